Background: an optimization exercise with open tools, aiming at a short achievable clock period and few clock cycles per item. Do not read the settings as production practice. Where RTL was checked, it was by simulation tests only, not by an equivalence proof against the original. Order is by start time. A run may have started before the one above it ended, and the first run may already hold edits. Some runs may be left out. An edit can pass the tests and still lose a function that they never use. The RTL of runs 3, 9, 10, 12 and 14 was laid out without a check of its function. The clock cells of runs 15 to 20 come from the design's own scripts or RTL, not from TritonCTS. The clock input has no modelled driver; a real chip could not lean on it and would need a root buffer or a full tree.

==> flow/design.v <==
module consolls_core (
    input  wire        clk,
    input  wire        rst,
    input  wire        step_valid,
    output wire        step_ready,
    output wire        done,
    output reg         halted,
    output reg  [2:0]  cause,
    output reg  [15:0] fault_ip,
    output reg  [15:0] info,
    output reg  [2:0]  info_n,
    output reg         mem_req,
    output reg         mem_we,
    output reg  [15:0] mem_addr,
    output reg  [7:0]  mem_wdata,
    input  wire        mem_ready,
    input  wire [7:0]  mem_rdata
);
    localparam [16:0] MEM_SIZE = 17'h04000;
    localparam [2:0] C_NONE  = 3'd0,
                     C_OOB   = 3'd1,
                     C_INVOP = 3'd2,
                     C_DIV0  = 3'd3,
                     C_SHIFT = 3'd4;
    localparam [2:0] S_IDLE = 3'd0,
                     S_RREQ = 3'd1,    
                     S_RDAT = 3'd2,    
                     S_NEXT = 3'd3,    
                     S_WREQ = 3'd4,    
                     S_DONE = 3'd5;
    localparam [3:0] P_IP    = 4'd0,    
                     P_TAG   = 4'd1,    
                     P_DEC   = 4'd2,    
                     P_REC   = 4'd3,    
                     P_R1_GO = 4'd4,    
                     P_R1    = 4'd5,
                     P_R2_GO = 4'd6,    
                     P_R2    = 4'd7,
                     P_EX    = 4'd8;    
    reg [2:0]  state;
    reg [3:0]  phase;
    reg [15:0] ip;
    reg [7:0]  tag;
    reg [47:0] rec;        
    reg [15:0] x, y, p;    
    reg [15:0] rd_addr;
    reg [2:0]  rd_len;
    reg [2:0]  rd_cnt;
    reg [47:0] rd_buf;
    reg [15:0] wr_ip;
    reg [15:0] wr_dest;
    reg [15:0] wr_val;
    reg [1:0]  wr_n;
    reg [2:0]  wr_cnt;
    assign step_ready = (state == S_IDLE);
    assign done       = (state == S_DONE);
    wire tag_valid = (tag >= 8'h01) && (tag <= 8'h20);
    reg [2:0] width;
    always @(*) begin
        case (tag)
            8'h20:                         width = 3'd1;
            8'h12, 8'h13:                  width = 3'd3;
            8'h0F, 8'h18, 8'h19, 8'h1A,
            8'h1B, 8'h1C, 8'h1D, 8'h1E,
            8'h1F:                         width = 3'd5;
            default:                       width = 3'd7;
        endcase
    end
    reg wide;
    always @(*) begin
        case (tag)
            8'h08, 8'h09, 8'h0A, 8'h0B, 8'h0C, 8'h0D, 8'h0E,
            8'h15, 8'h17, 8'h19, 8'h1B, 8'h1D, 8'h1F: wide = 1'b1;
            default:                                  wide = 1'b0;
        endcase
    end
    wire [2:0] nbytes = wide ? 3'd2 : 3'd1;
    wire [15:0] f1 = rec[15:0];
    wire [15:0] f2 = rec[31:16];
    wire [15:0] f3 = rec[47:32];
    wire [15:0] nip = ip + {13'd0, width};    
    wire is_bin   = (tag >= 8'h01) && (tag <= 8'h0E);
    wire is_div   = (tag == 8'h04) || (tag == 8'h0B);
    wire is_not   = (tag == 8'h0F);
    wire is_shift = (tag == 8'h10) || (tag == 8'h11);
    wire is_jumpv = (tag == 8'h12);
    wire is_jump  = (tag == 8'h13);
    wire is_cjump = (tag == 8'h14) || (tag == 8'h15);
    wire is_cmp   = (tag == 8'h16) || (tag == 8'h17);
    wire is_setv  = (tag == 8'h18) || (tag == 8'h19);
    wire is_copy  = (tag == 8'h1A) || (tag == 8'h1B);
    wire is_get   = (tag == 8'h1C) || (tag == 8'h1D);
    wire is_set   = (tag == 8'h1E) || (tag == 8'h1F);
    function oob;
        input [15:0] a;
        input [2:0]  n;
        begin
            oob = ({1'b0, a} + {14'd0, n}) > MEM_SIZE;
        end
    endfunction
    reg        r1_en;
    reg [15:0] r1_addr;
    reg [2:0]  r1_len;
    always @(*) begin
        r1_en   = 1'b0;
        r1_addr = f1;
        r1_len  = nbytes;
        if (is_bin || is_cmp || is_not || is_shift || is_cjump || is_copy || is_set)
            r1_en = 1'b1;
        else if (is_jump || is_get) begin
            r1_en  = 1'b1;
            r1_len = 3'd2;
        end
    end
    reg        r2_en;
    reg [15:0] r2_addr;
    reg [2:0]  r2_len;
    always @(*) begin
        r2_en   = 1'b0;
        r2_addr = f2;
        r2_len  = nbytes;
        if (is_bin || is_cmp || is_cjump)
            r2_en = 1'b1;
        else if (is_get) begin
            r2_en   = 1'b1;
            r2_addr = p;
        end else if (is_set) begin
            r2_en  = 1'b1;
            r2_len = 3'd2;
        end
    end
    reg        dst_en;
    reg [15:0] dst_addr;
    always @(*) begin
        dst_en   = 1'b1;
        dst_addr = f3;
        if (is_not || is_copy || is_get)
            dst_addr = f2;
        else if (is_setv)
            dst_addr = f1;
        else if (is_set)
            dst_addr = p;
        else if (is_jumpv || is_jump || is_cjump || tag == 8'h20)
            dst_en = 1'b0;
    end
    reg [15:0] res;
    always @(*) begin
        case (tag)
            8'h01, 8'h08: res = x + y;
            8'h02, 8'h09: res = x - y;
            8'h03, 8'h0A: res = x * y;
            8'h04, 8'h0B: res = (y == 16'd0) ? 16'd0 : x / y;
            8'h05, 8'h0C: res = x & y;
            8'h06, 8'h0D: res = x | y;
            8'h07, 8'h0E: res = x ^ y;
            8'h0F:        res = ~x;
            8'h10:        res = x << f2[3:0];
            8'h11:        res = x >> f2[3:0];
            8'h16, 8'h17: res = (x < y) ? 16'hFFFF : ((x == y) ? 16'h0000 : 16'h0001);
            8'h18, 8'h19: res = f2;
            default:      res = x;    
        endcase
    end
    reg [15:0] new_ip;
    always @(*) begin
        new_ip = nip;
        if (is_jumpv)
            new_ip = f1;
        else if (is_jump)
            new_ip = x;
        else if (is_cjump && x == y)
            new_ip = f3;
    end
    wire [15:0] rd_cur  = rd_addr + {13'd0, rd_cnt};
    wire        fwd     = (phase == P_R1 || phase == P_R2) && (rd_cur < 16'd2);
    wire [7:0]  rd_byte = fwd ? (rd_cur[0] ? nip[15:8] : nip[7:0]) : mem_rdata;
    always @(*) begin
        mem_req   = 1'b0;
        mem_we    = 1'b0;
        mem_addr  = 16'd0;
        mem_wdata = 8'd0;
        if (state == S_RREQ) begin
            mem_req  = 1'b1;
            mem_addr = rd_cur;
        end else if (state == S_WREQ) begin
            mem_req = 1'b1;
            mem_we  = 1'b1;
            case (wr_cnt)
                3'd0: begin mem_addr = 16'd0;        mem_wdata = wr_ip[7:0];   end
                3'd1: begin mem_addr = 16'd1;        mem_wdata = wr_ip[15:8];  end
                3'd2: begin mem_addr = wr_dest;      mem_wdata = wr_val[7:0];  end
                default: begin mem_addr = wr_dest + 16'd1; mem_wdata = wr_val[15:8]; end
            endcase
        end
    end
    task start_read;
        input [3:0]  ph;
        input [15:0] a;
        input [2:0]  n;
        begin
            phase   <= ph;
            rd_addr <= a;
            rd_len  <= n;
            rd_cnt  <= 3'd0;
            rd_buf  <= 48'd0;
            state   <= S_RREQ;
        end
    endtask
    task fail;
        input [2:0]  c;
        input [15:0] inf;
        input [2:0]  n;
        begin
            halted   <= 1'b1;
            cause    <= c;
            fault_ip <= ip;
            info     <= inf;
            info_n   <= n;
            state    <= S_DONE;
        end
    endtask
    task finish_effect;
        begin
            if (dst_en && oob(dst_addr, nbytes))
                fail(C_OOB, dst_addr, nbytes);
            else if (is_div && y == 16'd0)
                fail(C_DIV0, 16'd0, 3'd0);
            else if (is_shift && f2 > 16'd8)
                fail(C_SHIFT, f2, 3'd0);
            else begin
                wr_ip   <= new_ip;
                wr_dest <= dst_addr;
                wr_val  <= res;
                wr_n    <= dst_en ? nbytes[1:0] : 2'd0;
                wr_cnt  <= 3'd0;
                state   <= S_WREQ;
            end
        end
    endtask
    always @(posedge clk) begin
        if (rst) begin
            state    <= S_IDLE;
            phase    <= P_IP;
            halted   <= 1'b0;
            cause    <= C_NONE;
            fault_ip <= 16'd0;
            info     <= 16'd0;
            info_n   <= 3'd0;
        end else begin
            case (state)
                S_IDLE: begin
                    if (step_valid) begin
                        if (halted)
                            state <= S_DONE;
                        else
                            start_read(P_IP, 16'd0, 3'd2);
                    end
                end
                S_RREQ: begin
                    if (mem_ready)
                        state <= S_RDAT;
                end
                S_RDAT: begin
                    rd_buf[8*rd_cnt +: 8] <= rd_byte;
                    rd_cnt <= rd_cnt + 3'd1;
                    if (rd_cnt + 3'd1 == rd_len)
                        state <= S_NEXT;
                    else
                        state <= S_RREQ;
                end
                S_NEXT: begin
                    case (phase)
                        P_IP: begin
                            ip <= rd_buf[15:0];
                            if (oob(rd_buf[15:0], 3'd1)) begin
                                halted   <= 1'b1;
                                cause    <= C_OOB;
                                fault_ip <= rd_buf[15:0];
                                info     <= rd_buf[15:0];
                                info_n   <= 3'd1;
                                state    <= S_DONE;
                            end else
                                start_read(P_TAG, rd_buf[15:0], 3'd1);
                        end
                        P_TAG: begin
                            tag   <= rd_buf[7:0];
                            rec   <= 48'd0;
                            phase <= P_DEC;
                        end
                        P_DEC: begin
                            if (!tag_valid)
                                fail(C_INVOP, {8'd0, tag}, 3'd0);
                            else if (oob(ip, width))
                                fail(C_OOB, ip + 16'd1, width - 3'd1);
                            else if (width == 3'd1)
                                phase <= P_EX;           
                            else
                                start_read(P_REC, ip + 16'd1, width - 3'd1);
                        end
                        P_REC: begin
                            rec   <= rd_buf;
                            phase <= P_R1_GO;
                        end
                        P_R1_GO: begin
                            if (!r1_en)
                                phase <= P_EX;
                            else if (oob(r1_addr, r1_len))
                                fail(C_OOB, r1_addr, r1_len);
                            else
                                start_read(P_R1, r1_addr, r1_len);
                        end
                        P_R1: begin
                            if (is_get) p <= rd_buf[15:0];
                            else        x <= rd_buf[15:0];
                            phase <= P_R2_GO;
                        end
                        P_R2_GO: begin
                            if (!r2_en)
                                phase <= P_EX;
                            else if (oob(r2_addr, r2_len))
                                fail(C_OOB, r2_addr, r2_len);
                            else
                                start_read(P_R2, r2_addr, r2_len);
                        end
                        P_R2: begin
                            if (is_get)      x <= rd_buf[15:0];
                            else if (is_set) p <= rd_buf[15:0];
                            else             y <= rd_buf[15:0];
                            phase <= P_EX;
                        end
                        default:  
                            finish_effect;
                    endcase
                end
                S_WREQ: begin
                    if (mem_ready) begin
                        wr_cnt <= wr_cnt + 3'd1;
                        if (wr_cnt == {1'b0, wr_n} + 3'd1)
                            state <= S_DONE;
                    end
                end
                default: begin  
                    state <= S_IDLE;
                end
            endcase
        end
    end
endmodule
==> flow/run.sh <==
#!/bin/bash
# synth_recipe.tcl (not shown) runs the flow's synth.tcl, then flattens the netlist and writes it again
# the make line also repeats each setting of config.mk as NAME=value (left out here)
make -C /OpenROAD-flow-scripts/flow DESIGN_CONFIG=/design/flow/config.mk WORK_HOME=/design/flow/orfs CLKGATE_MAP_FILE= SYNTH_SCRIPT=/design/flow/synth_recipe.tcl finish
==> flow/config.mk <==
export PLATFORM = sky130hd
export DESIGN_NAME = consolls_core
export DESIGN_NICKNAME = consolls_core
export VERILOG_FILES = /design/flow/design.v
export SDC_FILE = /design/flow/constraint.sdc
export NUM_CORES = 4
export LEC_CHECK = 0
export CAP_MARGIN = 20
export CORE_MARGIN = 2
export CORE_UTILIZATION = 40
export SLEW_MARGIN = 20
==> flow/constraint.sdc <==
create_clock -name core_clock -period 28.0 [get_ports {clk}]
set_input_delay 5.6000 -clock core_clock [delete_from_list [all_inputs] [get_ports {clk}]]
set_output_delay 5.6000 -clock core_clock [all_outputs]
set_load 0.01 [all_outputs]
==> results of run 1 <==
-- sequential cells by signal, summed over array words and instances, names as in the netlist, named ones only --
| register | flops |
|---|---|
| tag | 8 |
| ip | 16 |
| p | 16 |
| wr_cnt | 3 |
| fault_ip | 16 |
| cause | 3 |
| wr_val | 16 |
| rd_len | 3 |
| x | 16 |
| state | 3 |
| wr_n | 2 |
| rec | 48 |
| phase | 4 |
| rd_addr | 16 |
| info_n | 3 |
| y | 16 |
| rd_cnt | 3 |
| info | 16 |
| halted | 1 |
| rd_buf | 48 |
| wr_ip | 16 |
| wr_dest | 16 |
-- logic make-up after synthesis --
kind of cell | after synthesis | share of synthesized area
AOI/OAI and AO/OA | 991 | 0.220
xor gates and xnor gates | 142 | 0.0400
adders and majority gates | 351 | 0.162
DFF | 290 | 0.265
muxes | 118 | 0.0417
buffers and inverters | 458 | 0.0576
and+or+nand+nor | 1410 | 0.213
-- per-stage QoR --
stage / setup TNS [ns] / instances / setup slack, ns / instance area [µm²] / utilization
global placement: -0.264 / 4812 / -0.264 / 33500 / 0.434
finish: 0 / 4906 / 1.47 / 35300 / 0.457
CTS: 0 / 4872 / 0.0281 / 34700 / 0.450
detailed placement: -1.02 / 4812 / -1.02 / 33500 / 0.434
global route: -0.152 / 4904 / -0.152 / 35300 / 0.457
floorplan: 0 / 3760 / 0.0903 / 31100 / -
-- final timing paths --
path,startpoint,end
min,info[8],info[8]
max reg2reg,y[14],wr_val[0]
max,y[14],wr_val[0]
min reg2reg,info[8],info[8]
-- cells in the final DEF (no fill, tap or decap), types with 73 or more instances in the layout --
| cell | count |
|---|---|
| nor2_1 | 409 |
| o21ai_0 | 164 |
| nand2_1 | 418 |
| xnor2_1 | 84 |
| nand3_1 | 97 |
| or3_1 | 73 |
| fa_1 | 87 |
| buf_4 | 195 |
| edfxtp_1 | 243 |
| clkdlybuf4s50_1 | 77 |
| inv_1 | 217 |
| ha_1 | 262 |
| nor3_1 | 108 |
| a21oi_1 | 226 |
-- repair_timing --
item / CTS / global route
hold buffers: 0 / 0
setup buffers: 2 / 30
setup endpoints to repair: 1 / 2
resized for setup: 14 / 79
pin swaps: 3 / 31
-- per-layer routing --
metal | track usage | wire [µm]
met1 | 0.449 | 55300
met2 | 0.466 | 54400
met3 | 0.0725 | 14300
met4 | 0.141 | 6560
met5 | 0 | 49
-- critical path, delay by kind of cell, from the launching register on --
family / cells / cell delay, ns
AOI/OAI and AO/OA: 73 / 13.95
DFF: 1 / 0.43
adders and majority gates: 15 / 4.32
and+or+nand+nor: 22 / 3.91
buffers and inverters: 10 / 1.61
muxes: 7 / 1.96
-- layout make-up --
type	count	area share
multi-input cells	3012	0.610
clock inverters	22	0.00820
repair buffers	275	0.0644
inverters	228	0.0243
clock buffers	36	0.0228
well taps	1040	0.0369
flip-flops and latches	290	0.234
diodes	3	0.000213
==> flow_metrics.tcl, run 1 <==
set metrics [dict create \
    outcome "finished clean" \
    hold_slack_ns 0.466 \
    core_um2 77200 \
    cp_slowest_cell "edfxtp_1" \
    drv_slew 0 \
    synth_nets 4123 \
    hold_path.class "flip-flop to flip-flop" \
    synthFlopType "edfxtp_1" \
    start_util 0.402 \
    finalWeightedCongestion 1.05 \
    fp.dieH_um 283 \
    synth_top_area_frac 0.235 \
    cpMostUsedCell "o21a_1" \
    synth_cell_types 101 \
    synth_area_per_cell_um2 8.26 \
    rows 102 \
    maxCapViolCount 0 \
    grt_pass1_wl_um 190000 \
    nets 4201 \
    yosysMostFrequentCell "nand2_1" \
    grt_pass1_vias 28600 \
    htreeDepth 1 \
    ys_warn_count 1 \
    ant_nets 0 \
    vias_per_cell 6.26 \
    dr_total_vias 30700 \
    holdPathStages 2 \
    cp_data_arrival_time_ns 26.82 \
    synth_sequential_area_ratio 0.265 \
    portBuffers 78 \
    synth_commonest_cells "420 x nand2_1, 413 x nor2_1, 264 x ha_1, 243 x edfxtp_1, 235 x a21oi_1" \
    syn2layout_area_growth_pct 13.5 \
    end_kind "flip-flop" \
    cp_max_fo 12 \
    synthTopCellsByArea "edfxtp_1 23%, ha_1 11%, fa_1 5.6%" \
    ios 79 \
    synth-edff-count 243 \
    dr.first_iter.drc_count 3685 \
    antenna_found_initial 6 \
    synthArstFlopShare 0 \
    clk_pin_slew_ns 0.06 \
    slowest_delay_ns 0.43 \
    worstMarginPinSlew_ns 1.25 \
    grt_max_degree 71 \
    setup_violations 0 \
    drive_above_1_share 0.114 \
    insertion_delay_ns 0.62 \
    nFillCells 7671 \
    finalHoldViolCount 0 \
    grt.overflow.total 0 \
    synth_top_cell_by_area "edfxtp_1" \
    cts_buffers 31 \
    first_pass_iters 7 \
    crit_type "flip-flop to flip-flop" \
    fmax_mhz 37.7 \
    synth_cells 3760 \
    hpwl_um 96700 \
    cp-start-kind "flip-flop" \
    period_needed_ns 26.53 \
    multiInputGateArea_um2 21500 \
    die_w_um 283 \
    syn-cell-area_um2 31100 \
    cts.sink_count 290 \
    skew_ns 0.0207 \
    worst-r2r-setup-slack_ns 1.47 \
    routed_wl_um 131000 \
    r2r_cells 127 \
    track_usage 0.319 \
    drt-wirelength-per-cell_um 26.6 \
    synth_seq_cells 290 \
    cts_root_buf "clkbuf_16" \
    cts.path.max_buffers 3 \
    cts_tree "built" \
    relSlewSlack 0.156 \
    period_share 0.948 \
    die_area_um2 79900 \
    seq_area_um2 8240 \
    crit_required_ns 28.29 \
    drc 0 \
]
Testbench counts, summed over its fixed seeds: cycles 334,699, steps 9,600.
Power of run 1 is not shown: the default activity estimate is doubtful for this run.
==> inputs of run 2 (changes only) <==
==> flow/design.v (replaced) <==
module consolls_core (
    input  wire        clk,
    input  wire        rst,
    input  wire        step_valid,
    output wire        step_ready,
    output wire        done,
    output reg         halted,
    output reg  [2:0]  cause,
    output reg  [15:0] fault_ip,
    output reg  [15:0] info,
    output reg  [2:0]  info_n,
    output reg         mem_req,
    output reg         mem_we,
    output reg  [15:0] mem_addr,
    output reg  [7:0]  mem_wdata,
    input  wire        mem_ready,
    input  wire [7:0]  mem_rdata
);
    localparam [2:0] C_NONE  = 3'd0,
                     C_OOB   = 3'd1,
                     C_INVOP = 3'd2,
                     C_DIV0  = 3'd3,
                     C_SHIFT = 3'd4;
    localparam integer J_R0  = 0,  J_R1  = 1,  J_T   = 2,
                       J_F1L = 3,  J_F1H = 4,  J_F2L = 5,  J_F2H = 6,
                       J_F3L = 7,  J_F3H = 8,
                       J_XL  = 9,  J_XH  = 10, J_YL  = 11, J_YH  = 12,
                       J_PL  = 13, J_PH  = 14,
                       J_WIL = 15, J_WIH = 16, J_WRL = 17, J_WRH = 18;
    localparam integer NJ = 19;
    reg st_idle, st_run, st_done;
    assign step_ready = st_idle;
    assign done       = st_done;
    reg [NJ-1:0] iss;      
    reg [14:0]   vld;      
    reg [4:0]  rjob;       
    reg        rfwd;       
    reg        pend;       
    reg [4:0]  pjob;
    reg        pfwd;
    reg        psel;
    reg [15:0] ip;
    reg [7:0]  tag;
    reg [15:0] f1, f2, f3;
    reg [15:0] x, y, p;
    wire tag_ok = (tag >= 8'h01) && (tag <= 8'h20);
    reg [2:0] width;
    always @(*) begin
        case (tag)
            8'h20:                         width = 3'd1;
            8'h12, 8'h13:                  width = 3'd3;
            8'h0F, 8'h18, 8'h19, 8'h1A,
            8'h1B, 8'h1C, 8'h1D, 8'h1E,
            8'h1F:                         width = 3'd5;
            default:                       width = 3'd7;
        endcase
    end
    reg wide;
    always @(*) begin
        case (tag)
            8'h08, 8'h09, 8'h0A, 8'h0B, 8'h0C, 8'h0D, 8'h0E,
            8'h15, 8'h17, 8'h19, 8'h1B, 8'h1D, 8'h1F: wide = 1'b1;
            default:                                  wide = 1'b0;
        endcase
    end
    wire [2:0] nbytes = wide ? 3'd2 : 3'd1;
    wire is_bin   = (tag >= 8'h01) && (tag <= 8'h0E);
    wire is_div   = (tag == 8'h04) || (tag == 8'h0B);
    wire is_not   = (tag == 8'h0F);
    wire is_shift = (tag == 8'h10) || (tag == 8'h11);
    wire is_jumpv = (tag == 8'h12);
    wire is_jump  = (tag == 8'h13);
    wire is_cjump = (tag == 8'h14) || (tag == 8'h15);
    wire is_cmp   = (tag == 8'h16) || (tag == 8'h17);
    wire is_setv  = (tag == 8'h18) || (tag == 8'h19);
    wire is_copy  = (tag == 8'h1A) || (tag == 8'h1B);
    wire is_get   = (tag == 8'h1C) || (tag == 8'h1D);
    wire is_set   = (tag == 8'h1E) || (tag == 8'h1F);
    function oob;
        input [15:0] a;
        input [2:0]  n;
        begin
            oob = ({1'b0, a} + {14'd0, n}) > 17'h04000;
        end
    endfunction
    function inb;
        input [15:0] a;
        input [2:0]  k;
        begin
            inb = ({1'b0, a} + {14'd0, k}) < 17'h04000;
        end
    endfunction
    wire ipv  = vld[J_R0] & vld[J_R1];
    wire tagv = vld[J_T];
    wire fv1  = vld[J_F1L] & vld[J_F1H];
    wire fv2  = vld[J_F2L] & vld[J_F2H];
    wire fv3  = vld[J_F3L] & vld[J_F3H];
    wire pv   = vld[J_PL] & vld[J_PH];
    wire [15:0] nip = ip + {13'd0, width};
    wire fetch_go = tagv & tag_ok;            
    wire need_f1  = ~tagv | (tag_ok & width >= 3'd3);
    wire need_f2  = fetch_go & (width >= 3'd5);
    wire need_f3  = fetch_go & (width == 3'd7);
    wire use_x  = fetch_go & (is_bin | is_cmp | is_not | is_shift | is_jump |
                              is_cjump | is_copy | is_get | is_set);
    wire use_x2 = use_x & (wide | is_jump);
    wire use_y  = fetch_go & (is_bin | is_cmp | is_cjump);
    wire use_y2 = use_y & wide;
    wire use_p  = fetch_go & (is_get | is_set);
    wire xall = vld[J_XL] & (vld[J_XH] | ~use_x2);
    wire yall = vld[J_YL] & (vld[J_YH] | ~use_y2);
    wire [15:0] xbase = is_get ? p : f1;
    wire [15:0] pbase = is_get ? f1 : f2;
    wire        xbv   = is_get ? pv : fv1;
    wire        pbv   = is_get ? fv1 : fv2;
    reg [NJ-1:0] need;
    reg [NJ-1:0] rdy;
    always @(*) begin
        need = {NJ{1'b0}};
        rdy  = {NJ{1'b0}};
        need[J_R0]  = 1'b1;                 rdy[J_R0]  = 1'b1;
        need[J_R1]  = 1'b1;                 rdy[J_R1]  = 1'b1;
        need[J_T]   = 1'b1;
        rdy[J_T]    = ipv | (pend & pjob == J_R1);
        need[J_F1L] = need_f1;              rdy[J_F1L] = ipv & inb(ip, 3'd1);
        need[J_F1H] = need_f1;              rdy[J_F1H] = ipv & inb(ip, 3'd2);
        need[J_F2L] = need_f2;              rdy[J_F2L] = ipv & inb(ip, 3'd3);
        need[J_F2H] = need_f2;              rdy[J_F2H] = ipv & inb(ip, 3'd4);
        need[J_F3L] = need_f3;              rdy[J_F3L] = ipv & inb(ip, 3'd5);
        need[J_F3H] = need_f3;              rdy[J_F3H] = ipv & inb(ip, 3'd6);
        need[J_XL]  = use_x;                rdy[J_XL]  = xbv & inb(xbase, 3'd0);
        need[J_XH]  = use_x2;               rdy[J_XH]  = xbv & inb(xbase, 3'd1);
        need[J_YL]  = use_y;                rdy[J_YL]  = fv2 & inb(f2, 3'd0);
        need[J_YH]  = use_y2;               rdy[J_YH]  = fv2 & inb(f2, 3'd1);
        need[J_PL]  = use_p;                rdy[J_PL]  = pbv & inb(pbase, 3'd0);
        need[J_PH]  = use_p;                rdy[J_PH]  = pbv & inb(pbase, 3'd1);
    end
    wire [14:0] rd_left = need[14:0] & ~iss[14:0];
    wire        reads_issued = ~|rd_left;
    reg        c_en  [0:3];
    reg        c_v   [0:3];
    reg        c_f   [0:3];
    reg [2:0]  c_c   [0:3];
    reg [15:0] c_i   [0:3];
    reg [2:0]  c_n   [0:3];
    task setchk;
        input integer k;
        input         v;
        input [15:0]  a;
        input [2:0]   n;
        begin
            c_en[k] = 1'b1;
            c_v[k]  = v;
            c_f[k]  = oob(a, n);
            c_c[k]  = C_OOB;
            c_i[k]  = a;
            c_n[k]  = n;
        end
    endtask
    integer k;
    always @(*) begin
        for (k = 0; k < 4; k = k + 1) begin
            c_en[k] = 1'b0; c_v[k] = 1'b0; c_f[k] = 1'b0;
            c_c[k] = C_NONE; c_i[k] = 16'd0; c_n[k] = 3'd0;
        end
        if (is_bin || is_cmp) begin
            setchk(0, fv1, f1, nbytes);
            setchk(1, fv2, f2, nbytes);
            setchk(2, fv3, f3, nbytes);
            c_en[3] = is_div; c_v[3] = yall; c_f[3] = (y == 16'd0);
            c_c[3]  = C_DIV0;
        end else if (is_not) begin
            setchk(0, fv1, f1, 3'd1);
            setchk(1, fv2, f2, 3'd1);
        end else if (is_shift) begin
            setchk(0, fv1, f1, 3'd1);
            setchk(1, fv3, f3, 3'd1);
            c_en[2] = 1'b1; c_v[2] = fv2; c_f[2] = (f2 > 16'd8);
            c_c[2]  = C_SHIFT; c_i[2] = f2;
        end else if (is_jump) begin
            setchk(0, fv1, f1, 3'd2);
        end else if (is_cjump || is_copy) begin
            setchk(0, fv1, f1, nbytes);
            setchk(1, fv2, f2, nbytes);
        end else if (is_setv) begin
            setchk(0, fv1, f1, nbytes);
        end else if (is_get) begin
            setchk(0, fv1, f1, 3'd2);
            setchk(1, pv,  p,  nbytes);
            setchk(2, fv2, f2, nbytes);
        end else if (is_set) begin
            setchk(0, fv1, f1, nbytes);
            setchk(1, fv2, f2, 3'd2);
            setchk(2, pv,  p,  nbytes);
        end
    end
    reg        dec_ok, dec_fail;
    reg [2:0]  d_cause;
    reg [15:0] d_info;
    reg [2:0]  d_n;
    reg        stop;
    always @(*) begin
        dec_ok = 1'b0; dec_fail = 1'b0;
        d_cause = C_NONE; d_info = 16'd0; d_n = 3'd0;
        stop = 1'b0;
        if (!ipv) begin
            stop = 1'b1;
        end else if (ip[15:14] != 2'b00) begin
            dec_fail = 1'b1; d_cause = C_OOB; d_info = ip; d_n = 3'd1;
        end else if (!tagv) begin
            stop = 1'b1;
        end else if (!tag_ok) begin
            dec_fail = 1'b1; d_cause = C_INVOP; d_info = {8'd0, tag};
        end else if (oob(ip, width)) begin
            dec_fail = 1'b1; d_cause = C_OOB; d_info = ip + 16'd1;
            d_n = width - 3'd1;
        end else begin
            for (k = 0; k < 4; k = k + 1) begin
                if (!stop && !dec_fail && c_en[k]) begin
                    if (!c_v[k])
                        stop = 1'b1;
                    else if (c_f[k]) begin
                        dec_fail = 1'b1; d_cause = c_c[k];
                        d_info = c_i[k]; d_n = c_n[k];
                    end
                end
            end
            dec_ok = !stop && !dec_fail;
        end
    end
    reg        dv_busy, dv_done;
    reg [4:0]  dv_cnt;
    reg [15:0] dv_q;
    reg [15:0] dv_r;
    reg [15:0] dq_n, dr_n;
    reg [16:0] dt;
    integer s;
    always @(*) begin
        dq_n = dv_q;
        dr_n = dv_r;
        for (s = 0; s < 2; s = s + 1) begin
            dt = {dr_n, dq_n[15]};
            dq_n = {dq_n[14:0], 1'b0};
            if (dt >= {1'b0, y}) begin
                dt = dt - {1'b0, y};
                dq_n[0] = 1'b1;
            end
            dr_n = dt[15:0];
        end
    end
    reg [15:0] res;
    always @(*) begin
        case (tag)
            8'h01, 8'h08: res = x + y;
            8'h02, 8'h09: res = x - y;
            8'h03, 8'h0A: res = x * y;
            8'h04, 8'h0B: res = dv_q;
            8'h05, 8'h0C: res = x & y;
            8'h06, 8'h0D: res = x | y;
            8'h07, 8'h0E: res = x ^ y;
            8'h0F:        res = ~x;
            8'h10:        res = x << f2[3:0];
            8'h11:        res = x >> f2[3:0];
            8'h16, 8'h17: res = (x < y) ? 16'hFFFF : ((x == y) ? 16'h0000 : 16'h0001);
            8'h18, 8'h19: res = f2;
            default:      res = x;    
        endcase
    end
    wire dst_en = is_bin | is_cmp | is_not | is_shift | is_setv | is_copy |
                  is_get | is_set;
    wire [15:0] dst = (is_not | is_copy | is_get) ? f2 :
                      is_setv ? f1 :
                      is_set  ? p  : f3;
    wire res_lo_rdy = is_div ? dv_done :
                      is_cmp ? (xall & yall) :
                      is_bin ? (vld[J_XL] & vld[J_YL]) :
                      is_setv ? vld[J_F2L] :
                      vld[J_XL];
    wire res_hi_rdy = is_div ? dv_done :
                      is_setv ? vld[J_F2H] :
                      (xall & (yall | ~use_y));
    reg [15:0] newip;
    reg        newip_known;
    always @(*) begin
        newip = nip;
        newip_known = 1'b1;
        if (is_jumpv) begin
            newip = f1;
            newip_known = fv1;
        end
        else if (is_jump) begin
            newip = x;
            newip_known = xall;
        end else if (is_cjump) begin
            if (x == y) newip = f3;
            newip_known = xall & yall & fv3;
        end
    end
    reg         nx_req, nx_we, nx_fwd, nx_fin;
    reg  [4:0]  nx_job;
    reg  [15:0] nx_addr;
    reg  [7:0]  nx_wdata;
    reg  [NJ-1:0] nx_iss;
    reg         found;
    integer j;
    always @(*) begin
        nx_req = 1'b0; nx_we = 1'b0; nx_fwd = 1'b0; nx_fin = 1'b0;
        nx_job = 5'd0; nx_addr = 16'd0; nx_wdata = 8'd0;
        nx_iss = {NJ{1'b0}};
        found = 1'b0;
        for (j = 0; j < 15; j = j + 1) begin
            if (!found && need[j] && !iss[j] && rdy[j]) begin
                found = 1'b1;
                nx_iss[j] = 1'b1;
                nx_job = j[4:0];
                nx_req = 1'b1;
            end
        end
        if (!found && reads_issued && dec_ok) begin
            if (!iss[J_WIL] && (!newip_known || newip[7:0] != ip[7:0])) begin
                if (newip_known) begin
                    found = 1'b1; nx_iss[J_WIL] = 1'b1; nx_job = J_WIL;
                    nx_req = 1'b1; nx_we = 1'b1;
                end
            end else if (!iss[J_WIH] && newip[15:8] != ip[15:8]) begin
                found = 1'b1; nx_iss[J_WIH] = 1'b1; nx_job = J_WIH;
                nx_req = 1'b1; nx_we = 1'b1;
            end else if (dst_en && !iss[J_WRL]) begin
                if (res_lo_rdy) begin
                    found = 1'b1; nx_iss[J_WRL] = 1'b1; nx_job = J_WRL;
                    nx_req = 1'b1; nx_we = 1'b1;
                end
            end else if (dst_en && wide && !iss[J_WRH]) begin
                if (res_hi_rdy) begin
                    found = 1'b1; nx_iss[J_WRH] = 1'b1; nx_job = J_WRH;
                    nx_req = 1'b1; nx_we = 1'b1;
                end
            end else
                nx_fin = 1'b1;
        end
        case (nx_job)
            J_R0:  nx_addr = 16'd0;
            J_R1:  nx_addr = 16'd1;
            J_T:   nx_addr = ipv ? ip : {mem_rdata, ip[7:0]};
            J_F1L: nx_addr = ip + 16'd1;
            J_F1H: nx_addr = ip + 16'd2;
            J_F2L: nx_addr = ip + 16'd3;
            J_F2H: nx_addr = ip + 16'd4;
            J_F3L: nx_addr = ip + 16'd5;
            J_F3H: nx_addr = ip + 16'd6;
            J_XL:  nx_addr = xbase;
            J_XH:  nx_addr = xbase + 16'd1;
            J_YL:  nx_addr = f2;
            J_YH:  nx_addr = f2 + 16'd1;
            J_PL:  nx_addr = pbase;
            J_PH:  nx_addr = pbase + 16'd1;
            J_WIL: begin nx_addr = 16'd0;        nx_wdata = newip[7:0];  end
            J_WIH: begin nx_addr = 16'd1;        nx_wdata = newip[15:8]; end
            J_WRL: begin nx_addr = dst;          nx_wdata = res[7:0];    end
            default: begin nx_addr = dst + 16'd1; nx_wdata = res[15:8];  end
        endcase
        if (nx_job == J_T && !ipv && mem_rdata[7:6] != 2'b00)
            nx_req = 1'b0;
        nx_fwd = (nx_job >= J_XL) && (nx_job <= J_PH) && (nx_addr[15:1] == 15'd0);
    end
    wire [7:0] rbyte = pfwd ? (psel ? nip[15:8] : nip[7:0]) : mem_rdata;
    wire slot = !mem_req || mem_ready;
    always @(posedge clk) begin
        if (rst) begin
            st_idle  <= 1'b1;
            st_run   <= 1'b0;
            st_done  <= 1'b0;
            halted   <= 1'b0;
            cause    <= C_NONE;
            fault_ip <= 16'd0;
            info     <= 16'd0;
            info_n   <= 3'd0;
            mem_req  <= 1'b0;
            mem_we   <= 1'b0;
            pend     <= 1'b0;
            dv_busy  <= 1'b0;
            dv_done  <= 1'b0;
        end else begin
            pend <= mem_req & mem_ready & ~mem_we;
            pjob <= rjob;
            pfwd <= rfwd;
            psel <= mem_addr[0];
            if (pend) begin
                vld[pjob] <= 1'b1;
                case (pjob)
                    J_R0:  ip[7:0]   <= rbyte;
                    J_R1:  ip[15:8]  <= rbyte;
                    J_T:   tag       <= rbyte;
                    J_F1L: f1[7:0]   <= rbyte;
                    J_F1H: f1[15:8]  <= rbyte;
                    J_F2L: f2[7:0]   <= rbyte;
                    J_F2H: f2[15:8]  <= rbyte;
                    J_F3L: f3[7:0]   <= rbyte;
                    J_F3H: f3[15:8]  <= rbyte;
                    J_XL:  x[7:0]    <= rbyte;
                    J_XH:  x[15:8]   <= rbyte;
                    J_YL:  y[7:0]    <= rbyte;
                    J_YH:  y[15:8]   <= rbyte;
                    J_PL:  p[7:0]    <= rbyte;
                    default: p[15:8] <= rbyte;
                endcase
            end
            if (st_run && is_div && xall && yall && !dv_busy && !dv_done &&
                y != 16'd0) begin
                dv_busy <= 1'b1;
                dv_cnt  <= wide ? 5'd8 : 5'd4;
                dv_q    <= wide ? x : {x[7:0], 8'd0};
                dv_r    <= 16'd0;
            end else if (dv_busy) begin
                dv_q   <= dq_n;
                dv_r   <= dr_n;
                dv_cnt <= dv_cnt - 5'd1;
                if (dv_cnt == 5'd1) begin
                    dv_busy <= 1'b0;
                    dv_done <= 1'b1;
                end
            end
            if (st_idle) begin
                if (step_valid) begin
                    st_idle <= 1'b0;
                    if (halted)
                        st_done <= 1'b1;
                    else begin
                        st_run    <= 1'b1;
                        halted    <= 1'b0;
                        cause     <= C_NONE;
                        iss       <= {{(NJ-1){1'b0}}, 1'b1};
                        vld       <= 15'd0;
                        x         <= 16'd0;
                        y         <= 16'd0;
                        p         <= 16'd0;
                        dv_busy   <= 1'b0;
                        dv_done   <= 1'b0;
                        mem_req   <= 1'b1;
                        mem_we    <= 1'b0;
                        mem_addr  <= 16'd0;
                        rjob      <= J_R0;
                        rfwd      <= 1'b0;
                    end
                end
            end else if (st_done) begin
                st_done <= 1'b0;
                st_idle <= 1'b1;
            end else begin
                if (dec_fail) begin
                    halted   <= 1'b1;
                    cause    <= d_cause;
                    fault_ip <= ip;
                    info     <= d_info;
                    info_n   <= d_n;
                    mem_req  <= 1'b0;
                    st_run   <= 1'b0;
                    st_done  <= 1'b1;
                end else if (slot) begin
                    if (nx_fin) begin
                        mem_req <= 1'b0;
                        st_run  <= 1'b0;
                        st_done <= 1'b1;
                    end else begin
                        mem_req   <= nx_req;
                        mem_we    <= nx_we;
                        mem_addr  <= nx_addr;
                        mem_wdata <= nx_wdata;
                        rjob      <= nx_job;
                        rfwd      <= nx_fwd;
                        iss       <= iss | nx_iss;
                    end
                end
            end
        end
    end
endmodule
==> flow_metrics.tcl, run 2 <==
set metrics [dict create \
    outcome "finished clean" \
    portBuffers 78 \
    vias_per_cell 6.68 \
    cts.sink_count 275 \
    grt_pass1_vias 29800 \
    worst-r2r-setup-slack_ns 18.89 \
    synthTopCellsByArea "edfxtp_1 22%, ha_1 6.4%, nor2_1 6.0%" \
    largest_reg_flops 18 \
    nets 4030 \
    hpwl_um 105000 \
    crit_type "flip-flop to flip-flop" \
    reg2reg_from "y[2]" \
    start_util 0.402 \
    holdPathStages 2 \
    synth_sequential_area_ratio 0.256 \
    dr.first_iter.drc_count 4702 \
    drive_above_1_share 0.0763 \
    synth_top_area_frac 0.224 \
    mostFrequentLayoutCells "485 x nor2_1, 398 x nand2_1, 267 x a21oi_1" \
    grt.overflow.total 0 \
    setup_violations 0 \
    skew_ns 0.0240 \
    r2r_cells 34 \
    cp_data_arrival_time_ns 9.39 \
    relSlewSlack 0.0616 \
    cp_top_family "compound AO/OA/AOI/OAI gates" \
    fmax_mhz 110 \
    period_needed_ns 9.11 \
    cts_setup_buffers 0 \
    first_pass_iters 9 \
    cts_root_buf "clkbuf_16" \
    yosysMostFrequentCell "nor2_1" \
    synth_top_cell_by_area "edfxtp_1" \
    cts.path.max_buffers 3 \
    synth_seq_cells 275 \
    synth_commonest_cells "489 x nor2_1, 398 x nand2_1, 268 x a21oi_1, 239 x inv_1, 227 x edfxtp_1" \
    fp.dieH_um 280 \
    drv_slew 0 \
    insertion_delay_ns 0.58 \
    cts_resized 0 \
    rsz0062_at_grt "no" \
    regToRegEndpoint "dv_q[0]" \
    hold_buffers 0 \
    track_usage 0.353 \
    clk_pin_slew_ns 0.06 \
    synth_nets 4098 \
    finalWeightedCongestion 1.05 \
    cp_max_fo 19 \
    grt_max_degree 70 \
    syn2layout_area_growth_pct 9.91 \
    end_kind "flip-flop" \
    synth_cell_types 108 \
    finalHoldViolCount 0 \
    path_buf_inv 3 \
    ios 79 \
    cts_buffers 36 \
    hold_path.class "flip-flop to flip-flop" \
    ant_nets 0 \
    drc 0 \
    worstMarginPinSlew_ns 1.37 \
    cpMostUsedCell "o21ai_0" \
    ys_warn_count 7 \
    nFillCells 7620 \
    cp_slowest_cell "a221o_1" \
    routed_wl_um 142000 \
    rows 101 \
    slowest_delay_ns 0.74 \
    hold_path_end "fault_ip[7]" \
    grt_pass1_wl_um 205000 \
    syn-cell-area_um2 30400 \
    period_share 0.325 \
    htreeDepth 2 \
    crit_required_ns 28.29 \
    maxCapViolCount 0 \
    core_um2 75600 \
    synthArstFlopShare 0 \
    synthFlopType "edfxtp_1" \
    cts_tree "built" \
    cp-start-kind "flip-flop" \
    top_register "iss" \
    synth_cells 3839 \
    mostFrequentLayoutCell "nor2_1" \
    drt-wirelength-per-cell_um 29.8 \
    die_w_um 280 \
    synth-edff-count 227 \
    antenna_found_initial 6 \
    tns_ns 0 \
    synth_area_per_cell_um2 7.91 \
    die_area_um2 78200 \
    dr_total_vias 31900 \
    worstHoldStart "fault_ip[7]" \
]
run 2: cell count changes after synthesis, sizes merged, moves of 27 or more:
cell / change
a211oi: +49
a21oi: +32
clkbuf: +32
nor2: +75
and2: -28
ha: -108
nor3: -31
o221ai: +27
or3: -60
buf: +41
o21a: -48
nor4: +34
run 2: final cells by class:
cell class / instances / area [µm²] / share of cell area
Inverter: 248 / 932 / 0.0279
Timing Repair Buffer: 197 / 1670 / 0.0500
Multi-Input combinational cell: 3013 / 20500 / 0.614
Clock inverter: 23 / 284 / 0.00851
Clock buffer: 43 / 980 / 0.0293
Antenna cell: 3 / 7.51 / 0.000225
Sequential cell: 275 / 7780 / 0.233
Tap cell: 978 / 1220 / 0.0367
run 2: logic make-up (layout without fill, tap and decap cells):
group,Yosys count,count (layout),share of synthesized area
buffers and inverters,551,511,0.0712
other,0,3,0
AO/OA/AOI/OAI,1098,1098,0.246
adder cells (fa/ha/maj),247,247,0.124
XOR/XNOR,152,152,0.0438
flip-flops,275,275,0.256
AND/OR/NAND/NOR,1403,1403,0.219
multiplexers,113,113,0.0400
run 2: how the worst max path moves through the flow:
stage / from / slack (ns) / cells past startpoint / to
after global routing: y[2] / 18.05 / 34 / dv_r[15]
final: y[2] / 18.89 / 34 / dv_q[0]
after CTS: y[2] / 19.08 / 34 / dv_q[0]
after floorplan: step_valid / 19.71 / 5 / iss[10]
after detailed placement: y[2] / 19.16 / 34 / dv_q[0]
after global placement: y[2] / 19.30 / 34 / dv_r[11]
run 2: metal layers:
layer,global-route usage,share of wire,up-vias
met5,0,0.00039,-
met4,0.264,0.090,8
met3,0.0897,0.12,646
met2,0.516,0.41,2290
met1,0.448,0.38,15100
li1,-,-,13900
run 2: stage by stage:
step / setup slack (ns) / hold WS, ns / util / instances / cell area [µm²]
6_report: 18.89 / 0.454 / 0.442 / 4780 / 33400
3_5_place_dp: 19.16 / 0.446 / 0.425 / 4710 / 32100
5_1_grt: 18.05 / 0.477 / 0.442 / 4777 / 33400
3_3_place_gp: 19.30 / 0.445 / 0.425 / 4710 / 32100
4_1_cts: 19.08 / 0.454 / 0.441 / 4776 / 33400
2_1_floorplan: 19.71 / 0.400 / - / 3839 / 30400
run 2: worst min-delay path, cell delays in order (launching register included):
cell,delay [ns]
dfxtp_1,0.30
nand2_1,0.05
a21oi_1,0.05
Testbench counts for the RTL of run 2, summed over its fixed seeds: cycles 179,825, steps 9,600.
Power of run 2 is not shown: the default activity estimate is doubtful for this run.
==> inputs of run 3 (changes only) <==
--- a/flow/design.v
+++ b/flow/design.v
@@ -229,25 +229,23 @@
         end
     end
     reg        dv_busy, dv_done;
-    reg [4:0]  dv_cnt;
-    reg [15:0] dv_q;
-    reg [15:0] dv_r;
-    reg [15:0] dq_n, dr_n;
-    reg [16:0] dt;
-    integer s;
+    reg [3:0]  dv_cnt;
+    reg [15:0] dv_q;       
+    reg [15:0] dv_r;       
+    reg [17:0] dv_d3;      
+    wire [17:0] dv_R  = {dv_r, dv_q[15:14]};
+    wire [18:0] dv_t1 = {1'b0, dv_R} - {3'b0, y};
+    wire [18:0] dv_t2 = {1'b0, dv_R} - {2'b0, y, 1'b0};
+    wire [18:0] dv_t3 = {1'b0, dv_R} - {1'b0, dv_d3};
+    reg  [1:0]  dv_qd;
+    reg  [15:0] dr_n;
     always @(*) begin
-        dq_n = dv_q;
-        dr_n = dv_r;
-        for (s = 0; s < 2; s = s + 1) begin
-            dt = {dr_n, dq_n[15]};
-            dq_n = {dq_n[14:0], 1'b0};
-            if (dt >= {1'b0, y}) begin
-                dt = dt - {1'b0, y};
-                dq_n[0] = 1'b1;
-            end
-            dr_n = dt[15:0];
-        end
+        if (!dv_t3[18])      begin dv_qd = 2'd3; dr_n = dv_t3[15:0]; end
+        else if (!dv_t2[18]) begin dv_qd = 2'd2; dr_n = dv_t2[15:0]; end
+        else if (!dv_t1[18]) begin dv_qd = 2'd1; dr_n = dv_t1[15:0]; end
+        else                 begin dv_qd = 2'd0; dr_n = dv_R[15:0];  end
     end
+    wire [15:0] dq_n = {dv_q[13:0], dv_qd};
     reg [15:0] res;
     always @(*) begin
         case (tag)
@@ -341,7 +339,7 @@
         case (nx_job)
             J_R0:  nx_addr = 16'd0;
             J_R1:  nx_addr = 16'd1;
-            J_T:   nx_addr = ipv ? ip : {mem_rdata, ip[7:0]};
+            J_T:   nx_addr = ip;
             J_F1L: nx_addr = ip + 16'd1;
             J_F1H: nx_addr = ip + 16'd2;
             J_F2L: nx_addr = ip + 16'd3;
@@ -359,12 +357,11 @@
             J_WRL: begin nx_addr = dst;          nx_wdata = res[7:0];    end
             default: begin nx_addr = dst + 16'd1; nx_wdata = res[15:8];  end
         endcase
-        if (nx_job == J_T && !ipv && mem_rdata[7:6] != 2'b00)
-            nx_req = 1'b0;
         nx_fwd = (nx_job >= J_XL) && (nx_job <= J_PH) && (nx_addr[15:1] == 15'd0);
     end
     wire [7:0] rbyte = pfwd ? (psel ? nip[15:8] : nip[7:0]) : mem_rdata;
     wire slot = !mem_req || mem_ready;
+    wire t_direct = pend && pjob == J_R1;
     always @(posedge clk) begin
         if (rst) begin
             st_idle  <= 1'b1;
@@ -376,15 +373,62 @@
             info     <= 16'd0;
             info_n   <= 3'd0;
             mem_req  <= 1'b0;
+        end else if (st_idle) begin
+            mem_req <= step_valid & ~halted;
+            if (step_valid) begin
+                st_idle <= 1'b0;
+                st_done <= halted;
+                st_run  <= ~halted;
+            end
+        end else if (st_done) begin
+            st_done <= 1'b0;
+            st_idle <= 1'b1;
+        end else if (dec_fail) begin
+            halted   <= 1'b1;
+            cause    <= d_cause;
+            fault_ip <= ip;
+            info     <= d_info;
+            info_n   <= d_n;
+            mem_req  <= 1'b0;
+            st_run   <= 1'b0;
+            st_done  <= 1'b1;
+        end else if (slot) begin
+            if (nx_fin) begin
+                mem_req <= 1'b0;
+                st_run  <= 1'b0;
+                st_done <= 1'b1;
+            end else if (t_direct)
+                mem_req <= (mem_rdata[7:6] == 2'b00);
+            else
+                mem_req <= nx_req;
+        end
+    end
+    always @(posedge clk) begin
+        pend <= mem_req & mem_ready & ~mem_we;
+        pjob <= rjob;
+        pfwd <= rfwd;
+        psel <= mem_addr[0];
+        if (st_idle) begin
             mem_we   <= 1'b0;
-            pend     <= 1'b0;
+            mem_addr <= 16'd0;
+            rjob     <= J_R0;
+            rfwd     <= 1'b0;
+            iss      <= {{(NJ-1){1'b0}}, 1'b1};
+            vld      <= 15'd0;
+            x        <= 16'd0;
+            y        <= 16'd0;
+            p        <= 16'd0;
             dv_busy  <= 1'b0;
             dv_done  <= 1'b0;
         end else begin
-            pend <= mem_req & mem_ready & ~mem_we;
-            pjob <= rjob;
-            pfwd <= rfwd;
-            psel <= mem_addr[0];
+            if (slot) begin
+                mem_we    <= nx_we;
+                mem_addr  <= t_direct ? {mem_rdata, ip[7:0]} : nx_addr;
+                mem_wdata <= nx_wdata;
+                rjob      <= nx_job;
+                rfwd      <= nx_fwd;
+                iss       <= iss | nx_iss;
+            end
             if (pend) begin
                 vld[pjob] <= 1'b1;
                 case (pjob)
@@ -408,70 +452,19 @@
             if (st_run && is_div && xall && yall && !dv_busy && !dv_done &&
                 y != 16'd0) begin
                 dv_busy <= 1'b1;
-                dv_cnt  <= wide ? 5'd8 : 5'd4;
+                dv_cnt  <= wide ? 4'd8 : 4'd4;
                 dv_q    <= wide ? x : {x[7:0], 8'd0};
                 dv_r    <= 16'd0;
+                dv_d3   <= {2'b0, y} + {1'b0, y, 1'b0};
             end else if (dv_busy) begin
                 dv_q   <= dq_n;
                 dv_r   <= dr_n;
-                dv_cnt <= dv_cnt - 5'd1;
-                if (dv_cnt == 5'd1) begin
+                dv_cnt <= dv_cnt - 4'd1;
+                if (dv_cnt == 4'd1) begin
                     dv_busy <= 1'b0;
                     dv_done <= 1'b1;
                 end
             end
-            if (st_idle) begin
-                if (step_valid) begin
-                    st_idle <= 1'b0;
-                    if (halted)
-                        st_done <= 1'b1;
-                    else begin
-                        st_run    <= 1'b1;
-                        halted    <= 1'b0;
-                        cause     <= C_NONE;
-                        iss       <= {{(NJ-1){1'b0}}, 1'b1};
-                        vld       <= 15'd0;
-                        x         <= 16'd0;
-                        y         <= 16'd0;
-                        p         <= 16'd0;
-                        dv_busy   <= 1'b0;
-                        dv_done   <= 1'b0;
-                        mem_req   <= 1'b1;
-                        mem_we    <= 1'b0;
-                        mem_addr  <= 16'd0;
-                        rjob      <= J_R0;
-                        rfwd      <= 1'b0;
-                    end
-                end
-            end else if (st_done) begin
-                st_done <= 1'b0;
-                st_idle <= 1'b1;
-            end else begin
-                if (dec_fail) begin
-                    halted   <= 1'b1;
-                    cause    <= d_cause;
-                    fault_ip <= ip;
-                    info     <= d_info;
-                    info_n   <= d_n;
-                    mem_req  <= 1'b0;
-                    st_run   <= 1'b0;
-                    st_done  <= 1'b1;
-                end else if (slot) begin
-                    if (nx_fin) begin
-                        mem_req <= 1'b0;
-                        st_run  <= 1'b0;
-                        st_done <= 1'b1;
-                    end else begin
-                        mem_req   <= nx_req;
-                        mem_we    <= nx_we;
-                        mem_addr  <= nx_addr;
-                        mem_wdata <= nx_wdata;
-                        rjob      <= nx_job;
-                        rfwd      <= nx_fwd;
-                        iss       <= iss | nx_iss;
-                    end
-                end
-            end
         end
     end
 endmodule
==> flow_metrics.tcl, run 3 <==
set metrics [dict create \
    outcome "finished clean" \
    ios 79 \
    cts_tree "built" \
    start_util 0.402 \
    maxCapViolCount 0 \
    utilization 0.443 \
    topRoutingLayerUsed "met5" \
    mostFrequentLayoutCells "513 x nor2_1, 398 x nand2_1, 311 x a21oi_1" \
    synth_top_cell_by_area "edfxtp_1" \
    top_regs "dv_d3: 18 flops, iss: 18 flops" \
    relSlewSlack 0.126 \
    grt.overflow.total 0 \
    cts.path.max_buffers 3 \
    grt_pass1_wl_um 230000 \
    core_um2 78600 \
    cp_data_arrival_time_ns 10.12 \
    nFillCells 8035 \
    finalWeightedCongestion 1.07 \
    drc 0 \
    drt-wirelength-per-cell_um 31.3 \
    crit_required_ns 28.53 \
    clk_pin_slew_ns 0.06 \
    finalHoldViolCount 0 \
    synth-edff-count 134 \
    period_share 0.343 \
    hold_buffers 0 \
    skew_ns 0.0288 \
    cp_slowest_cell "nor4b_2" \
    cp_top_family "simple AND/OR/NAND/NOR gates" \
    insertion_delay_ns 0.60 \
    worstMarginPinSlew_ns 1.30 \
    path_buf_inv 4 \
    cts_buffers 37 \
    cp-start-kind "flip-flop" \
    nets 4388 \
    rsz0062_at_grt "no" \
    wl_met2_um 62300 \
    rows 103 \
    syn2layout_area_growth_pct 10.1 \
    cp_max_fo 39 \
    cts_setup_buffers 0 \
    cts.sink_count 292 \
    synth_commonest_cells "513 x nor2_1, 398 x nand2_1, 312 x a21oi_1, 281 x inv_1, 247 x clkbuf_1" \
    synthTopCellsByArea "edfxtp_1 13%, dfxtp_1 10%, ha_1 7.9%" \
    htreeDepth 2 \
    grt_max_degree 66 \
    cts_resized 0 \
    fmax_mhz 104 \
    synthArstFlopShare 0 \
    drive_above_1_share 0.0720 \
    synthFlopType "dfxtp_1" \
    synth_top_area_frac 0.127 \
    period_needed_ns 9.59 \
    ys_warn_count 7 \
    slowest_delay_ns 0.83 \
    wl_met3_um 24200 \
    cts_root_buf "clkbuf_16" \
    dr_total_vias 34600 \
    die_w_um 285 \
    tns_ns 0 \
    crit_type "flip-flop to flip-flop" \
    vias_per_cell 6.69 \
    fin_area_um2 34800 \
    die_area_um2 81300 \
    yosysMostFrequentCell "nor2_1" \
    synth_seq_cells 292 \
    synth_area_per_cell_um2 7.63 \
    grt_pass1_vias 31700 \
    routed_wl_um 162000 \
    first_pass_iters 10 \
    mostFrequentLayoutCell "nor2_1" \
    synth_sequential_area_ratio 0.227 \
    placed_area_um2 33600 \
    ant_nets 0 \
    syn-cell-area_um2 31600 \
    fp.dieH_um 285 \
    hpwl_um 120000 \
    hold_path.class "flip-flop to flip-flop" \
    drv_slew 0 \
    wl_met1_um 66600 \
    end_kind "flip-flop" \
    dr.first_iter.drc_count 5354 \
    synth_nets 4448 \
    synth_cells 4144 \
    portBuffers 78 \
    track_usage 0.385 \
    synth_cell_types 118 \
    antenna_found_initial 20 \
    setup_violations 0 \
]
## run 3: worst register-to-register path: cells and delay by family (launching register included)
| family | cells | cell delay [ns] |
|---|---|---|
| compound gates | 11 | 2.84 |
| fa+ha+maj | 2 | 0.61 |
| buf+inv | 4 | 0.77 |
| flops | 1 | 0.67 |
| mux | 1 | 0.29 |
| simple gates | 11 | 4.36 |
## run 3: through the flow
| step | setup slack, ns | cells | hold slack [ns] |
|---|---|---|---|
| floorplan | 20.26 | 4144 | 0.326 |
| global placement | 18.86 | 5093 | 0.332 |
| detailed placement | 18.74 | 5094 | 0.335 |
| CTS | 18.72 | 5160 | 0.349 |
| global route | 17.84 | 5161 | 0.350 |
| finish | 18.41 | 5162 | 0.349 |
## run 3: kinds of logic after synthesis
group                    after synthesis  synth area share
flip-flops                           292             0.227
adder cells (fa/ha/maj)              293             0.138
multiplexers                          91            0.0320
XOR/XNOR                             141            0.0390
AO/OA/AOI/OAI                       1258             0.269
AND/OR/NAND/NOR                     1467             0.222
buffers and inverters                602            0.0733
## run 3: path summary, 6_finish.rpt
path	endpoint	from	slack [ns]	cells past startpoint
worst min register to register	pjob[2]	rjob[2]	0.35	0
worst min-delay path	pjob[2]	rjob[2]	0.35	0
worst max register to register	rfwd	tag[4]	18.41	29
worst max-delay path	rfwd	tag[4]	18.41	29
## run 3: area by class of cell
class                           instances  area [µm²]  share of cell area
Clock buffer                           51        1060              0.0305
Inverter                              291        1090              0.0314
Tap cell                             1050        1310              0.0377
Sequential cell                       292        7190               0.207
Clock inverter                         15         138             0.00395
Multi-Input combinational cell       3250       22200               0.639
Timing Repair Buffer                  212        1780              0.0512
Antenna cell                            1        2.50           0.0000719
## run 3: layer usage
| layer | vias up | track usage |
|---|---|---|
| met4 | 30 | 0.164 |
| met2 | 2383 | 0.521 |
| met3 | 476 | 0.144 |
| li1 | 15000 | - |
| met1 | 16600 | 0.540 |
| met5 | - | 0 |
Power of run 3 is not shown: the default activity estimate is doubtful for this run.
==> inputs of run 4 (changes only) <==
==> flow/design.v (replaced) <==
module consolls_core (
    input  wire        clk,
    input  wire        rst,
    input  wire        step_valid,
    output wire        step_ready,
    output wire        done,
    output reg         halted,
    output reg  [2:0]  cause,
    output reg  [15:0] fault_ip,
    output reg  [15:0] info,
    output reg  [2:0]  info_n,
    output reg         mem_req,
    output reg         mem_we,
    output reg  [15:0] mem_addr,
    output reg  [7:0]  mem_wdata,
    input  wire        mem_ready,
    input  wire [7:0]  mem_rdata
);
    localparam [2:0] C_NONE  = 3'd0,
                     C_OOB   = 3'd1,
                     C_INVOP = 3'd2,
                     C_DIV0  = 3'd3,
                     C_SHIFT = 3'd4;
    localparam integer J_R0  = 0,  J_R1  = 1,  J_T   = 2,
                       J_F1L = 3,  J_F1H = 4,  J_F2L = 5,  J_F2H = 6,
                       J_F3L = 7,  J_F3H = 8,
                       J_XL  = 9,  J_XH  = 10, J_YL  = 11, J_YH  = 12,
                       J_PL  = 13, J_PH  = 14,
                       J_WIL = 15, J_WIH = 16, J_WRL = 17, J_WRH = 18;
    localparam integer NJ = 19;
    reg st_idle, st_run, st_done;
    reg clr;               
    assign step_ready = st_idle;
    assign done       = st_done;
    reg [NJ-1:0] iss;      
    reg [14:0]   vld;      
    reg [NJ-1:0] rone;     
    reg [14:0]   pone;     
    reg          rfwd_q;   
    reg          pfwd;     
    reg          psel;     
    reg [15:0] ip;
    reg [7:0]  tag;
    reg [15:0] f1, f2, f3;
    reg [15:0] x, y, p;
    reg [15:0] fa;         
    reg clsv;
    reg d_bad, d_wide, d_w3, d_w5, d_w7;
    reg d_bin, d_add, d_sub, d_mul, d_div, d_and, d_or, d_xor;
    reg d_not, d_lsh, d_rsh, d_jumpv, d_jump, d_cjump, d_cmp, d_setv;
    reg d_copy, d_get, d_set, d_nop;
    reg [2:0] d_width;
    always @(posedge clk) begin
        d_bad   <= !((tag >= 8'h01) && (tag <= 8'h20));
        d_wide  <= (tag >= 8'h08 && tag <= 8'h0E) || tag == 8'h15 || tag == 8'h17 ||
                   tag == 8'h19 || tag == 8'h1B || tag == 8'h1D || tag == 8'h1F;
        d_bin   <= (tag >= 8'h01) && (tag <= 8'h0E);
        d_add   <= tag == 8'h01 || tag == 8'h08;
        d_sub   <= tag == 8'h02 || tag == 8'h09;
        d_mul   <= tag == 8'h03 || tag == 8'h0A;
        d_div   <= tag == 8'h04 || tag == 8'h0B;
        d_and   <= tag == 8'h05 || tag == 8'h0C;
        d_or    <= tag == 8'h06 || tag == 8'h0D;
        d_xor   <= tag == 8'h07 || tag == 8'h0E;
        d_not   <= tag == 8'h0F;
        d_lsh   <= tag == 8'h10;
        d_rsh   <= tag == 8'h11;
        d_jumpv <= tag == 8'h12;
        d_jump  <= tag == 8'h13;
        d_cjump <= tag == 8'h14 || tag == 8'h15;
        d_cmp   <= tag == 8'h16 || tag == 8'h17;
        d_setv  <= tag == 8'h18 || tag == 8'h19;
        d_copy  <= tag == 8'h1A || tag == 8'h1B;
        d_get   <= tag == 8'h1C || tag == 8'h1D;
        d_set   <= tag == 8'h1E || tag == 8'h1F;
        d_nop   <= tag == 8'h20;
        d_w3    <= (tag >= 8'h01) && (tag <= 8'h1F);
        d_w5    <= (tag >= 8'h01) && (tag <= 8'h1F) && tag != 8'h12 && tag != 8'h13;
        d_w7    <= ((tag >= 8'h01) && (tag <= 8'h0E)) || tag == 8'h10 || tag == 8'h11 ||
                   (tag >= 8'h14 && tag <= 8'h17);
        case (tag)
            8'h20:                         d_width <= 3'd1;
            8'h12, 8'h13:                  d_width <= 3'd3;
            8'h0F, 8'h18, 8'h19, 8'h1A,
            8'h1B, 8'h1C, 8'h1D, 8'h1E,
            8'h1F:                         d_width <= 3'd5;
            default:                       d_width <= 3'd7;
        endcase
    end
    wire [2:0] nbytes = d_wide ? 3'd2 : 3'd1;
    reg [15:0] nip;
    reg        ip_o3, ip_o5, ip_o7;       
    always @(posedge clk) begin
        nip   <= ip + {13'd0, d_width};
        ip_o3 <= ({1'b0, ip} + 17'd3) > 17'h04000;
        ip_o5 <= ({1'b0, ip} + 17'd5) > 17'h04000;
        ip_o7 <= ({1'b0, ip} + 17'd7) > 17'h04000;
    end
    reg nipv;              
    wire ipv  = vld[J_R0] & vld[J_R1];
    wire fv1  = vld[J_F1L] & vld[J_F1H];
    wire fv2  = vld[J_F2L] & vld[J_F2H];
    wire fv3  = vld[J_F3L] & vld[J_F3H];
    wire pv   = vld[J_PL] & vld[J_PH];
    function oob;
        input [15:0] a;
        input        two;
        begin
            oob = (a[15:14] != 2'b00) || (two && a[13:0] == 14'h3FFF);
        end
    endfunction
    wire go = clsv & ~d_bad;
    wire use_x  = go & (d_bin | d_cmp | d_not | d_lsh | d_rsh | d_jump |
                        d_cjump | d_copy | d_get | d_set);
    wire use_x2 = use_x & (d_wide | d_jump);
    wire use_y  = go & (d_bin | d_cmp | d_cjump);
    wire use_y2 = use_y & d_wide;
    wire use_p  = go & (d_get | d_set);
    wire xall = vld[J_XL] & (vld[J_XH] | ~use_x2);
    wire yall = vld[J_YL] & (vld[J_YH] | ~use_y2);
    wire [15:0] xbase = d_get ? p : f1;
    wire [15:0] pbase = d_get ? f1 : f2;
    wire        xbv   = d_get ? pv : fv1;
    wire        pbv   = d_get ? fv1 : fv2;
    wire [15:0] fa1    = fa + 16'd1;
    wire        fa1_in = (fa[15:14] == 2'b00) && (fa[13:0] != 14'h3FFF);
    wire [15:0] ma1    = mem_addr + 16'd1;
    wire        ma1_in = (mem_addr[15:14] == 2'b00) && (mem_addr[13:0] != 14'h3FFF);
    reg hnext;             
    reg [NJ-1:0] hjob;     
    reg [14:0] need;
    reg [14:0] rdy;
    always @(*) begin
        need = 15'd0;
        rdy  = 15'd0;
        need[J_R0]  = 1'b1;               rdy[J_R0]  = 1'b1;
        need[J_R1]  = 1'b1;               rdy[J_R1]  = 1'b1;
        need[J_T]   = 1'b1;               rdy[J_T]   = ipv;
        need[J_F1L] = ~clsv | (~d_bad & d_w3);
        need[J_F1H] = ~clsv | (~d_bad & d_w3);
        need[J_F2L] = ~clsv | (~d_bad & d_w5);
        need[J_F2H] = go & d_w5;
        need[J_F3L] = go & d_w7;
        need[J_F3H] = go & d_w7;
        rdy[J_F1L]  = ipv & fa1_in;
        rdy[J_F1H]  = ipv & fa1_in;
        rdy[J_F2L]  = ipv & fa1_in;
        rdy[J_F2H]  = ipv & fa1_in;
        rdy[J_F3L]  = ipv & fa1_in;
        rdy[J_F3H]  = ipv & fa1_in;
        need[J_XL]  = use_x;              rdy[J_XL]  = xbv & (xbase[15:14] == 2'b00);
        need[J_XH]  = use_x2;             rdy[J_XH]  = 1'b0;    
        need[J_YL]  = use_y;              rdy[J_YL]  = fv2 & (f2[15:14] == 2'b00);
        need[J_YH]  = use_y2;             rdy[J_YH]  = 1'b0;
        need[J_PL]  = use_p;              rdy[J_PL]  = pbv & (pbase[15:14] == 2'b00);
        need[J_PH]  = use_p;              rdy[J_PH]  = 1'b0;
    end
    wire reads_issued = ~|(need & ~iss[14:0]);
    wire o1_1 = oob(f1, 1'b0), o1_2 = oob(f1, 1'b1), o1_n = oob(f1, d_wide);
    wire o2_1 = oob(f2, 1'b0), o2_2 = oob(f2, 1'b1), o2_n = oob(f2, d_wide);
    wire o3_1 = oob(f3, 1'b0),                       o3_n = oob(f3, d_wide);
    wire op_n = oob(p, d_wide);
    reg        c_en  [0:3];
    reg        c_v   [0:3];
    reg        c_f   [0:3];
    reg [2:0]  c_c   [0:3];
    reg [15:0] c_i   [0:3];
    reg [2:0]  c_n   [0:3];
    task setchk;
        input integer k;
        input         v;
        input         f;
        input [15:0]  a;
        input [2:0]   n;
        begin
            c_en[k] = 1'b1;
            c_v[k]  = v;
            c_f[k]  = f;
            c_c[k]  = C_OOB;
            c_i[k]  = a;
            c_n[k]  = n;
        end
    endtask
    integer k;
    always @(*) begin
        for (k = 0; k < 4; k = k + 1) begin
            c_en[k] = 1'b0; c_v[k] = 1'b0; c_f[k] = 1'b0;
            c_c[k] = C_NONE; c_i[k] = 16'd0; c_n[k] = 3'd0;
        end
        if (d_bin || d_cmp) begin
            setchk(0, fv1, o1_n, f1, nbytes);
            setchk(1, fv2, o2_n, f2, nbytes);
            setchk(2, fv3, o3_n, f3, nbytes);
            c_en[3] = d_div; c_v[3] = yall; c_f[3] = (y == 16'd0);
            c_c[3]  = C_DIV0;
        end else if (d_not) begin
            setchk(0, fv1, o1_1, f1, 3'd1);
            setchk(1, fv2, o2_1, f2, 3'd1);
        end else if (d_lsh || d_rsh) begin
            setchk(0, fv1, o1_1, f1, 3'd1);
            setchk(1, fv3, o3_1, f3, 3'd1);
            c_en[2] = 1'b1; c_v[2] = fv2; c_f[2] = (f2 > 16'd8);
            c_c[2]  = C_SHIFT; c_i[2] = f2;
        end else if (d_jump) begin
            setchk(0, fv1, o1_2, f1, 3'd2);
        end else if (d_cjump || d_copy) begin
            setchk(0, fv1, o1_n, f1, nbytes);
            setchk(1, fv2, o2_n, f2, nbytes);
        end else if (d_setv) begin
            setchk(0, fv1, o1_n, f1, nbytes);
        end else if (d_get) begin
            setchk(0, fv1, o1_2, f1, 3'd2);
            setchk(1, pv,  op_n, p,  nbytes);
            setchk(2, fv2, o2_n, f2, nbytes);
        end else if (d_set) begin
            setchk(0, fv1, o1_n, f1, nbytes);
            setchk(1, fv2, o2_2, f2, 3'd2);
            setchk(2, pv,  op_n, p,  nbytes);
        end
    end
    wire ip_oob    = ip[15:14] != 2'b00;
    wire fetch_oob = (d_w7 & ip_o7) | (d_w5 & ~d_w7 & ip_o5) | (d_w3 & ~d_w5 & ip_o3);
    reg        dec_ok, dec_fail;
    reg [2:0]  d_cause;
    reg [15:0] d_info;
    reg [2:0]  d_n;
    reg        stop;
    always @(*) begin
        dec_ok = 1'b0; dec_fail = 1'b0;
        d_cause = C_NONE; d_info = 16'd0; d_n = 3'd0;
        stop = 1'b0;
        if (!ipv) begin
            stop = 1'b1;
        end else if (ip_oob) begin
            dec_fail = 1'b1; d_cause = C_OOB; d_info = ip; d_n = 3'd1;
        end else if (!nipv) begin
            stop = 1'b1;
        end else if (d_bad) begin
            dec_fail = 1'b1; d_cause = C_INVOP; d_info = {8'd0, tag};
        end else if (fetch_oob) begin
            dec_fail = 1'b1; d_cause = C_OOB; d_info = ip + 16'd1;
            d_n = d_width - 3'd1;
        end else begin
            for (k = 0; k < 4; k = k + 1) begin
                if (!stop && !dec_fail && c_en[k]) begin
                    if (!c_v[k])
                        stop = 1'b1;
                    else if (c_f[k]) begin
                        dec_fail = 1'b1; d_cause = c_c[k];
                        d_info = c_i[k]; d_n = c_n[k];
                    end
                end
            end
            dec_ok = !stop && !dec_fail;
        end
    end
    reg        dv_busy, dv_done;
    reg [3:0]  dv_cnt;
    reg [15:0] dv_q;       
    reg [15:0] dv_r;       
    reg [17:0] dv_d3;      
    wire [17:0] dv_R  = {dv_r, dv_q[15:14]};
    wire [18:0] dv_t1 = {1'b0, dv_R} - {3'b0, y};
    wire [18:0] dv_t2 = {1'b0, dv_R} - {2'b0, y, 1'b0};
    wire [18:0] dv_t3 = {1'b0, dv_R} - {1'b0, dv_d3};
    reg  [1:0]  dv_qd;
    reg  [15:0] dr_n;
    always @(*) begin
        if (!dv_t3[18])      begin dv_qd = 2'd3; dr_n = dv_t3[15:0]; end
        else if (!dv_t2[18]) begin dv_qd = 2'd2; dr_n = dv_t2[15:0]; end
        else if (!dv_t1[18]) begin dv_qd = 2'd1; dr_n = dv_t1[15:0]; end
        else                 begin dv_qd = 2'd0; dr_n = dv_R[15:0];  end
    end
    wire [15:0] dq_n = {dv_q[13:0], dv_qd};
    reg [15:0] prod;
    reg        prodv;
    always @(posedge clk) begin
        prod  <= x * y;
        prodv <= xall & yall & ~clr;
    end
    wire [15:0] shl = x << f2[3:0];
    wire [15:0] shr = x >> f2[3:0];
    wire        x_lt_y = x < y;
    wire        x_eq_y = x == y;
    reg [15:0] res;
    always @(*) begin
        res = x;                             
        if (d_add)   res = x + y;
        if (d_sub)   res = x - y;
        if (d_mul)   res = prod;
        if (d_div)   res = dv_q;
        if (d_and)   res = x & y;
        if (d_or)    res = x | y;
        if (d_xor)   res = x ^ y;
        if (d_not)   res = ~x;
        if (d_lsh)   res = shl;
        if (d_rsh)   res = shr;
        if (d_cmp)   res = x_lt_y ? 16'hFFFF : (x_eq_y ? 16'h0000 : 16'h0001);
        if (d_setv)  res = f2;
    end
    wire dst_en = d_bin | d_cmp | d_not | d_lsh | d_rsh | d_setv | d_copy |
                  d_get | d_set;
    wire [15:0] dst = (d_not | d_copy | d_get) ? f2 :
                      d_setv ? f1 :
                      d_set  ? p  : f3;
    wire res_lo_rdy = d_div ? dv_done :
                      d_mul ? prodv :
                      d_cmp ? (xall & yall) :
                      d_bin ? (vld[J_XL] & vld[J_YL]) :
                      d_setv ? vld[J_F2L] :
                      vld[J_XL];
    wire res_hi_rdy = d_div ? dv_done :
                      d_mul ? prodv :
                      d_setv ? vld[J_F2H] :
                      (xall & (yall | ~use_y));
    reg [15:0] newip;
    reg        newip_known;
    always @(*) begin
        newip = nip;
        newip_known = 1'b1;
        if (d_jumpv) begin
            newip = f1;
            newip_known = fv1;
        end else if (d_jump) begin
            newip = x;
            newip_known = xall;
        end else if (d_cjump) begin
            if (x_eq_y) newip = f3;
            newip_known = xall & yall & fv3;
        end
    end
    reg         nx_req, nx_we, nx_fin, nx_wait;
    reg  [NJ-1:0] nx;      
    reg         found;
    integer j;
    always @(*) begin
        nx_req = 1'b0; nx_we = 1'b0; nx_fin = 1'b0; nx_wait = 1'b0;
        nx = {NJ{1'b0}};
        found = 1'b0;
        if (hnext && hjob[J_WRH] && !res_hi_rdy) begin
            found = 1'b1;
            nx_wait = 1'b1;
        end else if (hnext) begin
            found = 1'b1;
            nx = hjob;
            nx_we = hjob[J_WRH];
            nx_req = hjob[J_WRH] | ma1_in;
        end else begin
            for (j = 0; j < 15; j = j + 1) begin
                if (!found && need[j] && !iss[j] && rdy[j]) begin
                    found = 1'b1;
                    nx[j] = 1'b1;
                    nx_req = 1'b1;
                end
            end
        end
        if (!found && reads_issued && dec_ok) begin
            nx_we = 1'b1;
            if (!iss[J_WIL] && (!newip_known || newip[7:0] != ip[7:0])) begin
                if (newip_known) begin
                    found = 1'b1; nx[J_WIL] = 1'b1; nx_req = 1'b1;
                end
            end else if (!iss[J_WIH] && newip[15:8] != ip[15:8]) begin
                found = 1'b1; nx[J_WIH] = 1'b1; nx_req = 1'b1;
            end else if (dst_en && !iss[J_WRL]) begin
                if (res_lo_rdy) begin
                    found = 1'b1; nx[J_WRL] = 1'b1; nx_req = 1'b1;
                end
            end else if (!(dst_en && d_wide && !iss[J_WRH]))
                nx_fin = 1'b1;
        end
    end
    wire nx_l = nx[J_XL] | nx[J_YL] | nx[J_PL];
    wire nx_h = nx[J_XH] | nx[J_YH] | nx[J_PH] | nx[J_WRH];
    wire nx_f = nx[J_F1L] | nx[J_F1H] | nx[J_F2L] | nx[J_F2H] | nx[J_F3L] | nx[J_F3H];
    reg [15:0] nx_addr;
    always @(*) begin
        nx_addr = 16'd0;                      
        if (nx[J_R1] | nx[J_WIH]) nx_addr = 16'd1;
        if (nx[J_T])              nx_addr = ip;
        if (nx_f)                 nx_addr = fa1;
        if (nx_h)                 nx_addr = ma1;
        if (nx[J_XL])             nx_addr = xbase;
        if (nx[J_YL])             nx_addr = f2;
        if (nx[J_PL])             nx_addr = pbase;
        if (nx[J_WRL])            nx_addr = dst;
    end
    wire [7:0] nx_wdata = nx[J_WIL] ? newip[7:0] :
                          nx[J_WIH] ? newip[15:8] :
                          nx[J_WRL] ? res[7:0] : res[15:8];
    wire nx_fwd = (nx[J_XL] & (xbase[15:1] == 15'd0)) |
                  (nx[J_YL] & (f2[15:1] == 15'd0)) |
                  (nx[J_PL] & (pbase[15:1] == 15'd0)) |
                  ((nx[J_XH] | nx[J_YH] | nx[J_PH]) & (mem_addr == 16'd0));
    wire nx_hn = (nx[J_XL] & use_x2) | (nx[J_YL] & use_y2) | nx[J_PL] |
                 (nx[J_WRL] & d_wide);
    wire [NJ-1:0] nx_hjob = {nx[J_WRL], 3'b000, nx[J_PL], 1'b0, nx[J_YL], 1'b0,
                             nx[J_XL], 10'd0};
    wire [7:0] rbyte = pfwd ? (psel ? nip[15:8] : nip[7:0]) : mem_rdata;
    wire slot = !mem_req || mem_ready;
    wire t_direct = pone[J_R1];
    always @(posedge clk) begin
        if (rst) begin
            st_idle  <= 1'b1;
            st_run   <= 1'b0;
            st_done  <= 1'b0;
            clr      <= 1'b1;
            halted   <= 1'b0;
            cause    <= C_NONE;
            fault_ip <= 16'd0;
            info     <= 16'd0;
            info_n   <= 3'd0;
            mem_req  <= 1'b0;
        end else if (st_idle) begin
            mem_req <= step_valid & ~halted;
            if (step_valid) begin
                st_idle <= 1'b0;
                st_done <= halted;
                st_run  <= ~halted;
                clr     <= halted;
            end
        end else if (st_done) begin
            st_done <= 1'b0;
            st_idle <= 1'b1;
        end else if (dec_fail) begin
            halted   <= 1'b1;
            cause    <= d_cause;
            fault_ip <= ip;
            info     <= d_info;
            info_n   <= d_n;
            mem_req  <= 1'b0;
            st_run   <= 1'b0;
            st_done  <= 1'b1;
            clr      <= 1'b1;
        end else if (slot) begin
            if (nx_fin) begin
                mem_req <= 1'b0;
                st_run  <= 1'b0;
                st_done <= 1'b1;
                clr     <= 1'b1;
            end else if (t_direct)
                mem_req <= (mem_rdata[7:6] == 2'b00);
            else if (nx_wait)
                mem_req <= 1'b0;
            else
                mem_req <= nx_req;
        end
    end
    always @(posedge clk) begin
        pone <= (mem_req & mem_ready & ~mem_we) ? rone[14:0] : 15'd0;
        pfwd <= rfwd_q;
        psel <= mem_addr[0];
        if (clr) begin
            mem_we   <= 1'b0;
            mem_addr <= 16'd0;
            rone     <= 19'd1;
            rfwd_q   <= 1'b0;
            hnext    <= 1'b0;
            iss      <= 19'd1;
            vld      <= 15'd0;
            x        <= 16'd0;
            y        <= 16'd0;
            p        <= 16'd0;
            clsv     <= 1'b0;
            nipv     <= 1'b0;
            dv_busy  <= 1'b0;
            dv_done  <= 1'b0;
        end else begin
            clsv <= vld[J_T];
            nipv <= clsv;
            if (slot && !nx_wait) begin
                mem_we    <= nx_we;
                mem_addr  <= t_direct ? {mem_rdata, ip[7:0]} : nx_addr;
                mem_wdata <= nx_wdata;
                rone      <= t_direct ? (19'd1 << J_T) : nx;
                rfwd_q    <= nx_fwd & ~t_direct;
                hnext     <= nx_hn & ~t_direct;
                hjob      <= nx_hjob;
                iss       <= iss | (t_direct ? (19'd1 << J_T) : nx);
                if (t_direct)
                    fa <= {mem_rdata, ip[7:0]};
                else if (nx[J_T] | nx_f)
                    fa <= nx_addr;
            end
            for (k = 0; k < 15; k = k + 1)
                if (pone[k]) vld[k] <= 1'b1;
            if (pone[J_R0])  ip[7:0]  <= rbyte;
            if (pone[J_R1])  ip[15:8] <= rbyte;
            if (pone[J_T])   tag      <= rbyte;
            if (pone[J_F1L]) f1[7:0]  <= rbyte;
            if (pone[J_F1H]) f1[15:8] <= rbyte;
            if (pone[J_F2L]) f2[7:0]  <= rbyte;
            if (pone[J_F2H]) f2[15:8] <= rbyte;
            if (pone[J_F3L]) f3[7:0]  <= rbyte;
            if (pone[J_F3H]) f3[15:8] <= rbyte;
            if (pone[J_XL])  x[7:0]   <= rbyte;
            if (pone[J_XH])  x[15:8]  <= rbyte;
            if (pone[J_YL])  y[7:0]   <= rbyte;
            if (pone[J_YH])  y[15:8]  <= rbyte;
            if (pone[J_PL])  p[7:0]   <= rbyte;
            if (pone[J_PH])  p[15:8]  <= rbyte;
            if (st_run && d_div && clsv && xall && yall && !dv_busy && !dv_done &&
                y != 16'd0) begin
                dv_busy <= 1'b1;
                dv_cnt  <= d_wide ? 4'd8 : 4'd4;
                dv_q    <= d_wide ? x : {x[7:0], 8'd0};
                dv_r    <= 16'd0;
                dv_d3   <= {2'b0, y} + {1'b0, y, 1'b0};
            end else if (dv_busy) begin
                dv_q   <= dq_n;
                dv_r   <= dr_n;
                dv_cnt <= dv_cnt - 4'd1;
                if (dv_cnt == 4'd1) begin
                    dv_busy <= 1'b0;
                    dv_done <= 1'b1;
                end
            end
        end
    end
endmodule
==> flow/flow/run.sh (new file) <==
#!/bin/bash
set -euo pipefail
bash standard.sh SETUP_SLACK_MARGIN=21 finish > standard_flow.log 2>&1
==> flow/standard.sh (new file) <==
#!/bin/bash
# synth_recipe.tcl (not shown) runs the flow's synth.tcl, then flattens the netlist and writes it again
# the make line also repeats each setting of config.mk as NAME=value (left out here)
make -C /OpenROAD-flow-scripts/flow DESIGN_CONFIG=/design/flow/config.mk WORK_HOME=/design/flow/orfs CLKGATE_MAP_FILE= SYNTH_SCRIPT=/design/flow/synth_recipe.tcl "${@:-finish}"
removed: flow/run.sh
==> flow_metrics.tcl, run 4 <==
set metrics [dict create \
    outcome "finished clean" \
    drive_above_1_share 0.0783 \
    wl_met1_um 57200 \
    clk_pin_slew_ns 0.07 \
    first_pass_iters 8 \
    synthFlopType "dfxtp_1" \
    layout.cells.non_filler 5008 \
    synth_cell_types 102 \
    finalHoldViolCount 0 \
    hold_buffers 0 \
    cp_max_fo 9 \
    r2r_cells 13 \
    synth_cells 3950 \
    dr.first_iter.drc_count 4166 \
    cts_buffers 47 \
    synth_area_per_cell_um2 8.14 \
    reg2reg_from "y[9]" \
    nets 4201 \
    cpMostUsedCell "nor2_1" \
    grt_pass1_wl_um 201000 \
    syn2layout_area_growth_pct 11.1 \
    seq_area_um2 9520 \
    ant_nets 0 \
    relSlewSlack 0.174 \
    insertion_delay_ns 0.63 \
    synth_top_area_frac 0.151 \
    worstMarginPinSlew_ns 1.24 \
    top_regs "iss: 19 flops, dv_d3: 18 flops" \
    grt.overflow.total 0 \
    yosysMostFrequentCell "nor2_1" \
    fp.dieH_um 288 \
    hpwl_um 99200 \
    period_share 0.249 \
    maxCapViolCount 0 \
    hold_path.class "flip-flop to flip-flop" \
    period_needed_ns 6.98 \
    topRoutingLayerUsed "met4" \
    vias_per_cell 6.35 \
    routed_wl_um 137000 \
    synth_sequential_area_ratio 0.295 \
    track_usage 0.326 \
    drt-wirelength-per-cell_um 27.4 \
    rows 103 \
    cts.path.max_buffers 3 \
    ys_warn_count 7 \
    synth_nets 4232 \
    mostFrequentLayoutCells "460 x nor2_1, 376 x nand2_1, 290 x a21oi_1" \
    utilization 0.451 \
    finalWeightedCongestion 1.04 \
    dr_total_vias 31800 \
    wl_met2_um 56400 \
    die_w_um 288 \
    worst-r2r-setup-slack_ns 21.34 \
    synth_commonest_cells "465 x nor2_1, 377 x nand2_1, 293 x a21oi_1, 243 x dfxtp_1, 242 x inv_1" \
    worstHoldStart "rfwd_q" \
    fmax_mhz 143 \
    largest_reg_flops 19 \
    slowest_delay_ns 0.75 \
    cp-start-kind "primary input" \
    holdPathStages 0 \
    setup_ws_ns 21.02 \
    hold_path_end "pfwd" \
    grt_max_degree 78 \
    portBuffers 78 \
    drc 0 \
    die_area_um2 82700 \
    cts_root_buf "clkbuf_16" \
    htreeDepth 2 \
    core_um2 79300 \
    synth_seq_cells 397 \
    tns_ns 0 \
    top_register "iss" \
    crit_type "primary input to flip-flop" \
    skew_ns 0.0266 \
    nFillCells 7932 \
    drv_slew 0 \
    path_cells "clkdlybuf4s50_1 > nor2_1 > a21oi_1 > buf_4 > mux2i_1 > nor2_1" \
    end_kind "flip-flop" \
    cp_data_arrival_time_ns 7.53 \
    mostFrequentLayoutCell "nor2_1" \
    cts.sink_count 397 \
    place_ws_ns 19.84 \
    wl_met3_um 16700 \
    ios 79 \
    placed_cells 4909 \
    cts_tree "built" \
    regToRegEndpoint "mem_wdata[1]" \
    syn-cell-area_um2 32200 \
    antenna_found_initial 3 \
    synth-edff-count 154 \
    rsz0062_at_grt "no" \
    synthArstFlopShare 0 \
    crit_required_ns 28.55 \
    synthTopCellsByArea "dfxtp_1 15%, edfxtp_1 14%, ha_1 7.1%" \
    synth_top_cell_by_area "dfxtp_1" \
    start_util 0.406 \
    multiInputGateArea_um2 20700 \
    grt_pass1_vias 29900 \
    setup_violations 0 \
    cp_slowest_cell "a21oi_1" \
]
[run 4: through the flow]
stage	instance area, µm²	hold WS, ns
after floorplan	32200	0.331
after global placement	34000	0.385
after detailed placement	34100	0.388
after CTS	35600	0.401
after global routing	35700	0.399
final	35700	0.403
[run 4: final cells by class]
class,count,area share
clock buffers,70,0.0383
multi-input cells,3018,0.580
repair buffers,202,0.0463
inverters,253,0.0266
well taps,1050,0.0368
diodes,1,0.0000701
flip-flops and latches,397,0.267
clock inverters,17,0.00564
[run 4: timing repair]
action	CTS	global route
gates cloned	1	1
pin swaps	1	1
setup buffers	2	6
resized for setup	91	5
endpoints found under the setup margin	121	26
[run 4: critical path: cells and delay by family]
kind,cells,cell delay (ns)
AND/OR/NAND/NOR,2,0.18
multiplexers,1,0.10
AO/OA/AOI/OAI,1,0.75
buffers and inverters,2,0.89
[run 4: routing by layer]
layer / GRT usage / vias to the layer above
met5: 0 / -
met4: 0.149 / 0
met3: 0.0841 / 423
met2: 0.465 / 2021
met1: 0.458 / 15200
li1: - / 14100
[run 4: how the worst max path moves through the flow]
stage | startpoint | end | cells past startpoint
final | mem_rdata[3] | y[11] | 6
after global routing | mem_ready | rone[4] | 11
after floorplan | mem_ready | fa[0] | 6
after global placement | mem_ready | fa[1] | 7
after CTS | mem_ready | rone[4] | 11
after detailed placement | mem_ready | fa[0] | 7
[run 4: logic make-up after synthesis]
family,after synthesis,share of synthesized area
mux,149,0.0508
compound gates,1056,0.219
fa+ha+maj,270,0.125
simple gates,1378,0.201
xor+xnor,164,0.0447
buf+inv,536,0.0642
flops,397,0.295
Testbench counts for the RTL of run 4, summed over its fixed seeds: cycles 181,085, steps 9,600.
Power of run 4 is not shown: the default activity estimate is doubtful for this run.
==> inputs of run 5 (changes only) <==
==> flow/run.sh (new file) <==
#!/bin/bash
# synth_recipe.tcl (not shown) runs the flow's synth.tcl, then flattens the netlist and writes it again
# the make line also repeats each setting of config.mk as NAME=value (left out here)
make -C /OpenROAD-flow-scripts/flow DESIGN_CONFIG=/design/flow/config.mk WORK_HOME=/design/flow/orfs CLKGATE_MAP_FILE= SYNTH_SCRIPT=/design/flow/synth_recipe.tcl finish
removed: flow/flow/run.sh
removed: flow/standard.sh
==> flow_metrics.tcl, run 5 <==
set metrics [dict create \
    maxCapViolCount 0 \
    finalWeightedCongestion 1.03 \
    period_needed_ns 7.55 \
    grt.overflow.total 0 \
    grt_max_degree 83 \
    core_um2 79300 \
    synth_commonest_cells "465 x nor2_1, 377 x nand2_1, 293 x a21oi_1, 243 x dfxtp_1, 242 x inv_1" \
    setup_violations 0 \
    utilization 0.450 \
    drive_above_1_share 0.0695 \
    routed_wl_um 137000 \
    regToRegEndpoint "mem_wdata[4]" \
    holdPathStages 2 \
    finalHoldViolCount 0 \
    synth_top_cell_by_area "dfxtp_1" \
    yosysMostFrequentCell "nor2_1" \
    rsz0062_at_grt "no" \
    die_w_um 288 \
    skew_ns 0.0461 \
    hold_buffers 0 \
    dr_total_vias 31700 \
    rows 103 \
    mostFrequentLayoutCell "nor2_1" \
    r2r_cells 14 \
    insertion_delay_ns 0.64 \
    synth_cell_types 102 \
    crit_type "primary input to flip-flop" \
    die_area_um2 82700 \
    reg2reg_from "y[9]" \
    fp.dieH_um 288 \
    first_pass_iters 8 \
    syn2layout_area_growth_pct 10.9 \
    cts.sink_count 397 \
    fmax_mhz 133 \
    relSlewSlack 0.260 \
    fin_area_um2 35600 \
    hold_path.class "flip-flop to flip-flop" \
    top_regs "iss: 19 flops, dv_d3: 18 flops" \
    synth_seq_cells 397 \
    drv_slew 0 \
    ys_warn_count 7 \
    cts.path.max_buffers 3 \
    worstMarginPinSlew_ns 1.10 \
    setup_ws_ns 20.45 \
    worstHoldStart "rone[3]" \
    placed_area_um2 34000 \
    tns_ns 0 \
    ant_nets 0 \
    cts_root_buf "clkbuf_16" \
    cp-start-kind "primary input" \
    synth_top_area_frac 0.151 \
    cts_resized 0 \
    synth_area_per_cell_um2 8.14 \
    top_register "iss" \
    period_share 0.269 \
    vias_per_cell 6.35 \
    synthTopCellsByArea "dfxtp_1 15%, edfxtp_1 14%, ha_1 7.1%" \
    synth-edff-count 154 \
    portBuffers 78 \
    hold_path_end "rone[3]" \
    clk_pin_slew_ns 0.06 \
    dr.first_iter.drc_count 4374 \
    htreeDepth 2 \
    cp_data_arrival_time_ns 8.09 \
    outcome "finished clean" \
    cts_buffers 47 \
    cts_setup_buffers 0 \
    nFillCells 7894 \
    syn-cell-area_um2 32200 \
    synthArstFlopShare 0 \
    crit_required_ns 28.54 \
    antenna_found_initial 8 \
    synth_cells 3950 \
    synth_sequential_area_ratio 0.295 \
    drt-wirelength-per-cell_um 27.4 \
    antenna_cells 0 \
    synthFlopType "dfxtp_1" \
    cts_tree "built" \
    cp_max_fo 30 \
    ios 79 \
    drc 0 \
    mostFrequentLayoutCells "464 x nor2_1, 377 x nand2_1, 290 x a21oi_1" \
    grt_pass1_wl_um 201000 \
    place_ws_ns 19.89 \
    largest_reg_flops 19 \
    track_usage 0.325 \
    worst-r2r-setup-slack_ns 20.85 \
    grt_pass1_vias 29900 \
    end_kind "flip-flop" \
    synth_nets 4232 \
    start_util 0.406 \
    hpwl_um 99100 \
    nets 4185 \
]
run 5: cell counts after synthesis:
Identical to the previous run, type by type.
run 5: layout make-up:
cell class	instances	area, µm²	share of cell area
well taps	1050	1310	0.0369
clock inverters	24	285	0.00800
repair buffers	187	1600	0.0449
clock buffers	64	1340	0.0377
multi-input cells	3017	20700	0.580
inverters	253	950	0.0266
flip-flops and latches	397	9490	0.266
run 5: cells by family after synthesis:
group	after synthesis	share of synthesized area
AND/OR/NAND/NOR	1378	0.201
AO/OA/AOI/OAI	1056	0.219
buffers and inverters	536	0.0642
flip-flops	397	0.295
adder cells (fa/ha/maj)	270	0.125
XOR/XNOR	164	0.0447
multiplexers	149	0.0508
run 5: layer usage:
layer	vias to the layer above	global-route usage	wire length (µm)
met1	15200	0.452	56600
met4	6	0.140	6590
met5	-	0	42
li1	14100	-	-
met2	1995	0.466	56300
met3	381	0.0928	17300
run 5: metrics by stage:
stage | hold slack, ns | instances
6_report | 0.451 | 4992
5_1_grt | 0.464 | 4992
4_1_cts | 0.447 | 4991
3_5_place_dp | 0.432 | 4903
3_3_place_gp | 0.435 | 4903
2_1_floorplan | 0.331 | 3950
run 5: how the worst max path moves through the flow:
| stage | startpoint | endpoint | slack (ns) | cells after the start |
|---|---|---|---|---|
| 2_1_floorplan | mem_ready | fa[0] | 20.31 | 6 |
| 3_3_place_gp | mem_ready | fa[7] | 19.95 | 7 |
| 3_5_place_dp | mem_ready | fa[11] | 19.89 | 7 |
| 4_1_cts | mem_ready | fa[7] | 20.53 | 7 |
| 5_1_grt | mem_ready | rone[8] | 20.17 | 8 |
| 6_report | mem_ready | rone[8] | 20.45 | 8 |
run 5: worst max-delay path, stage by stage:
cell and delay (ns):
clkdlybuf4s50_1 0.45, inv_1 0.06, nand2_1 0.27, o21ai_4 0.22, buf_4 0.32, nor2_1 0.81
nand2_1 0.15, a21oi_1 0.19
Power of run 5 is not shown: the default activity estimate is doubtful for this run.
==> inputs of run 6 (changes only) <==
==> flow/flow/run.sh (new file) <==
#!/bin/bash
set -euo pipefail
bash standard.sh SETUP_SLACK_MARGIN=23 finish > standard_flow.log 2>&1
==> flow/standard.sh (new file) <==
#!/bin/bash
# synth_recipe.tcl (not shown) runs the flow's synth.tcl, then flattens the netlist and writes it again
# the make line also repeats each setting of config.mk as NAME=value (left out here)
make -C /OpenROAD-flow-scripts/flow DESIGN_CONFIG=/design/flow/config.mk WORK_HOME=/design/flow/orfs CLKGATE_MAP_FILE= SYNTH_SCRIPT=/design/flow/synth_recipe.tcl "${@:-finish}"
removed: flow/run.sh
==> flow_metrics.tcl, run 6 <==
set metrics [dict create \
    grt_pass1_wl_um 210000 \
    grt_max_degree 85 \
    routed_wl_um 146000 \
    synthMuxAreaShare 0.0508 \
    end_kind "output pin" \
    start_util 0.406 \
    grt.overflow.total 0 \
    die_w_um 288 \
    top_register "iss" \
    ant_nets 0 \
    largest_reg_flops 19 \
    synth_commonest_cells "465 x nor2_1, 377 x nand2_1, 293 x a21oi_1, 243 x dfxtp_1, 242 x inv_1" \
    die_area_um2 82700 \
    hold_path.class "flip-flop to flip-flop" \
    ios 79 \
    finalHoldViolCount 0 \
    dr_total_vias 33300 \
    reg2reg_from "x[3]" \
    synth_compound_area_frac 0.219 \
    synth_cell_types 102 \
    mostFrequentLayoutCells "432 x nor2_1, 350 x nand2_1, 219 x a21oi_1" \
    utilization 0.511 \
    cp_slowest_cell "edfxtp_1" \
    dr.first_iter.drc_count 4492 \
    placed_cells 4899 \
    slowest_delay_ns 0.38 \
    grt_pass1_vias 30900 \
    worst-r2r-setup-slack_ns 22.95 \
    drv_slew 0 \
    synth_area_per_cell_um2 8.14 \
    yosysMostFrequentCell "nor2_1" \
    vias_per_cell 6.38 \
    skew_ns 0.0383 \
    nets 4412 \
    finalWeightedCongestion 1.02 \
    drc 0 \
    synthArstFlopShare 0 \
    crit_type "flip-flop to output pin" \
    cp_data_arrival_time_ns 1.13 \
    synth_adder_area_share 0.125 \
    synthSimpleGateAreaFrac 0.201 \
    synth_seq_cells 397 \
    period_needed_ns 6.73 \
    insertion_delay_ns 0.63 \
    antenna_found_initial 9 \
    cp-start-kind "flip-flop" \
    hold_buffers 0 \
    fp.dieH_um 288 \
    synth-xor-area-share 0.0447 \
    crit_required_ns 22.40 \
    cts_root_buf "clkbuf_16" \
    top_regs "iss: 19 flops, dv_d3: 18 flops" \
    synthTopCellsByArea "dfxtp_1 15%, edfxtp_1 14%, ha_1 7.1%" \
    layout.cells.non_filler 5223 \
    worstMarginPinSlew_ns 1.21 \
    r2r_cells 15 \
    track_usage 0.342 \
    worstHoldStart "rfwd_q" \
    path_cells "buf_2" \
    synth_comb_area_leader "compound AO/OA/AOI/OAI gates" \
    setup_ws_ns 21.27 \
    path_buf_inv 1 \
    holdPathStages 0 \
    synthFlopType "dfxtp_1" \
    synth_nets 4232 \
    period_share 0.241 \
    core_um2 79300 \
    synth_cells 3950 \
    synth_top_cell_by_area "dfxtp_1" \
    syn-cell-area_um2 32200 \
    cts.path.max_buffers 3 \
    cts.sink_count 397 \
    drt-wirelength-per-cell_um 27.9 \
    rows 103 \
    hold_path_end "pfwd" \
    htreeDepth 2 \
    synth_sequential_area_ratio 0.295 \
    syn2layout_area_growth_pct 25.9 \
    cts_tree "built" \
    rsz0062_at_grt "yes" \
    hpwl_um 98900 \
    setup_violations 0 \
    cp_top_family "flip-flops" \
    mostFrequentLayoutCell "nor2_1" \
    relSlewSlack 0.188 \
    portBuffers 78 \
    outcome "finished clean" \
    place_ws_ns 19.88 \
    first_pass_iters 7 \
    maxCapViolCount 0 \
    ys_warn_count 7 \
    synth_top_area_frac 0.151 \
    drive_above_1_share 0.227 \
    fmax_mhz 148 \
    tns_ns 0 \
    cts_buffers 47 \
    cp_max_fo 1 \
    clk_pin_slew_ns 0.07 \
    synth-edff-count 154 \
    regToRegEndpoint "mem_wdata[4]" \
]
[run 6: how the worst max path moves through the flow]
stage	start	to	slack, ns	cells after the start
after floorplan	mem_ready	fa[0]	21.19	6
after CTS	mem_wdata[6]	mem_wdata[6]	21.22	1
after detailed placement	mem_ready	fa[0]	19.88	7
final	mem_wdata[1]	mem_wdata[1]	21.27	1
after global routing	mem_wdata[1]	mem_wdata[1]	21.20	1
after global placement	mem_ready	fa[8]	19.94	7
[run 6: what timing repair did]
item,4_1_cts,5_1_grt
gates resized for setup,698,207
pin swaps,92,111
gates cloned,19,3
setup buffers,145,64
setup endpoints to repair,357,351
[run 6: cell families (layout without fill, tap and decap cells)]
group,count (synthesis),after routing
AO/OA/AOI/OAI,1056,1057
other,0,4
multiplexers,149,149
AND/OR/NAND/NOR,1378,1378
buffers and inverters,536,754
XOR/XNOR,164,164
adder cells (fa/ha/maj),270,270
flip-flops,397,397
[run 6: routing by layer]
layer	routed length, µm	part of all wire	GRT usage
met1	58500	0.40	0.470
met2	60000	0.41	0.491
met3	19000	0.13	0.0976
met4	8270	0.057	0.160
met5	57	0.00039	0
[run 6: layout make-up]
class                      count  area, µm²
clock buffer                  67       1430
tap                         1050       1310
sequential                   397       9650
fill                        7379      38800
multi-input combinational   3018      22100
timing repair buffer         413       4600
antenna                        4       10.0
clock inverter                21        244
inverter                     253       1070
[run 6: through the flow]
step / instance area [µm²] / hold WS, ns
floorplan: 32800 / 0.331
finish: 40500 / 0.366
CTS: 39100 / 0.353
global route: 40500 / 0.375
global placement: 34500 / 0.342
detailed placement: 34500 / 0.339
Power of run 6 is not shown: the default activity estimate is doubtful for this run.
==> inputs of run 7 (changes only) <==
--- a/flow/design.v
+++ b/flow/design.v
@@ -36,7 +36,6 @@
     reg [14:0]   vld;      
     reg [NJ-1:0] rone;     
     reg [14:0]   pone;     
-    reg          rfwd_q;   
     reg          pfwd;     
     reg          psel;     
     reg [15:0] ip;
@@ -50,53 +49,54 @@
     reg d_not, d_lsh, d_rsh, d_jumpv, d_jump, d_cjump, d_cmp, d_setv;
     reg d_copy, d_get, d_set, d_nop;
     reg [2:0] d_width;
+    wire [7:0] tb = mem_rdata;
     always @(posedge clk) begin
-        d_bad   <= !((tag >= 8'h01) && (tag <= 8'h20));
-        d_wide  <= (tag >= 8'h08 && tag <= 8'h0E) || tag == 8'h15 || tag == 8'h17 ||
-                   tag == 8'h19 || tag == 8'h1B || tag == 8'h1D || tag == 8'h1F;
-        d_bin   <= (tag >= 8'h01) && (tag <= 8'h0E);
-        d_add   <= tag == 8'h01 || tag == 8'h08;
-        d_sub   <= tag == 8'h02 || tag == 8'h09;
-        d_mul   <= tag == 8'h03 || tag == 8'h0A;
-        d_div   <= tag == 8'h04 || tag == 8'h0B;
-        d_and   <= tag == 8'h05 || tag == 8'h0C;
-        d_or    <= tag == 8'h06 || tag == 8'h0D;
-        d_xor   <= tag == 8'h07 || tag == 8'h0E;
-        d_not   <= tag == 8'h0F;
-        d_lsh   <= tag == 8'h10;
-        d_rsh   <= tag == 8'h11;
-        d_jumpv <= tag == 8'h12;
-        d_jump  <= tag == 8'h13;
-        d_cjump <= tag == 8'h14 || tag == 8'h15;
-        d_cmp   <= tag == 8'h16 || tag == 8'h17;
-        d_setv  <= tag == 8'h18 || tag == 8'h19;
-        d_copy  <= tag == 8'h1A || tag == 8'h1B;
-        d_get   <= tag == 8'h1C || tag == 8'h1D;
-        d_set   <= tag == 8'h1E || tag == 8'h1F;
-        d_nop   <= tag == 8'h20;
-        d_w3    <= (tag >= 8'h01) && (tag <= 8'h1F);
-        d_w5    <= (tag >= 8'h01) && (tag <= 8'h1F) && tag != 8'h12 && tag != 8'h13;
-        d_w7    <= ((tag >= 8'h01) && (tag <= 8'h0E)) || tag == 8'h10 || tag == 8'h11 ||
-                   (tag >= 8'h14 && tag <= 8'h17);
-        case (tag)
-            8'h20:                         d_width <= 3'd1;
-            8'h12, 8'h13:                  d_width <= 3'd3;
-            8'h0F, 8'h18, 8'h19, 8'h1A,
-            8'h1B, 8'h1C, 8'h1D, 8'h1E,
-            8'h1F:                         d_width <= 3'd5;
-            default:                       d_width <= 3'd7;
-        endcase
+        if (pone[J_T]) begin
+            d_bad   <= !((tb >= 8'h01) && (tb <= 8'h20));
+            d_wide  <= (tb >= 8'h08 && tb <= 8'h0E) || tb == 8'h15 || tb == 8'h17 ||
+                       tb == 8'h19 || tb == 8'h1B || tb == 8'h1D || tb == 8'h1F;
+            d_bin   <= (tb >= 8'h01) && (tb <= 8'h0E);
+            d_add   <= tb == 8'h01 || tb == 8'h08;
+            d_sub   <= tb == 8'h02 || tb == 8'h09;
+            d_mul   <= tb == 8'h03 || tb == 8'h0A;
+            d_div   <= tb == 8'h04 || tb == 8'h0B;
+            d_and   <= tb == 8'h05 || tb == 8'h0C;
+            d_or    <= tb == 8'h06 || tb == 8'h0D;
+            d_xor   <= tb == 8'h07 || tb == 8'h0E;
+            d_not   <= tb == 8'h0F;
+            d_lsh   <= tb == 8'h10;
+            d_rsh   <= tb == 8'h11;
+            d_jumpv <= tb == 8'h12;
+            d_jump  <= tb == 8'h13;
+            d_cjump <= tb == 8'h14 || tb == 8'h15;
+            d_cmp   <= tb == 8'h16 || tb == 8'h17;
+            d_setv  <= tb == 8'h18 || tb == 8'h19;
+            d_copy  <= tb == 8'h1A || tb == 8'h1B;
+            d_get   <= tb == 8'h1C || tb == 8'h1D;
+            d_set   <= tb == 8'h1E || tb == 8'h1F;
+            d_nop   <= tb == 8'h20;
+            d_w3    <= (tb >= 8'h01) && (tb <= 8'h1F);
+            d_w5    <= (tb >= 8'h01) && (tb <= 8'h1F) && tb != 8'h12 && tb != 8'h13;
+            d_w7    <= ((tb >= 8'h01) && (tb <= 8'h0E)) || tb == 8'h10 || tb == 8'h11 ||
+                       (tb >= 8'h14 && tb <= 8'h17);
+            case (tb)
+                8'h20:                         d_width <= 3'd1;
+                8'h12, 8'h13:                  d_width <= 3'd3;
+                8'h0F, 8'h18, 8'h19, 8'h1A,
+                8'h1B, 8'h1C, 8'h1D, 8'h1E,
+                8'h1F:                         d_width <= 3'd5;
+                default:                       d_width <= 3'd7;
+            endcase
+        end
     end
     wire [2:0] nbytes = d_wide ? 3'd2 : 3'd1;
-    reg [15:0] nip;
+    wire [15:0] nip = ip + {13'd0, d_width};
     reg        ip_o3, ip_o5, ip_o7;       
     always @(posedge clk) begin
-        nip   <= ip + {13'd0, d_width};
         ip_o3 <= ({1'b0, ip} + 17'd3) > 17'h04000;
         ip_o5 <= ({1'b0, ip} + 17'd5) > 17'h04000;
         ip_o7 <= ({1'b0, ip} + 17'd7) > 17'h04000;
     end
-    reg nipv;              
     wire ipv  = vld[J_R0] & vld[J_R1];
     wire fv1  = vld[J_F1L] & vld[J_F1H];
     wire fv2  = vld[J_F2L] & vld[J_F2H];
@@ -128,6 +128,9 @@
     wire        ma1_in = (mem_addr[15:14] == 2'b00) && (mem_addr[13:0] != 14'h3FFF);
     reg hnext;             
     reg [NJ-1:0] hjob;     
+    wire t_direct = pone[J_R1];
+    wire dx_direct = ((d_get & pone[J_PH]) | (d_jump & pone[J_F1H])) & use_x & ~iss[J_XL];
+    wire dp_direct = ((d_get & pone[J_F1H]) | (d_set & pone[J_F2H])) & use_p & ~iss[J_PL];
     reg [14:0] need;
     reg [14:0] rdy;
     always @(*) begin
@@ -138,7 +141,7 @@
         need[J_T]   = 1'b1;               rdy[J_T]   = ipv;
         need[J_F1L] = ~clsv | (~d_bad & d_w3);
         need[J_F1H] = ~clsv | (~d_bad & d_w3);
-        need[J_F2L] = ~clsv | (~d_bad & d_w5);
+        need[J_F2L] = go & d_w5;
         need[J_F2H] = go & d_w5;
         need[J_F3L] = go & d_w7;
         need[J_F3H] = go & d_w7;
@@ -233,7 +236,7 @@
             stop = 1'b1;
         end else if (ip_oob) begin
             dec_fail = 1'b1; d_cause = C_OOB; d_info = ip; d_n = 3'd1;
-        end else if (!nipv) begin
+        end else if (!clsv) begin
             stop = 1'b1;
         end else if (d_bad) begin
             dec_fail = 1'b1; d_cause = C_INVOP; d_info = {8'd0, tag};
@@ -314,25 +317,29 @@
                       d_setv ? vld[J_F2H] :
                       (xall & (yall | ~use_y));
     reg [15:0] newip;
-    reg        newip_known;
+    reg        nl_known, nh_known;
     always @(*) begin
         newip = nip;
-        newip_known = 1'b1;
+        nl_known = 1'b1;
+        nh_known = 1'b1;
         if (d_jumpv) begin
             newip = f1;
-            newip_known = fv1;
+            nl_known = vld[J_F1L];
+            nh_known = fv1;
         end else if (d_jump) begin
             newip = x;
-            newip_known = xall;
+            nl_known = vld[J_XL];
+            nh_known = xall;
         end else if (d_cjump) begin
             if (x_eq_y) newip = f3;
-            newip_known = xall & yall & fv3;
+            nl_known = xall & yall & fv3;
+            nh_known = xall & yall & fv3;
         end
     end
     reg         nx_req, nx_we, nx_fin, nx_wait;
     reg  [NJ-1:0] nx;      
     reg         found;
-    integer j;
+    integer j, jj;
     always @(*) begin
         nx_req = 1'b0; nx_we = 1'b0; nx_fin = 1'b0; nx_wait = 1'b0;
         nx = {NJ{1'b0}};
@@ -345,23 +352,30 @@
             nx = hjob;
             nx_we = hjob[J_WRH];
             nx_req = hjob[J_WRH] | ma1_in;
+        end else if (dx_direct) begin
+            found = 1'b1; nx[J_XL] = 1'b1; nx_req = 1'b1;
+        end else if (dp_direct) begin
+            found = 1'b1; nx[J_PL] = 1'b1; nx_req = 1'b1;
         end else begin
             for (j = 0; j < 15; j = j + 1) begin
-                if (!found && need[j] && !iss[j] && rdy[j]) begin
+                jj = (j < 9) ? j : (j < 11) ? j + 4 : j - 2;
+                if (!found && need[jj] && !iss[jj] && rdy[jj]) begin
                     found = 1'b1;
-                    nx[j] = 1'b1;
+                    nx[jj] = 1'b1;
                     nx_req = 1'b1;
                 end
             end
         end
         if (!found && reads_issued && dec_ok) begin
             nx_we = 1'b1;
-            if (!iss[J_WIL] && (!newip_known || newip[7:0] != ip[7:0])) begin
-                if (newip_known) begin
+            if (!iss[J_WIL] && !(nl_known && newip[7:0] == ip[7:0])) begin
+                if (nl_known) begin
                     found = 1'b1; nx[J_WIL] = 1'b1; nx_req = 1'b1;
                 end
-            end else if (!iss[J_WIH] && newip[15:8] != ip[15:8]) begin
-                found = 1'b1; nx[J_WIH] = 1'b1; nx_req = 1'b1;
+            end else if (!iss[J_WIH] && !(nh_known && newip[15:8] == ip[15:8])) begin
+                if (nh_known) begin
+                    found = 1'b1; nx[J_WIH] = 1'b1; nx_req = 1'b1;
+                end
             end else if (dst_en && !iss[J_WRL]) begin
                 if (res_lo_rdy) begin
                     found = 1'b1; nx[J_WRL] = 1'b1; nx_req = 1'b1;
@@ -388,17 +402,18 @@
     wire [7:0] nx_wdata = nx[J_WIL] ? newip[7:0] :
                           nx[J_WIH] ? newip[15:8] :
                           nx[J_WRL] ? res[7:0] : res[15:8];
-    wire nx_fwd = (nx[J_XL] & (xbase[15:1] == 15'd0)) |
-                  (nx[J_YL] & (f2[15:1] == 15'd0)) |
-                  (nx[J_PL] & (pbase[15:1] == 15'd0)) |
-                  ((nx[J_XH] | nx[J_YH] | nx[J_PH]) & (mem_addr == 16'd0));
+    wire r_eff = rone[J_XL] | rone[J_XH] | rone[J_YL] | rone[J_YH] |
+                 rone[J_PL] | rone[J_PH];
+    wire rd_direct = t_direct | (!hnext & (dx_direct | dp_direct));
+    wire [7:0] rd_lo = t_direct ? ip[7:0] :
+                       dx_direct ? (d_get ? p[7:0] : f1[7:0]) :
+                                   (d_get ? f1[7:0] : f2[7:0]);
     wire nx_hn = (nx[J_XL] & use_x2) | (nx[J_YL] & use_y2) | nx[J_PL] |
                  (nx[J_WRL] & d_wide);
     wire [NJ-1:0] nx_hjob = {nx[J_WRL], 3'b000, nx[J_PL], 1'b0, nx[J_YL], 1'b0,
                              nx[J_XL], 10'd0};
     wire [7:0] rbyte = pfwd ? (psel ? nip[15:8] : nip[7:0]) : mem_rdata;
     wire slot = !mem_req || mem_ready;
-    wire t_direct = pone[J_R1];
     always @(posedge clk) begin
         if (rst) begin
             st_idle  <= 1'b1;
@@ -438,8 +453,8 @@
                 st_run  <= 1'b0;
                 st_done <= 1'b1;
                 clr     <= 1'b1;
-            end else if (t_direct)
-                mem_req <= (mem_rdata[7:6] == 2'b00);
+            end else if (rd_direct)
+                mem_req <= (rbyte[7:6] == 2'b00);
             else if (nx_wait)
                 mem_req <= 1'b0;
             else
@@ -448,13 +463,12 @@
     end
     always @(posedge clk) begin
         pone <= (mem_req & mem_ready & ~mem_we) ? rone[14:0] : 15'd0;
-        pfwd <= rfwd_q;
+        pfwd <= r_eff & (mem_addr[15:1] == 15'd0);
         psel <= mem_addr[0];
         if (clr) begin
             mem_we   <= 1'b0;
             mem_addr <= 16'd0;
             rone     <= 19'd1;
-            rfwd_q   <= 1'b0;
             hnext    <= 1'b0;
             iss      <= 19'd1;
             vld      <= 15'd0;
@@ -462,18 +476,15 @@
             y        <= 16'd0;
             p        <= 16'd0;
             clsv     <= 1'b0;
-            nipv     <= 1'b0;
             dv_busy  <= 1'b0;
             dv_done  <= 1'b0;
         end else begin
-            clsv <= vld[J_T];
-            nipv <= clsv;
+            clsv <= vld[J_T] | pone[J_T];
             if (slot && !nx_wait) begin
                 mem_we    <= nx_we;
-                mem_addr  <= t_direct ? {mem_rdata, ip[7:0]} : nx_addr;
+                mem_addr  <= rd_direct ? {rbyte, rd_lo} : nx_addr;
                 mem_wdata <= nx_wdata;
                 rone      <= t_direct ? (19'd1 << J_T) : nx;
-                rfwd_q    <= nx_fwd & ~t_direct;
                 hnext     <= nx_hn & ~t_direct;
                 hjob      <= nx_hjob;
                 iss       <= iss | (t_direct ? (19'd1 << J_T) : nx);
==> flow/flow/run.sh (replaced) <==
#!/bin/bash
set -euo pipefail
bash standard.sh SETUP_SLACK_MARGIN=21 finish > standard_flow.log 2>&1
==> flow_metrics.tcl, run 7 <==
set metrics [dict create \
    synth_top_area_frac 0.168 \
    endpoint "done" \
    grt_pass1_wl_um 207000 \
    synth_nets 4256 \
    synth_top_cell_by_area "edfxtp_1" \
    r2r_cells 14 \
    finalWeightedCongestion 1.06 \
    placed_area_um2 34200 \
    cp.depth 1 \
    synth_area_per_cell_um2 8.11 \
    insertion_delay_ns 0.64 \
    die_area_um2 82900 \
    synthSimpleGateAreaFrac 0.201 \
    clk_pin_slew_ns 0.06 \
    regToRegEndpoint "mem_addr[4]" \
    top_regs "iss: 19 flops, dv_d3: 18 flops" \
    first_pass_iters 8 \
    crit_required_ns 22.40 \
    core_um2 80200 \
    synth_seq_cells 379 \
    cts_root_buf "clkbuf_16" \
    tns_ns 0 \
    holdPathStages 1 \
    relSlewSlack 0.241 \
    htreeDepth 2 \
    synth-xor-area-share 0.0416 \
    nets 4211 \
    routed_wl_um 142000 \
    synthTopCellsByArea "edfxtp_1 17%, dfxtp_1 12%, ha_1 7.1%" \
    yosysMostFrequentCell "nor2_1" \
    synth_adder_area_share 0.125 \
    start_util 0.402 \
    synth_compound_area_frac 0.228 \
    top_register "iss" \
    synth_cell_types 100 \
    cp_data_arrival_time_ns 1.39 \
    drv_slew 0 \
    placed_cells 4941 \
    track_usage 0.335 \
    startpoint "st_done" \
    cp_top_family "flip-flops" \
    hold_buffers 0 \
    cp_max_fo 6 \
    cts_tree "built" \
    ant_nets 0 \
    period_share 0.250 \
    cp_slowest_cell "dfxtp_4" \
    grt_max_degree 79 \
    setup_violations 0 \
    rows 104 \
    synthMuxAreaShare 0.0472 \
    drc 0 \
    mostFrequentLayoutCells "532 x nor2_1, 314 x nand2_1, 279 x a21oi_1" \
    cts_buffers 45 \
    crit_type "flip-flop to output pin" \
    synth-edff-count 180 \
    drt-wirelength-per-cell_um 28.2 \
    syn-cell-area_um2 32200 \
    rsz0062_at_grt "yes" \
    cts.path.max_buffers 3 \
    skew_ns 0.0571 \
    slowest_delay_ns 0.43 \
    fin_area_um2 35900 \
    ios 79 \
    cts.sink_count 379 \
    hpwl_um 105000 \
    vias_per_cell 6.48 \
    mostFrequentLayoutCell "nor2_1" \
    die_w_um 288 \
    worst-r2r-setup-slack_ns 21.38 \
    synthArstFlopShare 0 \
    maxCapViolCount 0 \
    portBuffers 78 \
    fmax_mhz 143 \
    period_needed_ns 6.99 \
    hold_path.class "flip-flop to flip-flop" \
    dr_total_vias 32600 \
    path_buf_inv 1 \
    synth_commonest_cells "537 x nor2_1, 315 x nand2_1, 282 x a21oi_1, 253 x inv_1, 243 x clkbuf_1" \
    antenna_found_initial 4 \
    grt.overflow.total 0 \
    syn2layout_area_growth_pct 11.2 \
    finalHoldViolCount 0 \
    synthFlopType "dfxtp_1" \
    synth_sequential_area_ratio 0.291 \
    reg2reg_from "y[10]" \
    synth_comb_area_leader "compound AO/OA/AOI/OAI gates" \
    grt_pass1_vias 30600 \
    ys_warn_count 7 \
    cp-start-kind "flip-flop" \
    path_cells "dlygate4sd2_1" \
    end_kind "output pin" \
    worstMarginPinSlew_ns 1.13 \
    drive_above_1_share 0.0822 \
    largest_reg_flops 19 \
    layout.cells.non_filler 5027 \
    outcome "finished clean" \
    synth_cells 3975 \
    dr.first_iter.drc_count 4297 \
    fp.dieH_um 288 \
]
[run 7: metrics by stage]
stage                     hold slack, ns  utilization  setup WS, ns
after floorplan                    0.424            -         21.04
after CTS                          0.437        0.446         20.99
after detailed placement           0.443        0.426         19.62
after global placement             0.435        0.426         19.67
after global routing               0.451        0.447         20.99
final                              0.435        0.447         21.01
[run 7: layer usage]
layer  track usage  up-vias  routed length (µm)
met3         0.124      411               20500
met4         0.139        4                6720
li1              -    14300                   -
met5       0.00814        -                 108
met2         0.481     2235               58500
met1         0.449    15600               56000
[run 7: cells by family (layout without fill, tap and decap cells)]
family	Yosys count	in the layout
muxes	129	129
xor gates and xnor gates	153	153
adders and majority gates	269	269
AOI/OAI and AO/OA	1103	1103
and+or+nand+nor	1390	1390
DFF	379	379
other	0	1
buffers and inverters	552	543
[run 7: area by class of cell]
cell class                 instances  area [µm²]
fill                            8018       44300
multi-input combinational       3044       20900
sequential                       379        9440
timing repair buffer             193        1590
clock buffer                      63        1330
tap                             1060        1330
inverter                         267        1010
clock inverter                    20         250
antenna                            1        2.50
[run 7: worst register-to-register path, stage by stage, from the launching register on]
cell	delay [ns]
dfxtp_1	0.65
inv_1	0.46
ha_1	0.56
nor4_1	0.70
and4_1	0.62
nand2_1	0.54
mux2i_1	0.26
a221oi_1	0.41
xor2_1	0.12
nor4_1	0.39
a41o_1	0.36
nand3b_4	0.42
clkinv_2	0.44
a21oi_1	0.22
a2111oi_1	0.37
[run 7: how the worst min path moves through the flow]
stage                 from      end  slack (ns)
2_1_floorplan      iss[10]  iss[10]        0.42
3_3_place_gp       rone[3]  rone[3]        0.43
3_5_place_dp       rone[8]  pone[8]        0.44
4_1_cts        mem_addr[0]     psel        0.44
5_1_grt        mem_addr[0]     psel        0.45
6_report           rone[7]  pone[7]        0.44
[run 7: what timing repair did]
action | in CTS | in global routing
pin swaps | 1 | 0
gates resized for setup | 115 | 17
setup buffers | 1 | 0
endpoints found under the setup margin | 174 | 80
Testbench counts for the RTL of run 7, summed over its fixed seeds: cycles 177,255, steps 9,600.
Power of run 7 is not shown: the default activity estimate is doubtful for this run.
==> inputs of run 8 (changes only) <==
==> flow/flow/run.sh (replaced) <==
#!/bin/bash
set -euo pipefail
bash standard.sh SETUP_SLACK_MARGIN=23 finish > standard_flow.log 2>&1
==> flow_metrics.tcl, run 8 <==
set metrics [dict create \
    outcome "finished clean" \
    multiInputGateArea_um2 23000 \
    cp_top_family "flip-flops" \
    dr.first_iter.drc_count 4860 \
    grt.overflow.total 0 \
    yosysMostFrequentCell "nor2_1" \
    synth_seq_cells 379 \
    setup_violations 0 \
    synth-edff-count 180 \
    antenna_found_initial 2 \
    hold_path.class "flip-flop to flip-flop" \
    first_pass_iters 8 \
    cts.path.max_buffers 3 \
    synth_top_cell_by_area "edfxtp_1" \
    top_regs "iss: 19 flops, dv_d3: 18 flops" \
    ios 79 \
    insertion_delay_ns 0.64 \
    cts.sink_count 379 \
    cp.depth 1 \
    synth_nets 4256 \
    cts_root_buf "clkbuf_16" \
    grt_pass1_wl_um 221000 \
    clk_pin_slew_ns 0.06 \
    reg2reg_from "d_rsh" \
    hpwl_um 106000 \
    grt_max_degree 69 \
    synth_commonest_cells "537 x nor2_1, 315 x nand2_1, 282 x a21oi_1, 253 x inv_1, 243 x clkbuf_1" \
    synthArstFlopShare 0 \
    maxCapViolCount 0 \
    syn-cell-area_um2 32200 \
    hold_path_end "pone[1]" \
    path_cells "buf_2" \
    synth_cells 3975 \
    track_usage 0.361 \
    cp_data_arrival_time_ns 1.30 \
    start_util 0.402 \
    top_register "iss" \
    crit_type "flip-flop to output pin" \
    worst-r2r-setup-slack_ns 22.63 \
    largest_reg_flops 19 \
    drc 0 \
    topRoutingLayerUsed "met5" \
    worstHoldStart "rone[1]" \
    cts_tree "built" \
    crit_required_ns 22.40 \
    cp-start-kind "flip-flop" \
    htreeDepth 2 \
    end_kind "output pin" \
    relSlewSlack 0.215 \
    fmax_mhz 145 \
    regToRegEndpoint "info[2]" \
    cp_slowest_cell "edfxtp_1" \
    synth_top_area_frac 0.168 \
    wl_met2_um 64900 \
    finalHoldViolCount 0 \
    wl_met3_um 21200 \
    vias_per_cell 6.53 \
    slowest_delay_ns 0.49 \
    drv_slew 0 \
    synthFlopType "dfxtp_1" \
    ys_warn_count 7 \
    core_um2 80200 \
    drive_above_1_share 0.250 \
    tns_ns 0 \
    r2r_cells 13 \
    grt_pass1_vias 32200 \
    nets 4479 \
    seq_area_um2 9560 \
    dr_total_vias 34600 \
    syn2layout_area_growth_pct 28.5 \
    die_w_um 288 \
    portBuffers 78 \
    fp.dieH_um 288 \
    die_area_um2 82900 \
    rsz0062_at_grt "yes" \
    skew_ns 0.0556 \
    routed_wl_um 156000 \
    rows 104 \
    worstMarginPinSlew_ns 1.15 \
    finalWeightedCongestion 1.07 \
    period_needed_ns 6.90 \
    synth_cell_types 100 \
    drt-wirelength-per-cell_um 29.4 \
    wl_met1_um 58500 \
    ant_nets 0 \
    synthTopCellsByArea "edfxtp_1 17%, dfxtp_1 12%, ha_1 7.1%" \
    holdPathStages 1 \
    nFillCells 7435 \
    synth_sequential_area_ratio 0.291 \
    mostFrequentLayoutCell "nor2_1" \
    mostFrequentLayoutCells "472 x nor2_1, 298 x nand2_1, 244 x a21oi_1" \
    cts_buffers 45 \
    period_share 0.246 \
    path_buf_inv 1 \
    synth_area_per_cell_um2 8.11 \
    cp_max_fo 1 \
]
==> run 8: how the worst max path moves through the flow <==
stage,endpoint,start,slack [ns]
floorplan,fa[0],mem_ready,21.16
detailed placement,fa[3],mem_ready,19.96
finish,mem_wdata[1],mem_wdata[1],21.10
global route,mem_wdata[1],mem_wdata[1],21.12
global placement,fa[3],mem_ready,20.01
CTS,mem_wdata[7],mem_wdata[7],21.09
==> run 8: metrics by stage <==
stage / std cells / hold slack, ns / utilization / setup slack (ns) / cell area [µm²]
floorplan: 3975 / 0.415 / - / 21.16 / 33100
finish: 5295 / 0.443 / 0.517 / 21.10 / 41400
detailed placement: 4937 / 0.444 / 0.432 / 19.96 / 34600
CTS: 5233 / 0.442 / 0.498 / 21.09 / 39900
global route: 5294 / 0.456 / 0.517 / 21.12 / 41400
global placement: 4937 / 0.435 / 0.432 / 20.01 / 34600
==> run 8: area by class of cell <==
type / instances / share of cell area
repair inverters: 1 / 0.000392
multi-input cells: 3051 / 0.554
well taps: 1060 / 0.0320
inverters: 267 / 0.0290
flip-flops and latches: 379 / 0.231
diodes: 1 / 0.0000604
repair buffers: 453 / 0.117
clock inverters: 23 / 0.00622
clock buffers: 60 / 0.0305
==> run 8: cell families (layout without fill, tap and decap cells) <==
| kind of cell | Yosys count | in the layout | synth area share |
|---|---|---|---|
| other | 0 | 1 | 0 |
| flip-flops | 379 | 379 | 0.291 |
| adder cells (fa/ha/maj) | 269 | 269 | 0.125 |
| XOR/XNOR | 153 | 153 | 0.0416 |
| AO/OA/AOI/OAI | 1103 | 1103 | 0.228 |
| multiplexers | 129 | 129 | 0.0472 |
| AND/OR/NAND/NOR | 1390 | 1397 | 0.201 |
| buffers and inverters | 552 | 804 | 0.0659 |
==> run 8: what timing repair did <==
item / 4_1_cts / 5_1_grt
pin swaps: 110 / 111
setup endpoints to repair: 384 / 381
gates resized for setup: 856 / 213
gates cloned: 13 / 1
hold buffers: 0 / 0
setup buffers: 200 / 59
==> run 8: per-layer routing <==
layer | vias up | track usage
li1 | 14900 | -
met1 | 16500 | 0.471
met2 | 2605 | 0.527
met5 | - | 0
met3 | 579 | 0.105
met4 | 2 | 0.215
Power of run 8 is not shown: the default activity estimate is doubtful for this run.
==> inputs of run 9 (changes only) <==
--- a/flow/design.v
+++ b/flow/design.v
@@ -258,23 +258,27 @@
         end
     end
     reg        dv_busy, dv_done;
-    reg [3:0]  dv_cnt;
+    reg [2:0]  dv_cnt;
     reg [15:0] dv_q;       
     reg [15:0] dv_r;       
-    reg [17:0] dv_d3;      
-    wire [17:0] dv_R  = {dv_r, dv_q[15:14]};
-    wire [18:0] dv_t1 = {1'b0, dv_R} - {3'b0, y};
-    wire [18:0] dv_t2 = {1'b0, dv_R} - {2'b0, y, 1'b0};
-    wire [18:0] dv_t3 = {1'b0, dv_R} - {1'b0, dv_d3};
-    reg  [1:0]  dv_qd;
+    reg [19:0] dv_m [1:15];
+    wire [19:0] dv_R = {dv_r, dv_q[15:12]};
+    reg  [3:0]  dv_qd;
     reg  [15:0] dr_n;
+    reg  [20:0] dv_t;
+    integer m;
     always @(*) begin
-        if (!dv_t3[18])      begin dv_qd = 2'd3; dr_n = dv_t3[15:0]; end
-        else if (!dv_t2[18]) begin dv_qd = 2'd2; dr_n = dv_t2[15:0]; end
-        else if (!dv_t1[18]) begin dv_qd = 2'd1; dr_n = dv_t1[15:0]; end
-        else                 begin dv_qd = 2'd0; dr_n = dv_R[15:0];  end
+        dv_qd = 4'd0;
+        dr_n  = dv_R[15:0];
+        for (m = 1; m < 16; m = m + 1) begin
+            dv_t = {1'b0, dv_R} - {1'b0, dv_m[m]};
+            if (!dv_t[20]) begin
+                dv_qd = m[3:0];
+                dr_n  = dv_t[15:0];
+            end
+        end
     end
-    wire [15:0] dq_n = {dv_q[13:0], dv_qd};
+    wire [15:0] dq_n = {dv_q[11:0], dv_qd};
     reg [15:0] prod;
     reg        prodv;
     always @(posedge clk) begin
@@ -468,6 +472,7 @@
         if (clr) begin
             mem_we   <= 1'b0;
             mem_addr <= 16'd0;
+            mem_wdata <= 8'd0;
             rone     <= 19'd1;
             hnext    <= 1'b0;
             iss      <= 19'd1;
@@ -513,15 +518,16 @@
             if (st_run && d_div && clsv && xall && yall && !dv_busy && !dv_done &&
                 y != 16'd0) begin
                 dv_busy <= 1'b1;
-                dv_cnt  <= d_wide ? 4'd8 : 4'd4;
+                dv_cnt  <= d_wide ? 3'd4 : 3'd2;
                 dv_q    <= d_wide ? x : {x[7:0], 8'd0};
                 dv_r    <= 16'd0;
-                dv_d3   <= {2'b0, y} + {1'b0, y, 1'b0};
+                for (m = 1; m < 16; m = m + 1)
+                    dv_m[m] <= y * m[3:0];
             end else if (dv_busy) begin
                 dv_q   <= dq_n;
                 dv_r   <= dr_n;
-                dv_cnt <= dv_cnt - 4'd1;
-                if (dv_cnt == 4'd1) begin
+                dv_cnt <= dv_cnt - 3'd1;
+                if (dv_cnt == 3'd1) begin
                     dv_busy <= 1'b0;
                     dv_done <= 1'b1;
                 end
--- a/flow/config.mk
+++ b/flow/config.mk
@@ -7,5 +7,5 @@
 export LEC_CHECK = 0
 export CAP_MARGIN = 20
 export CORE_MARGIN = 2
-export CORE_UTILIZATION = 40
+export CORE_UTILIZATION = 65
 export SLEW_MARGIN = 20
==> flow_metrics.tcl, run 9 <==
set metrics [dict create \
    outcome "did not finish" \
    failed_stage "5_1_grt" \
    error "[ERROR GRT-0232] Routing congestion too high. Check the congestion heatmap in the GUI." \
    worst-endpoint-pin-kind "top-level output" \
    cts.sink_count 495 \
    synth_cells 6167 \
    place_ws_ns 20.00 \
    synth_sequential_area_ratio 0.251 \
    synth-edff-count 288 \
    rows 102 \
    cts.path.max_buffers 3 \
    fp.dieH_um 284 \
    ios 79 \
    synth_top_cell_by_area "edfxtp_1" \
    synthTopCellsByArea "edfxtp_1 17%, ha_1 12%, dfxtp_1 8.1%" \
    cts_buffers 57 \
    yosysMostFrequentCell "nor2_1" \
    track_usage 0.763 \
    start_util 0.657 \
    synthArstFlopShare 0 \
    die_w_um 284 \
    htreeDepth 2 \
    synthFlopType "edfxtp_1" \
    grt_max_degree 74 \
    hold_buffers 0 \
    hpwl_um 172000 \
    synth_seq_cells 495 \
    synth_commonest_cells "570 x nor2_1, 550 x inv_1, 527 x nand2_1, 505 x ha_1, 461 x a21oi_1" \
    synth_nets 6848 \
    synth_top_area_frac 0.170 \
    portBuffers 78 \
    ys_warn_count 8 \
    cts_root_buf "clkbuf_16" \
    crit_endpoint "mem_addr[9]" \
    finalWeightedCongestion 1.11 \
    placed_cells 7095 \
    syn-cell-area_um2 51000 \
    synth_cell_types 97 \
    synth_area_per_cell_um2 8.27 \
    grt.overflow.total 144 \
]
==> run 9: cell count changes after synthesis, sizes merged, moves of 50 or more <==
cell | before | now
a21o | 23 | 112
a21oi | 284 | 461
edfxtp | 180 | 288
fa | 87 | 164
ha | 182 | 505
inv | 254 | 552
nand2 | 315 | 527
o21a | 19 | 78
o21ai | 220 | 337
o21bai | 13 | 63
xnor2 | 113 | 226
xor2 | 40 | 122
==> run 9: cell families after synthesis <==
| kind of cell | Yosys count | share of synthesized area |
|---|---|---|
| AO/OA/AOI/OAI | 1848 | 0.245 |
| flip-flops | 495 | 0.251 |
| buffers and inverters | 882 | 0.0660 |
| XOR/XNOR | 348 | 0.0598 |
| adder cells (fa/ha/maj) | 669 | 0.188 |
| AND/OR/NAND/NOR | 1816 | 0.166 |
| multiplexers | 109 | 0.0241 |
==> run 9: worst max-delay path by stage <==
stage	start	end	slack, ns	depth (start not counted)
after floorplan	mem_ready	fa[0]	21.26	4
after global placement	mem_ready	fa[3]	20.04	5
after detailed placement	mem_ready	fa[4]	20.00	5
after CTS	mem_wdata[0]	mem_wdata[0]	21.25	1
==> run 9: repair_timing <==
| action | 4_1_cts |
|---|---|
| gates resized for setup | 860 |
| endpoints found under the setup margin | 403 |
| pin swaps | 144 |
| setup buffers | 231 |
| gates cloned | 18 |
==> run 9: layer usage <==
metal | overflow | global-route usage
met4 | 60 | 0.673
met1 | 14 | 0.795
met5 | 0 | 0.480
met2 | 60 | 0.891
met3 | 10 | 0.638
==> run 9: per-stage QoR <==
step / hold WS (ns) / utilization / area (µm²)
2_1_floorplan: 0.403 / - / 52200
3_3_place_gp: 0.429 / 0.692 / 53700
3_5_place_dp: 0.432 / 0.692 / 53700
4_1_cts: 0.464 / 0.774 / 60100
==> inputs of run 10 (changes only) <==
--- a/flow/config.mk
+++ b/flow/config.mk
@@ -7,5 +7,5 @@
 export LEC_CHECK = 0
 export CAP_MARGIN = 20
 export CORE_MARGIN = 2
-export CORE_UTILIZATION = 65
+export CORE_UTILIZATION = 40
 export SLEW_MARGIN = 20
==> flow_metrics.tcl, run 10 <==
set metrics [dict create \
    place_ws_ns 19.96 \
    tns_ns 0 \
    synthArstFlopShare 0 \
    synth_sequential_area_ratio 0.251 \
    grt-busiest-layer "met2" \
    cts.sink_count 495 \
    crit_type "flip-flop to output pin" \
    drv_slew 0 \
    cts.path.max_buffers 3 \
    syn-cell-area_um2 51000 \
    first_pass_iters 9 \
    die_w_um 361 \
    rows 131 \
    grt_pass1_vias 50500 \
    hpwl_um 175000 \
    placed_cells 7734 \
    cts_root_buf "clkbuf_16" \
    grt.overflow.total 0 \
    vias_per_cell 6.51 \
    synth_top_area_frac 0.170 \
    outcome "finished clean" \
    cp_data_arrival_time_ns 1.23 \
    portBuffers 78 \
    cp-start-kind "flip-flop" \
    synth_seq_cells 495 \
    setup_violations 0 \
    cp_max_fo 2 \
    synth_top_cell_by_area "edfxtp_1" \
    ios 79 \
    ys_warn_count 8 \
    nets 7121 \
    period_share 0.244 \
    setup_ws_ns 21.17 \
    cp_top_family "flip-flops" \
    fmax_mhz 146 \
    synth_cell_types 97 \
    drt-wirelength-per-cell_um 30.3 \
    synth-edff-count 288 \
    top_regs "dv_m: 135 flops, iss: 19 flops" \
    top_register "dv_m" \
    synthFlopType "edfxtp_1" \
    grt_pass1_wl_um 350000 \
    skew_ns 0.0309 \
    synth_area_per_cell_um2 8.27 \
    ant_nets 0 \
    layout.cells.non_filler 8158 \
    largest_reg_flops 135 \
    met1_usage 0.446 \
    drc 0 \
    nFillCells 12000 \
    hold_buffers 0 \
    period_needed_ns 6.83 \
    path_cells "buf_6" \
    synth_nets 6848 \
    slowest_delay_ns 0.41 \
    yosysMostFrequentCell "nor2_1" \
    cp_slowest_cell "dfxtp_4" \
    end_kind "output pin" \
    start_util 0.401 \
    mostFrequentLayoutCells "536 x nor2_1, 507 x inv_1, 497 x nand2_1" \
    rsz0062_at_grt "yes" \
    drive_above_1_share 0.187 \
    synthTopCellsByArea "edfxtp_1 17%, ha_1 12%, dfxtp_1 8.1%" \
    fp.dieH_um 361 \
    synth_cells 6167 \
    worstMarginPinSlew_ns 1.26 \
    htreeDepth 3 \
    grt_use_met3 0.0831 \
    dr.first_iter.drc_count 6670 \
    grt_use_met2 0.571 \
    crit_required_ns 22.40 \
    grt_max_degree 70 \
    dr_total_vias 53100 \
    maxCapViolCount 0 \
    insertion_delay_ns 0.69 \
    syn2layout_area_growth_pct 22.6 \
    hold_path.class "flip-flop to flip-flop" \
    path_buf_inv 1 \
    cts_tree "built" \
    relSlewSlack 0.153 \
    routed_wl_um 248000 \
    finalWeightedCongestion 1.04 \
    cts_buffers 66 \
    finalHoldViolCount 0 \
    synth_commonest_cells "570 x nor2_1, 550 x inv_1, 527 x nand2_1, 505 x ha_1, 461 x a21oi_1" \
    track_usage 0.365 \
    mostFrequentLayoutCell "nor2_1" \
    die_area_um2 130000 \
    clk_pin_slew_ns 0.06 \
    core_um2 127000 \
    antenna_found_initial 14 \
]
==> run 10: layout make-up <==
class	count	area, µm²	area share
repair inverters	5	45.0	0.000721
well taps	1662	2080	0.0333
multi-input cells	4796	37100	0.593
inverters	562	2350	0.0377
flip-flops and latches	495	13000	0.208
clock inverters	30	414	0.00663
diodes	3	7.51	0.000120
clock buffers	91	1870	0.0299
repair buffers	514	5630	0.0901
==> run 10: kinds of logic (layout without fill, tap and decap cells) <==
| family | count (synthesis) | in the layout | synth area share |
|---|---|---|---|
| mux | 109 | 109 | 0.0241 |
| fa+ha+maj | 669 | 669 | 0.188 |
| other cells | 0 | 3 | 0 |
| compound gates | 1848 | 1848 | 0.245 |
| simple gates | 1816 | 1822 | 0.166 |
| flops | 495 | 495 | 0.251 |
| buf+inv | 882 | 1202 | 0.0660 |
| xor+xnor | 348 | 348 | 0.0598 |
==> run 10: what timing repair did <==
item | CTS | global route
gates cloned | 22 | 4
pin swaps | 109 | 72
setup buffers | 219 | 55
setup endpoints to repair | 405 | 392
resized for setup | 867 | 173
==> run 10: worst paths after layout <==
| kind | start | endpoint | slack (ns) | depth (start not counted) |
|---|---|---|---|---|
| max | mem_req | mem_req | 21.17 | 1 |
| min | vld[2] | vld[2] | 0.45 | 2 |
| max reg2reg | y[7] | mem_wdata[4] | 22.52 | 15 |
| min reg2reg | vld[2] | vld[2] | 0.45 | 2 |
==> run 10: per-stage QoR <==
stage	cell area (µm²)	utilization	hold slack, ns
2_1_floorplan	52200	-	0.403
3_3_place_gp	54600	0.430	0.417
3_5_place_dp	54600	0.430	0.420
4_1_cts	61200	0.482	0.455
5_1_grt	62500	0.492	0.480
6_report	62500	0.492	0.453
==> run 10: layer usage <==
| layer | vias up | wire length [µm] | part of all wire |
|---|---|---|---|
| met3 | 986 | 25700 | 0.10 |
| met5 | - | 57 | 0.00023 |
| li1 | 23000 | - | - |
| met4 | 8 | 20900 | 0.084 |
| met1 | 25700 | 93000 | 0.38 |
| met2 | 3400 | 108000 | 0.44 |
Power of run 10 is not shown: the default activity estimate is doubtful for this run.
==> inputs of run 11 (changes only) <==
--- a/flow/design.v
+++ b/flow/design.v
@@ -138,7 +138,7 @@
         rdy  = 15'd0;
         need[J_R0]  = 1'b1;               rdy[J_R0]  = 1'b1;
         need[J_R1]  = 1'b1;               rdy[J_R1]  = 1'b1;
-        need[J_T]   = 1'b1;               rdy[J_T]   = ipv;
+        need[J_T]   = 1'b1;               rdy[J_T]   = ipv & (ip[15:14] == 2'b00);
         need[J_F1L] = ~clsv | (~d_bad & d_w3);
         need[J_F1H] = ~clsv | (~d_bad & d_w3);
         need[J_F2L] = go & d_w5;
--- a/flow/config.mk
+++ b/flow/config.mk
@@ -7,5 +7,5 @@
 export LEC_CHECK = 0
 export CAP_MARGIN = 20
 export CORE_MARGIN = 2
-export CORE_UTILIZATION = 40
+export CORE_UTILIZATION = 52
 export SLEW_MARGIN = 20
==> flow_metrics.tcl, run 11 <==
set metrics [dict create \
    outcome "finished clean" \
    period_needed_ns 6.83 \
    cp_data_arrival_time_ns 1.23 \
    yosysMostFrequentCell "nor2_1" \
    die_w_um 316 \
    antenna_found_initial 12 \
    drive_above_1_share 0.194 \
    track_usage 0.473 \
    cp_top_family "flip-flops" \
    cp_max_fo 2 \
    synth_top_area_frac 0.171 \
    htreeDepth 2 \
    hold_buffers 0 \
    ys_warn_count 8 \
    cts_buffers 60 \
    layout.cells.non_filler 7783 \
    cts_root_buf "clkbuf_16" \
    synth_nets 6844 \
    finalWeightedCongestion 1.06 \
    nets 7129 \
    cp_slowest_cell "dfxtp_4" \
    dr.first_iter.drc_count 8795 \
    cts.path.max_buffers 3 \
    relSlewSlack 0.116 \
    synthFlopType "edfxtp_1" \
    synthTopCellsByArea "edfxtp_1 17%, ha_1 12%, dfxtp_1 8.2%" \
    grt_pass1_wl_um 343000 \
    finalHoldViolCount 0 \
    path_cells "buf_6" \
    ios 79 \
    drv_slew 0 \
    largest_reg_flops 135 \
    slowest_delay_ns 0.41 \
    crit_type "flip-flop to output pin" \
    synth_seq_cells 495 \
    first_pass_iters 7 \
    start_util 0.525 \
    die_area_um2 99900 \
    mostFrequentLayoutCells "539 x nor2_1, 518 x inv_1, 469 x ha_1" \
    hold_path.class "flip-flop to flip-flop" \
    portBuffers 78 \
    syn-cell-area_um2 50700 \
    routed_wl_um 248000 \
    end_kind "output pin" \
    period_share 0.244 \
    vias_per_cell 6.93 \
    skew_ns 0.0879 \
    synth_sequential_area_ratio 0.253 \
    mostFrequentLayoutCell "nor2_1" \
    place_ws_ns 19.72 \
    drt-wirelength-per-cell_um 31.9 \
    grt_max_degree 69 \
    synth_area_per_cell_um2 8.22 \
    placed_cells 7339 \
    worstMarginPinSlew_ns 1.31 \
    synth_top_cell_by_area "edfxtp_1" \
    cts_tree "built" \
    syn2layout_area_growth_pct 22.5 \
    setup_ws_ns 21.17 \
    synthArstFlopShare 0 \
    path_buf_inv 1 \
    synth_cells 6163 \
    clk_pin_slew_ns 0.06 \
    rsz0062_at_grt "yes" \
    cp-start-kind "flip-flop" \
    synth-edff-count 288 \
    grt.overflow.total 0 \
    maxCapViolCount 0 \
    dr_total_vias 54000 \
    core_um2 96600 \
    synth_cell_types 106 \
    top_regs "dv_m: 135 flops, iss: 19 flops" \
    rows 114 \
    insertion_delay_ns 0.74 \
    synth_commonest_cells "592 x nor2_1, 557 x inv_1, 514 x a21oi_1, 505 x ha_1, 481 x nand2_1" \
    hpwl_um 175000 \
    cts.sink_count 495 \
    drc 0 \
    tns_ns 0 \
    grt_pass1_vias 49300 \
    setup_violations 0 \
    fp.dieH_um 316 \
    fmax_mhz 146 \
    top_register "dv_m" \
    ant_nets 0 \
    crit_required_ns 22.40 \
    hold_slack_ns 0.468 \
    nFillCells 7938 \
]
run 11: cell count changes in the layout (fill, tap and decap cells not counted), moves of 20 or more:
| cell | previous run | this run |
|---|---|---|
| xnor2_1 | 225 | 255 |
| nor2b_1 | 59 | 79 |
| a22oi_1 | 16 | 37 |
| o221ai_1 | 40 | 18 |
| buf_4 | 275 | 309 |
| a21oi_1 | 389 | 423 |
| o21ai_0 | 306 | 333 |
| xor2_1 | 121 | 83 |
| a21o_1 | 111 | 88 |
| nand2_1 | 497 | 456 |
run 11: kinds of logic (layout without fill, tap and decap cells):
group | Yosys count | after routing | share of synthesized area
compound gates | 1854 | 1855 | 0.239
simple gates | 1794 | 1794 | 0.167
buf+inv | 891 | 1227 | 0.0675
fa+ha+maj | 669 | 669 | 0.190
flops | 495 | 495 | 0.253
xor+xnor | 344 | 344 | 0.0595
mux | 116 | 116 | 0.0247
other cells | 0 | 7 | 0
run 11: final timing paths:
| check | slack (ns) | endpoint | startpoint | depth (start not counted) |
|---|---|---|---|---|
| max | 21.17 | mem_wdata[7] | mem_wdata[7] | 1 |
| min | 0.47 | pone[7] | rone[7] | 1 |
| max reg2reg | 22.49 | mem_wdata[0] | d_wide | 15 |
| min reg2reg | 0.47 | pone[7] | rone[7] | 1 |
run 11: per-layer routing:
layer | global-route usage | wire (µm)
met4 | 0.202 | 14600
met3 | 0.215 | 40600
met5 | 0 | 521
met2 | 0.648 | 96500
met1 | 0.636 | 95700
run 11: area by class of cell:
cell class / count / area, µm² / share of cell area
inverters: 565 / 2270 / 0.0365
well taps: 1276 / 1600 / 0.0257
clock inverters: 43 / 554 / 0.00893
diodes: 7 / 17.5 / 0.000282
flip-flops and latches: 495 / 13000 / 0.210
repair buffers: 548 / 6020 / 0.0970
clock buffers: 71 / 1630 / 0.0262
multi-input cells: 4778 / 37000 / 0.596
run 11: what timing repair did:
item	4_1_cts	5_1_grt
cloned	20	2
pin swaps	148	103
setup buffers	202	98
gates resized for setup	843	277
setup endpoints to repair	411	407
run 11: per-stage QoR:
stage,instance area [µm²],util
global route,62000,0.642
global placement,53600,0.555
CTS,59900,0.620
detailed placement,53600,0.555
floorplan,51700,-
finish,62100,0.643
Testbench counts for the RTL of run 11, summed over its fixed seeds: cycles 176,422, steps 9,600.
Power of run 11 is not shown: the default activity estimate is doubtful for this run.
==> inputs of run 12 (changes only) <==
--- a/flow/design.v
+++ b/flow/design.v
@@ -258,27 +258,23 @@
         end
     end
     reg        dv_busy, dv_done;
-    reg [2:0]  dv_cnt;
+    reg [3:0]  dv_cnt;
     reg [15:0] dv_q;       
     reg [15:0] dv_r;       
-    reg [19:0] dv_m [1:15];
-    wire [19:0] dv_R = {dv_r, dv_q[15:12]};
-    reg  [3:0]  dv_qd;
+    reg [17:0] dv_d3;      
+    wire [17:0] dv_R  = {dv_r, dv_q[15:14]};
+    wire [18:0] dv_t1 = {1'b0, dv_R} - {3'b0, y};
+    wire [18:0] dv_t2 = {1'b0, dv_R} - {2'b0, y, 1'b0};
+    wire [18:0] dv_t3 = {1'b0, dv_R} - {1'b0, dv_d3};
+    reg  [1:0]  dv_qd;
     reg  [15:0] dr_n;
-    reg  [20:0] dv_t;
-    integer m;
     always @(*) begin
-        dv_qd = 4'd0;
-        dr_n  = dv_R[15:0];
-        for (m = 1; m < 16; m = m + 1) begin
-            dv_t = {1'b0, dv_R} - {1'b0, dv_m[m]};
-            if (!dv_t[20]) begin
-                dv_qd = m[3:0];
-                dr_n  = dv_t[15:0];
-            end
-        end
+        if (!dv_t3[18])      begin dv_qd = 2'd3; dr_n = dv_t3[15:0]; end
+        else if (!dv_t2[18]) begin dv_qd = 2'd2; dr_n = dv_t2[15:0]; end
+        else if (!dv_t1[18]) begin dv_qd = 2'd1; dr_n = dv_t1[15:0]; end
+        else                 begin dv_qd = 2'd0; dr_n = dv_R[15:0];  end
     end
-    wire [15:0] dq_n = {dv_q[11:0], dv_qd};
+    wire [15:0] dq_n = {dv_q[13:0], dv_qd};
     reg [15:0] prod;
     reg        prodv;
     always @(posedge clk) begin
@@ -518,16 +514,15 @@
             if (st_run && d_div && clsv && xall && yall && !dv_busy && !dv_done &&
                 y != 16'd0) begin
                 dv_busy <= 1'b1;
-                dv_cnt  <= d_wide ? 3'd4 : 3'd2;
+                dv_cnt  <= d_wide ? 4'd8 : 4'd4;
                 dv_q    <= d_wide ? x : {x[7:0], 8'd0};
                 dv_r    <= 16'd0;
-                for (m = 1; m < 16; m = m + 1)
-                    dv_m[m] <= y * m[3:0];
+                dv_d3   <= {2'b0, y} + {1'b0, y, 1'b0};
             end else if (dv_busy) begin
                 dv_q   <= dq_n;
                 dv_r   <= dr_n;
-                dv_cnt <= dv_cnt - 3'd1;
-                if (dv_cnt == 3'd1) begin
+                dv_cnt <= dv_cnt - 4'd1;
+                if (dv_cnt == 4'd1) begin
                     dv_busy <= 1'b0;
                     dv_done <= 1'b1;
                 end
==> flow_metrics.tcl, run 12 <==
set metrics [dict create \
    fp.dieH_um 254 \
    cp_data_arrival_time_ns 1.16 \
    cts.path.max_buffers 3 \
    outcome "finished clean" \
    track_usage 0.491 \
    worstMarginPinSlew_ns 1.24 \
    rsz0062_at_grt "yes" \
    setup_ws_ns 21.24 \
    grt_max_degree 58 \
    path_cells "buf_6" \
    grt.overflow.total 0 \
    drt-wirelength-per-cell_um 32.8 \
    htreeDepth 2 \
    reg2reg_from "d_copy" \
    cts_tree "built" \
    hold_slack_ns 0.471 \
    hpwl_um 110000 \
    dr.first_iter.drc_count 5917 \
    grt_pass1_vias 34200 \
    tns_ns 0 \
    cts_root_buf "clkbuf_16" \
    synth_cell_types 102 \
    die_area_um2 64400 \
    cp.depth 1 \
    finalHoldViolCount 0 \
    syn2layout_area_growth_pct 27.1 \
    first_pass_iters 10 \
    synth-edff-count 172 \
    top_regs "iss: 19 flops, dv_d3: 18 flops" \
    drc 0 \
    cp_max_fo 2 \
    crit_type "flip-flop to output pin" \
    crit_required_ns 22.40 \
    period_needed_ns 6.76 \
    top_register "iss" \
    skew_ns 0.0365 \
    place_ws_ns 19.78 \
    finalWeightedCongestion 1.09 \
    regToRegEndpoint "info[8]" \
    clk_pin_slew_ns 0.06 \
    synth_cells 4029 \
    mostFrequentLayoutCell "nor2_1" \
    path_buf_inv 1 \
    largest_reg_flops 19 \
    vias_per_cell 7.21 \
    synthFlopType "dfxtp_1" \
    slowest_delay_ns 0.42 \
    synth_top_area_frac 0.159 \
    synth_top_cell_by_area "edfxtp_1" \
    routed_wl_um 168000 \
    setup_violations 0 \
    synth_sequential_area_ratio 0.287 \
    cp-start-kind "flip-flop" \
    antenna_found_initial 5 \
    synth_nets 4310 \
    period_share 0.241 \
    drv_slew 0 \
    ios 79 \
    insertion_delay_ns 0.63 \
    syn-cell-area_um2 32400 \
    ys_warn_count 7 \
    dr_total_vias 36900 \
    startpoint "mem_addr[9]" \
    cts_buffers 44 \
    mostFrequentLayoutCells "465 x nor2_1, 332 x nand2_1, 244 x buf_4" \
    utilization 0.668 \
    worst-r2r-setup-slack_ns 22.62 \
    endpoint "mem_addr[9]" \
    relSlewSlack 0.170 \
    drive_above_1_share 0.246 \
    cp_top_family "flip-flops" \
    synthArstFlopShare 0 \
    synth_commonest_cells "507 x nor2_1, 354 x nand2_1, 278 x a21oi_1, 266 x inv_1, 229 x clkbuf_1" \
    grt_pass1_wl_um 232000 \
    holdPathStages 2 \
    r2r_cells 14 \
    maxCapViolCount 0 \
    die_w_um 254 \
    cts.sink_count 379 \
    cp_slowest_cell "dfxtp_4" \
    portBuffers 78 \
    end_kind "output pin" \
    core_um2 61700 \
    synthTopCellsByArea "edfxtp_1 16%, dfxtp_1 13%, ha_1 7.0%" \
    synth_area_per_cell_um2 8.05 \
    rows 91 \
    synth_seq_cells 379 \
    nets 4530 \
    yosysMostFrequentCell "nor2_1" \
    fmax_mhz 148 \
    hold_path.class "flip-flop to flip-flop" \
    ant_nets 0 \
    start_util 0.526 \
]
## run 12: cell count changes after synthesis, moves of 48 or more
cell / change
nor2b_1: -48
nand2_1: -127
xnor2_1: -170
o21bai_1: -59
nor2_1: -85
nand3_1: -48
edfxtp_1: -116
a21oi_1: -236
fa_1: -77
a21o_1: -66
o21ai_0: -141
ha_1: -323
inv_1: -291
## run 12: area by class of cell
cell class              instances  area, µm²
well taps                     837       1050
repair buffers                463       5040
clock buffers                  68       1250
multi-input cells            3085      23000
fillers                      4682      20500
diodes                          4       10.0
flip-flops and latches        379       9510
clock inverters                13        166
repair inverters                3       21.3
inverters                     273       1190
## run 12: per-stage QoR
step / area [µm²] / instances
6_report: 41200 / 5125
5_1_grt: 41200 / 5121
4_1_cts: 39700 / 5046
3_5_place_dp: 34500 / 4757
3_3_place_gp: 34500 / 4757
2_1_floorplan: 33400 / 4029
## run 12: routing by layer
metal / GRT usage / routed length, µm
met1: 0.624 / 60400
met3: 0.252 / 30000
met2: 0.673 / 66000
met5: 0.00232 / 32
met4: 0.258 / 11600
## run 12: worst min path at each step
stage | from | endpoint
3_5_place_dp | rone[4] | pone[4]
2_1_floorplan | mem_addr[0] | psel
3_3_place_gp | vld[2] | clsv
6_report | info_n[2] | info_n[2]
4_1_cts | cause[1] | cause[1]
5_1_grt | fault_ip[5] | fault_ip[5]
## run 12: cell families after synthesis
group / synth area share
and+or+nand+nor: 0.204
xor gates and xnor gates: 0.0389
muxes: 0.0405
AOI/OAI and AO/OA: 0.237
DFF: 0.287
adders and majority gates: 0.124
buffers and inverters: 0.0682
## run 12: timing repair
item	CTS	global route
gates cloned	22	3
resized for setup	827	204
setup buffers	186	70
hold buffers	0	0
setup endpoints to repair	377	371
pin swaps	111	92
## run 12: worst register-to-register path, stage by stage (launching register included)
cell       delay (ns)
edfxtp_1         0.63
or3_1            0.56
o21ai_0          0.49
nand3_1          0.26
a21oi_2          0.19
buf_4            0.37
and4b_1          0.47
nor4b_1          0.53
o31ai_1          0.20
a21oi_1          0.39
nand2_1          0.09
buf_4            0.29
a2111oi_1        0.56
a21oi_1          0.14
nor2_4           0.12
Power of run 12 is not shown: the default activity estimate is doubtful for this run.
==> inputs of run 13 (changes only) <==
--- a/flow/design.v
+++ b/flow/design.v
@@ -258,23 +258,27 @@
         end
     end
     reg        dv_busy, dv_done;
-    reg [3:0]  dv_cnt;
+    reg [2:0]  dv_cnt;
     reg [15:0] dv_q;       
     reg [15:0] dv_r;       
-    reg [17:0] dv_d3;      
-    wire [17:0] dv_R  = {dv_r, dv_q[15:14]};
-    wire [18:0] dv_t1 = {1'b0, dv_R} - {3'b0, y};
-    wire [18:0] dv_t2 = {1'b0, dv_R} - {2'b0, y, 1'b0};
-    wire [18:0] dv_t3 = {1'b0, dv_R} - {1'b0, dv_d3};
-    reg  [1:0]  dv_qd;
+    reg [19:0] dv_m [1:15];
+    wire [19:0] dv_R = {dv_r, dv_q[15:12]};
+    reg  [3:0]  dv_qd;
     reg  [15:0] dr_n;
+    reg  [20:0] dv_t;
+    integer m;
     always @(*) begin
-        if (!dv_t3[18])      begin dv_qd = 2'd3; dr_n = dv_t3[15:0]; end
-        else if (!dv_t2[18]) begin dv_qd = 2'd2; dr_n = dv_t2[15:0]; end
-        else if (!dv_t1[18]) begin dv_qd = 2'd1; dr_n = dv_t1[15:0]; end
-        else                 begin dv_qd = 2'd0; dr_n = dv_R[15:0];  end
+        dv_qd = 4'd0;
+        dr_n  = dv_R[15:0];
+        for (m = 1; m < 16; m = m + 1) begin
+            dv_t = {1'b0, dv_R} - {1'b0, dv_m[m]};
+            if (!dv_t[20]) begin
+                dv_qd = m[3:0];
+                dr_n  = dv_t[15:0];
+            end
+        end
     end
-    wire [15:0] dq_n = {dv_q[13:0], dv_qd};
+    wire [15:0] dq_n = {dv_q[11:0], dv_qd};
     reg [15:0] prod;
     reg        prodv;
     always @(posedge clk) begin
@@ -514,15 +518,16 @@
             if (st_run && d_div && clsv && xall && yall && !dv_busy && !dv_done &&
                 y != 16'd0) begin
                 dv_busy <= 1'b1;
-                dv_cnt  <= d_wide ? 4'd8 : 4'd4;
+                dv_cnt  <= d_wide ? 3'd4 : 3'd2;
                 dv_q    <= d_wide ? x : {x[7:0], 8'd0};
                 dv_r    <= 16'd0;
-                dv_d3   <= {2'b0, y} + {1'b0, y, 1'b0};
+                for (m = 1; m < 16; m = m + 1)
+                    dv_m[m] <= y * m[3:0];
             end else if (dv_busy) begin
                 dv_q   <= dq_n;
                 dv_r   <= dr_n;
-                dv_cnt <= dv_cnt - 4'd1;
-                if (dv_cnt == 4'd1) begin
+                dv_cnt <= dv_cnt - 3'd1;
+                if (dv_cnt == 3'd1) begin
                     dv_busy <= 1'b0;
                     dv_done <= 1'b1;
                 end
--- a/flow/config.mk
+++ b/flow/config.mk
@@ -7,5 +7,5 @@
 export LEC_CHECK = 0
 export CAP_MARGIN = 20
 export CORE_MARGIN = 2
-export CORE_UTILIZATION = 52
+export CORE_UTILIZATION = 40
 export SLEW_MARGIN = 20
==> flow_metrics.tcl, run 13 <==
set metrics [dict create \
    top_regs "dv_m: 135 flops, iss: 19 flops" \
    insertion_delay_ns 0.67 \
    reg2reg_from "d_cmp" \
    synth_cell_types 106 \
    worstMarginPinSlew_ns 1.18 \
    routed_wl_um 240000 \
    finalHoldViolCount 0 \
    start_util 0.403 \
    slowest_delay_ns 0.37 \
    antenna_cells 0 \
    grt_max_degree 70 \
    first_pass_iters 8 \
    synth_sequential_area_ratio 0.253 \
    mostFrequentLayoutCell "nor2_1" \
    ant_nets 0 \
    dr.first_iter.drc_count 6480 \
    synth_top_area_frac 0.171 \
    cp_data_arrival_time_ns 1.15 \
    track_usage 0.356 \
    cts_tree "built" \
    period_share 0.241 \
    period_needed_ns 6.75 \
    cts_root_buf "clkbuf_16" \
    nets 7126 \
    cts.path.max_buffers 3 \
    yosysMostFrequentCell "nor2_1" \
    grt_pass1_wl_um 343000 \
    setup_violations 0 \
    synth_seq_cells 495 \
    outcome "finished clean" \
    drive_above_1_share 0.189 \
    finalWeightedCongestion 1.04 \
    cts_buffers 66 \
    synth-edff-count 288 \
    crit_type "flip-flop to output pin" \
    htreeDepth 3 \
    die_area_um2 129000 \
    synth_area_per_cell_um2 8.22 \
    hold_slack_ns 0.454 \
    clk_pin_slew_ns 0.07 \
    cp_top_family "flip-flops" \
    drt-wirelength-per-cell_um 29.4 \
    dr_total_vias 51900 \
    skew_ns 0.0406 \
    portBuffers 78 \
    cp_max_fo 2 \
    end_kind "output pin" \
    vias_per_cell 6.37 \
    core_um2 126000 \
    path_cells "buf_6" \
    antenna_found_initial 10 \
    syn-cell-area_um2 50700 \
    synth_cells 6163 \
    mostFrequentLayoutCells "543 x nor2_1, 522 x inv_1, 480 x ha_1" \
    tns_ns 0 \
    ios 79 \
    synth_nets 6844 \
    cp-start-kind "flip-flop" \
    path_buf_inv 1 \
    die_w_um 360 \
    largest_reg_flops 135 \
    synthTopCellsByArea "edfxtp_1 17%, ha_1 12%, dfxtp_1 8.2%" \
    top_register "dv_m" \
    maxCapViolCount 0 \
    crit_required_ns 22.40 \
    worstHoldStart "vld[2]" \
    rows 130 \
    synthArstFlopShare 0 \
    synth_top_cell_by_area "edfxtp_1" \
    relSlewSlack 0.204 \
    grt.overflow.total 0 \
    nFillCells 11800 \
    ys_warn_count 8 \
    fmax_mhz 148 \
    synthFlopType "edfxtp_1" \
    fp.dieH_um 360 \
    drc 0 \
    cts.sink_count 495 \
    synth_commonest_cells "592 x nor2_1, 557 x inv_1, 514 x a21oi_1, 505 x ha_1, 481 x nand2_1" \
    hpwl_um 170000 \
    startpoint "mem_wdata[2]" \
    grt_pass1_vias 49900 \
    cp_slowest_cell "dfxtp_4" \
    rsz0062_at_grt "yes" \
    hold_path.class "flip-flop to flip-flop" \
    drv_slew 0 \
    syn2layout_area_growth_pct 23.0 \
]
-- run 13: area by class of cell --
class	count	area, µm²	area share
Timing Repair Buffer	538	5990	0.0961
Clock buffer	81	1840	0.0296
Multi-Input combinational cell	4778	36700	0.588
Tap cell	1650	2060	0.0331
Timing Repair inverter	1	11.3	0.000181
Sequential cell	495	13000	0.209
Clock inverter	41	460	0.00739
Inverter	565	2290	0.0368
-- run 13: tightest hold or removal path, stage by stage, from the launching register on --
cell     delay, ns
dfxtp_1       0.30
nor2_1        0.05
nor2_1        0.07
-- run 13: metal layers --
metal  vias to the layer above  wire length [µm]  track usage
met2                      3115            105000        0.562
met1                     25100             90000        0.430
met5                         -                57            0
met4                        10             19500        0.232
li1                      22800                 -            -
met3                       948             24700       0.0905
-- run 13: per-stage QoR --
stage	setup WS [ns]	util	area [µm²]	std cells
after floorplan	21.01	-	51700	6163
after detailed placement	20.04	0.430	54100	7713
after global routing	21.23	0.496	62300	8149
after global placement	20.02	0.430	54000	7712
final	21.25	0.496	62300	8149
after CTS	21.24	0.481	60400	8041
-- run 13: cells by family (layout without fill, tap and decap cells) --
family / Yosys count / after routing / share of synthesized area
AO/OA/AOI/OAI: 1854 / 1855 / 0.239
XOR/XNOR: 344 / 344 / 0.0595
adder cells (fa/ha/maj): 669 / 669 / 0.190
buffers and inverters: 891 / 1226 / 0.0675
flip-flops: 495 / 495 / 0.253
multiplexers: 116 / 116 / 0.0247
AND/OR/NAND/NOR: 1794 / 1794 / 0.167
-- run 13: path summary, 6_finish.rpt --
check	to	slack, ns	cells past startpoint
hold reg to reg	clsv	0.45	2
setup / recovery	mem_wdata[2]	21.25	1
setup reg to reg	info[9]	22.33	13
hold / removal	clsv	0.45	2
-- run 13: repair_timing --
item                       in CTS  in global routing
resized for setup             803                260
setup endpoints to repair     408                400
hold buffers                    0                  0
pin swaps                      98                118
setup buffers                 186                104
gates cloned                   20                  3
Testbench counts for the RTL of run 13, summed over its fixed seeds: cycles 176,422, steps 9,600.
Power of run 13 is not shown: the default activity estimate is doubtful for this run.
==> inputs of run 14 (changes only) <==
--- a/flow/design.v
+++ b/flow/design.v
@@ -320,6 +320,9 @@
                       d_mul ? prodv :
                       d_setv ? vld[J_F2H] :
                       (xall & (yall | ~use_y));
+    wire wd_direct_ok = ~d_wide &
+        (((d_and | d_or | d_xor) & pone[J_YL] & vld[J_XL]) |
+         ((d_not | d_lsh | d_rsh | d_copy | d_get) & pone[J_XL]));
     reg [15:0] newip;
     reg        nl_known, nh_known;
     always @(*) begin
@@ -340,12 +343,13 @@
             nh_known = xall & yall & fv3;
         end
     end
-    reg         nx_req, nx_we, nx_fin, nx_wait;
+    reg         nx_req, nx_we, nx_fin, nx_wait, nx_wd_direct;
     reg  [NJ-1:0] nx;      
     reg         found;
     integer j, jj;
     always @(*) begin
         nx_req = 1'b0; nx_we = 1'b0; nx_fin = 1'b0; nx_wait = 1'b0;
+        nx_wd_direct = 1'b0;
         nx = {NJ{1'b0}};
         found = 1'b0;
         if (hnext && hjob[J_WRH] && !res_hi_rdy) begin
@@ -381,8 +385,9 @@
                     found = 1'b1; nx[J_WIH] = 1'b1; nx_req = 1'b1;
                 end
             end else if (dst_en && !iss[J_WRL]) begin
-                if (res_lo_rdy) begin
+                if (res_lo_rdy || wd_direct_ok) begin
                     found = 1'b1; nx[J_WRL] = 1'b1; nx_req = 1'b1;
+                    nx_wd_direct = !res_lo_rdy;
                 end
             end else if (!(dst_en && d_wide && !iss[J_WRH]))
                 nx_fin = 1'b1;
@@ -418,6 +423,16 @@
                              nx[J_XL], 10'd0};
     wire [7:0] rbyte = pfwd ? (psel ? nip[15:8] : nip[7:0]) : mem_rdata;
     wire slot = !mem_req || mem_ready;
+    reg [7:0] wd_direct;
+    always @(*) begin
+        wd_direct = rbyte;                       
+        if (d_and) wd_direct = x[7:0] & rbyte;
+        if (d_or)  wd_direct = x[7:0] | rbyte;
+        if (d_xor) wd_direct = x[7:0] ^ rbyte;
+        if (d_not) wd_direct = ~rbyte;
+        if (d_lsh) wd_direct = rbyte << f2[3:0];
+        if (d_rsh) wd_direct = rbyte >> f2[3:0];
+    end
     always @(posedge clk) begin
         if (rst) begin
             st_idle  <= 1'b1;
@@ -488,7 +503,7 @@
             if (slot && !nx_wait) begin
                 mem_we    <= nx_we;
                 mem_addr  <= rd_direct ? {rbyte, rd_lo} : nx_addr;
-                mem_wdata <= nx_wdata;
+                mem_wdata <= nx_wd_direct ? wd_direct : nx_wdata;
                 rone      <= t_direct ? (19'd1 << J_T) : nx;
                 hnext     <= nx_hn & ~t_direct;
                 hjob      <= nx_hjob;
==> flow_metrics.tcl, run 14 <==
set metrics [dict create \
    outcome "finished clean" \
    grt.overflow.total 0 \
    vias_per_cell 6.43 \
    synthArstFlopShare 0 \
    synth_nets 7142 \
    routed_wl_um 257000 \
    worstMarginPinSlew_ns 1.23 \
    largest_reg_flops 135 \
    yosysMostFrequentCell "nor2_1" \
    synth_area_per_cell_um2 8.21 \
    synth_top_area_frac 0.163 \
    die_area_um2 135000 \
    rsz0062_at_grt "yes" \
    cts.sink_count 495 \
    multiInputGateArea_um2 38500 \
    period_needed_ns 6.87 \
    first_pass_iters 6 \
    synth_sequential_area_ratio 0.242 \
    clk_pin_slew_ns 0.06 \
    setup_ws_ns 21.13 \
    finalWeightedCongestion 1.04 \
    top_register "dv_m" \
    place_ws_ns 18.98 \
    maxCapViolCount 0 \
    hold_path.class "flip-flop to flip-flop" \
    slowest_delay_ns 0.40 \
    path_cells "buf_6" \
    nFillCells 12500 \
    cp-start-kind "flip-flop" \
    portBuffers 78 \
    finalHoldViolCount 0 \
    utilization 0.485 \
    insertion_delay_ns 0.76 \
    skew_ns 0.0661 \
    period_share 0.245 \
    htreeDepth 2 \
    core_um2 131000 \
    cts_buffers 61 \
    hold_slack_ns 0.458 \
    cts_tree "built" \
    top_regs "dv_m: 135 flops, iss: 19 flops" \
    synth_top_cell_by_area "edfxtp_1" \
    relSlewSlack 0.174 \
    drv_slew 0 \
    grt_pass1_wl_um 364000 \
    ys_warn_count 8 \
    synth_commonest_cells "597 x nor2_1, 546 x inv_1, 544 x nand2_1, 521 x ha_1, 491 x a21oi_1" \
    drc 0 \
    fp.dieH_um 368 \
    track_usage 0.367 \
    synthFlopType "edfxtp_1" \
    synth_cells 6445 \
    ant_nets 0 \
    nets 7381 \
    crit_required_ns 22.40 \
    cp_max_fo 2 \
    end_kind "output pin" \
    cp_top_family "flip-flops" \
    start_util 0.403 \
    cp_slowest_cell "dfxtp_4" \
    drt-wirelength-per-cell_um 30.3 \
    antenna_found_initial 6 \
    synthTopCellsByArea "edfxtp_1 16%, ha_1 12%, dfxtp_1 7.8%" \
    seq_area_um2 13000 \
    hold_buffers 0 \
    mostFrequentLayoutCell "nor2_1" \
    drive_above_1_share 0.182 \
    rows 133 \
    grt_max_degree 69 \
    die_w_um 368 \
    dr.first_iter.drc_count 6728 \
    synth_seq_cells 495 \
    fmax_mhz 146 \
    crit_type "flip-flop to output pin" \
    cts_root_buf "clkbuf_16" \
    ios 79 \
    path_buf_inv 1 \
    dr_total_vias 54700 \
    setup_violations 0 \
    cp_data_arrival_time_ns 1.27 \
    synth_cell_types 116 \
    syn-cell-area_um2 52900 \
    grt_pass1_vias 51900 \
    tns_ns 0 \
    syn2layout_area_growth_pct 20.5 \
    synth-edff-count 288 \
    cts.path.max_buffers 3 \
    mostFrequentLayoutCells "558 x nor2_1, 519 x nand2_1, 513 x inv_1" \
    hpwl_um 182000 \
]
run 14: cell count changes after synthesis, moves of 15 or more:
cell	delta
a2111oi_0	+15
a211oi_1	+33
a21o_1	+24
a21oi_1	-23
a221oi_1	-21
a311oi_1	+25
clkbuf_1	+38
ha_1	+16
nand2_1	+63
nor3_1	+38
o21a_1	+31
o21ai_0	-50
run 14: cell type report:
type                       count  area share
multi-input combinational   5045       0.604
sequential                   495       0.204
timing repair buffer         526      0.0887
inverter                     555      0.0347
tap                         1755      0.0345
clock buffer                  77      0.0255
clock inverter                39     0.00801
antenna                        3    0.000118
run 14: cells by family (layout without fill, tap and decap cells):
group           count (synthesis)  in the layout  share of synthesized area
buf+inv                       908           1197                     0.0659
simple gates                 1951           1954                      0.176
fa+ha+maj                     685            685                      0.185
compound gates               1924           1924                      0.245
mux                           137            137                     0.0294
xor+xnor                      345            345                     0.0571
other cells                     0              3                          0
flops                         495            495                      0.242
run 14: repair_timing:
| action | CTS | global route |
|---|---|---|
| setup buffers | 204 | 61 |
| gates resized for setup | 806 | 194 |
| pin swaps | 107 | 99 |
| cloned | 19 | 1 |
| endpoints found under the setup margin | 462 | 466 |
run 14: final timing paths:
path / endpoint / slack, ns / from / depth (start not counted)
max reg2reg: mem_wdata[2] / 22.54 / x[10] / 15
max: mem_addr[11] / 21.13 / mem_addr[11] / 1
min: rone[0] / 0.46 / rone[0] / 1
min reg2reg: rone[0] / 0.46 / rone[0] / 1
run 14: metrics by stage:
| stage | cells | cell area, µm² |
|---|---|---|
| final | 8495 | 63700 |
| after global routing | 8492 | 63700 |
| after CTS | 8430 | 62400 |
| after detailed placement | 8091 | 56500 |
| after global placement | 8091 | 56400 |
| after floorplan | 6445 | 54100 |
run 14: per-layer routing:
metal | track usage | share of wire
met1 | 0.446 | 0.37
met2 | 0.572 | 0.44
met3 | 0.0839 | 0.10
met4 | 0.259 | 0.086
met5 | 0 | 0.00020
Power of run 14 is not shown: the default activity estimate is doubtful for this run.
==> inputs of run 15 (changes only) <==
==> flow/design.v: back to that of run 11 <==
==> flow/flow/run.sh (replaced) <==
#!/bin/bash
set -euo pipefail
bash standard.sh SETUP_SLACK_MARGIN=23 PRE_CTS_TCL="$PWD/flow/pre_cts.tcl" finish > standard_flow.log 2>&1
==> flow/flow/pre_cts.tcl (new file) <==
# Sourced by ORFS's CTS step before clock_tree_synthesis (PRE_CTS_TCL).
# Builds a two-level clock tree (four buffers at the clock port, each
# driving the buffers of its share of the flip-flop clusters) in place of
# TritonCTS's three-level H-tree, so the clock reaches every register
# sooner, and then makes the step's clock_tree_synthesis call a no-op.
source [file join [file dirname [info script]] pre_cts_tree.tcl]
set nsinks [llength [[[ord::get_db_block] findNet clk] getITerms]]
set nleaf [expr {max(4, int(round($nsinks / 16.0)))}]
my_cts $nleaf 4
set_propagated_clock [all_clocks]
rename clock_tree_synthesis tritoncts_unused
proc clock_tree_synthesis {args} { puts "clock tree built by pre_cts.tcl" }
==> flow/flow/pre_cts_tree.tcl (new file) <==
proc kmeans_cap {xs ys nclu slack} {
  set n [llength $xs]
  set order [lsort -integer -indices $xs]
  set cx {}; set cy {}
  for {set k 0} {$k < $nclu} {incr k} {
    set i [lindex $order [expr {int(($k + 0.5) * $n / $nclu)}]]
    lappend cx [lindex $xs $i]; lappend cy [lindex $ys $i]
  }
  set cap [expr {int(ceil($slack * $n / $nclu))}]
  for {set iter 0} {$iter < 30} {incr iter} {
    set cnt [lrepeat $nclu 0]
    set asg [lrepeat $n -1]
    set pairs {}
    for {set i 0} {$i < $n} {incr i} {
      set x [lindex $xs $i]; set y [lindex $ys $i]
      for {set k 0} {$k < $nclu} {incr k} {
        lappend pairs [list [expr {abs($x - [lindex $cx $k]) + abs($y - [lindex $cy $k])}] $i $k]
      }
    }
    foreach p [lsort -integer -index 0 $pairs] {
      lassign $p d i k
      if {[lindex $asg $i] >= 0} continue
      if {[lindex $cnt $k] >= $cap} continue
      lset asg $i $k
      lset cnt $k [expr {[lindex $cnt $k] + 1}]
    }
    set sx [lrepeat $nclu 0]; set sy [lrepeat $nclu 0]
    for {set i 0} {$i < $n} {incr i} {
      set k [lindex $asg $i]
      lset sx $k [expr {[lindex $sx $k] + [lindex $xs $i]}]
      lset sy $k [expr {[lindex $sy $k] + [lindex $ys $i]}]
    }
    for {set k 0} {$k < $nclu} {incr k} {
      set c [lindex $cnt $k]
      if {$c > 0} {
        lset cx $k [expr {[lindex $sx $k] / $c}]
        lset cy $k [expr {[lindex $sy $k] / $c}]
      }
    }
  }
  return [list $asg $cx $cy $cnt]
}

proc my_cts {nleaf nmid} {
  set block [ord::get_db_block]
  set db [ord::get_db]
  set clk [$block findNet clk]
  set master [$db findMaster sky130_fd_sc_hd__clkbuf_16]
  set sinks {}
  set xs {}
  set ys {}
  foreach it [$clk getITerms] {
    set inst [$it getInst]
    set bb [$inst getBBox]
    lappend sinks $it
    lappend xs [expr {([$bb xMin] + [$bb xMax]) / 2}]
    lappend ys [expr {([$bb yMin] + [$bb yMax]) / 2}]
  }
  set n [llength $sinks]
  lassign [kmeans_cap $xs $ys $nleaf 1.15] asg cx cy cnt
  lassign [kmeans_cap $cx $cy $nmid 1.0] masg mx my mcnt
  # the clock port drives nmid buffers, each at the centre of its leaves
  set mnets {}
  for {set m 0} {$m < $nmid} {incr m} {
    set b [odb::dbInst_create $block $master clkbuf_mid_$m]
    $b setLocation [expr {int([lindex $mx $m])}] [expr {int([lindex $my $m])}]
    $b setPlacementStatus PLACED
    set net [odb::dbNet_create $block clknet_mid_$m]
    $net setSigType CLOCK
    [$b findITerm A] connect $clk
    [$b findITerm X] connect $net
    lappend mnets $net
  }
  set lnets {}
  for {set k 0} {$k < $nleaf} {incr k} {
    set b [odb::dbInst_create $block $master clkbuf_leaf_$k]
    $b setLocation [expr {int([lindex $cx $k])}] [expr {int([lindex $cy $k])}]
    $b setPlacementStatus PLACED
    set net [odb::dbNet_create $block clknet_leaf_$k]
    $net setSigType CLOCK
    [$b findITerm A] connect [lindex $mnets [lindex $masg $k]]
    [$b findITerm X] connect $net
    lappend lnets $net
  }
  for {set i 0} {$i < $n} {incr i} {
    set it [lindex $sinks $i]
    $it disconnect
    $it connect [lindex $lnets [lindex $asg $i]]
  }
  puts "my_cts: $n sinks, $nleaf leaves of sizes $cnt, $nmid buffers at the port driving $mcnt leaves"
}
==> flow_metrics.tcl, run 15 <==
set metrics [dict create \
    end_kind "flip-flop" \
    synth_commonest_cells "592 x nor2_1, 557 x inv_1, 514 x a21oi_1, 505 x ha_1, 481 x nand2_1" \
    crit_required_ns 28.15 \
    maxCapViolCount 0 \
    synth_cells 6163 \
    finalHoldViolCount 0 \
    cp-start-kind "primary input" \
    slowest_delay_ns 0.52 \
    setup_ws_ns 21.43 \
    multiInputGateArea_um2 36400 \
    rows 130 \
    mostFrequentLayoutCell "nor2_1" \
    place_ws_ns 20.04 \
    routed_wl_um 237000 \
    rsz0062_at_grt "yes" \
    tns_ns 0 \
    period_needed_ns 6.57 \
    ant_nets 0 \
    portBuffers 78 \
    relSlewSlack 0.184 \
    first_pass_iters 8 \
    synthFlopType "edfxtp_1" \
    crit_type "primary input to flip-flop" \
    start_util 0.403 \
    outcome "finished clean" \
    cp_max_fo 3 \
    syn2layout_area_growth_pct 19.4 \
    drive_above_1_share 0.170 \
    finalWeightedCongestion 1.04 \
    reg2reg_from "d_cjump" \
    synthTopCellsByArea "edfxtp_1 17%, ha_1 12%, dfxtp_1 8.2%" \
    synth-edff-count 288 \
    core_um2 126000 \
    synth_top_area_frac 0.171 \
    fp.dieH_um 360 \
    synth_seq_cells 495 \
    die_w_um 360 \
    dr.first_iter.drc_count 6284 \
    synth_top_cell_by_area "edfxtp_1" \
    vias_per_cell 6.40 \
    synthArstFlopShare 0 \
    skew_ns 0.0456 \
    seq_area_um2 13000 \
    top_regs "dv_m: 135 flops, iss: 19 flops" \
    top_register "dv_m" \
    grt_pass1_wl_um 339000 \
    synth_sequential_area_ratio 0.253 \
    fmax_mhz 152 \
    syn-cell-area_um2 50700 \
    layout.cells.non_filler 8049 \
    die_area_um2 129000 \
    r2r_cells 15 \
    track_usage 0.350 \
    mostFrequentLayoutCells "549 x nor2_1, 530 x inv_1, 486 x ha_1" \
    drv_slew 0 \
    nFillCells 12000 \
    ios 79 \
    synth_nets 6844 \
    largest_reg_flops 135 \
    grt.overflow.total 0 \
    worst-r2r-setup-slack_ns 22.25 \
    yosysMostFrequentCell "nor2_1" \
    period_share 0.235 \
    clk_pin_slew_ns 0.08 \
    startpoint "mem_rdata[2]" \
    nets 7079 \
    cp_data_arrival_time_ns 6.71 \
    placed_cells 7713 \
    synth_cell_types 106 \
    synth_area_per_cell_um2 8.22 \
    drt-wirelength-per-cell_um 29.5 \
    antenna_found_initial 9 \
    hpwl_um 170000 \
    grt_max_degree 70 \
    hold_buffers 0 \
    setup_violations 0 \
    endpoint "d_width[1]" \
    regToRegEndpoint "info[13]" \
    grt_pass1_vias 49400 \
    ys_warn_count 8 \
    drc 0 \
    worstMarginPinSlew_ns 1.21 \
    insertion_delay_ns 0.43 \
    path_cells "buf_8 > buf_12 > or4_4 > nor2_4 > and3_4 > a31oi_2" \
    cp_slowest_cell "or4_4" \
    dr_total_vias 51500 \
    hold_path.class "flip-flop to flip-flop" \
]
==> run 15: what timing repair did <==
action,4_1_cts,5_1_grt
pin swaps,107,87
setup buffers,191,81
gates resized for setup,795,180
gates cloned,21,4
setup endpoints to repair,408,400
==> run 15: cells by family (layout without fill, tap and decap cells) <==
logic type | Yosys count | count (layout) | synth area share
xor gates and xnor gates | 344 | 344 | 0.0595
DFF | 495 | 495 | 0.253
buffers and inverters | 891 | 1123 | 0.0675
muxes | 116 | 116 | 0.0247
and+or+nand+nor | 1794 | 1794 | 0.167
AOI/OAI and AO/OA | 1854 | 1855 | 0.239
other | 0 | 3 | 0
adders and majority gates | 669 | 669 | 0.190
==> run 15: stage by stage <==
step           instance area, µm²  utilization  hold slack [ns]
6_report                    60500        0.482            0.465
5_1_grt                     60500        0.481            0.485
4_1_cts                     58900        0.469            0.462
3_5_place_dp                54100        0.430            0.432
3_3_place_gp                54000        0.430            0.434
2_1_floorplan               51700            -            0.397
==> run 15: worst min path at each step <==
stage / startpoint / endpoint / cells after the start
after floorplan: mem_addr[0] / psel / 0
after global placement: mem_addr[0] / psel / 0
after detailed placement: mem_addr[0] / psel / 0
after CTS: vld[2] / clsv / 2
after global routing: info[12] / info[12] / 2
final: vld[2] / clsv / 2
==> run 15: final cells by class <==
type | instances | share of cell area
Multi-Input combinational cell | 4778 | 0.602
Sequential cell | 495 | 0.215
Timing Repair Buffer | 520 | 0.0956
Inverter | 565 | 0.0377
Tap cell | 1650 | 0.0341
Buffer | 35 | 0.0145
Timing Repair inverter | 3 | 0.000559
Antenna cell | 3 | 0.000124
==> run 15: routing by layer <==
metal,global-route usage,wire length (µm),vias to the layer above
li1,-,-,22600
met1,0.427,89300,24900
met2,0.557,105000,3055
met3,0.0763,23900,906
met4,0.223,19300,6
met5,0,44,-
==> run 15: critical path, delay by kind of cell <==
family / cells / cell delay (ns)
buffers and inverters: 2 / 0.21
AOI/OAI and AO/OA: 1 / 0.04
and+or+nand+nor: 3 / 0.85
Testbench counts for the RTL of run 15, summed over its fixed seeds: cycles 176,422, steps 9,600.
Power of run 15 is not shown: the default activity estimate is doubtful for this run.
==> inputs of run 16 (changes only) <==
==> flow/flow/run.sh (replaced) <==
#!/bin/bash
set -euo pipefail
bash standard.sh SETUP_SLACK_MARGIN=25 PRE_CTS_TCL="$PWD/flow/pre_cts.tcl" finish > standard_flow.log 2>&1
==> flow_metrics.tcl, run 16 <==
set metrics [dict create \
    routed_wl_um 254000 \
    hold_buffers 0 \
    cp_max_fo 3 \
    mostFrequentLayoutCell "buf_4" \
    reg2reg_from "d_set" \
    grt_pass1_wl_um 359000 \
    grt_max_degree 72 \
    drv_slew 0 \
    synth_seq_cells 495 \
    hold_path.class "flip-flop to flip-flop" \
    fp.dieH_um 360 \
    yosysMostFrequentCell "nor2_1" \
    track_usage 0.371 \
    hpwl_um 169000 \
    grt.overflow.total 0 \
    drc 0 \
    insertion_delay_ns 0.44 \
    first_pass_iters 9 \
    ios 79 \
    cp_slowest_cell "or4_4" \
    holdPathStages 2 \
    die_area_um2 129000 \
    startpoint "mem_rdata[3]" \
    synth_area_per_cell_um2 8.22 \
    setup_violations 0 \
    worst-r2r-setup-slack_ns 22.38 \
    synthFlopType "edfxtp_1" \
    maxCapViolCount 0 \
    slowest_delay_ns 0.50 \
    top_regs "dv_m: 135 flops, iss: 19 flops" \
    crit_type "primary input to flip-flop" \
    synth_sequential_area_ratio 0.253 \
    synth_cell_types 106 \
    grt_pass1_vias 52300 \
    setup_ws_ns 21.48 \
    ant_nets 0 \
    synth_top_area_frac 0.171 \
    top_register "dv_m" \
    antenna_found_initial 15 \
    portBuffers 78 \
    cp_data_arrival_time_ns 6.64 \
    fmax_mhz 153 \
    regToRegEndpoint "info[13]" \
    synthArstFlopShare 0 \
    cp_top_family "simple AND/OR/NAND/NOR gates" \
    relSlewSlack 0.215 \
    rsz0062_at_grt "yes" \
    synth-edff-count 288 \
    synthTopCellsByArea "edfxtp_1 17%, ha_1 12%, dfxtp_1 8.2%" \
    r2r_cells 15 \
    nets 7509 \
    synth_commonest_cells "592 x nor2_1, 557 x inv_1, 514 x a21oi_1, 505 x ha_1, 481 x nand2_1" \
    skew_ns 0.0923 \
    hold_path_end "vld[0]" \
    period_share 0.233 \
    vias_per_cell 6.41 \
    clk_pin_slew_ns 0.08 \
    dr_total_vias 54300 \
    worstMarginPinSlew_ns 1.18 \
    end_kind "flip-flop" \
    dr.first_iter.drc_count 6131 \
    synth_nets 6844 \
    core_um2 126000 \
    synth_cells 6163 \
    path_buf_inv 2 \
    start_util 0.403 \
    outcome "finished clean" \
    drive_above_1_share 0.301 \
    rows 130 \
    path_cells "buf_6 > buf_12 > or4_4 > nor2_2 > and3_4 > a31oi_1" \
    crit_required_ns 28.12 \
    synth_top_cell_by_area "edfxtp_1" \
    finalWeightedCongestion 1.05 \
    ys_warn_count 8 \
    mostFrequentLayoutCells "548 x buf_4, 526 x nor2_1, 477 x inv_1" \
    tns_ns 0 \
    largest_reg_flops 135 \
    period_needed_ns 6.52 \
    drt-wirelength-per-cell_um 30.0 \
    syn-cell-area_um2 50700 \
    syn2layout_area_growth_pct 36.2 \
    finalHoldViolCount 0 \
    die_w_um 360 \
    worstHoldStart "pone[0]" \
    place_ws_ns 19.94 \
    cp-start-kind "primary input" \
]
-- run 16: cell count changes in the layout (fill, tap and decap cells not counted), moves of 39 or more --
cell / previous run / this run
inv_1: 530 / 477
buf_4: 296 / 548
ha_4: 10 / 68
a21oi_2: 72 / 140
buf_12: 57 / 102
buf_6: 118 / 211
o21ai_2: 16 / 60
ha_1: 486 / 423
inv_2: 6 / 45
o21ai_0: 332 / 259
a21oi_1: 434 / 337
-- run 16: how the worst max path moves through the flow --
| stage | to | slack [ns] | depth (start not counted) |
|---|---|---|---|
| floorplan | fa[0] | 21.01 | 5 |
| global placement | rone[6] | 19.94 | 9 |
| detailed placement | rone[6] | 19.94 | 9 |
| CTS | d_width[1] | 21.41 | 6 |
| global route | d_width[1] | 21.45 | 6 |
| finish | d_width[1] | 21.48 | 6 |
-- run 16: stage by stage --
stage	cell area, µm²	util	instances	hold WS [ns]
floorplan	53200	-	6163	0.397
global placement	55000	0.438	7694	0.402
detailed placement	55000	0.438	7694	0.408
CTS	65500	0.522	8266	0.463
global route	69000	0.549	8476	0.475
finish	69000	0.550	8481	0.463
-- run 16: metal layers --
| metal | vias to the layer above | global-route usage | part of all wire |
|---|---|---|---|
| li1 | 23600 | - | - |
| met1 | 26300 | 0.443 | 0.36 |
| met2 | 3360 | 0.591 | 0.44 |
| met3 | 1075 | 0.0919 | 0.11 |
| met4 | 6 | 0.245 | 0.089 |
| met5 | - | 0 | 0.00013 |
-- run 16: worst reg2reg max path, cell delays in order, from the launching register on --
cell and delay, ns:
edfxtp_1 0.33, buf_4 0.45, or3b_2 0.55, a21oi_2 0.49, o2bb2ai_1 0.18, o21bai_1 0.24
and3b_1 0.19, o21ai_1 0.24, o31ai_1 0.42, o21ai_0 0.37, a21oi_1 0.67, nand2_1 0.10
buf_4 0.29, a2111oi_1 0.71, a21oi_1 0.17, nor2_4 0.13
-- run 16: final cells by class --
| type | instances | area [µm²] |
|---|---|---|
| repair buffers | 952 | 10500 |
| repair inverters | 2 | 17.5 |
| fillers | 11300 | 56600 |
| plain buffers | 35 | 876 |
| inverters | 565 | 2350 |
| well taps | 1650 | 2060 |
| flip-flops and latches | 495 | 13000 |
| diodes | 5 | 12.5 |
| multi-input cells | 4777 | 40100 |
-- run 16: cells by family after synthesis --
family | after synthesis | synth area share
AOI/OAI and AO/OA | 1854 | 0.239
xor gates and xnor gates | 344 | 0.0595
adders and majority gates | 669 | 0.190
buffers and inverters | 891 | 0.0675
DFF | 495 | 0.253
muxes | 116 | 0.0247
and+or+nand+nor | 1794 | 0.167
-- run 16: timing repair --
action	4_1_cts	5_1_grt
cloned	38	16
gates resized for setup	1367	367
setup endpoints to repair	663	666
setup buffers	499	194
pin swaps	362	322
Power of run 16 is not shown: the default activity estimate is doubtful for this run.
==> inputs of run 17 (changes only) <==
--- a/flow/design.v
+++ b/flow/design.v
@@ -279,12 +279,7 @@
         end
     end
     wire [15:0] dq_n = {dv_q[11:0], dv_qd};
-    reg [15:0] prod;
-    reg        prodv;
-    always @(posedge clk) begin
-        prod  <= x * y;
-        prodv <= xall & yall & ~clr;
-    end
+    wire [15:0] prod = x * y;
     wire [15:0] shl = x << f2[3:0];
     wire [15:0] shr = x >> f2[3:0];
     wire        x_lt_y = x < y;
@@ -311,13 +306,11 @@
                       d_setv ? f1 :
                       d_set  ? p  : f3;
     wire res_lo_rdy = d_div ? dv_done :
-                      d_mul ? prodv :
                       d_cmp ? (xall & yall) :
                       d_bin ? (vld[J_XL] & vld[J_YL]) :
                       d_setv ? vld[J_F2L] :
                       vld[J_XL];
     wire res_hi_rdy = d_div ? dv_done :
-                      d_mul ? prodv :
                       d_setv ? vld[J_F2H] :
                       (xall & (yall | ~use_y));
     reg [15:0] newip;
==> flow/flow/run.sh (replaced) <==
#!/bin/bash
set -euo pipefail
bash standard.sh SETUP_SLACK_MARGIN=23 PRE_CTS_TCL="$PWD/flow/pre_cts.tcl" finish > standard_flow.log 2>&1
==> flow_metrics.tcl, run 17 <==
set metrics [dict create \
    outcome "finished clean" \
    period_share 0.233 \
    drc 0 \
    reg2reg_from "x[3]" \
    routed_wl_um 241000 \
    syn2layout_area_growth_pct 17.4 \
    die_area_um2 130000 \
    synthFlopType "edfxtp_1" \
    r2r_cells 26 \
    syn-cell-area_um2 50900 \
    grt_max_degree 79 \
    synth_top_area_frac 0.170 \
    top_register "dv_m" \
    synth_compound_area_frac 0.246 \
    maxCapViolCount 0 \
    synth_comb_area_leader "compound AO/OA/AOI/OAI gates" \
    slowest_delay_ns 0.40 \
    ys_warn_count 8 \
    start_util 0.404 \
    grt_pass1_vias 49700 \
    cp-start-kind "flip-flop" \
    synth_seq_cells 478 \
    yosysMostFrequentCell "nor2_1" \
    nFillCells 12100 \
    synth_top_cell_by_area "edfxtp_1" \
    finalHoldViolCount 0 \
    vias_per_cell 6.44 \
    ant_nets 0 \
    crit_required_ns 22.40 \
    synth_area_per_cell_um2 8.21 \
    cp_slowest_cell "dfxtp_4" \
    synthSimpleGateAreaFrac 0.174 \
    placed_cells 7775 \
    layout.cells.non_filler 8031 \
    fp.dieH_um 361 \
    finalWeightedCongestion 1.03 \
    largest_reg_flops 135 \
    drive_above_1_share 0.160 \
    dr.first_iter.drc_count 6274 \
    clk_pin_slew_ns 0.08 \
    path_buf_inv 1 \
    path_cells "buf_6" \
    first_pass_iters 9 \
    portBuffers 78 \
    skew_ns 0.0431 \
    setup_violations 0 \
    dr_total_vias 51700 \
    period_needed_ns 6.52 \
    relSlewSlack 0.160 \
    antenna_found_initial 9 \
    hpwl_um 178000 \
    synth_cells 6206 \
    tns_ns 0 \
    hold_path.class "flip-flop to flip-flop" \
    rows 130 \
    hold_buffers 0 \
    drv_slew 0 \
    utilization 0.474 \
    synth_nets 6887 \
    end_kind "output pin" \
    worst-r2r-setup-slack_ns 21.72 \
    die_w_um 361 \
    drt-wirelength-per-cell_um 30.0 \
    grt.overflow.total 0 \
    core_um2 126000 \
    fmax_mhz 153 \
    synth-edff-count 288 \
    synth_sequential_area_ratio 0.244 \
    grt_pass1_wl_um 345000 \
    nets 7061 \
    top_regs "dv_m: 135 flops, iss: 19 flops" \
    track_usage 0.356 \
    mostFrequentLayoutCell "nor2_1" \
    holdPathStages 2 \
    synthTopCellsByArea "edfxtp_1 17%, ha_1 12%, dfxtp_1 7.5%" \
    cp_data_arrival_time_ns 0.92 \
    cp_max_fo 2 \
    rsz0062_at_grt "yes" \
    worstMarginPinSlew_ns 1.26 \
    regToRegEndpoint "mem_wdata[1]" \
    synth_commonest_cells "582 x nor2_1, 534 x inv_1, 505 x ha_1, 497 x nand2_1, 453 x a21oi_1" \
    synth_adder_area_share 0.189 \
    synthMuxAreaShare 0.0229 \
    synth-xor-area-share 0.0583 \
    mostFrequentLayoutCells "548 x nor2_1, 509 x inv_1, 486 x ha_1" \
    cp_top_family "flip-flops" \
    hold_path_end "clsv" \
    crit_type "flip-flop to output pin" \
    synthArstFlopShare 0 \
    worstHoldStart "vld[2]" \
    synth_cell_types 99 \
    insertion_delay_ns 0.41 \
    ios 79 \
]
## run 17: changes by cell type after synthesis, moves of 23 or more
cell      change
nor3_1       +45
a21oi_1      -61
nor2b_1      -25
o21ai_0      -46
clkbuf_1     +31
inv_1        -23
## run 17: final cells by class
type / count / area (µm²) / area share
inverter: 550 / 2250 / 0.0376
antenna: 3 / 7.51 / 0.000126
sequential: 478 / 12600 / 0.211
tap: 1650 / 2060 / 0.0345
timing repair inverter: 2 / 20.0 / 0.000335
timing repair buffer: 456 / 4970 / 0.0832
multi-input combinational: 4858 / 37000 / 0.619
buffer: 34 / 851 / 0.0142
## run 17: how the worst max path moves through the flow
stage	endpoint	cells after the start	slack [ns]	start
6_report	mem_wdata[6]	1	21.48	mem_wdata[6]
5_1_grt	mem_wdata[6]	1	21.49	mem_wdata[6]
4_1_cts	mem_wdata[6]	1	21.48	mem_wdata[6]
3_5_place_dp	rone[14]	8	20.23	mem_ready
3_3_place_gp	rone[14]	8	20.25	mem_ready
2_1_floorplan	fa[0]	5	21.31	mem_ready
## run 17: cells by family (layout without fill, tap and decap cells)
logic type               after synthesis  in the layout
AO/OA/AOI/OAI                       1857           1857
buffers and inverters                872           1042
adder cells (fa/ha/maj)              669            669
flip-flops                           478            478
AND/OR/NAND/NOR                     1880           1882
other                                  0              3
XOR/XNOR                             339            339
multiplexers                         111            111
## run 17: metrics by stage
step	setup slack [ns]	cell area, µm²	hold WS (ns)
2_1_floorplan	21.31	51900	0.402
3_3_place_gp	20.25	54500	0.438
3_5_place_dp	20.23	54500	0.442
4_1_cts	21.48	58500	0.459
5_1_grt	21.49	59800	0.482
6_report	21.48	59800	0.457
## run 17: repair_timing
item,4_1_cts,5_1_grt
setup buffers,141,54
cloned,22,2
resized for setup,783,189
endpoints found under the setup margin,479,461
pin swaps,82,63
## run 17: routing by layer
layer / up-vias / wire length (µm) / global-route usage
li1: 22900 / - / -
met4: 4 / 20300 / 0.233
met1: 25100 / 91800 / 0.442
met5: - / 23 / 0
met2: 2968 / 107000 / 0.572
met3: 787 / 22100 / 0.0564
## run 17: worst reg2reg max path, stage by stage, from the launching register on
cell,delay (ns)
dfxtp_4,0.38
buf_12,0.16
inv_1,0.33
nor2_1,0.12
fa_1,0.47
ha_1,0.31
ha_1,0.13
inv_1,0.05
fa_1,0.52
inv_1,0.04
ha_1,0.26
inv_1,0.05
fa_1,0.53
inv_1,0.04
ha_1,0.27
inv_1,0.06
o21bai_1,0.38
a21o_1,0.19
a21oi_1,0.07
xnor2_1,0.16
nor2_1,0.06
o21ai_1,0.18
o211ai_1,0.24
o2111ai_1,0.23
a21oi_1,0.19
or4_1,0.55
a311oi_2,0.23
Testbench counts for the RTL of run 17, summed over its fixed seeds: cycles 175,928, steps 9,600.
Power of run 17 is not shown: the default activity estimate is doubtful for this run.
==> inputs of run 18 (changes only) <==
--- a/flow/design.v
+++ b/flow/design.v
@@ -142,7 +142,7 @@
         need[J_F1L] = ~clsv | (~d_bad & d_w3);
         need[J_F1H] = ~clsv | (~d_bad & d_w3);
         need[J_F2L] = go & d_w5;
-        need[J_F2H] = go & d_w5;
+        need[J_F2H] = go & d_w5 & ~(d_setv & ~d_wide);
         need[J_F3L] = go & d_w7;
         need[J_F3H] = go & d_w7;
         rdy[J_F1L]  = ipv & fa1_in;
@@ -313,6 +313,7 @@
     wire res_hi_rdy = d_div ? dv_done :
                       d_setv ? vld[J_F2H] :
                       (xall & (yall | ~use_y));
+    wire wd_direct_ok = d_setv & ~d_wide & pone[J_F2L];
     reg [15:0] newip;
     reg        nl_known, nh_known;
     always @(*) begin
@@ -329,16 +330,17 @@
             nh_known = xall;
         end else if (d_cjump) begin
             if (x_eq_y) newip = f3;
-            nl_known = xall & yall & fv3;
+            nl_known = xall & yall & vld[J_F3L];
             nh_known = xall & yall & fv3;
         end
     end
-    reg         nx_req, nx_we, nx_fin, nx_wait;
+    reg         nx_req, nx_we, nx_fin, nx_wait, nx_wd_direct;
     reg  [NJ-1:0] nx;      
     reg         found;
     integer j, jj;
     always @(*) begin
         nx_req = 1'b0; nx_we = 1'b0; nx_fin = 1'b0; nx_wait = 1'b0;
+        nx_wd_direct = 1'b0;
         nx = {NJ{1'b0}};
         found = 1'b0;
         if (hnext && hjob[J_WRH] && !res_hi_rdy) begin
@@ -355,7 +357,10 @@
             found = 1'b1; nx[J_PL] = 1'b1; nx_req = 1'b1;
         end else begin
             for (j = 0; j < 15; j = j + 1) begin
-                jj = (j < 9) ? j : (j < 11) ? j + 4 : j - 2;
+                if (d_cjump)
+                    jj = (j < 7) ? j : (j < 11) ? j + 2 : (j < 13) ? j - 4 : j;
+                else
+                    jj = (j < 9) ? j : (j < 11) ? j + 4 : j - 2;
                 if (!found && need[jj] && !iss[jj] && rdy[jj]) begin
                     found = 1'b1;
                     nx[jj] = 1'b1;
@@ -374,8 +379,9 @@
                     found = 1'b1; nx[J_WIH] = 1'b1; nx_req = 1'b1;
                 end
             end else if (dst_en && !iss[J_WRL]) begin
-                if (res_lo_rdy) begin
+                if (res_lo_rdy || wd_direct_ok) begin
                     found = 1'b1; nx[J_WRL] = 1'b1; nx_req = 1'b1;
+                    nx_wd_direct = !res_lo_rdy;
                 end
             end else if (!(dst_en && d_wide && !iss[J_WRH]))
                 nx_fin = 1'b1;
@@ -481,7 +487,7 @@
             if (slot && !nx_wait) begin
                 mem_we    <= nx_we;
                 mem_addr  <= rd_direct ? {rbyte, rd_lo} : nx_addr;
-                mem_wdata <= nx_wdata;
+                mem_wdata <= nx_wd_direct ? rbyte : nx_wdata;
                 rone      <= t_direct ? (19'd1 << J_T) : nx;
                 hnext     <= nx_hn & ~t_direct;
                 hjob      <= nx_hjob;
==> flow_metrics.tcl, run 18 <==
set metrics [dict create \
    grt_pass1_vias 49400 \
    dr.first_iter.drc_count 5766 \
    synthTopCellsByArea "edfxtp_1 17%, ha_1 13%, dfxtp_1 7.6%" \
    top_regs "dv_m: 135 flops, iss: 19 flops" \
    insertion_delay_ns 0.42 \
    nets 7020 \
    mostFrequentLayoutCells "535 x nor2_1, 503 x inv_1, 487 x ha_1" \
    hold_slack_ns 0.463 \
    nFillCells 12100 \
    seq_area_um2 12600 \
    ant_nets 0 \
    synth_cell_types 95 \
    synth_top_cell_by_area "edfxtp_1" \
    dr_total_vias 51200 \
    ys_warn_count 8 \
    syn2layout_area_growth_pct 18.6 \
    synth_seq_cells 478 \
    grt_pass1_wl_um 334000 \
    synth_commonest_cells "560 x nor2_1, 527 x inv_1, 505 x ha_1, 493 x nand2_1, 473 x a21oi_1" \
    hold_path.class "flip-flop to flip-flop" \
    core_um2 125000 \
    antenna_found_initial 9 \
    drc 0 \
    slowest_delay_ns 0.21 \
    cpMostUsedCell "buf_12" \
    vias_per_cell 6.41 \
    period_needed_ns 6.54 \
    track_usage 0.350 \
    relSlewSlack 0.179 \
    drive_above_1_share 0.170 \
    cp-start-kind "primary input" \
    top_register "dv_m" \
    cp_max_fo 6 \
    place_ws_ns 20.19 \
    period_share 0.233 \
    largest_reg_flops 135 \
    crit_required_ns 28.26 \
    fp.dieH_um 359 \
    path_cells "buf_6 > nand2b_4 > buf_12 > nand2_8 > buf_12 > nor2_4 > buf_4 > and3_4 > a22oi_2 > nor2_1" \
    die_area_um2 129000 \
    first_pass_iters 11 \
    synthFlopType "edfxtp_1" \
    cp_data_arrival_time_ns 6.79 \
    outcome "finished clean" \
    synth_cells 6120 \
    hold_buffers 0 \
    syn-cell-area_um2 50300 \
    tns_ns 0 \
    multiInputGateArea_um2 36600 \
    synth_nets 6801 \
    routed_wl_um 234000 \
    synth-edff-count 288 \
    synthArstFlopShare 0 \
    synth_top_area_frac 0.172 \
    drt-wirelength-per-cell_um 29.3 \
    setup_violations 0 \
    crit_type "primary input to flip-flop" \
    clk_pin_slew_ns 0.08 \
    start_util 0.402 \
    finalHoldViolCount 0 \
    cp_slowest_cell "and3_4" \
    placed_area_um2 53900 \
    setup_ws_ns 21.46 \
    rsz0062_at_grt "yes" \
    skew_ns 0.0579 \
    fmax_mhz 153 \
    drv_slew 0 \
    finalWeightedCongestion 1.06 \
    synth_sequential_area_ratio 0.248 \
    synth_area_per_cell_um2 8.22 \
    grt_max_degree 76 \
    worstMarginPinSlew_ns 1.20 \
    end_kind "flip-flop" \
    grt.overflow.total 0 \
    yosysMostFrequentCell "nor2_1" \
    die_w_um 359 \
    mostFrequentLayoutCell "nor2_1" \
    maxCapViolCount 0 \
    rows 130 \
    fin_area_um2 59600 \
    hpwl_um 171000 \
    ios 79 \
    portBuffers 78 \
]
[run 18: cell types whose count changed in the layout (fill, tap and decap cells not counted), sizes merged, moves of 14 or more]
cell / delta
a22o: -19
o31ai: -14
nand2b: -15
nor2: -21
buf: +47
xor2: +24
a21oi: +19
o21ai: +18
a221oi: -20
[run 18: layer usage]
metal | wire, µm | global-route usage | vias up
li1 | - | - | 22600
met2 | 106000 | 0.570 | 3026
met4 | 18600 | 0.221 | 6
met5 | 38 | 0 | -
met1 | 87300 | 0.425 | 24800
met3 | 22400 | 0.0679 | 863
[run 18: layout make-up]
class,count,share of cell area
multi-input combinational,4777,0.613
sequential,478,0.212
timing repair buffer,503,0.0884
inverter,541,0.0367
tap,1650,0.0346
buffer,34,0.0143
timing repair inverter,4,0.000504
antenna,5,0.000210
[run 18: final timing paths]
| kind | startpoint | end | slack [ns] | cells past startpoint |
|---|---|---|---|---|
| setup / recovery | mem_ready | rone[14] | 21.46 | 10 |
| hold / removal | vld[2] | clsv | 0.46 | 2 |
| setup reg to reg | y[7] | mem_wdata[7] | 21.65 | 21 |
| hold reg to reg | vld[2] | clsv | 0.46 | 2 |
[run 18: what timing repair did]
action	CTS	global route
cloned	23	2
pin swaps	80	41
resized for setup	799	157
setup buffers	161	72
setup endpoints to repair	466	456
[run 18: per-stage QoR]
stage,instances,util
after detailed placement,7695,0.430
after CTS,7913,0.466
after floorplan,6120,-
final,7992,0.476
after global placement,7694,0.430
after global routing,7987,0.476
[run 18: logic make-up after synthesis]
| kind of cell | count (synthesis) | synth area share |
|---|---|---|
| adders and majority gates | 669 | 0.191 |
| muxes | 103 | 0.0224 |
| buffers and inverters | 868 | 0.0656 |
| xor gates and xnor gates | 362 | 0.0630 |
| AOI/OAI and AO/OA | 1828 | 0.242 |
| DFF | 478 | 0.248 |
| and+or+nand+nor | 1812 | 0.168 |
[run 18: worst max-delay path: cells and delay by family]
kind	cells	cell delay, ns
and+or+nand+nor	5	0.53
buffers and inverters	4	0.52
AOI/OAI and AO/OA	1	0.12
Testbench counts for the RTL of run 18, summed over its fixed seeds: cycles 175,164, steps 9,600.
Power of run 18 is not shown: the default activity estimate is doubtful for this run.
==> inputs of run 19 (changes only) <==
--- a/flow/config.mk
+++ b/flow/config.mk
@@ -8,4 +8,5 @@
 export CAP_MARGIN = 20
 export CORE_MARGIN = 2
 export CORE_UTILIZATION = 40
+export PLACE_DENSITY = 0.8
 export SLEW_MARGIN = 20
==> flow_metrics.tcl, run 19 <==
set metrics [dict create \
    start_util 0.402 \
    fp.dieH_um 359 \
    worstMarginPinSlew_ns 1.12 \
    end_kind "output pin" \
    fin_area_um2 59600 \
    hold_path.class "flip-flop to flip-flop" \
    finalHoldViolCount 0 \
    core_um2 125000 \
    rsz0062_at_grt "yes" \
    synth_top_area_frac 0.172 \
    skew_ns 0.0582 \
    synthArstFlopShare 0 \
    synthTopCellsByArea "edfxtp_1 17%, ha_1 13%, dfxtp_1 7.6%" \
    mostFrequentLayoutCells "532 x nor2_1, 505 x inv_1, 485 x ha_1" \
    startpoint "mem_addr[8]" \
    maxCapViolCount 0 \
    drive_above_1_share 0.169 \
    synth_commonest_cells "560 x nor2_1, 527 x inv_1, 505 x ha_1, 493 x nand2_1, 473 x a21oi_1" \
    drt-wirelength-per-cell_um 30.5 \
    antenna_found_initial 6 \
    syn-cell-area_um2 50300 \
    hpwl_um 176000 \
    period_needed_ns 6.55 \
    cp_slowest_cell "dfxtp_4" \
    vias_per_cell 6.57 \
    ys_warn_count 8 \
    synth_top_cell_by_area "edfxtp_1" \
    die_area_um2 129000 \
    synth_cells 6120 \
    grt_max_degree 88 \
    synthFlopType "edfxtp_1" \
    tns_ns 0 \
    ant_nets 0 \
    grt_pass1_wl_um 343000 \
    crit_required_ns 22.40 \
    worst-r2r-setup-slack_ns 21.73 \
    outcome "finished clean" \
    regToRegEndpoint "mem_wdata[7]" \
    routed_wl_um 243000 \
    first_pass_iters 8 \
    slowest_delay_ns 0.41 \
    grt.overflow.total 0 \
    rows 130 \
    fmax_mhz 153 \
    r2r_cells 19 \
    synth_sequential_area_ratio 0.248 \
    dr.first_iter.drc_count 7226 \
    endpoint "mem_addr[8]" \
    mostFrequentLayoutCell "nor2_1" \
    placed_area_um2 53800 \
    crit_type "flip-flop to output pin" \
    synth_area_per_cell_um2 8.22 \
    cp-start-kind "flip-flop" \
    cp_max_fo 5 \
    synth_cell_types 95 \
    hold_buffers 0 \
    yosysMostFrequentCell "nor2_1" \
    drv_slew 0 \
    top_regs "dv_m: 135 flops, iss: 19 flops" \
    largest_reg_flops 135 \
    met1_usage 0.457 \
    setup_violations 0 \
    top_register "dv_m" \
    grt_use_met3 0.0734 \
    relSlewSlack 0.234 \
    period_share 0.234 \
    path_buf_inv 1 \
    reg2reg_from "x[4]" \
    synth_seq_cells 478 \
    grt_pass1_vias 49800 \
    syn2layout_area_growth_pct 18.4 \
    drc 0 \
    cp_top_family "flip-flops" \
    cp.depth 1 \
    finalWeightedCongestion 1.08 \
    grt-busiest-layer "met2" \
    insertion_delay_ns 0.44 \
    portBuffers 78 \
    track_usage 0.360 \
    path_cells "buf_6" \
    ios 79 \
    dr_total_vias 52300 \
    synth_nets 6801 \
    grt_use_met2 0.551 \
    nets 6986 \
    die_w_um 359 \
    clk_pin_slew_ns 0.07 \
    cp_data_arrival_time_ns 0.95 \
    synth-edff-count 288 \
]
-- run 19: changes by cell type in the layout (fill, tap and decap cells not counted), sizes merged --
cell      previous run  this run
buf                499       466
clkinv              14        11
clkinvlp            14        11
diode                5         2
inv                517       519
and3                50        51
bufbuf               2         1
clkbuf              36        37
nor2               561       562
o21ai              344       345
-- run 19: how the worst min path moves through the flow --
stage,endpoint,cells after the start,from,slack (ns)
after floorplan,psel,0,mem_addr[0],0.41
after global placement,psel,0,mem_addr[0],0.43
after detailed placement,psel,0,mem_addr[0],0.44
after CTS,rone[5],2,rone[5],0.46
after global routing,vld[2],2,vld[2],0.48
final,clsv,2,vld[2],0.46
-- run 19: kinds of logic after synthesis --
kind of cell	count (synthesis)	share of synthesized area
adder cells (fa/ha/maj)	669	0.191
XOR/XNOR	362	0.0630
AND/OR/NAND/NOR	1812	0.168
flip-flops	478	0.248
multiplexers	103	0.0224
buffers and inverters	868	0.0656
AO/OA/AOI/OAI	1828	0.242
-- run 19: layout make-up --
| class | instances | area, µm² |
|---|---|---|
| Inverter | 541 | 2180 |
| Multi-Input combinational cell | 4780 | 36800 |
| Buffer | 34 | 851 |
| Antenna cell | 2 | 5.00 |
| Timing Repair Buffer | 470 | 5040 |
| Sequential cell | 478 | 12600 |
| Tap cell | 1650 | 2060 |
| Fill cell | 11800 | 65700 |
-- run 19: repair_timing --
item                       4_1_cts  5_1_grt
hold endpoints to repair         0        0
pin swaps                       77       72
gates resized for setup        814      228
cloned                          19        5
setup endpoints to repair      499      462
setup buffers                  143       68
-- run 19: per-stage QoR --
stage                      util  hold WS (ns)  cells  setup slack (ns)
final                     0.476         0.463   7955             21.45
after global routing      0.476         0.479   7953             21.45
after CTS                 0.463         0.457   7879             21.46
after detailed placement  0.430         0.436   7683             20.21
after global placement    0.429         0.434   7682             20.24
after floorplan               -         0.415   6120             21.42
-- run 19: per-layer routing --
metal  part of all wire  wire length, µm
met5            0.00010               25
met4              0.084            20500
met3               0.12            28600
met2               0.43           103000
met1               0.37            90500
Power of run 19 is not shown: the default activity estimate is doubtful for this run.
==> inputs of run 20 (changes only) <==
--- a/flow/config.mk
+++ b/flow/config.mk
@@ -7,6 +7,6 @@
 export LEC_CHECK = 0
 export CAP_MARGIN = 20
 export CORE_MARGIN = 2
-export CORE_UTILIZATION = 40
-export PLACE_DENSITY = 0.8
+export CORE_UTILIZATION = 50
+export PLACE_DENSITY = 0.7
 export SLEW_MARGIN = 20
==> flow_metrics.tcl, run 20 <==
set metrics [dict create \
    cp_slowest_cell "dfxtp_4" \
    start_util 0.504 \
    hold_buffers 0 \
    period_share 0.234 \
    period_needed_ns 6.56 \
    track_usage 0.465 \
    dr.first_iter.drc_count 6878 \
    drv_slew 0 \
    skew_ns 0.0796 \
    yosysMostFrequentCell "nor2_1" \
    ant_nets 0 \
    fp.dieH_um 321 \
    hpwl_um 177000 \
    die_w_um 321 \
    synth_area_per_cell_um2 8.22 \
    crit_type "flip-flop to output pin" \
    hold_path.class "flip-flop to flip-flop" \
    cp_max_fo 2 \
    grt_pass1_wl_um 352000 \
    synth-edff-count 288 \
    fmax_mhz 153 \
    largest_reg_flops 135 \
    core_um2 99900 \
    reg2reg_from "y[5]" \
    drt-wirelength-per-cell_um 32.5 \
    synthFlopType "edfxtp_1" \
    synth_cells 6120 \
    synth_cell_types 95 \
    top_regs "dv_m: 135 flops, iss: 19 flops" \
    relSlewSlack 0.143 \
    setup_violations 0 \
    mostFrequentLayoutCell "nor2_1" \
    worstMarginPinSlew_ns 1.28 \
    rows 116 \
    drive_above_1_share 0.179 \
    worstHoldStart "vld[2]" \
    outcome "finished clean" \
    path_cells "buf_6" \
    first_pass_iters 8 \
    dr_total_vias 53400 \
    synth_seq_cells 478 \
    ios 79 \
    grt_pass1_vias 51200 \
    tns_ns 0 \
    top_register "dv_m" \
    maxCapViolCount 0 \
    synth_top_cell_by_area "edfxtp_1" \
    slowest_delay_ns 0.42 \
    cp-start-kind "flip-flop" \
    die_area_um2 103000 \
    synthTopCellsByArea "edfxtp_1 17%, ha_1 13%, dfxtp_1 7.6%" \
    nets 7053 \
    synth_top_area_frac 0.172 \
    synth_commonest_cells "560 x nor2_1, 527 x inv_1, 505 x ha_1, 493 x nand2_1, 473 x a21oi_1" \
    end_kind "output pin" \
    cp_top_family "flip-flops" \
    synth_sequential_area_ratio 0.248 \
    drc 0 \
    path_buf_inv 1 \
    rsz0062_at_grt "yes" \
    crit_required_ns 22.40 \
    ys_warn_count 8 \
    finalWeightedCongestion 1.11 \
    routed_wl_um 249000 \
    syn-cell-area_um2 50300 \
    clk_pin_slew_ns 0.09 \
    startpoint "mem_addr[8]" \
    antenna_found_initial 10 \
    mostFrequentLayoutCells "531 x nor2_1, 507 x inv_1, 485 x ha_1" \
    synthArstFlopShare 0 \
    cp_data_arrival_time_ns 0.96 \
    finalHoldViolCount 0 \
    vias_per_cell 6.95 \
    grt.overflow.total 0 \
    grt_max_degree 70 \
    insertion_delay_ns 0.42 \
    syn2layout_area_growth_pct 19.4 \
    portBuffers 78 \
    synth_nets 6801 \
]
==> run 20: cell counts after synthesis <==
No cell type changed its count.
==> run 20: path summary, 6_finish.rpt <==
check / to / slack (ns) / depth (start not counted)
max: mem_addr[8] / 21.44 / 1
min: clsv / 0.46 / 2
max reg2reg: mem_wdata[7] / 21.80 / 19
min reg2reg: clsv / 0.46 / 2
==> run 20: repair_timing <==
action | CTS | global route
gates resized for setup | 857 | 218
endpoints found under the setup margin | 479 | 465
pin swaps | 97 | 67
gates cloned | 29 | 4
setup buffers | 187 | 81
==> run 20: cells by family after synthesis <==
kind of cell	synth area share
fa+ha+maj	0.191
simple gates	0.168
compound gates	0.242
mux	0.0224
buf+inv	0.0656
flops	0.248
xor+xnor	0.0630
==> run 20: cell type report <==
cell class,count,area (µm²)
antenna,8,20.0
inverter,541,2170
timing repair buffer,536,5870
sequential,478,12600
multi-input combinational,4779,36800
timing repair inverter,2,17.5
tap,1298,1620
fill,8760,39800
buffer,34,851
==> run 20: tightest hold or removal path, stage by stage, from the launching register on <==
cell     delay (ns)
dfxtp_1        0.31
nor2_1         0.05
nor2_1         0.07
==> run 20: stage by stage <==
step	hold WS, ns	cell area [µm²]	instances	worst slack [ns]	utilization
finish	0.459	60000	7676	21.44	0.601
global route	0.483	60000	7669	21.45	0.601
CTS	0.456	58300	7580	21.48	0.584
detailed placement	0.443	53300	7330	20.06	0.534
global placement	0.433	53300	7330	19.99	0.534
floorplan	0.415	51200	6120	21.42	-
==> run 20: metal layers <==
metal	wire (µm)	global-route usage
met1	85900	0.538
met2	107000	0.716
met3	31900	0.147
met4	24600	0.358
met5	127	0
Power of run 20 is not shown: the default activity estimate is doubtful for this run.

==> afterwards: timing with drivers on the ports <==
No port has a modelled driver above. Below, the same layouts with a new extraction and two added sets of constraints. Step 1 (the two cells are an assumption about what drives the block):
set clk [get_ports {clk}]
set_driving_cell -lib_cell sky130_fd_sc_hd__clkbuf_16 $clk
set_driving_cell -lib_cell sky130_fd_sc_hd__buf_2 [delete_from_list [all_inputs] $clk]
Step 2 also shifts input and output timing later by t, the mid clock arrival at the registers, as if the neighbouring blocks saw the same clock. Three values: ideal ports, drivers, drivers and shift; two values: the first two.
| run | t, ns | slack for setup (ns) | latest minus earliest clock arrival (ns) |
|---|---|---|---|
| run 1 | 0.667 | 1.467 / 1.467 / 1.467 | 0.021 / 0.021 |
| run 2 | 0.635 | 18.894 / 18.894 / 18.894 | 0.027 / 0.027 |
| run 3 | 0.649 | 18.409 / 18.409 / 18.409 | 0.029 / 0.029 |
| run 4 | 0.682 | 21.018 / 21.006 / 20.376 | 0.029 / 0.028 |
| run 5 | 0.682 | 20.454 / 20.496 / 19.814 | 0.048 / 0.048 |
| run 6 | 0.677 | 21.266 / 21.199 / 21.034 | 0.043 / 0.043 |
| run 7 | 0.684 | 21.014 / 20.948 / 20.397 | 0.065 / 0.065 |
| run 8 | 0.675 | 21.101 / 21.035 / 21.176 | 0.070 / 0.069 |
| run 10 | 0.762 | 21.173 / 21.092 / 20.951 | 0.039 / 0.039 |
| run 11 | 0.777 | 21.165 / 21.085 / 20.973 | 0.097 / 0.098 |
| run 12 | 0.681 | 21.242 / 21.172 / 20.900 | 0.042 / 0.042 |
| run 13 | 0.732 | 21.246 / 21.164 / 20.995 | 0.041 / 0.041 |
| run 14 | 0.806 | 21.128 / 21.044 / 20.376 | 0.066 / 0.066 |
| run 15 | 0.571 | 21.433 / 21.328 / 20.986 | 0.051 / 0.051 |
| run 16 | 0.565 | 21.481 / 21.321 / 21.031 | 0.098 / 0.098 |
| run 17 | 0.543 | 21.483 / 21.328 / 21.071 | 0.046 / 0.045 |
| run 18 | 0.532 | 21.463 / 21.359 / 21.022 | 0.058 / 0.059 |
| run 19 | 0.556 | 21.454 / 21.312 / 21.084 | 0.059 / 0.059 |
| run 20 | 0.557 | 21.443 / 21.271 / 21.071 | 0.081 / 0.081 |
After both steps setup and hold are still met in every run listed. The setup slack of run 14, which loses most, moves by -0.084 ns with the drivers and by -0.752 ns with both steps.
